This design comes from an exercise in tuning for small area, a short achievable clock period and few clock cycles on the open sky130 flow, not from production work. RTL that was checked went through simulation tests only; none was proved equivalent to the original. Runs are listed by start time; runs that overlapped did not see each other's results, and the first one shown may already differ from the original design. The series may have gaps, and a smaller design here may also do less where the tests do not look. Only the layout flow was run in runs 2 to 6, 8, 9, 11, 12, 14, 15, 17 to 20 and 22; the RTL was not checked for function there. Power figures rest on the tool's default switching activity, not on a simulated workload.

--- flow/constraint.sdc ---
create_clock -name core_clock -period 12.0 [get_ports {clk}]
set_input_delay 2.4000 -clock core_clock [delete_from_list [all_inputs] [get_ports {clk}]]
set_output_delay 2.4000 -clock core_clock [all_outputs]
set_load 0.01 [all_outputs]
--- flow/design.v ---
module prc_div #(
    parameter DW = 48,    
    parameter VW = 32     
) (
    input  wire          clk,
    input  wire          rst,
    input  wire          start,
    input  wire [DW-1:0] dividend,
    input  wire [VW-1:0] divisor,
    output reg           done,
    output wire [DW-1:0] quotient
);
    reg [DW-1:0] q;       
    reg [VW-1:0] r;       
    reg [VW-1:0] d;       
    reg [6:0]    n;       
    reg          busy;
    wire [VW:0] shifted = {r, q[DW-1]};
    wire        fits    = shifted >= {1'b0, d};
    wire [VW:0] diff    = shifted - {1'b0, d};
    assign quotient = q;
    always @(posedge clk) begin
        if (rst) begin
            busy <= 1'b0;
            done <= 1'b0;
        end else begin
            done <= 1'b0;
            if (start) begin
                q    <= dividend;
                d    <= divisor;
                r    <= {VW{1'b0}};
                n    <= DW[6:0];
                busy <= 1'b1;
            end else if (busy) begin
                r <= fits ? diff[VW-1:0] : shifted[VW-1:0];
                q <= {q[DW-2:0], fits};
                n <= n - 7'd1;
                if (n == 7'd1) begin
                    busy <= 1'b0;
                    done <= 1'b1;
                end
            end
        end
    end
endmodule
module prc (
    input  wire        clk,
    input  wire        rst,             
    input  wire        op_valid,
    input  wire [31:0] op_word,
    output wire        op_ready,
    output reg         resp_valid,
    output reg  [3:0]  resp_code,
    output reg  [15:0] resp_data,
    output reg         ev_pot_write,    
    output reg         ev_gen_freq,     
    output reg         ev_gen_on,       
    output reg         ev_gen_off,      
    output reg         ev_adc_restart,  
    output reg         ev_announce,     
    output wire        out_en,
    output wire [7:0]  pot_pos,
    output wire [15:0] gen_freq
);
    localparam [31:0] CPU_CLOCK_HZ       = 32'd16000000;
    localparam [15:0] MID_SCALE_VOLTAGE  = 16'd512;
    localparam [4:0]  RATED_BUS_VOLTAGE  = 5'd24;
    localparam [15:0] DUTY_MAX_THRESHOLD = 16'd900;
    localparam [7:0]  MAX_STEP           = 8'd100;
    localparam [15:0] MIN_FREQ           = 16'd20000;
    localparam [15:0] MAX_FREQ           = 16'd40000;
    localparam [15:0] MAX_POWER          = 16'd5000;
    localparam [15:0] RUN_TICKS_MIN      = 16'd1;
    localparam [15:0] RUN_TICKS_MAX      = 16'd65535;
    localparam [15:0] PWM_DECIM          = 16'd1;
    localparam [15:0] ADC_DECIM          = 16'd1;
    localparam [15:0] DEF_FREQ           = 16'd28000;
    localparam [15:0] DEF_POWER          = 16'd0;
    localparam        DEF_RUNMODE        = 1'b0;
    localparam [15:0] DEF_RUNTICKS       = 16'd1;
    localparam        DEF_CTLMODE        = 1'b0;
    localparam [3:0] OK = 4'd0, ERR_RESERVED = 4'd1, ERR_RANGE = 4'd2,
                     ERR_ESTOP = 4'd3;
    localparam [7:0] OP_SETFREQ = 8'h01, OP_SETPWR  = 8'h02, OP_SETRUN  = 8'h03,
                     OP_SETCTL  = 8'h04, OP_SETBIND = 8'h05, OP_TURNON  = 8'h06,
                     OP_TURNOFF = 8'h07, OP_SETESTOP= 8'h08, OP_SETPOS  = 8'h09,
                     OP_READREG = 8'h0A, OP_TICK    = 8'h10, OP_PWMEDGE = 8'h20,
                     OP_ADCDONE = 8'h30, OP_INEDGE  = 8'h40;
    localparam [1:0] WAIT_FALL = 2'd0, WAIT_RISE1 = 2'd1, WAIT_RISE2 = 2'd2;
    localparam [2:0] S_IDLE = 3'd0, S_FREQ = 3'd1, S_DUTY = 3'd2,
                     S_AVG  = 3'd3, S_PWR  = 3'd4, S_REG  = 3'd5;
    reg [15:0] cfg_freq;
    reg [15:0] cfg_power;
    reg        cfg_runmode;      
    reg [15:0] cfg_runticks;
    reg        cfg_ctlmode;      
    reg [1:0]  in1_action, in2_action;
    reg        in1_announce, in2_announce;
    reg [15:0] st_freq, st_duty, st_cur, st_pwr;
    reg [7:0]  st_pos;
    reg [15:0] st_countdown;
    reg        st_en;
    reg        st_estop;
    reg [31:0] pwm_on, pwm_per;
    reg [15:0] pwm_cnt;
    reg [1:0]  pwm_phase;
    reg [15:0] pwm_skip;
    reg [15:0] pwm_tfall, pwm_trise1;
    reg [31:0] adc_sum;
    reg [15:0] adc_cnt;
    reg [15:0] adc_skip;
    reg [2:0]  state;
    reg        div_wait;
    reg [31:0] t_on, t_per, t_asum;
    reg [15:0] t_pcnt, t_acnt;
    assign op_ready = (state == S_IDLE);
    assign out_en   = st_en;
    assign pot_pos  = st_pos;
    assign gen_freq = cfg_freq;
    wire [7:0]  w_op  = op_word[31:24];
    wire [15:0] w_imm = op_word[15:0];
    wire [1:0]  w_id  = op_word[21:20];
    wire        w_b16 = op_word[16];
    wire        id_ok = (w_id == 2'd1) || (w_id == 2'd2);
    reg well_formed;
    always @* begin
        case (w_op)
            OP_SETFREQ, OP_SETPWR, OP_SETPOS:
                well_formed = (op_word[23:16] == 8'd0);
            OP_SETRUN, OP_PWMEDGE:
                well_formed = (op_word[23:17] == 7'd0);
            OP_SETCTL, OP_SETESTOP:
                well_formed = (op_word[23:17] == 7'd0) && (w_imm == 16'd0);
            OP_SETBIND:
                well_formed = (op_word[23:22] == 2'd0) && !op_word[19] &&
                              (w_imm == 16'd0) && id_ok;
            OP_TURNON, OP_TURNOFF, OP_TICK:
                well_formed = (op_word[23:0] == 24'd0);
            OP_READREG:
                well_formed = (op_word[23:20] == 4'd0) && (w_imm == 16'd0);
            OP_ADCDONE:
                well_formed = (op_word[23:16] == 8'd0) && (op_word[15:10] == 6'd0);
            OP_INEDGE:
                well_formed = (op_word[23:22] == 2'd0) && (op_word[19:17] == 3'd0) &&
                              (w_imm == 16'd0) && id_ok;
            default:
                well_formed = 1'b0;
        endcase
    end
    reg [15:0] rd_data;
    always @* begin
        case (op_word[19:16])
            4'h0: rd_data = cfg_freq;
            4'h1: rd_data = cfg_power;
            4'h2: rd_data = cfg_runticks;
            4'h3: rd_data = {14'd0, cfg_ctlmode, cfg_runmode};
            4'h4: rd_data = {9'd0, in2_announce, in2_action, 1'b0, in1_announce, in1_action};
            4'h5: rd_data = st_freq;
            4'h6: rd_data = st_duty;
            4'h7: rd_data = st_cur;
            4'h8: rd_data = st_pwr;
            4'h9: rd_data = {8'd0, st_pos};
            4'hA: rd_data = st_countdown;
            4'hB: rd_data = {14'd0, st_estop, st_en};
            default: rd_data = 16'd0;
        endcase
    end
    wire [15:0] pe_period = w_imm - pwm_trise1;
    wire [15:0] pe_low    = pwm_trise1 - pwm_tfall;
    wire [15:0] pe_ontime = pe_period - ((pe_low < pe_period) ? pe_low : pe_period);
    wire [32:0] pe_per_sum = {1'b0, pwm_per} + {17'd0, pe_period};
    wire [32:0] pe_on_sum  = {1'b0, pwm_on}  + {17'd0, pe_ontime};
    wire [32:0] ad_sum = {1'b0, adc_sum} + {23'd0, op_word[9:0]};
    wire [1:0] ie_action   = (w_id == 2'd1) ? in1_action   : in2_action;
    wire       ie_announce = (w_id == 2'd1) ? in1_announce : in2_announce;
    wire        no_pwm = (t_pcnt == 16'd0) || (t_per == 32'd0);
    reg         div_start;
    reg  [47:0] div_a;
    reg  [31:0] div_b;
    wire        div_done;
    wire [47:0] div_q;
    always @* begin
        div_start = 1'b0;
        div_a     = 48'd0;
        div_b     = 32'd1;
        case (state)
            S_FREQ: begin
                div_start = !div_wait && !no_pwm;
                div_a     = CPU_CLOCK_HZ * t_pcnt;
                div_b     = t_per;
            end
            S_DUTY: begin
                div_start = !div_wait && !no_pwm;
                div_a     = t_on * 48'd1000;
                div_b     = t_per;
            end
            S_AVG: begin
                div_start = !div_wait && (t_acnt != 16'd0);
                div_a     = {16'd0, t_asum};
                div_b     = {16'd0, t_acnt};
            end
            S_PWR: begin
                div_start = !div_wait;
                div_a     = st_cur * RATED_BUS_VOLTAGE * st_duty;
                div_b     = 32'd1000;
            end
            default: ;
        endcase
    end
    prc_div #(.DW(48), .VW(32)) u_div (
        .clk      (clk),
        .rst      (rst),
        .start    (div_start),
        .dividend (div_a),
        .divisor  (div_b),
        .done     (div_done),
        .quotient (div_q)
    );
    wire [15:0] q_sat16 = (div_q[47:16] != 32'd0) ? 16'hFFFF : div_q[15:0];
    wire [47:0] avg_minus_mid = div_q - {32'd0, MID_SCALE_VOLTAGE};
    wire [15:0] cur_sat = (div_q <= {32'd0, MID_SCALE_VOLTAGE}) ? 16'd0 :
                          (avg_minus_mid[47:16] != 32'd0)       ? 16'hFFFF :
                          avg_minus_mid[15:0];
    wire [15:0] cd_next = (st_countdown == 16'd0) ? 16'd0 : st_countdown - 16'd1;
    always @(posedge clk) begin
        if (rst) begin
            cfg_freq     <= DEF_FREQ;
            cfg_power    <= DEF_POWER;
            cfg_runmode  <= DEF_RUNMODE;
            cfg_runticks <= DEF_RUNTICKS;
            cfg_ctlmode  <= DEF_CTLMODE;
            in1_action   <= 2'd0;
            in2_action   <= 2'd0;
            in1_announce <= 1'b0;
            in2_announce <= 1'b0;
            st_freq      <= 16'd0;
            st_duty      <= 16'd0;
            st_cur       <= 16'd0;
            st_pwr       <= 16'd0;
            st_pos       <= 8'd0;
            st_countdown <= 16'd0;
            st_en        <= 1'b0;
            st_estop     <= 1'b1;
            pwm_on       <= 32'd0;
            pwm_per      <= 32'd0;
            pwm_cnt      <= 16'd0;
            pwm_phase    <= WAIT_FALL;
            pwm_skip     <= 16'd0;
            pwm_tfall    <= 16'd0;
            pwm_trise1   <= 16'd0;
            adc_sum      <= 32'd0;
            adc_cnt      <= 16'd0;
            adc_skip     <= 16'd0;
            state        <= S_IDLE;
            div_wait     <= 1'b0;
            resp_valid   <= 1'b0;
            resp_code    <= 4'd0;
            resp_data    <= 16'd0;
            ev_pot_write <= 1'b0;
            ev_gen_freq  <= 1'b0;
            ev_gen_on    <= 1'b0;
            ev_gen_off   <= 1'b0;
            ev_adc_restart <= 1'b0;
            ev_announce  <= 1'b0;
        end else begin
            resp_valid     <= 1'b0;
            resp_code      <= OK;
            resp_data      <= 16'd0;
            ev_pot_write   <= 1'b0;
            ev_gen_freq    <= 1'b0;
            ev_gen_on      <= 1'b0;
            ev_gen_off     <= 1'b0;
            ev_adc_restart <= 1'b0;
            ev_announce    <= 1'b0;
            case (state)
            S_IDLE: if (op_valid) begin
                if (!well_formed) begin
                    resp_valid <= 1'b1;
                    resp_code  <= ERR_RESERVED;
                end else begin
                    case (w_op)
                    OP_SETFREQ: begin
                        resp_valid <= 1'b1;
                        if (w_imm < MIN_FREQ || w_imm > MAX_FREQ) begin
                            resp_code <= ERR_RANGE;
                        end else begin
                            cfg_freq    <= w_imm;
                            ev_gen_freq <= 1'b1;
                        end
                    end
                    OP_SETPWR: begin
                        resp_valid <= 1'b1;
                        if (w_imm > MAX_POWER)
                            resp_code <= ERR_RANGE;
                        else
                            cfg_power <= w_imm;
                    end
                    OP_SETRUN: begin
                        resp_valid <= 1'b1;
                        if (w_b16 && (w_imm < RUN_TICKS_MIN || w_imm > RUN_TICKS_MAX)) begin
                            resp_code <= ERR_RANGE;
                        end else begin
                            cfg_runmode <= w_b16;
                            if (w_b16)
                                cfg_runticks <= w_imm;
                        end
                    end
                    OP_SETCTL: begin
                        resp_valid  <= 1'b1;
                        cfg_ctlmode <= w_b16;
                    end
                    OP_SETBIND: begin
                        resp_valid <= 1'b1;
                        if (w_id == 2'd1) begin
                            in1_action   <= op_word[17:16];
                            in1_announce <= op_word[18];
                        end else begin
                            in2_action   <= op_word[17:16];
                            in2_announce <= op_word[18];
                        end
                    end
                    OP_TURNON: begin
                        resp_valid <= 1'b1;
                        if (st_estop) begin
                            resp_code <= ERR_ESTOP;
                        end else if (!st_en) begin
                            st_en <= 1'b1;
                            if (cfg_runmode)
                                st_countdown <= cfg_runticks;
                            ev_gen_on <= 1'b1;
                        end
                    end
                    OP_TURNOFF: begin
                        resp_valid   <= 1'b1;
                        st_en        <= 1'b0;
                        st_countdown <= 16'd0;
                        ev_gen_off   <= 1'b1;
                    end
                    OP_SETESTOP: begin
                        resp_valid <= 1'b1;
                        st_estop   <= w_b16;
                        if (w_b16) begin
                            st_en        <= 1'b0;
                            st_countdown <= 16'd0;
                            ev_gen_off   <= 1'b1;
                        end
                    end
                    OP_SETPOS: begin
                        resp_valid   <= 1'b1;
                        st_pos       <= (w_imm > {8'd0, MAX_STEP}) ? MAX_STEP : w_imm[7:0];
                        ev_pot_write <= 1'b1;
                    end
                    OP_READREG: begin
                        resp_valid <= 1'b1;
                        resp_data  <= rd_data;
                    end
                    OP_PWMEDGE: begin
                        resp_valid <= 1'b1;
                        case (pwm_phase)
                        WAIT_FALL: if (!w_b16) begin
                            if (pwm_skip + 16'd1 == PWM_DECIM) begin
                                pwm_skip  <= 16'd0;
                                pwm_tfall <= w_imm;
                                pwm_phase <= WAIT_RISE1;
                            end else begin
                                pwm_skip  <= pwm_skip + 16'd1;
                            end
                        end
                        WAIT_RISE1: if (w_b16) begin
                            pwm_trise1 <= w_imm;
                            pwm_phase  <= WAIT_RISE2;
                        end
                        default: if (w_b16) begin
                            pwm_per   <= pe_per_sum[32] ? 32'hFFFFFFFF : pe_per_sum[31:0];
                            pwm_on    <= pe_on_sum[32]  ? 32'hFFFFFFFF : pe_on_sum[31:0];
                            pwm_cnt   <= (pwm_cnt == 16'hFFFF) ? 16'hFFFF : pwm_cnt + 16'd1;
                            pwm_phase <= WAIT_FALL;
                        end
                        endcase
                    end
                    OP_ADCDONE: begin
                        resp_valid     <= 1'b1;
                        ev_adc_restart <= 1'b1;
                        if (adc_skip + 16'd1 == ADC_DECIM) begin
                            adc_skip <= 16'd0;
                            adc_sum  <= ad_sum[32] ? 32'hFFFFFFFF : ad_sum[31:0];
                            adc_cnt  <= (adc_cnt == 16'hFFFF) ? 16'hFFFF : adc_cnt + 16'd1;
                        end else begin
                            adc_skip <= adc_skip + 16'd1;
                        end
                    end
                    OP_INEDGE: begin
                        resp_valid  <= 1'b1;
                        ev_announce <= ie_announce;
                        case (ie_action)
                        2'd1: begin                         
                            if (w_b16) begin
                                if (!st_estop && !st_en) begin
                                    st_en <= 1'b1;
                                    if (cfg_runmode)
                                        st_countdown <= cfg_runticks;
                                    ev_gen_on <= 1'b1;
                                end
                            end else begin
                                st_en        <= 1'b0;
                                st_countdown <= 16'd0;
                                ev_gen_off   <= 1'b1;
                            end
                        end
                        2'd2: if (w_b16) begin              
                            if (st_en) begin
                                st_en        <= 1'b0;
                                st_countdown <= 16'd0;
                                ev_gen_off   <= 1'b1;
                            end else if (!st_estop) begin
                                st_en <= 1'b1;
                                if (cfg_runmode)
                                    st_countdown <= cfg_runticks;
                                ev_gen_on <= 1'b1;
                            end
                        end
                        2'd3: if (w_b16) begin              
                            st_estop     <= 1'b1;
                            st_en        <= 1'b0;
                            st_countdown <= 16'd0;
                            ev_gen_off   <= 1'b1;
                        end
                        default: ;                          
                        endcase
                    end
                    OP_TICK: begin
                        t_on    <= pwm_on;
                        t_per   <= pwm_per;
                        t_pcnt  <= pwm_cnt;
                        t_asum  <= adc_sum;
                        t_acnt  <= adc_cnt;
                        pwm_on  <= 32'd0;
                        pwm_per <= 32'd0;
                        pwm_cnt <= 16'd0;
                        adc_sum <= 32'd0;
                        adc_cnt <= 16'd0;
                        state   <= S_FREQ;
                    end
                    default: begin
                        resp_valid <= 1'b1;
                        resp_code  <= ERR_RESERVED;
                    end
                    endcase
                end
            end
            S_FREQ: begin
                if (no_pwm) begin
                    st_freq <= 16'd0;
                    state   <= S_DUTY;
                end else if (div_start) begin
                    div_wait <= 1'b1;
                end else if (div_done) begin
                    st_freq  <= q_sat16;
                    div_wait <= 1'b0;
                    state    <= S_DUTY;
                end
            end
            S_DUTY: begin
                if (no_pwm) begin
                    st_duty <= 16'd0;
                    state   <= S_AVG;
                end else if (div_start) begin
                    div_wait <= 1'b1;
                end else if (div_done) begin
                    st_duty  <= q_sat16;
                    div_wait <= 1'b0;
                    state    <= S_AVG;
                end
            end
            S_AVG: begin
                if (t_acnt == 16'd0) begin
                    st_cur <= 16'd0;
                    state  <= S_PWR;
                end else if (div_start) begin
                    div_wait <= 1'b1;
                end else if (div_done) begin
                    st_cur   <= cur_sat;
                    div_wait <= 1'b0;
                    state    <= S_PWR;
                end
            end
            S_PWR: begin
                if (div_start) begin
                    div_wait <= 1'b1;
                end else if (div_done) begin
                    st_pwr   <= q_sat16;
                    div_wait <= 1'b0;
                    state    <= S_REG;
                end
            end
            S_REG: begin
                if (st_en && !cfg_ctlmode) begin
                    if (st_pwr > cfg_power) begin
                        if (st_duty != 16'd0 && st_pos != 8'd0) begin
                            st_pos       <= st_pos - 8'd1;
                            ev_pot_write <= 1'b1;
                        end
                    end else if (st_pwr < cfg_power) begin
                        if (st_duty <= DUTY_MAX_THRESHOLD && st_pos != MAX_STEP) begin
                            st_pos       <= st_pos + 8'd1;
                            ev_pot_write <= 1'b1;
                        end
                    end
                end
                if (st_en && cfg_runmode) begin
                    if (cd_next == 16'd0) begin
                        st_en        <= 1'b0;
                        st_countdown <= 16'd0;
                        ev_gen_off   <= 1'b1;
                    end else begin
                        st_countdown <= cd_next;
                    end
                end
                resp_valid <= 1'b1;
                state      <= S_IDLE;
            end
            default: state <= S_IDLE;
            endcase
        end
    end
endmodule
--- flow/config.mk ---
export PLATFORM = sky130hd
export DESIGN_NAME = prc
export DESIGN_NICKNAME = prc
export VERILOG_FILES = /design/flow/design.v
export SDC_FILE = /design/flow/constraint.sdc
export NUM_CORES = 4
export LEC_CHECK = 0
export CAP_MARGIN = 20
export CORE_MARGIN = 2
export CORE_UTILIZATION = 40
export PLACE_DENSITY = 0.6
export SLEW_MARGIN = 20
--- flow/run.sh ---
#!/bin/bash
# synth_recipe.tcl (not shown) runs the flow's synth.tcl, then flattens the netlist and writes it again
# the make line also repeats each setting of config.mk as NAME=value (left out here)
make -C /OpenROAD-flow-scripts/flow DESIGN_CONFIG=/design/flow/config.mk WORK_HOME=/design/flow/orfs CLKGATE_MAP_FILE= SYNTH_SCRIPT=/design/flow/synth_recipe.tcl finish
==> results of run 1 <==
==> layer usage <==
layer / wire [um] / vias up
li1: - / 21700
met1: 75600 / 22800
met2: 75000 / 1768
met3: 12400 / 290
met4: 5590 / 2
met5: 13 / -
==> registers in the layout, indices dropped and copies added (netlist names), 32 cells and up <==
| signal | cells |
|---|---|
| u_div.r | 32 |
| u_div.q | 48 |
| pwm_on | 32 |
| u_div.d | 32 |
| adc_sum | 32 |
| t_asum | 32 |
| pwm_per | 32 |
| t_on | 32 |
| t_per | 32 |
==> synth_stat cells, types with 132 or more instances <==
cell type	n
fa_1	404
dfxtp_1	371
nor3_1	132
nand3_1	140
xnor2_1	137
and2_1	142
nor2_1	491
clkbuf_1	245
inv_1	615
edfxtp_1	247
ha_1	492
nand2_1	564
o21ai_0	250
a21oi_1	408
==> layout by cell type (no fill, tap or decap), drive strengths merged, types with 137 or more instances in the layout <==
| cell | Yosys | final |
|---|---|---|
| a21oi | 410 | 410 |
| inv | 617 | 622 |
| nor2 | 495 | 495 |
| dfxtp | 371 | 371 |
| o21ai | 324 | 324 |
| nor3 | 137 | 137 |
| nand2 | 567 | 567 |
| edfxtp | 247 | 247 |
| nand3 | 140 | 140 |
| and2 | 144 | 144 |
| ha | 492 | 492 |
| xnor2 | 137 | 137 |
| fa | 404 | 404 |
==> path summary, 6_finish.rpt <==
kind | from | endpoint | slack, ps | cells after the start
worst max-delay path | op_word[0] | pwm_on[23] | 1280 | 37
worst min-delay path | pwm_cnt[9] | t_pcnt[9] | 460 | 0
worst max register to register | st_cur[1] | u_div.q[29] | 2040 | 30
worst min register to register | pwm_cnt[9] | t_pcnt[9] | 460 | 0
==> layout make-up <==
class,instances,area (um2),area share
clock inverter,43,526,0.00872
inverter,619,2320,0.0385
sequential,618,14800,0.246
timing repair buffer,194,1700,0.0282
antenna,1,2.50,0.0000415
tap,1781,2230,0.0370
clock buffer,96,2090,0.0347
multi-input combinational,4646,36600,0.607
==> stage by stage <==
step,hold WS [ps],cells
CTS,461,7997
finish,456,7998
detailed placement,449,7858
floorplan,424,6184
global placement,446,7858
global route,471,7997
==> logic make-up (layout without fill, tap and decap cells) <==
family          Yosys count  count (layout)  synth area share
compound gates         1507            1507             0.178
xor+xnor                225             225            0.0360
fa+ha+maj               896             896             0.260
buf+inv                 920             952            0.0652
flops                   618             618             0.271
mux                     130             130            0.0239
other cells               1               3         0.0000684
simple gates           1886            1886             0.166
==> where the power goes <==
| part | switching (mW) | internal [mW] | leakage [nW] |
|---|---|---|---|
| combinational | 0.989 | 0.636 | 18.0 |
| clock | 0.998 | 1.42 | 1.25 |
| sequential | 0.153 | 2.45 | 5.05 |
| total | 2.14 | 4.51 | 24.3 |
==> results.ini, run 1 <==
[yosys]
netlist_instances=6183
synth-async-reset-ratio=0
seq_area_frac_synth=0.271
ys.flop_type=dfxtp_1
synth_area_leader_cell=fa_1
ys_warn_count=2
synth_area_per_cell_um2=8.87
synth.cell_area_mm2=0.0548
yosys-top-cells-area=fa_1 15%, dfxtp_1 14%, edfxtp_1 14%, ha_1 11%, inv_1 4.2%
synth_top_area_frac=0.148
ys_ff_latch=618
ys_types=110
synth-edff-count=247

[floorplanning]
die_w_um=374
start_util=0.404
fp.dieH_um=374
num_rows=135
die_area_mm2=0.140
core_area_mm2=0.136
ioPinCount=88

[clock_network]
clk_latency_ps=680
hold_buffers=0
htreeDepth=3
cts_buffers=76
postCtsSetupRepairBufs=0
clk_pin_slew_ps=60
cts_resized=0
clock_path_buffers=3
cts_tree=built
cts_root_buffer=clkbuf_16
clkSinkCount=618

[route]
postRouteAntennaNets=0
firstDrtPassIters=8
drt_iter0_drc=3995
viasPerCell=5.81
wl_per_cell_um=21.1
drc=0
finalWirelength_um=169000
vias=46500

[worst_setup_path]
crit_required_ps=12580
critical-path-top-delay-family=compound AO/OA/AOI/OAI gates
cp-start-kind=primary input
criticalPathCategory=primary input to flop
critPathMaxFanout=6
critPathSlowestCell=nor3_1
arrival_ps=11300
cp-end-kind=flop
crit_buf_inv=3
slowest_delay_ps=640

[global_routing]
use_met1=0.333
grt_max_degree=129
grt.total_usage=0.238
globalRouteMet2Util=0.375
grt-ovfl-total=0
grt_util_met3=0.0368
grt_pass1_vias=45400
antenna_found_initial=1
busiest_layer=met2
grt_pass1_wl_um=264000

[sta]
fin_crit_sh=0.894
setup_ws_ps=1280
slew_headroom=0.254
grt_setup_unrepaired=false
fin_setup_tns_ps=0
fin_crit_ps=10720
hold_viol=0
tightest_slew_ps=1120
drv_slew=0
finalSetupViolCount=0
fmax_mhz=93.3
finalClockSkew_ps=55.5

[final_layout]
final_util=0.444
final_layout_size_suffix_gt1_frac=0.0536
synthToLayoutAreaGrowth_pct=9.99
nFillCells=13300
nets=7086
final_cell_area_mm2=0.0603

[min_path]
hold_path_class=flop to flop

[place]
placed_area_mm2=0.0577
post-place-ws_ps=601
place_hpwl_um=126000
io_buffers=85
gp_congestion=0.915

[run_status]
outcome=complete, no violations

[power_and_ir_drop]
p_leak_nw=24.3
p_total_mw=6.65
peakVddDrop_mv=0.101
powerDensity_mw_per_mm2=110

[flow_run]
cap_violations=0

Testbench counts, summed over its fixed seeds: cycles 99,428.
==> run 2: changes to the inputs <==
==> flow/design.v (replaced) <==
module prc_div (
    input  wire        b,
    input  wire [6:0]  r_in,       
    input  wire [6:0]  x_r,        
    input  wire [15:0] q_in,       
    input  wire [10:0] x_a,        
    output wire [6:0]  r_out,
    output wire [17:0] q_out
);
    wire [8:0] t  = {r_in, 1'b0} + (b ? {2'd0, x_r} : 9'd0);
    wire       k2 = (t >= 9'd250);
    wire       k1 = (t >= 9'd125) && !k2;
    wire [8:0] tr = t - (k2 ? 9'd250 : k1 ? 9'd125 : 9'd0);
    assign r_out = tr[6:0];
    assign q_out = {1'b0, q_in, 1'b0} + (b ? {7'd0, x_a} : 18'd0) + {16'd0, k2, k1};
endmodule
module prc (
    input  wire        clk,
    input  wire        rst,             
    input  wire        op_valid,
    input  wire [31:0] op_word,
    output wire        op_ready,
    output reg         resp_valid,
    output reg  [3:0]  resp_code,
    output reg  [15:0] resp_data,
    output reg         ev_pot_write,    
    output reg         ev_gen_freq,     
    output reg         ev_gen_on,       
    output reg         ev_gen_off,      
    output reg         ev_adc_restart,  
    output reg         ev_announce,     
    output wire        out_en,
    output wire [7:0]  pot_pos,
    output wire [15:0] gen_freq
);
    localparam [15:0] DEF_FREQ = 16'd28000;
    localparam [29:0] M_STEP   = 30'd15625;                
    localparam [29:0] M_MAX    = 30'd1023984375;           
    localparam [1:0] OK = 2'd0, ERR_RESERVED = 2'd1, ERR_RANGE = 2'd2,
                     ERR_ESTOP = 2'd3;
    localparam [7:0] OP_SETFREQ = 8'h01, OP_SETPWR  = 8'h02, OP_SETRUN  = 8'h03,
                     OP_SETCTL  = 8'h04, OP_SETBIND = 8'h05, OP_TURNON  = 8'h06,
                     OP_TURNOFF = 8'h07, OP_SETESTOP= 8'h08, OP_SETPOS  = 8'h09,
                     OP_READREG = 8'h0A, OP_TICK    = 8'h10, OP_PWMEDGE = 8'h20,
                     OP_ADCDONE = 8'h30, OP_INEDGE  = 8'h40;
    reg [15:0] cfg_freq;
    reg [12:0] cfg_power;
    reg        cfg_runmode;
    reg [15:0] cfg_runticks;
    reg        cfg_ctlmode;
    reg [1:0]  in1_action, in2_action;
    reg        in1_announce, in2_announce;
    reg [15:0] st_freq;
    reg [9:0]  st_duty;
    reg [15:0] st_cur;
    reg [15:0] st_pwr;
    reg [6:0]  st_pos;
    reg [15:0] st_countdown;
    reg        st_en;
    reg        st_estop;
    reg [31:0] pwm_on, pwm_per;
    reg [31:0] pwm_m;           
    reg [6:0]  pwm_ml;          
    reg [1:0]  pwm_phase;
    reg [15:0] cap_t;           
    reg [15:0] cap_low;         
    reg [31:0] adc_sum;
    reg [1:0]  adc_ext;         
    reg [15:0] adc_cnt;
    reg        busy;
    reg [5:0]  tcnt;
    reg        f_ovf, no_pwm, no_adc, p_ovf;
    reg [6:0]  p_r;
    assign op_ready = !busy;
    assign out_en   = st_en;
    assign pot_pos  = {1'b0, st_pos};
    assign gen_freq = cfg_freq;
    wire [7:0]  w_op  = op_word[31:24];
    wire [15:0] w_imm = op_word[15:0];
    wire [1:0]  w_id  = op_word[21:20];
    wire        w_b16 = op_word[16];
    wire        id_ok = (w_id == 2'd1) || (w_id == 2'd2);
    reg well_formed;
    always @* begin
        case (w_op)
            OP_SETFREQ, OP_SETPWR, OP_SETPOS:
                well_formed = (op_word[23:16] == 8'd0);
            OP_SETRUN, OP_PWMEDGE:
                well_formed = (op_word[23:17] == 7'd0);
            OP_SETCTL, OP_SETESTOP:
                well_formed = (op_word[23:17] == 7'd0) && (w_imm == 16'd0);
            OP_SETBIND:
                well_formed = (op_word[23:22] == 2'd0) && !op_word[19] &&
                              (w_imm == 16'd0) && id_ok;
            OP_TURNON, OP_TURNOFF, OP_TICK:
                well_formed = (op_word[23:0] == 24'd0);
            OP_READREG:
                well_formed = (op_word[23:20] == 4'd0) && (w_imm == 16'd0);
            OP_ADCDONE:
                well_formed = (op_word[23:16] == 8'd0) && (op_word[15:10] == 6'd0);
            OP_INEDGE:
                well_formed = (op_word[23:22] == 2'd0) && (op_word[19:17] == 3'd0) &&
                              (w_imm == 16'd0) && id_ok;
            default:
                well_formed = 1'b0;
        endcase
    end
    reg [15:0] rd_data;
    always @* begin
        case (op_word[19:16])
            4'h0: rd_data = cfg_freq;
            4'h1: rd_data = {3'd0, cfg_power};
            4'h2: rd_data = cfg_runticks;
            4'h3: rd_data = {14'd0, cfg_ctlmode, cfg_runmode};
            4'h4: rd_data = {9'd0, in2_announce, in2_action, 1'b0, in1_announce, in1_action};
            4'h5: rd_data = st_freq;
            4'h6: rd_data = {6'd0, st_duty};
            4'h7: rd_data = st_cur;
            4'h8: rd_data = st_pwr;
            4'h9: rd_data = {9'd0, st_pos};
            4'hA: rd_data = st_countdown;
            4'hB: rd_data = {14'd0, st_estop, st_en};
            default: rd_data = 16'd0;
        endcase
    end
    wire [15:0] pe_diff   = w_imm - cap_t;                  
    wire [16:0] pe_on     = {1'b0, pe_diff} - {1'b0, cap_low};
    wire [15:0] pe_ontime = pe_on[16] ? 16'd0 : pe_on[15:0];
    wire [32:0] pe_per_sum = {1'b0, pwm_per} + {17'd0, pe_diff};
    wire [32:0] pe_on_sum  = {1'b0, pwm_on}  + {17'd0, pe_ontime};
    wire [29:0] pe_m       = {pwm_m[22:0], pwm_ml};
    wire [29:0] pe_m_next  = (pe_m == M_MAX) ? M_MAX : pe_m + M_STEP;
    wire [32:0] ad_sum = {1'b0, adc_sum} + {23'd0, op_word[9:0]};
    wire [1:0] ie_action   = (w_id == 2'd1) ? in1_action   : in2_action;
    wire       ie_announce = (w_id == 2'd1) ? in1_announce : in2_announce;
    wire t_freq   = busy && (tcnt <= 6'd16);
    wire t_horner = busy && (tcnt >= 6'd17) && (tcnt <= 6'd23);
    wire t_duty   = busy && (tcnt >= 6'd24) && (tcnt <= 6'd33);
    wire t_avg    = busy && (tcnt <= 6'd17);
    wire t_cur    = busy && (tcnt == 6'd18);
    wire t_last   = busy && (tcnt == 6'd34);
    wire        h_c   = (tcnt != 6'd18);                  
    wire [33:0] sa_a  = t_horner ? {2'b0, pwm_m} : {1'b0, pwm_m, pwm_ml[6]};
    wire [33:0] sa_b  = t_horner ? (h_c ? {2'b0, pwm_on} : 34'd0) : ~{2'b0, pwm_per};
    wire [33:0] sa_s  = sa_a + sa_b + {33'd0, !t_horner};
    wire        sa_q  = !sa_s[33];
    wire [31:0] sa_r  = sa_q ? sa_s[31:0] : sa_a[31:0];
    wire [16:0] av_sh = {adc_ext, adc_sum[31:17]};
    wire [17:0] av_s  = {1'b0, av_sh} - {2'b0, adc_cnt};
    wire        av_q  = !av_s[17];
    wire [15:0] av_r  = av_q ? av_s[15:0] : av_sh[15:0];
    wire        on_b  = t_duty ? sa_q : av_q;
    wire [6:0]  on_r;
    wire [17:0] on_q;
    prc_div u_on (
        .b     (on_b),
        .r_in  (p_r),
        .x_r   (t_duty ? adc_sum[6:0] : 7'd3),
        .q_in  (st_pwr),
        .x_a   (t_duty ? adc_cnt[10:0] : 11'd0),
        .r_out (on_r),
        .q_out (on_q)
    );
    wire [16:0] avg     = adc_sum[16:0];
    wire        cur_zero = no_adc || (avg <= 17'd512);
    wire        cur_sat  = adc_sum[17] || (avg >= 17'd66048);
    wire [16:0] avg_m   = avg - 17'd512;
    wire        r_lo    = (p_r < 7'd36);
    wire [15:0] cur_v   = cur_zero ? 16'd0 : cur_sat ? 16'hFFFF : avg_m[15:0];
    wire [10:0] cur_a   = cur_zero ? 11'd0 : cur_sat ? 11'd1572 :
                          (st_pwr[10:0] - (r_lo ? 11'd13 : 11'd12));
    wire [6:0]  cur_r   = cur_zero ? 7'd0 : cur_sat ? 7'd105 :
                          (r_lo ? p_r + 7'd89 : p_r - 7'd36);
    wire [9:0]  duty_f = no_pwm ? 10'd0 : st_duty;
    wire [15:0] pwr_f  = no_pwm ? 16'd0 : p_ovf ? 16'hFFFF : st_pwr;
    wire        pwr_gt = (pwr_f > {3'd0, cfg_power});
    wire        pwr_lt = (pwr_f < {3'd0, cfg_power});
    wire [15:0] cd_next = (st_countdown == 16'd0) ? 16'd0 : st_countdown - 16'd1;
    always @(posedge clk) begin
        if (rst) begin
            cfg_freq     <= DEF_FREQ;
            cfg_power    <= 13'd0;
            cfg_runmode  <= 1'b0;
            cfg_runticks <= 16'd1;
            cfg_ctlmode  <= 1'b0;
            in1_action   <= 2'd0;
            in2_action   <= 2'd0;
            in1_announce <= 1'b0;
            in2_announce <= 1'b0;
            st_freq      <= 16'd0;
            st_duty      <= 10'd0;
            st_cur       <= 16'd0;
            st_pwr       <= 16'd0;
            st_pos       <= 7'd0;
            st_countdown <= 16'd0;
            st_en        <= 1'b0;
            st_estop     <= 1'b1;
            pwm_on       <= 32'd0;
            pwm_per      <= 32'd0;
            pwm_m        <= 32'd0;
            pwm_ml       <= 7'd0;
            pwm_phase    <= 2'd0;
            adc_sum      <= 32'd0;
            adc_ext      <= 2'd0;
            adc_cnt      <= 16'd0;
            busy         <= 1'b0;
            resp_valid   <= 1'b0;
        end else begin
            resp_valid     <= 1'b0;
            resp_code      <= 4'd0;
            resp_data      <= 16'd0;
            ev_pot_write   <= 1'b0;
            ev_gen_freq    <= 1'b0;
            ev_gen_on      <= 1'b0;
            ev_gen_off     <= 1'b0;
            ev_adc_restart <= 1'b0;
            ev_announce    <= 1'b0;
            if (busy) begin
                tcnt <= tcnt + 6'd1;
                if (t_freq) begin
                    pwm_m  <= (tcnt == 6'd16) ? 32'd0 : sa_r;
                    pwm_ml <= {pwm_ml[5:0], 1'b0};
                    if (tcnt == 6'd0) f_ovf <= sa_q;
                    else              st_freq <= {st_freq[14:0], sa_q};
                end
                if (t_horner) begin
                    pwm_m  <= sa_s[32:1];
                    pwm_ml <= {sa_s[0], pwm_ml[6:1]};
                end
                if (t_duty) begin
                    pwm_m   <= sa_r;
                    pwm_ml  <= {pwm_ml[5:0], 1'b0};
                    st_duty <= {st_duty[8:0], sa_q};
                    st_pwr  <= on_q[15:0];
                    p_r     <= on_r;
                    if (on_q[17:16] != 2'd0) p_ovf <= 1'b1;
                end
                if (t_avg) begin
                    {adc_ext, adc_sum[31:18]} <= av_r;
                    adc_sum[17:0] <= {adc_sum[16:0], av_q};
                    st_pwr <= on_q[15:0];
                    p_r    <= on_r;
                end
                if (t_cur) begin
                    st_cur        <= cur_v;
                    adc_cnt[10:0] <= cur_a;
                    adc_sum[6:0]  <= cur_r;
                    st_pwr        <= 16'd0;
                    p_r           <= 7'd0;
                    p_ovf         <= 1'b0;
                end
                if (t_last) begin
                    busy    <= 1'b0;
                    st_freq <= no_pwm ? 16'd0 : f_ovf ? 16'hFFFF : st_freq;
                    st_duty <= duty_f;
                    st_pwr  <= pwr_f;
                    pwm_on  <= 32'd0;
                    pwm_per <= 32'd0;
                    pwm_m   <= 32'd0;
                    pwm_ml  <= 7'd0;
                    adc_sum <= 32'd0;
                    adc_ext <= 2'd0;
                    adc_cnt <= 16'd0;
                    if (st_en && !cfg_ctlmode) begin
                        if (pwr_gt) begin
                            if (duty_f != 10'd0 && st_pos != 7'd0) begin
                                st_pos       <= st_pos - 7'd1;
                                ev_pot_write <= 1'b1;
                            end
                        end else if (pwr_lt) begin
                            if (duty_f <= 10'd900 && st_pos != 7'd100) begin
                                st_pos       <= st_pos + 7'd1;
                                ev_pot_write <= 1'b1;
                            end
                        end
                    end
                    if (st_en && cfg_runmode) begin
                        if (cd_next == 16'd0) begin
                            st_en        <= 1'b0;
                            st_countdown <= 16'd0;
                            ev_gen_off   <= 1'b1;
                        end else begin
                            st_countdown <= cd_next;
                        end
                    end
                    resp_valid <= 1'b1;
                end
            end else if (op_valid) begin
                resp_valid <= 1'b1;
                if (!well_formed) begin
                    resp_code <= {2'd0, ERR_RESERVED};
                end else begin
                    case (w_op)
                    OP_SETFREQ: begin
                        if (w_imm < 16'd20000 || w_imm > 16'd40000) begin
                            resp_code <= {2'd0, ERR_RANGE};
                        end else begin
                            cfg_freq    <= w_imm;
                            ev_gen_freq <= 1'b1;
                        end
                    end
                    OP_SETPWR: begin
                        if (w_imm > 16'd5000)
                            resp_code <= {2'd0, ERR_RANGE};
                        else
                            cfg_power <= w_imm[12:0];
                    end
                    OP_SETRUN: begin
                        if (w_b16 && w_imm == 16'd0) begin
                            resp_code <= {2'd0, ERR_RANGE};
                        end else begin
                            cfg_runmode <= w_b16;
                            if (w_b16)
                                cfg_runticks <= w_imm;
                        end
                    end
                    OP_SETCTL:
                        cfg_ctlmode <= w_b16;
                    OP_SETBIND: begin
                        if (w_id == 2'd1) begin
                            in1_action   <= op_word[17:16];
                            in1_announce <= op_word[18];
                        end else begin
                            in2_action   <= op_word[17:16];
                            in2_announce <= op_word[18];
                        end
                    end
                    OP_TURNON: begin
                        if (st_estop) begin
                            resp_code <= {2'd0, ERR_ESTOP};
                        end else if (!st_en) begin
                            st_en <= 1'b1;
                            if (cfg_runmode)
                                st_countdown <= cfg_runticks;
                            ev_gen_on <= 1'b1;
                        end
                    end
                    OP_TURNOFF: begin
                        st_en        <= 1'b0;
                        st_countdown <= 16'd0;
                        ev_gen_off   <= 1'b1;
                    end
                    OP_SETESTOP: begin
                        st_estop <= w_b16;
                        if (w_b16) begin
                            st_en        <= 1'b0;
                            st_countdown <= 16'd0;
                            ev_gen_off   <= 1'b1;
                        end
                    end
                    OP_SETPOS: begin
                        st_pos       <= (w_imm > 16'd100) ? 7'd100 : w_imm[6:0];
                        ev_pot_write <= 1'b1;
                    end
                    OP_READREG:
                        resp_data <= rd_data;
                    OP_PWMEDGE: begin
                        if (pwm_phase == 2'd0) begin
                            if (!w_b16) begin
                                cap_t     <= w_imm;
                                pwm_phase <= 2'd1;
                            end
                        end else if (pwm_phase == 2'd1) begin
                            if (w_b16) begin
                                cap_low   <= pe_diff;
                                cap_t     <= w_imm;
                                pwm_phase <= 2'd2;
                            end
                        end else if (w_b16) begin
                            pwm_per   <= pe_per_sum[32] ? 32'hFFFFFFFF : pe_per_sum[31:0];
                            pwm_on    <= pe_on_sum[32]  ? 32'hFFFFFFFF : pe_on_sum[31:0];
                            {pwm_m[22:0], pwm_ml} <= pe_m_next;
                            pwm_phase <= 2'd0;
                        end
                    end
                    OP_ADCDONE: begin
                        ev_adc_restart <= 1'b1;
                        adc_sum <= ad_sum[32] ? 32'hFFFFFFFF : ad_sum[31:0];
                        adc_cnt <= (adc_cnt == 16'hFFFF) ? 16'hFFFF : adc_cnt + 16'd1;
                    end
                    OP_INEDGE: begin
                        ev_announce <= ie_announce;
                        case (ie_action)
                        2'd1: begin
                            if (w_b16) begin
                                if (!st_estop && !st_en) begin
                                    st_en <= 1'b1;
                                    if (cfg_runmode)
                                        st_countdown <= cfg_runticks;
                                    ev_gen_on <= 1'b1;
                                end
                            end else begin
                                st_en        <= 1'b0;
                                st_countdown <= 16'd0;
                                ev_gen_off   <= 1'b1;
                            end
                        end
                        2'd2: if (w_b16) begin
                            if (st_en) begin
                                st_en        <= 1'b0;
                                st_countdown <= 16'd0;
                                ev_gen_off   <= 1'b1;
                            end else if (!st_estop) begin
                                st_en <= 1'b1;
                                if (cfg_runmode)
                                    st_countdown <= cfg_runticks;
                                ev_gen_on <= 1'b1;
                            end
                        end
                        2'd3: if (w_b16) begin
                            st_estop     <= 1'b1;
                            st_en        <= 1'b0;
                            st_countdown <= 16'd0;
                            ev_gen_off   <= 1'b1;
                        end
                        default: ;
                        endcase
                    end
                    OP_TICK: begin
                        resp_valid <= 1'b0;
                        busy       <= 1'b1;
                        tcnt       <= 6'd0;
                        no_pwm     <= (pe_m == 30'd0) || (pwm_per == 32'd0);
                        no_adc     <= (adc_cnt == 16'd0);
                        st_pwr     <= 16'd0;
                        p_r        <= 7'd0;
                    end
                    default:
                        resp_code <= {2'd0, ERR_RESERVED};
                    endcase
                end
            end
        end
    end
endmodule
==> run 2 against run 1 <==
- still clean on timing, DRC and antenna
- combinational power is 87% lower
- worst setup slack improved by 540 ps
- routed wire length decreased by 41%
- non-clock buffer count is 50 lower
- critical path type is now flop to flop
==> results.ini, run 2 <==
[floorplanning]
fp.dieH_um=269  ; -28%
die_w_um=269  ; -28%
ioPinCount=88  ; unchanged
die_area_mm2=0.0722  ; -48%
num_rows=97  ; -28%
start_util=0.402  ; -0.00124
core_area_mm2=0.0697  ; -49%

[worst_setup_path]
cp-end-kind=flop
reg2reg_to=p_ovf
crit_required_ps=12330  ; -250 ps
critPathMaxFanout=123  ; +117
rr_startpoint=tcnt[0]
cp-start-kind=flop
arrival_ps=10500  ; -800 ps
crit_top_cell=a21oi_1
critPathSlowestCell=fa_1
r2r_setup_slack_ps=1820  ; -220 ps
criticalPathCategory=flop to flop
rr_worst_depth=44  ; +47%
worstSetupStartpoint=tcnt[0]
slowest_delay_ps=550  ; -90 ps

[clock_network]
hold_buffers=0  ; unchanged
cts_buffers=46  ; -39%
cts_tree=built
clock_path_buffers=3  ; unchanged
clkSinkCount=366  ; -41%
clk_latency_ps=610  ; -70 ps
postCtsSetupRepairBufs=0  ; unchanged
cts_resized=0  ; unchanged
cts_root_buffer=clkbuf_16
htreeDepth=2  ; -1
clk_pin_slew_ps=70  ; about the same

[sta]
hold_viol=0  ; unchanged
fmax_mhz=98.3  ; +5.4%
fin_setup_tns_ps=0  ; unchanged
slew_headroom=0.190  ; -0.0635
tightest_slew_ps=1210  ; +92.8 ps
finalClockSkew_ps=43.5  ; -11.9 ps
finalSetupViolCount=0  ; unchanged
fin_crit_ps=10180  ; -545 ps
fin_crit_sh=0.848  ; -0.0454
drv_slew=0  ; unchanged
grt_setup_unrepaired=false

[route]
wl_per_cell_um=21.3  ; +1.1%
viasPerCell=6.03  ; +3.7%
finalWirelength_um=99100  ; -41%
postRouteAntennaNets=0  ; unchanged
firstDrtPassIters=8  ; unchanged
drc=0  ; unchanged
vias=28000  ; -40%
drt_iter0_drc=3219  ; -19%

[global_routing]
grt-ovfl-total=0  ; unchanged
grt_pass1_vias=25500  ; -44%
grt_pass1_wl_um=152000  ; -43%
antenna_found_initial=0  ; -1
grt_max_degree=136  ; +5.4%
grt.total_usage=0.268  ; +0.0296

[power_and_ir_drop]
p_leak_nw=12.2  ; -50%
powerDensity_mw_per_mm2=95.8  ; -13%
peakVddDrop_mv=0.0929  ; -8.5%

[min_path]
holdPathStages=2  ; +2
hold_path_class=flop to flop
hp-start=cfg_runticks[14]
min_to=cfg_runticks[14]

[yosys]
synth_area_per_cell_um2=7.59  ; -14%
seq_area_frac_synth=0.287  ; +0.0166
ys_ff_latch=366  ; -41%
synth_area_leader_cell=dfxtp_1
synth_top_area_frac=0.209  ; +0.0617
ys.flop_type=dfxtp_1
ys_warn_count=1  ; -1
yosysMostFrequentCell=nor2_1
synth.cell_area_mm2=0.0280  ; -49%
synthTopCellsByCount=427 x nor2_1, 410 x nand2_1, 395 x a21oi_1
ys_types=92  ; -16%
yosys-top-cells-area=dfxtp_1 21%, ha_1 8.7%, edfxtp_1 7.8%, a21oi_1 7.1%, nor2_1 5.7%
netlist_instances=3693  ; -40%
synth-edff-count=73  ; -70%
synth-async-reset-ratio=0  ; unchanged

[place]
place_hpwl_um=73700  ; -42%
gp_congestion=0.958  ; +4.8%
io_buffers=84  ; -1.2%
placed_area_mm2=0.0297  ; -48%

[final_layout]
antennaDiodeCount=0  ; -1
final_cell_area_mm2=0.0314  ; -48%
synthToLayoutAreaGrowth_pct=12.1
nets=3913  ; -45%
final_layout_size_suffix_gt1_frac=0.0566  ; +0.00305
layout_commonest_cell=nor2_1
final_cell_mix=425 x nor2_1, 410 x nand2_1, 395 x a21oi_1

[flow_run]
cap_violations=0  ; unchanged

[run_status]
outcome=complete, no violations

## run 2: stage by stage
stage                     power (mW)  utilization  hold slack, ps  setup slack (ps)  instances
after floorplan                 1.42            -             428              3250       3695
after global placement          1.50        0.427             456              2080       4562
after detailed placement        1.50        0.427             460              1830       4562
after CTS                       3.03        0.451             469              1830       4648
after global routing            3.09        0.451             494              1020       4649
final                           3.01        0.451             471              1820       4649
## run 2: how the worst max path moves through the flow
stage                  to  cells after the start
floorplan           p_ovf                     43
global placement    p_ovf                     43
detailed placement  p_ovf                     43
CTS                 p_ovf                     44
global route        p_ovf                     43
finish              p_ovf                     44
## run 2: power breakdown
group	switching [mW]	internal, mW
Clock	0.608	0.926
Combinational	0.140	0.0804
Sequential	0.00107	1.26
## run 2: cell type report
| type | count | area [um2] |
|---|---|---|
| clock inverter | 23 | 314 |
| clock buffer | 63 | 1360 |
| fill | 6969 | 38200 |
| inverter | 147 | 552 |
| multi-input combinational | 2966 | 18600 |
| tap | 940 | 1180 |
| timing repair buffer | 144 | 1320 |
| sequential | 366 | 8060 |
## run 2: logic make-up (layout without fill, tap and decap cells)
family                   Yosys count  after routing  share of synthesized area
AND/OR/NAND/NOR                 1389           1389                      0.229
adder cells (fa/ha/maj)          207            207                     0.0959
multiplexers                      64             64                     0.0232
flip-flops                       366            366                      0.287
XOR/XNOR                         162            162                     0.0506
AO/OA/AOI/OAI                   1141           1141                      0.263
buffers and inverters            363            377                     0.0508
other                              1              3                   0.000134
## run 2: worst max-delay path: cells and delay by family, from the launching register on
family          cells  cell delay (ps)
xor+xnor            1              120
compound gates     19             3820
fa+ha+maj           6             1810
buf+inv             8             2060
mux                 1               70
flops               1              460
simple gates        9             1540
## run 2: routing by layer
metal / track usage / part of all wire / up-vias
met2: 0.411 / 0.43 / 1145
met5: 0 / 0 / -
met1: 0.375 / 0.44 / 13300
li1: - / - / 13400
met3: 0.0432 / 0.080 / 180
met4: 0.103 / 0.041 / 0
==> run 3: changes to the inputs <==
==> flow/design.v (replaced) <==
module prc_div (
    input  wire        b,
    input  wire [6:0]  r_in,       
    input  wire [6:0]  x_r,        
    input  wire [15:0] q_in,       
    input  wire [10:0] x_a,        
    output wire [6:0]  r_out,
    output wire [17:0] q_out
);
    wire [8:0] t  = {r_in, 1'b0} + (b ? {2'd0, x_r} : 9'd0);
    wire       k2 = (t >= 9'd250);
    wire       k1 = (t >= 9'd125) && !k2;
    wire [8:0] tr = t - (k2 ? 9'd250 : k1 ? 9'd125 : 9'd0);
    assign r_out = tr[6:0];
    assign q_out = {1'b0, q_in, 1'b0} + (b ? {7'd0, x_a} : 18'd0) + {16'd0, k2, k1};
endmodule
module prc (
    input  wire        clk,
    input  wire        rst,             
    input  wire        op_valid,
    input  wire [31:0] op_word,
    output wire        op_ready,
    output reg         resp_valid,
    output reg  [3:0]  resp_code,
    output reg  [15:0] resp_data,
    output reg         ev_pot_write,    
    output reg         ev_gen_freq,     
    output reg         ev_gen_on,       
    output reg         ev_gen_off,      
    output reg         ev_adc_restart,  
    output reg         ev_announce,     
    output wire        out_en,
    output wire [7:0]  pot_pos,
    output wire [15:0] gen_freq
);
    localparam [15:0] DEF_FREQ = 16'd28000;
    localparam [29:0] M_STEP   = 30'd15625;                
    localparam [29:0] M_MAX    = 30'd1023984375;           
    reg [15:0] cfg_freq;
    reg [12:0] cfg_power;
    reg        cfg_runmode;
    reg [15:0] cfg_runticks;
    reg        cfg_ctlmode;
    reg [1:0]  in1_action, in2_action;
    reg        in1_announce, in2_announce;
    reg [15:0] st_freq;
    reg [9:0]  st_duty;
    reg [15:0] st_cur;
    reg [15:0] st_pwr;
    reg [6:0]  st_pos;
    reg [15:0] st_countdown;
    reg        st_en;
    reg        st_estop;
    reg [31:0] pwm_on, pwm_per;
    reg        on_sat, per_sat;
    reg [32:0] pwm_m;           
    reg [6:0]  pwm_ml;          
    reg [1:0]  pwm_phase;
    reg [15:0] cap_t;           
    reg [15:0] cap_low;         
    reg [15:0] pe_d;            
    reg        pe_s2, pe_s3;    
    reg [31:0] adc_sum;
    reg        adc_sat;
    reg [1:0]  adc_ext;         
    reg [15:0] adc_cnt;
    reg        busy;
    reg [5:0]  tcnt;
    reg        m_f, m_a, m_h, m_d, m_pa, m_c, m_pp, m_l, q_d;
    reg        f_ovf, no_pwm, no_adc, p_ovf;
    reg [6:0]  p_r;
    assign op_ready = !busy;
    assign out_en   = st_en;
    assign pot_pos  = {1'b0, st_pos};
    assign gen_freq = cfg_freq;
    wire [7:0]  w_op  = op_word[31:24];
    wire [15:0] w_imm = op_word[15:0];
    wire [1:0]  w_id  = op_word[21:20];
    wire        w_b16 = op_word[16];
    wire        id_ok = w_id[0] ^ w_id[1];
    wire        z2317 = (op_word[23:17] == 7'd0);
    wire        z1916 = (op_word[19:16] == 4'd0);
    wire        zimm  = (w_imm == 16'd0);
    wire        z2322 = (op_word[23:22] == 2'd0);
    wire acc = op_valid && !busy;
    wire op_setfreq = acc && (w_op == 8'h01) && z2317 && !w_b16;
    wire op_setpwr  = acc && (w_op == 8'h02) && z2317 && !w_b16;
    wire op_setrun  = acc && (w_op == 8'h03) && z2317;
    wire op_setctl  = acc && (w_op == 8'h04) && z2317 && zimm;
    wire op_setbind = acc && (w_op == 8'h05) && z2322 && !op_word[19] && zimm && id_ok;
    wire op_turnon  = acc && (w_op == 8'h06) && z2317 && !w_b16 && zimm;
    wire op_turnoff = acc && (w_op == 8'h07) && z2317 && !w_b16 && zimm;
    wire op_setestop= acc && (w_op == 8'h08) && z2317 && zimm;
    wire op_setpos  = acc && (w_op == 8'h09) && z2317 && !w_b16;
    wire op_readreg = acc && (w_op == 8'h0A) && (op_word[23:20] == 4'd0) && zimm;
    wire op_tick    = acc && (w_op == 8'h10) && z2317 && !w_b16 && zimm;
    wire op_pwmedge = acc && (w_op == 8'h20) && z2317;
    wire op_adcdone = acc && (w_op == 8'h30) && z2317 && !w_b16 && (op_word[15:10] == 6'd0);
    wire op_inedge  = acc && (w_op == 8'h40) && z2322 && (op_word[19:17] == 3'd0) && zimm && id_ok;
    wire op_good = op_setfreq | op_setpwr | op_setrun | op_setctl | op_setbind |
                   op_turnon | op_turnoff | op_setestop | op_setpos | op_readreg |
                   op_pwmedge | op_adcdone | op_inedge;
    wire setfreq_rng = (w_imm < 16'd20000) || (w_imm > 16'd40000);
    wire setpwr_rng  = (w_imm > 16'd5000);
    wire setrun_rng  = w_b16 && zimm;
    wire err_res   = acc && !op_good && !op_tick;
    wire err_estop = op_turnon && st_estop;
    wire err_rng   = (op_setfreq && setfreq_rng) || (op_setpwr && setpwr_rng) ||
                     (op_setrun && setrun_rng);
    reg [15:0] rd_data;
    always @* begin
        case (op_word[19:16])
            4'h0: rd_data = cfg_freq;
            4'h1: rd_data = {3'd0, cfg_power};
            4'h2: rd_data = cfg_runticks;
            4'h3: rd_data = {14'd0, cfg_ctlmode, cfg_runmode};
            4'h4: rd_data = {9'd0, in2_announce, in2_action, 1'b0, in1_announce, in1_action};
            4'h5: rd_data = st_freq;
            4'h6: rd_data = {6'd0, st_duty};
            4'h7: rd_data = st_cur;
            4'h8: rd_data = st_pwr;
            4'h9: rd_data = {9'd0, st_pos};
            4'hA: rd_data = st_countdown;
            4'hB: rd_data = {14'd0, st_estop, st_en};
            default: rd_data = 16'd0;
        endcase
    end
    wire [1:0] ie_action   = w_id[0] ? in1_action   : in2_action;
    wire       ie_announce = w_id[0] ? in1_announce : in2_announce;
    wire ie_on  = op_inedge && w_b16 && !st_en && !st_estop &&
                  ((ie_action == 2'd1) || (ie_action == 2'd2));
    wire ie_off = op_inedge && (((ie_action == 2'd1) && !w_b16) ||
                                ((ie_action == 2'd2) && w_b16 && st_en) ||
                                ((ie_action == 2'd3) && w_b16));
    wire ie_estop = op_inedge && (ie_action == 2'd3) && w_b16;
    wire turn_on  = (op_turnon && !st_estop && !st_en) || ie_on;
    wire turn_off = op_turnoff || (op_setestop && w_b16) || ie_off;
    wire pe_fall  = op_pwmedge && (pwm_phase == 2'd0) && !w_b16;
    wire pe_rise1 = op_pwmedge && (pwm_phase == 2'd1) && w_b16;
    wire pe_rise2 = op_pwmedge && pwm_phase[1] && w_b16;
    wire [15:0] pe_diff   = w_imm - cap_t;                  
    wire [16:0] pe_on     = {1'b0, pe_d} - {1'b0, cap_low};
    wire [15:0] pe_ontime = pe_on[16] ? 16'd0 : pe_on[15:0];
    wire [32:0] pe_sum    = {1'b0, pe_s2 ? pwm_per : pwm_on} + {17'd0, pe_d};
    wire [29:0] pe_m      = {pwm_m[22:0], pwm_ml};
    wire [29:0] pe_m_next = (pe_m == M_MAX) ? M_MAX : pe_m + M_STEP;
    wire [32:0] ad_sum = {1'b0, adc_sum} + {23'd0, op_word[9:0]};
    wire [5:0]  tn     = tcnt + 6'd1;
    wire [31:0] per_v  = pwm_per | {32{per_sat}};
    wire [31:0] on_v   = pwm_on  | {32{on_sat}};
    wire        h_c   = (tcnt != 6'd18);                  
    wire        sgn   = pwm_m[32];
    wire [33:0] sa_a  = m_h ? {2'b0, pwm_m[31:0]} : {pwm_m, pwm_ml[6]};
    wire [33:0] sa_b  = m_h ? (h_c ? {2'b0, on_v} : 34'd0) :
                        sgn ? {2'b0, per_v} : ~{2'b0, per_v};
    wire [33:0] sa_s  = sa_a + sa_b + {33'd0, !m_h && !sgn};
    wire        sa_q  = !sa_s[32];
    wire [16:0] av_sh = {adc_ext, adc_sum[31:17]};
    wire [17:0] av_s  = {1'b0, av_sh} - {2'b0, adc_cnt};
    wire        av_q  = !av_s[17];
    wire [15:0] av_r  = av_q ? av_s[15:0] : av_sh[15:0];
    wire [6:0]  on_r;
    wire [17:0] on_q;
    prc_div u_on (
        .b     (q_d),
        .r_in  (p_r),
        .x_r   (m_pp ? adc_sum[6:0] : 7'd3),
        .q_in  (st_pwr),
        .x_a   (m_pp ? adc_cnt[10:0] : 11'd0),
        .r_out (on_r),
        .q_out (on_q)
    );
    wire [16:0] avg      = adc_sum[16:0];
    wire        cur_zero = no_adc || (avg <= 17'd512);
    wire        cur_sat  = adc_sum[17] || (avg >= 17'd66048);
    wire [16:0] avg_m    = avg - 17'd512;
    wire        r_lo     = (p_r < 7'd36);
    wire [15:0] cur_v    = cur_zero ? 16'd0 : cur_sat ? 16'hFFFF : avg_m[15:0];
    wire [10:0] cur_a    = cur_zero ? 11'd0 : cur_sat ? 11'd1572 :
                           (st_pwr[10:0] - (r_lo ? 11'd13 : 11'd12));
    wire [6:0]  cur_r    = cur_zero ? 7'd0 : cur_sat ? 7'd105 :
                           (r_lo ? p_r + 7'd89 : p_r - 7'd36);
    wire [9:0]  duty_f  = no_pwm ? 10'd0 : st_duty;
    wire [15:0] pwr_f   = no_pwm ? 16'd0 : p_ovf ? 16'hFFFF : st_pwr;
    wire        pwr_gt  = (pwr_f > {3'd0, cfg_power});
    wire        pwr_lt  = (pwr_f < {3'd0, cfg_power});
    wire        reg_dn  = st_en && !cfg_ctlmode && pwr_gt && (duty_f != 10'd0) && (st_pos != 7'd0);
    wire        reg_up  = st_en && !cfg_ctlmode && pwr_lt && (duty_f <= 10'd900) && (st_pos != 7'd100);
    wire [15:0] cd_next = (st_countdown == 16'd0) ? 16'd0 : st_countdown - 16'd1;
    wire        cd_run  = st_en && cfg_runmode;
    wire        cd_end  = cd_run && (cd_next == 16'd0);
    always @(posedge clk) begin
        if (rst) begin
            cfg_freq     <= DEF_FREQ;
            cfg_power    <= 13'd0;
            cfg_runmode  <= 1'b0;
            cfg_runticks <= 16'd1;
            cfg_ctlmode  <= 1'b0;
            in1_action   <= 2'd0;
            in2_action   <= 2'd0;
            in1_announce <= 1'b0;
            in2_announce <= 1'b0;
            st_freq      <= 16'd0;
            st_duty      <= 10'd0;
            st_cur       <= 16'd0;
            st_pwr       <= 16'd0;
            st_pos       <= 7'd0;
            st_countdown <= 16'd0;
            st_en        <= 1'b0;
            st_estop     <= 1'b1;
            pwm_on       <= 32'd0;
            pwm_per      <= 32'd0;
            on_sat       <= 1'b0;
            per_sat      <= 1'b0;
            pwm_m        <= 33'd0;
            pwm_ml       <= 7'd0;
            pwm_phase    <= 2'd0;
            pe_s2        <= 1'b0;
            pe_s3        <= 1'b0;
            adc_sum      <= 32'd0;
            adc_sat      <= 1'b0;
            adc_ext      <= 2'd0;
            adc_cnt      <= 16'd0;
            busy         <= 1'b0;
            m_f <= 1'b0; m_a <= 1'b0; m_h <= 1'b0; m_d <= 1'b0;
            m_pa <= 1'b0; m_c <= 1'b0; m_pp <= 1'b0; m_l <= 1'b0;
            resp_valid   <= 1'b0;
        end else begin
            resp_valid     <= acc && !op_tick;
            resp_code      <= {2'd0, err_estop || err_rng, err_estop || err_res};
            resp_data      <= op_readreg ? rd_data : 16'd0;
            ev_pot_write   <= op_setpos;
            ev_gen_freq    <= op_setfreq && !setfreq_rng;
            ev_gen_on      <= turn_on;
            ev_gen_off     <= turn_off;
            ev_adc_restart <= op_adcdone;
            ev_announce    <= op_inedge && ie_announce;
            if (op_setfreq && !setfreq_rng) cfg_freq <= w_imm;
            if (op_setpwr && !setpwr_rng)   cfg_power <= w_imm[12:0];
            if (op_setrun && !setrun_rng) begin
                cfg_runmode <= w_b16;
                if (w_b16) cfg_runticks <= w_imm;
            end
            if (op_setctl) cfg_ctlmode <= w_b16;
            if (op_setbind && w_id[0]) begin
                in1_action   <= op_word[17:16];
                in1_announce <= op_word[18];
            end
            if (op_setbind && w_id[1]) begin
                in2_action   <= op_word[17:16];
                in2_announce <= op_word[18];
            end
            if (op_setestop) st_estop <= w_b16;
            if (ie_estop)    st_estop <= 1'b1;
            if (turn_on) begin
                st_en <= 1'b1;
                if (cfg_runmode) st_countdown <= cfg_runticks;
            end
            if (turn_off) begin
                st_en        <= 1'b0;
                st_countdown <= 16'd0;
            end
            if (op_setpos)
                st_pos <= (w_imm > 16'd100) ? 7'd100 : w_imm[6:0];
            if (pe_fall) begin
                cap_t     <= w_imm;
                pwm_phase <= 2'd1;
            end
            if (pe_rise1) begin
                cap_low   <= pe_diff;
                cap_t     <= w_imm;
                pwm_phase <= 2'd2;
            end
            pe_s2 <= pe_rise2;
            pe_s3 <= pe_s2;
            if (pe_rise2) begin
                pe_d      <= pe_diff;
                pwm_phase <= 2'd0;
                {pwm_m[22:0], pwm_ml} <= pe_m_next;
            end
            if (pe_s2) begin
                pwm_per <= pe_sum[31:0];
                if (pe_sum[32]) per_sat <= 1'b1;
                pe_d    <= pe_ontime;
            end
            if (pe_s3) begin
                pwm_on  <= pe_sum[31:0];
                if (pe_sum[32]) on_sat <= 1'b1;
            end
            if (op_adcdone) begin
                adc_sum <= ad_sum[31:0];
                if (ad_sum[32]) adc_sat <= 1'b1;
                adc_cnt <= (adc_cnt == 16'hFFFF) ? 16'hFFFF : adc_cnt + 16'd1;
            end
            if (op_tick) begin
                busy   <= 1'b1;
                tcnt   <= 6'd0;
                m_f <= 1'b1; m_a <= 1'b1; m_h <= 1'b0; m_d <= 1'b0;
                m_pa <= 1'b0; m_c <= 1'b0; m_pp <= 1'b0; m_l <= 1'b0;
                no_adc <= (adc_cnt == 16'd0);
                if (adc_sat) adc_sum <= 32'hFFFFFFFF;
                st_pwr <= 16'd0;
                p_r    <= 7'd0;
            end
            if (busy) begin
                tcnt <= tn;
                m_f  <= (tn <= 6'd16);
                m_a  <= (tn <= 6'd17);
                m_h  <= (tn >= 6'd17) && (tn <= 6'd23);
                m_d  <= (tn >= 6'd24) && (tn <= 6'd33);
                m_pa <= (tn >= 6'd1) && (tn <= 6'd18);
                m_c  <= (tn == 6'd19);
                m_pp <= (tn >= 6'd25) && (tn <= 6'd34);
                m_l  <= (tn == 6'd35);
                q_d  <= m_a ? av_q : sa_q;
            end
            if (m_f) begin
                pwm_m  <= (tcnt == 6'd16) ? 33'd0 : sa_s[32:0];
                pwm_ml <= {pwm_ml[5:0], 1'b0};
                if (tcnt == 6'd0) begin
                    f_ovf  <= sa_q;
                    no_pwm <= (pe_m == 30'd0) || ((pwm_per == 32'd0) && !per_sat);
                end else begin
                    st_freq <= {st_freq[14:0], sa_q};
                end
            end
            if (m_h) begin
                pwm_m  <= {1'b0, sa_s[32:1]};
                pwm_ml <= {sa_s[0], pwm_ml[6:1]};
            end
            if (m_d) begin
                pwm_m   <= sa_s[32:0];
                pwm_ml  <= {pwm_ml[5:0], 1'b0};
                st_duty <= {st_duty[8:0], sa_q};
            end
            if (m_a) begin
                {adc_ext, adc_sum[31:18]} <= av_r;
                adc_sum[17:0] <= {adc_sum[16:0], av_q};
            end
            if (m_pa) begin
                st_pwr <= on_q[15:0];
                p_r    <= on_r;
            end
            if (m_c) begin
                st_cur        <= cur_v;
                adc_cnt[10:0] <= cur_a;
                adc_sum[6:0]  <= cur_r;
                st_pwr        <= 16'd0;
                p_r           <= 7'd0;
                p_ovf         <= 1'b0;
            end
            if (m_pp) begin
                st_pwr <= on_q[15:0];
                p_r    <= on_r;
                if (on_q[17:16] != 2'd0) p_ovf <= 1'b1;
            end
            if (m_l) begin
                busy    <= 1'b0;
                m_l     <= 1'b0;
                st_freq <= no_pwm ? 16'd0 : f_ovf ? 16'hFFFF : st_freq;
                st_duty <= duty_f;
                st_pwr  <= pwr_f;
                pwm_on  <= 32'd0;
                pwm_per <= 32'd0;
                on_sat  <= 1'b0;
                per_sat <= 1'b0;
                pwm_m   <= 33'd0;
                pwm_ml  <= 7'd0;
                adc_sum <= 32'd0;
                adc_sat <= 1'b0;
                adc_ext <= 2'd0;
                adc_cnt <= 16'd0;
                if (reg_dn) st_pos <= st_pos - 7'd1;
                if (reg_up) st_pos <= st_pos + 7'd1;
                if (cd_run) st_countdown <= cd_next;
                if (cd_end) st_en <= 1'b0;
                resp_valid   <= 1'b1;
                ev_pot_write <= reg_dn || reg_up;
                ev_gen_off   <= cd_end;
            end
        end
    end
endmodule
==> run 3 against run 2 <==
- first-iteration DRC count shrank 29%
- largest power group unchanged
- sequential cell count grew 31
- still clean
- clock skew barely moved
- power is 2.0% higher
- global-route usage decreased by 2.3 points
- sequential share of layout area is 2.1 points higher
- design area increased by 1.4%
- via count is 6.0% lower
- synthesized cell count decreased by 4.7%
- non-clock buffer count is 16 lower
- combinational power decreased by 45%
==> results.ini, run 3 <==
[run_status]
outcome=complete, no violations

[floorplanning]
ioPinCount=88  ; unchanged
die_w_um=271  ; +0.96%
num_rows=98  ; +1.0%
start_util=0.402  ; -0.000520
die_area_mm2=0.0736  ; +1.9%
core_area_mm2=0.0711  ; +2.1%
fp.dieH_um=271  ; +0.96%

[worst_setup_path]
r2r_setup_slack_ps=6040  ; +4220 ps
reg2reg_to=st_pwr[13]
critPathMaxFanout=22  ; -82%
arrival_ps=6430  ; -4070 ps
criticalPathCategory=flop to flop
rr_startpoint=m_pp
cp-start-kind=flop
cp-end-kind=flop
crit_required_ps=12480  ; +150 ps
rr_worst_depth=24  ; -45%

[route]
viasPerCell=5.89  ; -2.3%
vias=26400  ; -6.0%
finalWirelength_um=92700  ; -6.5%
firstDrtPassIters=8  ; unchanged
wl_per_cell_um=20.7  ; -2.8%
drt_iter0_drc=2291  ; -29%
drc=0  ; unchanged
postRouteAntennaNets=0  ; unchanged

[sta]
grt_setup_unrepaired=false
hold_viol=0  ; unchanged
fin_setup_tns_ps=0  ; unchanged
finalClockSkew_ps=44.0  ; +0.481 ps
tightest_slew_ps=979  ; -232 ps
hold_slack_ps=483  ; +12.4 ps
slew_headroom=0.346  ; +0.156
fmax_mhz=168  ; +71%
finalSetupViolCount=0  ; unchanged
fin_crit_ps=5960  ; -4220 ps
fin_crit_sh=0.496  ; -0.352
drv_slew=0  ; unchanged

[yosys]
ys_warn_count=1  ; unchanged
synth_area_leader_cell=dfxtp_1
synth.cell_area_mm2=0.0286  ; +2.0%
ys.flop_type=dfxtp_1
synth-edff-count=90  ; +23%
synth-async-reset-ratio=0  ; unchanged
yosys-top-cells-area=dfxtp_1 22%, edfxtp_1 9.5%, ha_1 7.5%, nor2_1 6.1%, xnor2_1 4.5%
yosysMostFrequentCell=nor2_1
netlist_instances=3519  ; -4.7%
ys_types=101  ; +9.8%
synth_area_per_cell_um2=8.12  ; +7.0%
ys_ff_latch=397  ; +8.5%
synthTopCellsByCount=468 x nor2_1, 307 x dfxtp_1, 257 x a21oi_1
synth_top_area_frac=0.215  ; +0.00579
seq_area_frac_synth=0.310  ; +0.0222

[final_layout]
final_layout_size_suffix_gt1_frac=0.0684  ; +0.0118
regMostFlops=pwm_m
layout_commonest_cell=nor2_1
antennaDiodeCount=0  ; unchanged
largest_reg_flops=33
synthToLayoutAreaGrowth_pct=11.5
nets=3701  ; -5.4%
final_cell_mix=466 x nor2_1, 304 x dfxtp_1, 257 x a21oi_1

[global_routing]
busiest_layer=met2
grt_util_met3=0.0269  ; -0.0163
grt_max_degree=76  ; -44%
globalRouteMet2Util=0.407  ; -0.00431
grt.total_usage=0.245  ; -0.0226
grt_pass1_wl_um=145000  ; -4.5%
use_met1=0.326  ; -0.0487
grt-ovfl-total=0  ; unchanged
grt_pass1_vias=24900  ; -2.5%
antenna_found_initial=0  ; unchanged

[clock_network]
clock_path_buffers=3  ; unchanged
postCtsSetupRepairBufs=0  ; unchanged
hold_buffers=0  ; unchanged
cts_tree=built
clkSinkCount=397  ; +8.5%
clk_latency_ps=640  ; +30 ps
cts_buffers=49  ; +6.5%
cts_resized=0  ; unchanged
htreeDepth=2  ; unchanged
clk_pin_slew_ps=60  ; about the same
cts_root_buffer=clkbuf_16

[min_path]
min_to=st_cur[8]
hp-start=st_cur[8]
holdPathStages=2  ; unchanged
hold_path_class=flop to flop

[flow_run]
cap_violations=0  ; unchanged

[power_and_ir_drop]
peakVddDrop_mv=0.105  ; +13%
p_leak_nw=12.5  ; +2.4%
p_total_mw=3.07  ; +2.0%
powerDensity_mw_per_mm2=96.4  ; +0.63%

[place]
io_buffers=84  ; unchanged
gp_congestion=0.976  ; +1.9%
place_hpwl_um=66400  ; -9.8%

==> run 3: cell types whose count changed after synthesis, moves of 36 or more <==
| cell | previous run | this run |
|---|---|---|
| nand2_1 | 410 | 244 |
| xor2_1 | 50 | 95 |
| xnor2_1 | 112 | 148 |
| nor2_1 | 427 | 468 |
| mux2i_1 | 56 | 109 |
| mux2_2 | 8 | 54 |
| a211oi_1 | 65 | 26 |
| nor3_1 | 146 | 96 |
| a21oi_1 | 395 | 257 |
==> run 3: report_power, final <==
group	switching [mW]	internal (mW)	total [mW]
Sequential	0.00245	1.37	1.37
Clock	0.662	0.918	1.58
Combinational	0.0811	0.0399	0.121
==> run 3: worst max-delay path, stage by stage, from the launching register on <==
cell and delay (ps):
dfxtp_1 810, nand3_1 250, inv_1 120, ha_1 230, a21o_1 180, a21oi_1 220
o21bai_1 90, a21oi_1 210, xnor2_1 210, nand4_1 140, a21oi_1 170, a21oi_1 150
fa_1 520, inv_1 40, ha_1 210, fa_1 400, a21oi_1 150, o21bai_1 120
a211oi_1 310, o21ai_0 180, a311oi_1 470, nor3b_1 130, xor2_1 160, a221oi_1 290
nor2_1 60
==> run 3: area by class of cell <==
cell class	instances	area, um2
Fill cell	7165	39300
Multi-Input combinational cell	2747	18300
Sequential cell	397	8860
Clock buffer	64	1400
Tap cell	950	1190
Timing Repair Buffer	128	1170
Inverter	160	601
Clock inverter	28	320
==> run 3: cells by family (layout without fill, tap and decap cells) <==
group,after synthesis,after routing,synth area share
muxes,164,164,0.0602
adders and majority gates,183,183,0.0830
buffers and inverters,377,380,0.0510
AOI/OAI and AO/OA,928,928,0.216
DFF,397,397,0.310
and+or+nand+nor,1226,1226,0.205
other,1,3,0.000131
xor gates and xnor gates,243,243,0.0745
==> run 3: worst max-delay path by stage <==
stage          depth (start not counted)        start         end
6_report                              24         m_pp  st_pwr[13]
2_1_floorplan                          5  op_word[20]    cap_t[0]
4_1_cts                               24         m_pp  st_pwr[13]
5_1_grt                               24         m_pp  st_pwr[13]
3_3_place_gp                          10  op_word[19]  st_pwr[13]
3_5_place_dp                          10  op_word[19]  st_pwr[13]
==> run 3: through the flow <==
stage          utilization  setup slack [ps]  area, um2  cells
5_1_grt              0.448              5490      31900   4474
2_1_floorplan            -              6560      28600   3521
6_report             0.448              6040      31900   4474
3_3_place_gp         0.424              5620      30100   4382
4_1_cts              0.448              6040      31800   4474
3_5_place_dp         0.424              5550      30100   4382
==> run 3: layer usage <==
metal  routed length, um  vias up
met5                   0        -
met1               40500    12600
met2               42800      892
met4                3750        0
met3                5660      203
li1                    -    12700
==> run 4: changes to the inputs <==
--- a/flow/design.v
+++ b/flow/design.v
@@ -8,10 +8,19 @@
     output wire [17:0] q_out
 );
-    wire [8:0] t  = {r_in, 1'b0} + (b ? {2'd0, x_r} : 9'd0);
-    wire       k2 = (t >= 9'd250);
-    wire       k1 = (t >= 9'd125) && !k2;
-    wire [8:0] tr = t - (k2 ? 9'd250 : k1 ? 9'd125 : 9'd0);
+    wire [8:0]  t  = {r_in, 1'b0} + (b ? {2'd0, x_r} : 9'd0);
+    wire        k2 = (t >= 9'd250);
+    wire        k1 = (t >= 9'd125) && !k2;
+    wire [8:0]  tr = t - (k2 ? 9'd250 : k1 ? 9'd125 : 9'd0);
     assign r_out = tr[6:0];
-    assign q_out = {1'b0, q_in, 1'b0} + (b ? {7'd0, x_a} : 18'd0) + {16'd0, k2, k1};
+    wire [17:0] p  = {1'b0, q_in, 1'b0} + (b ? {7'd0, x_a} : 18'd0);
+    wire        x1 = k2 | (p[0] & k1);
+    reg  [17:0] c;
+    integer i;
+    always @* begin
+        c[0] = 1'b0;
+        for (i = 1; i < 18; i = i + 1)
+            c[i] = x1 & ((p[17:1] | ~({17{1'b1}} >> (18 - i))) == {17{1'b1}});
+    end
+    assign q_out = {p[17:1] ^ c[17:1], p[0] ^ k1};
 endmodule
 module prc (
@@ -70,32 +79,34 @@
     reg        f_ovf, no_pwm, no_adc, p_ovf;
     reg [6:0]  p_r;
-    assign op_ready = !busy;
+    reg        ir_valid, ir_tick;
+    reg [31:0] ir_word;
+    assign op_ready = !busy && !(ir_valid && ir_tick);
     assign out_en   = st_en;
     assign pot_pos  = {1'b0, st_pos};
     assign gen_freq = cfg_freq;
-    wire [7:0]  w_op  = op_word[31:24];
-    wire [15:0] w_imm = op_word[15:0];
-    wire [1:0]  w_id  = op_word[21:20];
-    wire        w_b16 = op_word[16];
+    wire [7:0]  w_op  = ir_word[31:24];
+    wire [15:0] w_imm = ir_word[15:0];
+    wire [1:0]  w_id  = ir_word[21:20];
+    wire        w_b16 = ir_word[16];
     wire        id_ok = w_id[0] ^ w_id[1];
-    wire        z2317 = (op_word[23:17] == 7'd0);
-    wire        z1916 = (op_word[19:16] == 4'd0);
+    wire        z2317 = (ir_word[23:17] == 7'd0);
+    wire        z1916 = (ir_word[19:16] == 4'd0);
     wire        zimm  = (w_imm == 16'd0);
-    wire        z2322 = (op_word[23:22] == 2'd0);
-    wire acc = op_valid && !busy;
+    wire        z2322 = (ir_word[23:22] == 2'd0);
+    wire acc = ir_valid;
     wire op_setfreq = acc && (w_op == 8'h01) && z2317 && !w_b16;
     wire op_setpwr  = acc && (w_op == 8'h02) && z2317 && !w_b16;
     wire op_setrun  = acc && (w_op == 8'h03) && z2317;
     wire op_setctl  = acc && (w_op == 8'h04) && z2317 && zimm;
-    wire op_setbind = acc && (w_op == 8'h05) && z2322 && !op_word[19] && zimm && id_ok;
+    wire op_setbind = acc && (w_op == 8'h05) && z2322 && !ir_word[19] && zimm && id_ok;
     wire op_turnon  = acc && (w_op == 8'h06) && z2317 && !w_b16 && zimm;
     wire op_turnoff = acc && (w_op == 8'h07) && z2317 && !w_b16 && zimm;
     wire op_setestop= acc && (w_op == 8'h08) && z2317 && zimm;
     wire op_setpos  = acc && (w_op == 8'h09) && z2317 && !w_b16;
-    wire op_readreg = acc && (w_op == 8'h0A) && (op_word[23:20] == 4'd0) && zimm;
+    wire op_readreg = acc && (w_op == 8'h0A) && (ir_word[23:20] == 4'd0) && zimm;
     wire op_tick    = acc && (w_op == 8'h10) && z2317 && !w_b16 && zimm;
     wire op_pwmedge = acc && (w_op == 8'h20) && z2317;
-    wire op_adcdone = acc && (w_op == 8'h30) && z2317 && !w_b16 && (op_word[15:10] == 6'd0);
-    wire op_inedge  = acc && (w_op == 8'h40) && z2322 && (op_word[19:17] == 3'd0) && zimm && id_ok;
+    wire op_adcdone = acc && (w_op == 8'h30) && z2317 && !w_b16 && (ir_word[15:10] == 6'd0);
+    wire op_inedge  = acc && (w_op == 8'h40) && z2322 && (ir_word[19:17] == 3'd0) && zimm && id_ok;
     wire op_good = op_setfreq | op_setpwr | op_setrun | op_setctl | op_setbind |
                    op_turnon | op_turnoff | op_setestop | op_setpos | op_readreg |
@@ -110,5 +121,5 @@
     reg [15:0] rd_data;
     always @* begin
-        case (op_word[19:16])
+        case (ir_word[19:16])
             4'h0: rd_data = cfg_freq;
             4'h1: rd_data = {3'd0, cfg_power};
@@ -145,5 +156,5 @@
     wire [29:0] pe_m      = {pwm_m[22:0], pwm_ml};
     wire [29:0] pe_m_next = (pe_m == M_MAX) ? M_MAX : pe_m + M_STEP;
-    wire [32:0] ad_sum = {1'b0, adc_sum} + {23'd0, op_word[9:0]};
+    wire [32:0] ad_sum = {1'b0, adc_sum} + {23'd0, ir_word[9:0]};
     wire [5:0]  tn     = tcnt + 6'd1;
     wire [31:0] per_v  = pwm_per | {32{per_sat}};
@@ -191,5 +202,8 @@
     wire        cd_end  = cd_run && (cd_next == 16'd0);
     always @(posedge clk) begin
+        ir_word <= op_word;
+        ir_tick <= (op_word == 32'h10000000);
         if (rst) begin
+            ir_valid     <= 1'b0;
             cfg_freq     <= DEF_FREQ;
             cfg_power    <= 13'd0;
@@ -227,4 +241,5 @@
             resp_valid   <= 1'b0;
         end else begin
+            ir_valid       <= op_valid && op_ready;
             resp_valid     <= acc && !op_tick;
             resp_code      <= {2'd0, err_estop || err_rng, err_estop || err_res};
@@ -244,10 +259,10 @@
             if (op_setctl) cfg_ctlmode <= w_b16;
             if (op_setbind && w_id[0]) begin
-                in1_action   <= op_word[17:16];
-                in1_announce <= op_word[18];
+                in1_action   <= ir_word[17:16];
+                in1_announce <= ir_word[18];
             end
             if (op_setbind && w_id[1]) begin
-                in2_action   <= op_word[17:16];
-                in2_announce <= op_word[18];
+                in2_action   <= ir_word[17:16];
+                in2_announce <= ir_word[18];
             end
             if (op_setestop) st_estop <= w_b16;
==> run 4 against run 3 <==
- count of clock-buffer cells in the layout rose by 3
- combinational power hardly changed
- clock power barely moved
- sequential share of layout area up 1.4 points
- power increased by 5.2%
- synthesized cell count increased by 2.8%
- critical path depth shrank 6
- sequential power up 9%
- area after synthesis up 2.3%
- clock skew grew 7.0 ps
- largest power group unchanged
- fmax grew 30%
- design area rose by 2.5%
==> results.ini, run 4 <==
[sta]
slew_headroom=0.278  ; -0.0684
drv_slew=0  ; unchanged
finalClockSkew_ps=51.0  ; +7.01 ps
tightest_slew_ps=1080  ; +105 ps
fin_crit_ps=4570  ; -1390 ps
grt_setup_unrepaired=false
finalSetupViolCount=0  ; unchanged
fin_crit_sh=0.381  ; -0.116
fin_setup_tns_ps=0  ; unchanged
fmax_mhz=219  ; +30%
hold_viol=0  ; unchanged

[floorplanning]
ioPinCount=88  ; unchanged
num_rows=99  ; +1.0%
fp.dieH_um=274  ; +1.2%
core_area_mm2=0.0727  ; +2.2%
start_util=0.402  ; +0.000420
die_w_um=274  ; +1.2%
die_area_mm2=0.0753  ; +2.3%

[power_and_ir_drop]
p_total_mw=3.23  ; +5.2%
peakVddDrop_mv=0.105  ; -0.22%
powerDensity_mw_per_mm2=98.9  ; +2.6%
p_leak_nw=12.3  ; -1.9%

[yosys]
ys.flop_type=dfxtp_1
synth.cell_area_mm2=0.0293  ; +2.3%
seq_area_frac_synth=0.326  ; +0.0162
yosysMostFrequentCell=nor2_1
synth-edff-count=90  ; unchanged
yosys-top-cells-area=dfxtp_1 23%, edfxtp_1 9.2%, ha_1 7.0%, nor2_1 5.8%, a21oi_1 4.8%
ys_types=92  ; -8.9%
synth_top_area_frac=0.233  ; +0.0183
synth_area_leader_cell=dfxtp_1
ys_ff_latch=431  ; +8.6%
ys_warn_count=2  ; +1
synth-async-reset-ratio=0  ; unchanged
netlist_instances=3618  ; +2.8%
synth_area_per_cell_um2=8.08  ; -0.45%
synthTopCellsByCount=455 x nor2_1, 341 x dfxtp_1, 290 x nand2_1

[worst_setup_path]
crit_required_ps=12480  ; about the same
cp-start-kind=flop
crit_buf_inv=2  ; unchanged
criticalPathCategory=flop to flop
arrival_ps=5050  ; -1380 ps
crit_chain=a21boi_0 > ha_1 > inv_1 > fa_1 > nor2b_1 > o31a_1 > or4b_1 > nand3_1 > a21oi_1 > nand2_1 > and2_1 > ha_1 > inv_1 > a211oi_2 > and4_1 > nand3_1 > nor3_1 > a31o_2
critical-path-top-delay-family=simple AND/OR/NAND/NOR gates
critPathSlowestCell=dfxtp_1
critPathMaxFanout=22  ; unchanged
slowest_delay_ps=780  ; -30 ps
cp-end-kind=flop

[flow_run]
cap_violations=0  ; unchanged

[final_layout]
final_cell_mix=454 x nor2_1, 337 x dfxtp_1, 289 x nand2_1
regMostFlops=pwm_m
synthToLayoutAreaGrowth_pct=11.7
nets=3806  ; +2.8%
largest_reg_flops=33  ; unchanged
layout_commonest_cell=nor2_1
antennaDiodeCount=0  ; unchanged
final_layout_size_suffix_gt1_frac=0.0684  ; about the same
final_cell_count_no_fill=4600  ; +2.8%

[global_routing]
grt_pass1_vias=25100  ; +0.93%
grt-ovfl-total=0  ; unchanged
grt_max_degree=84  ; +11%
grt_pass1_wl_um=144000  ; -0.79%
antenna_found_initial=1  ; +1
grt.total_usage=0.238  ; -0.00707

[place]
placed_cells=4503  ; +2.8%
gp_congestion=0.921  ; -5.7%
io_buffers=84  ; unchanged
place_hpwl_um=65700  ; -1.1%

[clock_network]
cts_resized=0  ; unchanged
cts_tree=built
clock_path_buffers=3  ; unchanged
clkSinkCount=431  ; +8.6%
cts_root_buffer=clkbuf_16
clk_latency_ps=630  ; about the same
hold_buffers=0  ; unchanged
htreeDepth=2  ; unchanged
clk_pin_slew_ps=70  ; about the same
cts_buffers=51  ; +4.1%
postCtsSetupRepairBufs=0  ; unchanged

[route]
drt_iter0_drc=2392  ; +4.4%
firstDrtPassIters=10  ; +2
vias=27000  ; +2.3%
viasPerCell=5.86  ; -0.53%
postRouteAntennaNets=0  ; unchanged
drc=0  ; unchanged
wl_per_cell_um=19.9  ; -4.1%
finalWirelength_um=91400  ; -1.4%

[run_status]
outcome=complete, no violations

[min_path]
hold_path_class=flop to flop

run 4: cell types whose count changed after synthesis, sizes merged, moves of 13 or more:
cell	delta
o21ai	+48
nand2	+44
dfxtp	+34
a21oi	+23
nor2	-17
a22oi	-16
a31oi	-16
nand4	+15
o21a	+15
xor2	-14
nor4	+13
run 4: final timing paths:
check | from | endpoint | slack (ps) | cells after the start
hold / removal | cfg_runticks[8] | st_countdown[8] | 460 | 2
setup / recovery | m_pp | p_ovf | 7430 | 18
setup reg to reg | m_pp | p_ovf | 7430 | 18
hold reg to reg | cfg_runticks[8] | st_countdown[8] | 460 | 2
run 4: metrics by stage:
stage,area (um2),hold slack (ps),utilization,setup WS [ps]
after floorplan,29300,432,-,7120
after global placement,30900,456,0.425,6970
after detailed placement,30900,460,0.425,6940
after CTS,32600,446,0.449,6950
after global routing,32700,491,0.449,6930
final,32700,463,0.449,7430
run 4: routing by layer:
metal	wire (um)	track usage	up-vias
li1	-	-	13100
met1	40400	0.316	12800
met2	41700	0.392	879
met3	5550	0.0294	173
met4	3720	0.0957	0
met5	0	0	-
run 4: cells by family after synthesis:
| family | after synthesis | synth area share |
|---|---|---|
| xor gates and xnor gates | 227 | 0.0680 |
| AOI/OAI and AO/OA | 947 | 0.209 |
| adders and majority gates | 173 | 0.0762 |
| buffers and inverters | 365 | 0.0480 |
| muxes | 162 | 0.0583 |
| and+or+nand+nor | 1312 | 0.215 |
| DFF | 431 | 0.326 |
| other | 1 | 0.000128 |
run 4: worst reg2reg max path: stages, from the launching register on:
cell,delay [ps]
dfxtp_1,780
a21boi_0,220
ha_1,250
inv_1,70
fa_1,210
nor2b_1,70
o31a_1,260
or4b_1,470
nand3_1,180
a21oi_1,60
nand2_1,140
and2_1,170
ha_1,140
inv_1,60
a211oi_2,330
and4_1,320
nand3_1,190
nor3_1,340
a31o_2,200
run 4: final cells by class:
cell class | count | area, um2
fillers | 7153 | 40000
multi-input cells | 2824 | 18400
well taps | 959 | 1200
clock inverters | 28 | 303
inverters | 157 | 589
clock buffers | 67 | 1430
flip-flops and latches | 431 | 9540
repair buffers | 134 | 1220
run 4: power breakdown:
group	switching, mW	total, mW	internal, mW
Clock	0.693	1.61	0.916
Sequential	0.0138	1.50	1.49
Combinational	0.0771	0.121	0.0442
==> run 5: changes to the inputs <==
==> flow/config.mk (replaced) <==
export PLATFORM = sky130hd
export DESIGN_NAME = prc
export DESIGN_NICKNAME = prc
export VERILOG_FILES = /design/flow/design.v
export SDC_FILE = /design/flow/constraint.sdc
export NUM_CORES = 4
export LEC_CHECK = 0
export CAP_MARGIN = 50
export CORE_MARGIN = 2
export CORE_UTILIZATION = 60
export PLACE_DENSITY = 0.8
export SLEW_MARGIN = 50
==> run 5 against run 4 <==
- sequential share of layout area is 0.37 points higher
- fmax is 1.8% lower
- via count is 2.1% higher
- routed wire length is 6.5% lower
- clock power hardly changed
- sequential power hardly changed
- die area is 33% lower
- global-route usage is 9.2 points higher
- critical path type unchanged
- critical endpoint is now q_d
- largest cell class unchanged
==> results.ini, run 5 <==
[run_status]
outcome=complete, no violations

[clock_network]
htreeDepth=2  ; unchanged
clk_latency_ps=610  ; -20 ps
clock_path_buffers=3  ; unchanged
clk_pin_slew_ps=60  ; about the same
cts_tree=built
cts_buffers=49  ; -3.9%
hold_buffers=0  ; unchanged
postCtsSetupRepairBufs=0  ; unchanged
clkSinkCount=431  ; unchanged
cts_resized=0  ; unchanged
cts_root_buffer=clkbuf_16

[yosys]
synthAdderAreaFrac=0.0762  ; unchanged
synth_area_leader_cell=dfxtp_1
yosysMostFrequentCell=nor2_1
synth_area_per_cell_um2=8.08  ; unchanged
ys_types=92  ; unchanged
synth-edff-count=90  ; unchanged
synth_comb_area_leader=simple AND/OR/NAND/NOR gates
ys_warn_count=2  ; unchanged
ys.flop_type=dfxtp_1
synth-simple-area-share=0.215  ; unchanged
synthTopCellsByCount=455 x nor2_1, 341 x dfxtp_1, 290 x nand2_1
netlist_instances=3618  ; unchanged
ys_ff_latch=431  ; unchanged
seq_area_frac_synth=0.326  ; unchanged
synth_compound_area_frac=0.209  ; unchanged
synth_xor_xnor_area_share=0.0680  ; unchanged
synth_mux_area_frac=0.0583  ; unchanged
yosys-top-cells-area=dfxtp_1 23%, edfxtp_1 9.2%, ha_1 7.0%, nor2_1 5.8%, a21oi_1 4.8%
synth_top_area_frac=0.233  ; unchanged
synth.cell_area_mm2=0.0293  ; unchanged
synth-async-reset-ratio=0  ; unchanged

[sta]
hold_viol=0  ; unchanged
fin_setup_tns_ps=0  ; unchanged
fin_crit_sh=0.388  ; +0.00700
drv_slew=0  ; unchanged
slew_headroom=0.417  ; +0.139
fmax_mhz=215  ; -1.8%
finalClockSkew_ps=32.1  ; -18.9 ps
fin_crit_ps=4660  ; +84.0 ps
grt_setup_unrepaired=false
finalSetupViolCount=0  ; unchanged
tightest_slew_ps=853  ; -230 ps

[worst_setup_path]
critPathMaxFanout=32  ; +45%
r2r_setup_slack_ps=7340  ; -80 ps
endpoint=q_d
worstSetupStartpoint=tcnt[2]
cp-end-kind=flop
crit_required_ps=12370  ; -110 ps
cp-start-kind=flop
rr_worst_depth=17  ; -1
criticalPathCategory=flop to flop
arrival_ps=5020  ; -30 ps
rr_startpoint=tcnt[2]
reg2reg_to=q_d

[power_and_ir_drop]
powerDensity_mw_per_mm2=100  ; +1.1%
peakVddDrop_mv=0.126  ; +20%
p_leak_nw=12.2  ; -0.34%

[place]
placed_cells=4152  ; -7.8%
place_hpwl_um=60300  ; -8.2%
io_buffers=84  ; unchanged
gp_congestion=0.950  ; +3.2%

[route]
vias=27500  ; +2.1%
wl_per_cell_um=20.1  ; +1.3%
drc=0  ; unchanged
firstDrtPassIters=8  ; -2
finalWirelength_um=85500  ; -6.5%
viasPerCell=6.48  ; +11%
postRouteAntennaNets=0  ; unchanged
drt_iter0_drc=3336  ; +39%

[final_layout]
ff_latch_area_mm2=0.00954  ; about the same
multi_input_area_mm2=0.0185  ; +0.49%
final_cell_count_no_fill=4245  ; -7.7%
nets=3795  ; -0.29%
final_cell_mix=448 x nor2_1, 334 x dfxtp_1, 289 x nand2_1
nFillCells=3971  ; -44%
regMostFlops=pwm_m
final_layout_size_suffix_gt1_frac=0.0714  ; +0.00298
largest_reg_flops=33  ; unchanged
synthToLayoutAreaGrowth_pct=10.4
layout_commonest_cell=nor2_1

[floorplanning]
die_area_mm2=0.0505  ; -33%
num_rows=80  ; -19%
core_area_mm2=0.0479  ; -34%
ioPinCount=88  ; unchanged
start_util=0.610  ; +0.208
fp.dieH_um=225  ; -18%
die_w_um=225  ; -18%

[min_path]
hold_path_class=flop to flop

[global_routing]
grt-ovfl-total=0  ; unchanged
antenna_found_initial=0  ; -1
grt.total_usage=0.330  ; +0.0922
grt_max_degree=77  ; -8.3%
grt_pass1_vias=25000  ; -0.48%
grt_pass1_wl_um=136000  ; -5.6%

[flow_run]
cap_violations=0  ; unchanged

## run 5: changes by cell type in the layout (fill, tap and decap cells not counted), sizes merged
cell	change
diode	+1
buf	-8
clkbuf	-1
clkinv	-2
inv	-2
bufinv	+1
## run 5: cell families (layout without fill, tap and decap cells)
| group | count (synthesis) | in the layout |
|---|---|---|
| flip-flops | 431 | 431 |
| multiplexers | 162 | 162 |
| buffers and inverters | 365 | 374 |
| XOR/XNOR | 227 | 227 |
| AO/OA/AOI/OAI | 947 | 947 |
| other | 1 | 4 |
| adder cells (fa/ha/maj) | 173 | 173 |
| AND/OR/NAND/NOR | 1312 | 1312 |
## run 5: final cells by class
type	instances	share of cell area
diodes	1	0.0000775
inverters	157	0.0183
clock inverters	25	0.00837
multi-input cells	2824	0.573
clock buffers	67	0.0455
repair buffers	125	0.0358
well taps	615	0.0238
flip-flops and latches	431	0.296
## run 5: routing by layer
layer	share of wire	vias to the layer above	global-route usage	wire, um
met5	0	-	0	0
met4	0.044	0	0.137	3790
met1	0.43	12800	0.458	36900
met3	0.085	236	0.0417	7240
li1	-	13100	-	-
met2	0.44	1336	0.521	37600
## run 5: worst min-delay path by stage
stage | startpoint | to | slack, ps | cells after the start
after floorplan | st_cur[0] | st_cur[0] | 430 | 2
after global placement | pwm_m[28] | pwm_m[28] | 450 | 2
after detailed placement | st_cur[0] | st_cur[0] | 460 | 2
after CTS | pwm_m[28] | pwm_m[28] | 470 | 2
after global routing | cfg_runticks[3] | cfg_runticks[3] | 490 | 2
final | pwm_m[28] | pwm_m[28] | 470 | 2
## run 5: per-stage QoR
step	utilization	setup WS, ps	hold slack (ps)	power [mW]	instance area [um2]
final	0.673	7340	470	3.23	32300
after global routing	0.673	7070	492	3.30	32300
after CTS	0.672	7460	472	3.23	32200
after detailed placement	0.636	7290	461	1.65	30500
after global placement	0.634	7250	455	1.65	30400
after floorplan	-	7120	432	1.60	29300
## run 5: where the power goes
part,internal [mW],total (mW),switching (mW)
combinational,0.0437,0.114,0.0698
sequential,1.49,1.51,0.0185
clock,0.949,1.61,0.659
total,2.48,3.23,0.748
## run 5: critical path, cell delays in order (launching register included)
cell and delay [ps]:
edfxtp_1 480, nor3_1 380, nand3_1 120, nand2_1 80
buf_4 310, o22ai_1 140, fa_1 430, inv_1 90
fa_1 190, nand2b_1 140, a21oi_1 100, o311a_1 420
o2111ai_1 270, nand4b_1 190, a31o_2 280, a21oi_1 270
xnor2_1 280, o21a_1 250
==> run 6: changes to the inputs <==
--- a/flow/design.v
+++ b/flow/design.v
@@ -79,41 +79,68 @@
     reg        f_ovf, no_pwm, no_adc, p_ovf;
     reg [6:0]  p_r;
-    reg        ir_valid, ir_tick;
-    reg [31:0] ir_word;
-    assign op_ready = !busy && !(ir_valid && ir_tick);
+    localparam [3:0] C_SETFREQ = 4'd1, C_SETPWR = 4'd2, C_SETRUN = 4'd3, C_SETCTL = 4'd4,
+                     C_SETBIND = 4'd5, C_TURNON = 4'd6, C_TURNOFF = 4'd7, C_SETESTOP = 4'd8,
+                     C_SETPOS = 4'd9, C_READREG = 4'd10, C_TICK = 4'd11, C_PWMEDGE = 4'd12,
+                     C_ADCDONE = 4'd13, C_INEDGE = 4'd14;
+    reg        ir_valid;
+    reg [3:0]  ir_code;
+    reg [5:0]  ir_f;            
+    reg [15:0] ir_imm;          
+    assign op_ready = !busy && !(ir_valid && (ir_code == C_TICK));
     assign out_en   = st_en;
     assign pot_pos  = {1'b0, st_pos};
     assign gen_freq = cfg_freq;
-    wire [7:0]  w_op  = ir_word[31:24];
-    wire [15:0] w_imm = ir_word[15:0];
-    wire [1:0]  w_id  = ir_word[21:20];
-    wire        w_b16 = ir_word[16];
-    wire        id_ok = w_id[0] ^ w_id[1];
-    wire        z2317 = (ir_word[23:17] == 7'd0);
-    wire        z1916 = (ir_word[19:16] == 4'd0);
+    wire [7:0]  i_op  = op_word[31:24];
+    wire        i_b16 = op_word[16];
+    wire        i_idok = op_word[20] ^ op_word[21];
+    wire        i_z2317 = (op_word[23:17] == 7'd0);
+    wire        i_z2322 = (op_word[23:22] == 2'd0);
+    wire        i_zimm  = (op_word[15:0] == 16'd0);
+    reg  [3:0]  i_code;
+    always @* begin
+        i_code = 4'd0;
+        case (i_op)
+            8'h01: if (i_z2317 && !i_b16) i_code = C_SETFREQ;
+            8'h02: if (i_z2317 && !i_b16) i_code = C_SETPWR;
+            8'h03: if (i_z2317) i_code = C_SETRUN;
+            8'h04: if (i_z2317 && i_zimm) i_code = C_SETCTL;
+            8'h05: if (i_z2322 && !op_word[19] && i_zimm && i_idok) i_code = C_SETBIND;
+            8'h06: if (i_z2317 && !i_b16 && i_zimm) i_code = C_TURNON;
+            8'h07: if (i_z2317 && !i_b16 && i_zimm) i_code = C_TURNOFF;
+            8'h08: if (i_z2317 && i_zimm) i_code = C_SETESTOP;
+            8'h09: if (i_z2317 && !i_b16) i_code = C_SETPOS;
+            8'h0A: if (op_word[23:20] == 4'd0 && i_zimm) i_code = C_READREG;
+            8'h10: if (i_z2317 && !i_b16 && i_zimm) i_code = C_TICK;
+            8'h20: if (i_z2317) i_code = C_PWMEDGE;
+            8'h30: if (i_z2317 && !i_b16 && op_word[15:10] == 6'd0) i_code = C_ADCDONE;
+            8'h40: if (i_z2322 && op_word[19:17] == 3'd0 && i_zimm && i_idok) i_code = C_INEDGE;
+            default: ;
+        endcase
+    end
+    wire [15:0] w_imm = ir_imm;
+    wire [1:0]  w_id  = ir_f[5:4];
+    wire        w_b16 = ir_f[0];
     wire        zimm  = (w_imm == 16'd0);
-    wire        z2322 = (ir_word[23:22] == 2'd0);
+    wire        ir_adc = (ir_code == C_ADCDONE);
     wire acc = ir_valid;
-    wire op_setfreq = acc && (w_op == 8'h01) && z2317 && !w_b16;
-    wire op_setpwr  = acc && (w_op == 8'h02) && z2317 && !w_b16;
-    wire op_setrun  = acc && (w_op == 8'h03) && z2317;
-    wire op_setctl  = acc && (w_op == 8'h04) && z2317 && zimm;
-    wire op_setbind = acc && (w_op == 8'h05) && z2322 && !ir_word[19] && zimm && id_ok;
-    wire op_turnon  = acc && (w_op == 8'h06) && z2317 && !w_b16 && zimm;
-    wire op_turnoff = acc && (w_op == 8'h07) && z2317 && !w_b16 && zimm;
-    wire op_setestop= acc && (w_op == 8'h08) && z2317 && zimm;
-    wire op_setpos  = acc && (w_op == 8'h09) && z2317 && !w_b16;
-    wire op_readreg = acc && (w_op == 8'h0A) && (ir_word[23:20] == 4'd0) && zimm;
-    wire op_tick    = acc && (w_op == 8'h10) && z2317 && !w_b16 && zimm;
-    wire op_pwmedge = acc && (w_op == 8'h20) && z2317;
-    wire op_adcdone = acc && (w_op == 8'h30) && z2317 && !w_b16 && (ir_word[15:10] == 6'd0);
-    wire op_inedge  = acc && (w_op == 8'h40) && z2322 && (ir_word[19:17] == 3'd0) && zimm && id_ok;
-    wire op_good = op_setfreq | op_setpwr | op_setrun | op_setctl | op_setbind |
-                   op_turnon | op_turnoff | op_setestop | op_setpos | op_readreg |
-                   op_pwmedge | op_adcdone | op_inedge;
+    wire op_setfreq = acc && (ir_code == C_SETFREQ);
+    wire op_setpwr  = acc && (ir_code == C_SETPWR);
+    wire op_setrun  = acc && (ir_code == C_SETRUN);
+    wire op_setctl  = acc && (ir_code == C_SETCTL);
+    wire op_setbind = acc && (ir_code == C_SETBIND);
+    wire op_turnon  = acc && (ir_code == C_TURNON);
+    wire op_turnoff = acc && (ir_code == C_TURNOFF);
+    wire op_setestop= acc && (ir_code == C_SETESTOP);
+    wire op_setpos  = acc && (ir_code == C_SETPOS);
+    wire op_readreg = acc && (ir_code == C_READREG);
+    wire op_tick    = acc && (ir_code == C_TICK);
+    wire op_pwmedge = acc && (ir_code == C_PWMEDGE);
+    wire op_adcdone = acc && (ir_code == C_ADCDONE);
+    wire op_inedge  = acc && (ir_code == C_INEDGE);
+    wire op_good    = acc && (ir_code != 4'd0);
     wire setfreq_rng = (w_imm < 16'd20000) || (w_imm > 16'd40000);
     wire setpwr_rng  = (w_imm > 16'd5000);
     wire setrun_rng  = w_b16 && zimm;
-    wire err_res   = acc && !op_good && !op_tick;
+    wire err_res   = acc && (ir_code == 4'd0);
     wire err_estop = op_turnon && st_estop;
     wire err_rng   = (op_setfreq && setfreq_rng) || (op_setpwr && setpwr_rng) ||
@@ -121,5 +148,5 @@
     reg [15:0] rd_data;
     always @* begin
-        case (ir_word[19:16])
+        case (ir_f[3:0])
             4'h0: rd_data = cfg_freq;
             4'h1: rd_data = {3'd0, cfg_power};
@@ -150,11 +177,12 @@
     wire pe_rise1 = op_pwmedge && (pwm_phase == 2'd1) && w_b16;
     wire pe_rise2 = op_pwmedge && pwm_phase[1] && w_b16;
-    wire [15:0] pe_diff   = w_imm - cap_t;                  
-    wire [16:0] pe_on     = {1'b0, pe_d} - {1'b0, cap_low};
-    wire [15:0] pe_ontime = pe_on[16] ? 16'd0 : pe_on[15:0];
+    wire [16:0] pe_sub    = (pe_s2 ? {1'b0, pe_d} : {1'b0, w_imm}) -
+                            (pe_s2 ? {1'b0, cap_low} : {1'b0, cap_t});
+    wire [15:0] pe_diff   = pe_sub[15:0];                   
+    wire [15:0] pe_ontime = pe_sub[16] ? 16'd0 : pe_sub[15:0];
     wire [32:0] pe_sum    = {1'b0, pe_s2 ? pwm_per : pwm_on} + {17'd0, pe_d};
     wire [29:0] pe_m      = {pwm_m[22:0], pwm_ml};
-    wire [29:0] pe_m_next = (pe_m == M_MAX) ? M_MAX : pe_m + M_STEP;
-    wire [32:0] ad_sum = {1'b0, adc_sum} + {23'd0, ir_word[9:0]};
+    wire        pe_m_max  = (pe_m == M_MAX);
+    wire [7:0]  pe_ml_s   = {1'b0, pwm_ml} + 8'd9;
     wire [5:0]  tn     = tcnt + 6'd1;
     wire [31:0] per_v  = pwm_per | {32{per_sat}};
@@ -162,8 +190,11 @@
     wire        h_c   = (tcnt != 6'd18);                  
     wire        sgn   = pwm_m[32];
-    wire [33:0] sa_a  = m_h ? {2'b0, pwm_m[31:0]} : {pwm_m, pwm_ml[6]};
-    wire [33:0] sa_b  = m_h ? (h_c ? {2'b0, on_v} : 34'd0) :
+    wire        m_div = m_f || m_d;
+    wire [33:0] sa_a  = m_div ? {pwm_m, pwm_ml[6]} :
+                        (ir_adc && !busy) ? {2'b0, adc_sum} : {2'b0, pwm_m[31:0]};
+    wire [33:0] sa_b  = !busy ? (ir_adc ? {24'd0, ir_imm[9:0]} : {27'd0, 7'd122}) :
+                        m_h ? (h_c ? {2'b0, on_v} : 34'd0) :
                         sgn ? {2'b0, per_v} : ~{2'b0, per_v};
-    wire [33:0] sa_s  = sa_a + sa_b + {33'd0, !m_h && !sgn};
+    wire [33:0] sa_s  = sa_a + sa_b + {33'd0, busy ? (m_div && !sgn) : (!ir_adc && pe_ml_s[7])};
     wire        sa_q  = !sa_s[32];
     wire [16:0] av_sh = {adc_ext, adc_sum[31:17]};
@@ -202,6 +233,7 @@
     wire        cd_end  = cd_run && (cd_next == 16'd0);
     always @(posedge clk) begin
-        ir_word <= op_word;
-        ir_tick <= (op_word == 32'h10000000);
+        ir_code <= i_code;
+        ir_f    <= op_word[21:16];
+        ir_imm  <= op_word[15:0];
         if (rst) begin
             ir_valid     <= 1'b0;
@@ -259,10 +291,10 @@
             if (op_setctl) cfg_ctlmode <= w_b16;
             if (op_setbind && w_id[0]) begin
-                in1_action   <= ir_word[17:16];
-                in1_announce <= ir_word[18];
+                in1_action   <= ir_f[1:0];
+                in1_announce <= ir_f[2];
             end
             if (op_setbind && w_id[1]) begin
-                in2_action   <= ir_word[17:16];
-                in2_announce <= ir_word[18];
+                in2_action   <= ir_f[1:0];
+                in2_announce <= ir_f[2];
             end
             if (op_setestop) st_estop <= w_b16;
@@ -292,5 +324,8 @@
                 pe_d      <= pe_diff;
                 pwm_phase <= 2'd0;
-                {pwm_m[22:0], pwm_ml} <= pe_m_next;
+                if (!pe_m_max) begin
+                    pwm_m[22:0] <= sa_s[22:0];
+                    pwm_ml      <= pe_ml_s[6:0];
+                end
             end
             if (pe_s2) begin
@@ -304,6 +339,6 @@
             end
             if (op_adcdone) begin
-                adc_sum <= ad_sum[31:0];
-                if (ad_sum[32]) adc_sat <= 1'b1;
+                adc_sum <= sa_s[31:0];
+                if (sa_s[32]) adc_sat <= 1'b1;
                 adc_cnt <= (adc_cnt == 16'hFFFF) ? 16'hFFFF : adc_cnt + 16'd1;
             end
==> flow/config.mk (replaced) <==
export PLATFORM = sky130hd
export DESIGN_NAME = prc
export DESIGN_NICKNAME = prc
export VERILOG_FILES = /design/flow/design.v
export SDC_FILE = /design/flow/constraint.sdc
export NUM_CORES = 4
export LEC_CHECK = 0
export CAP_MARGIN = 20
export CORE_MARGIN = 2
export CORE_UTILIZATION = 40
export PLACE_DENSITY = 0.6
export SLEW_MARGIN = 20
==> run 6 against run 5 <==
- still clean on timing, DRC and antenna
- design area decreased by 1.5%
- non-clock buffer count increased by 6
- sequential power about the same
- largest cell class unchanged
- sequential cell count decreased by 7
- critical path depth increased by 1
- clock skew increased by 1.6 ps
==> results.ini, run 6 <==
[final_layout]
final_cell_mix=422 x nor2_1, 340 x nand2_1, 332 x dfxtp_1
final_util=0.452  ; -0.221
largest_reg_flops=33  ; unchanged
regMostFlops=pwm_m
synthToLayoutAreaGrowth_pct=11.7
antennaDiodeCount=0  ; -1
nets=3715  ; -2.1%
nFillCells=6956  ; +75%
final_cell_count_no_fill=4519  ; +6.5%
layout_commonest_cell=nor2_1
final_cell_area_mm2=0.0318  ; -1.5%
final_layout_size_suffix_gt1_frac=0.0634  ; -0.00794

[yosys]
synth_area_leader_cell=dfxtp_1
synth_top_area_frac=0.235  ; +0.00163
synthAdderAreaFrac=0.0660  ; -0.0103
synth-simple-area-share=0.224  ; +0.00915
synth.cell_area_mm2=0.0285  ; -2.7%
synth_comb_area_leader=compound AO/OA/AOI/OAI gates
ys.flop_type=dfxtp_1
yosysMostFrequentCell=nor2_1
synth_compound_area_frac=0.228  ; +0.0190
synth_xor_xnor_area_share=0.0505  ; -0.0175
ys_warn_count=2  ; unchanged
ys_types=97  ; +5.4%
synth_area_per_cell_um2=7.94  ; -1.7%
synthTopCellsByCount=424 x nor2_1, 341 x nand2_1, 334 x dfxtp_1
synth-async-reset-ratio=0  ; unchanged
netlist_instances=3581  ; -1.0%
seq_area_frac_synth=0.330  ; +0.00423
yosys-top-cells-area=dfxtp_1 24%, edfxtp_1 9.5%, ha_1 6.1%, nor2_1 5.6%, nand2_1 4.5%
synth-edff-count=90  ; unchanged
ys_ff_latch=424  ; -1.6%
synth_mux_area_frac=0.0511  ; -0.00724

[min_path]
hp-start=st_cur[0]
hold_path_class=flop to flop

[floorplanning]
fp.dieH_um=271  ; +20%
ioPinCount=88  ; unchanged
die_area_mm2=0.0733  ; +45%
num_rows=97  ; +21%
core_area_mm2=0.0703  ; +47%
die_w_um=271  ; +20%
start_util=0.405  ; -0.205

[sta]
finalSetupViolCount=0  ; unchanged
hold_viol=0  ; unchanged
fin_crit_sh=0.481  ; +0.0935
finalClockSkew_ps=33.8  ; +1.61 ps
setup_ws_ps=6220  ; -1120 ps
grt_setup_unrepaired=false
fin_crit_ps=5780  ; +1120 ps
slew_headroom=0.272  ; -0.144
fmax_mhz=173  ; -19%
hold_slack_ps=476  ; +6.38 ps
drv_slew=0  ; unchanged
fin_setup_tns_ps=0  ; unchanged
tightest_slew_ps=1090  ; +234 ps

[clock_network]
clk_pin_slew_ps=60  ; about the same
clock_path_buffers=3  ; unchanged
clk_latency_ps=620  ; about the same
cts_root_buffer=clkbuf_16
postCtsSetupRepairBufs=0  ; unchanged
cts_buffers=52  ; +6.1%
hold_buffers=0  ; unchanged
htreeDepth=2  ; unchanged
cts_tree=built
clkSinkCount=424  ; -1.6%
cts_resized=0  ; unchanged

[global_routing]
grt_pass1_vias=24500  ; -1.8%
grt_pass1_wl_um=145000  ; +6.7%
grt-ovfl-total=0  ; unchanged
antenna_found_initial=0  ; unchanged
grt_max_degree=79  ; +2.6%
grt.total_usage=0.246  ; -0.0844

[place]
place_hpwl_um=67400  ; +12%
placed_area_mm2=0.0300  ; -1.6%
placed_cells=4421  ; +6.5%
io_buffers=84  ; unchanged
post-place-ws_ps=6290  ; -1000 ps
gp_congestion=0.904  ; -4.9%

[route]
vias=26800  ; -2.5%
postRouteAntennaNets=0  ; unchanged
finalWirelength_um=93500  ; +9.4%
drt_iter0_drc=2634  ; -21%
viasPerCell=5.94  ; -8.4%
drc=0  ; unchanged
firstDrtPassIters=6  ; -2
wl_per_cell_um=20.7  ; +2.8%

[worst_setup_path]
rr_startpoint=tcnt[2]
arrival_ps=6290  ; +1270 ps
cp-start-kind=flop
cp-end-kind=flop
worstSetupStartpoint=tcnt[2]
crit_required_ps=12510  ; +140 ps
critPathMaxFanout=27  ; -16%
criticalPathCategory=flop to flop

[power_and_ir_drop]
p_total_mw=3.24  ; +0.40%
powerDensity_mw_per_mm2=102  ; +1.9%
p_leak_nw=12.0  ; -2.1%
peakVddDrop_mv=0.111  ; -12%

[run_status]
outcome=complete, no violations

[flow_run]
cap_violations=0  ; unchanged

-- run 6: cell count changes in the layout (fill, tap and decap cells not counted), moves of 26 or more --
cell and change:
nor2_1 -26, nand2_1 +51, a21oi_1 -36, xnor2_1 -47, o22ai_1 -38, a31oi_1 +47
a22oi_1 +40, o21ai_0 +31
-- run 6: metal layers --
layer / up-vias / GRT usage / wire, um
met5: - / 0 / 0
met3: 127 / 0.0241 / 5850
met2: 877 / 0.379 / 41200
met1: 12900 / 0.366 / 44600
li1: 13000 / - / -
met4: 0 / 0.0606 / 1920
-- run 6: path summary, 6_finish.rpt --
kind | slack (ps) | cells past startpoint | to
worst max-delay path | 6220 | 18 | st_freq[0]
worst min-delay path | 480 | 2 | st_cur[0]
worst max register to register | 6220 | 18 | st_freq[0]
worst min register to register | 480 | 2 | st_cur[0]
-- run 6: power breakdown --
| part | switching, mW | internal (mW) |
|---|---|---|
| logic | 0.0730 | 0.0405 |
| clock network | 0.681 | 0.971 |
| registers | 0.0128 | 1.46 |
-- run 6: worst max-delay path, stage by stage (launching register included) --
cell and delay (ps):
edfxtp_1 470, nor3_1 500, nand3_1 720, o211ai_1 320, o21ai_0 120, a22oi_1 220
fa_1 240, inv_1 60, fa_1 390, a21oi_1 200, o2111ai_1 260, o31ai_1 340
o31ai_1 210, a21oi_1 230, a31oi_1 110, a211o_1 290, xnor2_1 660, nor2_1 80
o221a_2 250
-- run 6: kinds of logic (layout without fill, tap and decap cells) --
kind of cell | after synthesis | in the layout
AND/OR/NAND/NOR | 1344 | 1344
flip-flops | 424 | 424
multiplexers | 141 | 141
adder cells (fa/ha/maj) | 146 | 146
XOR/XNOR | 164 | 164
buffers and inverters | 371 | 367
AO/OA/AOI/OAI | 990 | 990
other | 1 | 3
-- run 6: layout make-up --
type	count	area, um2	share of cell area
repair buffers	131	1190	0.0375
flip-flops and latches	424	9390	0.296
well taps	940	1180	0.0370
clock buffers	70	1460	0.0459
clock inverters	28	337	0.0106
inverters	138	518	0.0163
multi-input cells	2788	17700	0.557
==> run 7: changes to the inputs <==
--- a/flow/design.v
+++ b/flow/design.v
@@ -79,4 +79,6 @@
     reg        f_ovf, no_pwm, no_adc, p_ovf;
     reg [6:0]  p_r;
+    reg [6:0]  p_xr;            
+    reg [10:0] p_xa;            
     localparam [3:0] C_SETFREQ = 4'd1, C_SETPWR = 4'd2, C_SETRUN = 4'd3, C_SETCTL = 4'd4,
                      C_SETBIND = 4'd5, C_TURNON = 4'd6, C_TURNOFF = 4'd7, C_SETESTOP = 4'd8,
@@ -87,5 +89,5 @@
     reg [5:0]  ir_f;            
     reg [15:0] ir_imm;          
-    assign op_ready = !busy && !(ir_valid && (ir_code == C_TICK));
+    assign op_ready = (!busy || m_l) && !(ir_valid && (ir_code == C_TICK));
     assign out_en   = st_en;
     assign pot_pos  = {1'b0, st_pos};
@@ -207,7 +209,7 @@
         .b     (q_d),
         .r_in  (p_r),
-        .x_r   (m_pp ? adc_sum[6:0] : 7'd3),
+        .x_r   (p_xr),
         .q_in  (st_pwr),
-        .x_a   (m_pp ? adc_cnt[10:0] : 11'd0),
+        .x_a   (p_xa),
         .r_out (on_r),
         .q_out (on_q)
@@ -352,4 +354,6 @@
                 st_pwr <= 16'd0;
                 p_r    <= 7'd0;
+                p_xr   <= 7'd3;
+                p_xa   <= 11'd0;
             end
             if (busy) begin
@@ -394,6 +398,6 @@
             if (m_c) begin
                 st_cur        <= cur_v;
-                adc_cnt[10:0] <= cur_a;
-                adc_sum[6:0]  <= cur_r;
+                p_xa          <= cur_a;
+                p_xr          <= cur_r;
                 st_pwr        <= 16'd0;
                 p_r           <= 7'd0;
==> run 7 against run 6 <==
- design area is 1.8% higher
- register-to-register slack better by 720 ps
- highest routed layer unchanged
- clock power barely moved
- worst setup slack improved by 530 ps
- sequential power is 5% higher
- hold slack better by 2.8 ps
==> results.ini, run 7 <==
[sta]
hold_viol=0  ; unchanged
finalClockSkew_ps=35.0  ; +1.25 ps
finalSetupViolCount=0  ; unchanged
fin_crit_sh=0.438  ; -0.0439
fin_setup_tns_ps=0  ; unchanged
fmax_mhz=190  ; +10%
slew_headroom=0.105  ; -0.167
fin_crit_ps=5250  ; -526 ps
tightest_slew_ps=1340  ; +251 ps
grt_setup_unrepaired=false
drv_slew=0  ; unchanged

[worst_setup_path]
slowest_delay_ps=660  ; -60 ps
critPathMaxFanout=7  ; -74%
worstSetupStartpoint=ir_code[2]
crit_chain=and3b_1 > and2_1 > a21oi_1 > clkdlybuf4s50_1
crit_cells=4  ; -14
endpoint=op_ready
cp-start-kind=flop
critical-path-top-delay-family=buffers and inverters
reg2reg_to=pwm_on[25]
arrival_ps=2850  ; -3440 ps
cp-end-kind=output port
critPathSlowestCell=clkdlybuf4s50_1
crit_buf_inv=1  ; unchanged
crit_required_ps=9600  ; -2910 ps
r2r_setup_slack_ps=6940  ; +720 ps
rr_worst_depth=11  ; -7
criticalPathCategory=flop to output port
rr_startpoint=pe_s2

[clock_network]
clk_latency_ps=620  ; about the same
cts_tree=built
clk_pin_slew_ps=60  ; about the same
htreeDepth=2  ; unchanged
hold_buffers=0  ; unchanged
clock_path_buffers=3  ; unchanged
postCtsSetupRepairBufs=0  ; unchanged
cts_buffers=51  ; -1.9%
clkSinkCount=442  ; +4.2%
cts_root_buffer=clkbuf_16
cts_resized=0  ; unchanged

[power_and_ir_drop]
p_leak_nw=12.5  ; +4.0%
switching_power_mw=0.756  ; -1.4%
p_clk_frac=0.502  ; -0.008
seqPwrFrac=0.467  ; +0.012
internal-power_mw=2.57  ; +3.7%
powerDensity_mw_per_mm2=103  ; +0.66%
p_sw_frac=0.228  ; -0.00903
peakVddDrop_mv=0.0913  ; -18%
pwr-share-comb=0.031  ; -0.004

[route]
finalWirelength_um=90700  ; -3.0%
top_layer_used=met4
drt_iter0_drc=2335  ; -11%
wl_met1_um=41100  ; -7.8%
firstDrtPassIters=8  ; +2
met2WireLength_um=40400  ; -2.0%
vias=26500  ; -1.1%
viasPerCell=5.86  ; -1.3%
postRouteAntennaNets=0  ; unchanged
drc=0  ; unchanged
wl_per_cell_um=20.0  ; -3.2%
dr_wl_met3_um=7000  ; +20%

[place]
placed_cells=4434  ; +0.29%
placed_area_mm2=0.0306  ; +1.9%
gp_congestion=0.905  ; +0.14%
io_buffers=84  ; unchanged
place_hpwl_um=65100  ; -3.4%

[final_layout]
synthToLayoutAreaGrowth_pct=11.7  ; about the same
regMostFlops=pwm_m
antennaDiodeCount=0  ; unchanged
final_cell_count_no_fill=4529  ; +0.22%
largest_reg_flops=33  ; unchanged
final_cell_area_mm2=0.0324  ; +1.8%
nets=3718  ; +0.081%
final_cell_mix=466 x nor2_1, 342 x nand2_1, 331 x dfxtp_1
final_layout_size_suffix_gt1_frac=0.0654  ; +0.00196
layout_commonest_cell=nor2_1

[floorplanning]
die_w_um=273  ; +0.91%
fp.dieH_um=273  ; +0.91%
die_area_mm2=0.0746  ; +1.8%
core_area_mm2=0.0716  ; +1.9%
ioPinCount=88  ; unchanged
num_rows=98  ; +1.0%
start_util=0.405  ; about the same

[global_routing]
grt_pass1_wl_um=142000  ; -1.8%
antenna_found_initial=0  ; unchanged
grt.total_usage=0.238  ; -0.00784
grt_max_degree=77  ; -2.5%
grt-ovfl-total=0  ; unchanged
grt_pass1_vias=24700  ; +0.58%

[min_path]
hold_path_class=flop to flop

[yosys]
synthTopCellsByCount=469 x nor2_1, 343 x nand2_1, 334 x dfxtp_1
synth_area_leader_cell=dfxtp_1
yosys-top-cells-area=dfxtp_1 23%, edfxtp_1 11%, nor2_1 6.1%, ha_1 6.0%, nand2_1 4.4%
yosysMostFrequentCell=nor2_1
synth-edff-count=108  ; +20%
ys_ff_latch=442  ; +4.2%
netlist_instances=3575  ; -0.17%
synth.cell_area_mm2=0.0290  ; +1.9%
seq_area_frac_synth=0.343  ; +0.0126
synth_top_area_frac=0.231  ; -0.00429
synth_area_per_cell_um2=8.11  ; +2.0%
synth-async-reset-ratio=0  ; unchanged
ys_warn_count=2  ; unchanged
ys.flop_type=dfxtp_1
ys_types=96  ; -1.0%

[flow_run]
cap_violations=0  ; unchanged

[run_status]
outcome=complete, no violations

## run 7: final cells by class
type | count | area (um2)
clock buffers | 67 | 1440
clock inverters | 27 | 339
fillers | 7118 | 39200
inverters | 130 | 488
multi-input cells | 2784 | 17800
flip-flops and latches | 442 | 9940
well taps | 950 | 1190
repair buffers | 129 | 1180
## run 7: stage by stage
step	utilization	total power [mW]	worst slack, ps	hold WS, ps
finish	0.452	3.32	6750	479
global route	0.452	3.42	6510	509
CTS	0.452	3.34	6720	483
detailed placement	0.427	1.68	7020	473
global placement	0.427	1.68	7080	468
floorplan	-	1.63	7170	403
## run 7: metal layers
| layer | GRT usage | vias to the layer above |
|---|---|---|
| met5 | 0 | - |
| met4 | 0.0673 | 0 |
| met3 | 0.0459 | 137 |
| met2 | 0.374 | 899 |
| met1 | 0.331 | 12600 |
| li1 | - | 12900 |
## run 7: worst min-delay path by stage
stage	to	cells after the start	slack, ps	from
final	st_cur[1]	2	480	st_cur[1]
after detailed placement	st_cur[1]	2	470	st_cur[1]
after global routing	st_cur[1]	2	510	st_cur[1]
after CTS	st_cur[1]	2	480	st_cur[1]
after floorplan	cap_t[4]	0	400	ir_imm[4]
after global placement	st_cur[1]	2	470	st_cur[1]
## run 7: cells by family after synthesis
| kind of cell | count (synthesis) | synth area share |
|---|---|---|
| other | 1 | 0.000129 |
| buffers and inverters | 351 | 0.0472 |
| XOR/XNOR | 188 | 0.0568 |
| flip-flops | 442 | 0.343 |
| AO/OA/AOI/OAI | 973 | 0.222 |
| AND/OR/NAND/NOR | 1314 | 0.210 |
| multiplexers | 161 | 0.0575 |
| adder cells (fa/ha/maj) | 145 | 0.0644 |
## run 7: power by group through the flow
stage               Clock (mW)  Sequential, mW  Combinational, mW
floorplan                    0            1.57             0.0631
global placement             0            1.58              0.100
detailed placement           0            1.58              0.101
CTS                       1.69            1.55              0.101
global route              1.76            1.55              0.112
finish                    1.67            1.55              0.102
## run 7: worst reg2reg max path: cells and delay by family (launching register included)
family                     cells  cell delay [ps]
adders and majority gates      1              360
muxes                          1              410
DFF                            1              940
buffers and inverters          1              670
AOI/OAI and AO/OA              3             1420
xor gates and xnor gates       1              190
and+or+nand+nor                4              970
Testbench counts for the RTL of run 7, summed over its fixed seeds: cycles 57,204.
==> run 8: changes to the inputs <==
--- a/flow/design.v
+++ b/flow/design.v
@@ -77,4 +77,5 @@
     reg [5:0]  tcnt;
     reg        m_f, m_a, m_h, m_d, m_pa, m_c, m_pp, m_l, q_d;
+    reg        m_f0, m_f16, m_hc;    
     reg        f_ovf, no_pwm, no_adc, p_ovf;
     reg [6:0]  p_r;
@@ -86,4 +87,5 @@
                      C_ADCDONE = 4'd13, C_INEDGE = 4'd14;
     reg        ir_valid;
+    reg        ir_adc;          
     reg [3:0]  ir_code;
     reg [5:0]  ir_f;            
@@ -124,5 +126,4 @@
     wire        w_b16 = ir_f[0];
     wire        zimm  = (w_imm == 16'd0);
-    wire        ir_adc = (ir_code == C_ADCDONE);
     wire acc = ir_valid;
     wire op_setfreq = acc && (ir_code == C_SETFREQ);
@@ -190,5 +191,4 @@
     wire [31:0] per_v  = pwm_per | {32{per_sat}};
     wire [31:0] on_v   = pwm_on  | {32{on_sat}};
-    wire        h_c   = (tcnt != 6'd18);                  
     wire        sgn   = pwm_m[32];
     wire        m_div = m_f || m_d;
@@ -196,5 +196,5 @@
                         (ir_adc && !busy) ? {2'b0, adc_sum} : {2'b0, pwm_m[31:0]};
     wire [33:0] sa_b  = !busy ? (ir_adc ? {24'd0, ir_imm[9:0]} : {27'd0, 7'd122}) :
-                        m_h ? (h_c ? {2'b0, on_v} : 34'd0) :
+                        m_h ? (m_hc ? {2'b0, on_v} : 34'd0) :
                         sgn ? {2'b0, per_v} : ~{2'b0, per_v};
     wire [33:0] sa_s  = sa_a + sa_b + {33'd0, busy ? (m_div && !sgn) : (!ir_adc && pe_ml_s[7])};
@@ -236,4 +236,5 @@
     always @(posedge clk) begin
         ir_code <= i_code;
+        ir_adc  <= (i_code == C_ADCDONE);
         ir_f    <= op_word[21:16];
         ir_imm  <= op_word[15:0];
@@ -349,4 +350,5 @@
                 tcnt   <= 6'd0;
                 m_f <= 1'b1; m_a <= 1'b1; m_h <= 1'b0; m_d <= 1'b0;
+                m_f0 <= 1'b1; m_f16 <= 1'b0; m_hc <= 1'b0;
                 m_pa <= 1'b0; m_c <= 1'b0; m_pp <= 1'b0; m_l <= 1'b0;
                 no_adc <= (adc_cnt == 16'd0);
@@ -360,4 +362,7 @@
                 tcnt <= tn;
                 m_f  <= (tn <= 6'd16);
+                m_f0 <= 1'b0;
+                m_f16 <= (tn == 6'd16);
+                m_hc <= (tn >= 6'd17) && (tn <= 6'd23) && (tn != 6'd18);
                 m_a  <= (tn <= 6'd17);
                 m_h  <= (tn >= 6'd17) && (tn <= 6'd23);
@@ -370,7 +375,7 @@
             end
             if (m_f) begin
-                pwm_m  <= (tcnt == 6'd16) ? 33'd0 : sa_s[32:0];
+                pwm_m  <= m_f16 ? 33'd0 : sa_s[32:0];
                 pwm_ml <= {pwm_ml[5:0], 1'b0};
-                if (tcnt == 6'd0) begin
+                if (m_f0) begin
                     f_ovf  <= sa_q;
                     no_pwm <= (pe_m == 30'd0) || ((pwm_per == 32'd0) && !per_sat);
==> run 8 against run 7 <==
- design area fell by 0.32%
- synthesized cell count fell by 2.6%
- critical path type is now flop to flop
- area after synthesis is 0.29% lower
- hold slack got worse by 7.2 ps
- fmax is 1.5% lower
- non-clock buffer count unchanged
- via count is 1.9% lower
- worst setup slack worse by 79 ps
- critical path depth grew 10
==> results.ini, run 8 <==
[run_status]
outcome=complete, no violations

[global_routing]
antenna_found_initial=0  ; unchanged
grt_pass1_wl_um=137000  ; -3.7%
grt.total_usage=0.228  ; -0.0103
grt_pass1_vias=23700  ; -3.8%
grt-ovfl-total=0  ; unchanged
grt_max_degree=78  ; +1.3%

[floorplanning]
core_area_mm2=0.0715  ; -0.17%
num_rows=98  ; unchanged
fp.dieH_um=273  ; -0.14%
die_w_um=273  ; -0.14%
ioPinCount=88  ; unchanged
die_area_mm2=0.0744  ; -0.29%
start_util=0.404  ; -0.000496

[sta]
finalSetupViolCount=0  ; unchanged
finalClockSkew_ps=26.7  ; -8.29 ps
fin_crit_ps=5330  ; +78.8 ps
hold_viol=0  ; unchanged
fin_setup_tns_ps=0  ; unchanged
fmax_mhz=188  ; -1.5%
grt_setup_unrepaired=false
fin_crit_sh=0.444  ; +0.00657
hold_slack_ps=472  ; -7.24 ps
drv_slew=0  ; unchanged
slew_headroom=0.253  ; +0.148
tightest_slew_ps=1120  ; -218 ps

[route]
drc=0  ; unchanged
firstDrtPassIters=7  ; -1
finalWirelength_um=87400  ; -3.6%
wl_met1_um=41400  ; +0.67%
dr_wl_met3_um=4850  ; -31%
drt_iter0_drc=2250  ; -3.6%
met2WireLength_um=38800  ; -4.0%
viasPerCell=5.86  ; about the same
vias=26000  ; -1.9%
top_layer_used=met4
postRouteAntennaNets=0  ; unchanged
wl_per_cell_um=19.7  ; -1.7%

[final_layout]
final_layout_size_suffix_gt1_frac=0.0648  ; -0.000625
final_util=0.451  ; -0.000677
largest_reg_flops=33  ; unchanged
synthToLayoutAreaGrowth_pct=11.7  ; about the same
final_cell_mix=440 x nor2_1, 332 x dfxtp_1, 291 x nand2_1
regMostFlops=pwm_m
antennaDiodeCount=0  ; unchanged
layout_commonest_cell=nor2_1
nets=3628  ; -2.4%

[clock_network]
cts_buffers=51  ; unchanged
postCtsSetupRepairBufs=0  ; unchanged
clock_path_buffers=3  ; unchanged
clk_latency_ps=610  ; about the same
cts_resized=0  ; unchanged
htreeDepth=2  ; unchanged
hold_buffers=0  ; unchanged
clkSinkCount=446  ; +0.90%
clk_pin_slew_ps=60  ; about the same
cts_root_buffer=clkbuf_16
cts_tree=built

[place]
gp_congestion=0.931  ; +2.9%
io_buffers=84  ; unchanged
place_hpwl_um=62000  ; -4.8%

[worst_setup_path]
cp-end-kind=flop
criticalPathCategory=flop to flop
critPathMaxFanout=66  ; +59
cp-start-kind=flop
crit_required_ps=12510  ; +2910 ps
arrival_ps=5840  ; +2990 ps

[power_and_ir_drop]
peakVddDrop_mv=0.0948  ; +3.9%
p_total_mw=3.29  ; -0.89%
powerDensity_mw_per_mm2=102  ; -0.57%
p_leak_nw=12.1  ; -2.9%

[yosys]
ys.flop_type=dfxtp_1
synth-async-reset-ratio=0  ; unchanged
ys_types=99  ; +3.1%
synthTopCellsByCount=443 x nor2_1, 335 x dfxtp_1, 293 x nand2_1
synth_area_leader_cell=dfxtp_1
seq_area_frac_synth=0.347  ; +0.00482
yosys-top-cells-area=dfxtp_1 23%, edfxtp_1 12%, ha_1 6.0%, nor2_1 5.8%, mux2i_1 5.3%
yosysMostFrequentCell=nor2_1
synth_area_per_cell_um2=8.30  ; +2.4%
synth-edff-count=111  ; +2.8%
synth.cell_area_mm2=0.0289  ; -0.29%
netlist_instances=3481  ; -2.6%
ys_warn_count=2  ; unchanged
ys_ff_latch=446  ; +0.90%
synth_top_area_frac=0.232  ; +0.00137

[min_path]
hold_path_class=flop to flop

[flow_run]
cap_violations=0  ; unchanged

-- run 8: changes by cell type after synthesis, moves of 20 or more --
cell,change
a31oi_1,-46
mux2i_1,+27
o211ai_1,+29
a22o_1,-20
nand2_1,-50
nor2_1,-26
-- run 8: routing by layer --
layer,vias up,GRT usage
li1,12700,-
met1,12500,0.333
met2,760,0.353
met3,118,0.0216
met4,0,0.0707
met5,-,0
-- run 8: area by class of cell --
class	count	area (um2)
clock inverter	21	180
clock buffer	74	1570
timing repair buffer	129	1190
tap	950	1190
sequential	446	10000
multi-input combinational	2684	17600
inverter	136	510
fill	7081	39200
-- run 8: report_power, final --
group | total (mW) | internal, mW | switching, mW | leakage, nW
clock | 1.62 | 0.951 | 0.673 | 0.870
sequential | 1.56 | 1.55 | 0.0165 | 3.72
combinational | 0.106 | 0.0403 | 0.0660 | 7.51
total | 3.29 | 2.54 | 0.756 | 12.1
-- run 8: final timing paths --
| path | depth (start not counted) | startpoint | slack (ps) | to |
|---|---|---|---|---|
| worst max-delay path | 14 | m_d | 6670 | st_freq[0] |
| worst max register to register | 14 | m_d | 6670 | st_freq[0] |
| worst min-delay path | 2 | st_cur[1] | 470 | st_cur[1] |
| worst min register to register | 2 | st_cur[1] | 470 | st_cur[1] |
-- run 8: stage by stage --
stage	instance area, um2	worst slack, ps	std cells
global placement	30500	6470	4344
finish	32300	6670	4440
detailed placement	30500	6420	4344
global route	32300	6330	4440
CTS	32200	6370	4439
floorplan	28900	7120	3483
-- run 8: worst max-delay path, cell delays in order, from the launching register on --
cell      delay [ps]
dfxtp_1          810
or2_2            220
buf_4            440
o21ai_0          240
fa_1             510
fa_1             430
a211oi_1         220
o21ai_1          150
o31ai_1          440
o22a_1           330
o21ai_1          140
o221ai_2         280
xor2_1           650
a21oi_1          150
nor3_1           190
-- run 8: cells by family after synthesis --
| logic type | count (synthesis) | share of synthesized area |
|---|---|---|
| flip-flops | 446 | 0.347 |
| multiplexers | 189 | 0.0670 |
| AND/OR/NAND/NOR | 1232 | 0.200 |
| other | 1 | 0.000130 |
| adder cells (fa/ha/maj) | 146 | 0.0650 |
| XOR/XNOR | 197 | 0.0600 |
| buffers and inverters | 353 | 0.0475 |
| AO/OA/AOI/OAI | 917 | 0.213 |
==> run 9: changes to the inputs <==
==> flow/flow/run.sh (new file) <==
#!/bin/bash
set -euo pipefail
bash standard.sh SETUP_SLACK_MARGIN=7.8 finish > standard_make.log 2>&1
==> flow/standard.sh (new file) <==
#!/bin/bash
# synth_recipe.tcl (not shown) runs the flow's synth.tcl, then flattens the netlist and writes it again
# the make line also repeats each setting of config.mk as NAME=value (left out here)
make -C /OpenROAD-flow-scripts/flow DESIGN_CONFIG=/design/flow/config.mk WORK_HOME=/design/flow/orfs CLKGATE_MAP_FILE= SYNTH_SCRIPT=/design/flow/synth_recipe.tcl "${@:-finish}"
removed: flow/run.sh
==> run 9 against run 8 <==
- combinational power about the same
- hold slack improved by 15 ps
- critical path depth shrank 9
- global-route usage up 0.65 points
- sequential power is essentially flat
- cell count up 0.99%
- register-to-register slack gained 1200 ps
- clock power increased by 2%
- utilization increased by 1.2 points
- sequential share of layout area is 0.74 points lower
- fmax up 27%
- via count is 0.41% higher
- critical endpoint is now op_ready
- highest routed layer is now met5
==> results.ini, run 9 <==
[run_status]
outcome=complete, no violations

[yosys]
synth_top_area_frac=0.232  ; unchanged
synth_area_leader_cell=dfxtp_1
synthTopCellsByCount=443 x nor2_1, 335 x dfxtp_1, 293 x nand2_1
ys_types=99  ; unchanged
ys_ff_latch=446  ; unchanged
seq_area_frac_synth=0.347  ; unchanged
synth-async-reset-ratio=0  ; unchanged
yosysMostFrequentCell=nor2_1
synth-edff-count=111  ; unchanged
ys_warn_count=2  ; unchanged
synth_area_per_cell_um2=8.30  ; unchanged
yosys-top-cells-area=dfxtp_1 23%, edfxtp_1 12%, ha_1 6.0%, nor2_1 5.8%, mux2i_1 5.3%
synth.cell_area_mm2=0.0289  ; unchanged
netlist_instances=3481  ; unchanged
ys.flop_type=dfxtp_1

[route]
wl_per_cell_um=20.1  ; +2.0%
finalWirelength_um=90000  ; +3.0%
firstDrtPassIters=8  ; +1
vias=26100  ; +0.41%
drc=0  ; unchanged
viasPerCell=5.83  ; -0.57%
postRouteAntennaNets=0  ; unchanged
drt_iter0_drc=2563  ; +14%

[clock_network]
clk_latency_ps=630  ; +20 ps
clock_path_buffers=3  ; unchanged
cts_tree=built
clk_pin_slew_ps=60  ; about the same
htreeDepth=2  ; unchanged
cts_buffers=53  ; +3.9%
clkSinkCount=446  ; unchanged
cts_root_buffer=clkbuf_16

[sta]
grt_setup_unrepaired=true
drv_slew=0  ; unchanged
fin_setup_tns_ps=0  ; unchanged
finalSetupViolCount=0  ; unchanged
tightest_slew_ps=1060  ; -61.0 ps
slew_headroom=0.293  ; +0.0399
hold_viol=0  ; unchanged
fmax_mhz=239  ; +27%
finalClockSkew_ps=34.9  ; +8.22 ps
fin_crit_ps=4180  ; -1150 ps
fin_crit_sh=0.348  ; -0.0958

[final_layout]
nFillCells=6963  ; -1.7%
largest_reg_flops=33  ; unchanged
layout_commonest_cell=nor2_1
regMostFlops=pwm_m
final_cell_mix=439 x nor2_1, 321 x dfxtp_1, 291 x nand2_1
synthToLayoutAreaGrowth_pct=14.7
antennaDiodeCount=0  ; unchanged
nets=3672  ; +1.2%
final_cell_count_no_fill=4484  ; +0.99%
final_layout_size_suffix_gt1_frac=0.0911  ; +0.0264

[global_routing]
antenna_found_initial=2  ; +2
busiest_layer=met2
globalRouteMet2Util=0.358  ; +0.00494
use_met1=0.336  ; +0.00339
grt_pass1_wl_um=140000  ; +2.3%
grt.total_usage=0.234  ; +0.00654
grt-ovfl-total=0  ; unchanged
grt_pass1_vias=24300  ; +2.5%
grt_util_met3=0.0353  ; +0.0137
grt_max_degree=79  ; +1.3%

[worst_setup_path]
crit_required_ps=9600  ; -2910 ps
crit_top_cell=buf_12
slowest_delay_ps=370  ; -440 ps
critical-path-top-delay-family=buffers and inverters
cp-end-kind=output port
cp-start-kind=flop
critPathSlowestCell=dfxtp_4
arrival_ps=1780  ; -4060 ps
criticalPathCategory=flop to output port
crit_chain=buf_12 > clkinvlp_4 > buf_12 > a21oi_4 > buf_2
critPathMaxFanout=8  ; -88%
crit_buf_inv=4  ; +3

[floorplanning]
core_area_mm2=0.0715  ; unchanged
num_rows=98  ; unchanged
ioPinCount=88  ; unchanged
start_util=0.404  ; unchanged
die_area_mm2=0.0744  ; unchanged
fp.dieH_um=273  ; unchanged
die_w_um=273  ; unchanged

[power_and_ir_drop]
pwr-share-comb=0.032  ; about the same
seqPwrFrac=0.469  ; -0.005
p_leak_nw=12.4  ; +2.7%
internal-power_mw=2.56  ; +0.87%
p_clk_frac=0.498  ; +0.005
powerDensity_mw_per_mm2=100  ; -1.5%
p_sw_frac=0.231  ; +0.00168
switching_power_mw=0.770  ; +1.8%
peakVddDrop_mv=0.110  ; +16%

[flow_run]
cap_violations=0  ; unchanged

[place]
place_hpwl_um=62600  ; +1.0%
placed_cells=4342  ; -0.046%
io_buffers=84  ; unchanged
gp_congestion=0.888  ; -4.7%

[min_path]
hold_path_class=flop to flop

==> run 9: cell counts after synthesis <==
Identical to the previous run, type by type.
==> run 9: kinds of logic (layout without fill, tap and decap cells) <==
family | after synthesis | after routing | share of synthesized area
AOI/OAI and AO/OA | 917 | 917 | 0.213
xor gates and xnor gates | 197 | 197 | 0.0600
adders and majority gates | 146 | 146 | 0.0650
buffers and inverters | 353 | 403 | 0.0475
DFF | 446 | 446 | 0.347
muxes | 189 | 189 | 0.0670
other | 1 | 3 | 0.000130
and+or+nand+nor | 1232 | 1233 | 0.200
==> run 9: final cells by class <==
class                      instances  area [um2]  share of cell area
tap                              950        1190              0.0359
timing repair buffer             168        1680              0.0506
clock buffer                      73        1480              0.0448
multi-input combinational       2685       17900               0.540
clock inverter                    24         277             0.00835
sequential                       446       10100               0.304
inverter                         136         522              0.0157
timing repair inverter             2        15.0            0.000453
==> run 9: worst register-to-register path, delay by kind of cell (launching register included) <==
| family | cells | cell delay, ps |
|---|---|---|
| AO/OA/AOI/OAI | 6 | 1370 |
| XOR/XNOR | 1 | 190 |
| AND/OR/NAND/NOR | 4 | 1020 |
| buffers and inverters | 2 | 350 |
| multiplexers | 1 | 200 |
| flip-flops | 1 | 390 |
| adder cells (fa/ha/maj) | 1 | 450 |
==> run 9: routing by layer <==
metal	vias up	wire length, um
li1	12700	-
met1	12400	41800
met2	842	39400
met3	154	5980
met4	2	2870
met5	-	12
==> run 9: metrics by stage <==
stage,setup slack (ps),util,power (mW),area [um2],hold WS (ps)
final,7820,0.463,3.33,33100,487
after global routing,7750,0.463,3.42,33100,507
after CTS,7800,0.457,3.36,32700,490
after detailed placement,6640,0.427,1.70,30500,477
after global placement,6730,0.427,1.70,30500,478
after floorplan,7820,-,1.65,28900,406
==> run 9: power groups by stage <==
stage	clock network (mW)	logic, mW	registers, mW
after floorplan	0	0.0630	1.58
after global routing	1.74	0.117	1.56
after detailed placement	0	0.106	1.59
after CTS	1.69	0.106	1.56
after global placement	0	0.105	1.60
final	1.66	0.107	1.56
==> run 9: repair_timing <==
item	4_1_cts	5_1_grt
pin swaps	8	14
endpoints found under the setup margin	115	94
gates resized for setup	56	51
setup buffers	18	21
hold buffers	0	0
gates cloned	5	1
==> run 9: worst paths after layout <==
| check | startpoint | to | slack [ps] | cells past startpoint |
|---|---|---|---|---|
| setup reg to reg | busy | adc_sum[31] | 7910 | 15 |
| hold reg to reg | st_cur[6] | st_cur[6] | 490 | 2 |
| setup / recovery | m_l | op_ready | 7820 | 5 |
| hold / removal | st_cur[6] | st_cur[6] | 490 | 2 |
==> run 10: changes to the inputs <==
--- a/flow/design.v
+++ b/flow/design.v
@@ -91,5 +91,6 @@
     reg [5:0]  ir_f;            
     reg [15:0] ir_imm;          
-    assign op_ready = (!busy || m_l) && !(ir_valid && (ir_code == C_TICK));
+    reg        r_ready;
+    assign op_ready = r_ready;
     assign out_en   = st_en;
     assign pot_pos  = {1'b0, st_pos};
@@ -184,9 +185,14 @@
     wire [15:0] pe_diff   = pe_sub[15:0];                   
     wire [15:0] pe_ontime = pe_sub[16] ? 16'd0 : pe_sub[15:0];
-    wire [32:0] pe_sum    = {1'b0, pe_s2 ? pwm_per : pwm_on} + {17'd0, pe_d};
+    wire [16:0] av_sh     = {adc_ext, adc_sum[31:17]};
+    wire [31:0] pe_opa    = m_a ? {15'd0, av_sh} : pe_s2 ? pwm_per : pwm_on;
+    wire [31:0] pe_opb    = m_a ? {16'hFFFF, ~adc_cnt} : {16'd0, pe_d};
+    wire [32:0] pe_sum    = {1'b0, pe_opa} + {1'b0, pe_opb} + {32'd0, m_a};
     wire [29:0] pe_m      = {pwm_m[22:0], pwm_ml};
     wire        pe_m_max  = (pe_m == M_MAX);
     wire [7:0]  pe_ml_s   = {1'b0, pwm_ml} + 8'd9;
     wire [5:0]  tn     = tcnt + 6'd1;
+    wire        busy_n = op_tick || (busy && !m_l);
+    wire        m_l_n  = busy && (tn == 6'd35);
     wire [31:0] per_v  = pwm_per | {32{per_sat}};
     wire [31:0] on_v   = pwm_on  | {32{on_sat}};
@@ -200,8 +206,7 @@
     wire [33:0] sa_s  = sa_a + sa_b + {33'd0, busy ? (m_div && !sgn) : (!ir_adc && pe_ml_s[7])};
     wire        sa_q  = !sa_s[32];
-    wire [16:0] av_sh = {adc_ext, adc_sum[31:17]};
-    wire [17:0] av_s  = {1'b0, av_sh} - {2'b0, adc_cnt};
-    wire        av_q  = !av_s[17];
-    wire [15:0] av_r  = av_q ? av_s[15:0] : av_sh[15:0];
+    wire        sa_qz = sa_q && !no_pwm;       
+    wire        av_q  = pe_sum[32];
+    wire [15:0] av_r  = av_q ? pe_sum[15:0] : av_sh[15:0];
     wire [6:0]  on_r;
     wire [17:0] on_q;
@@ -225,6 +230,6 @@
     wire [6:0]  cur_r    = cur_zero ? 7'd0 : cur_sat ? 7'd105 :
                            (r_lo ? p_r + 7'd89 : p_r - 7'd36);
-    wire [9:0]  duty_f  = no_pwm ? 10'd0 : st_duty;
-    wire [15:0] pwr_f   = no_pwm ? 16'd0 : p_ovf ? 16'hFFFF : st_pwr;
+    wire [9:0]  duty_f  = st_duty;
+    wire [15:0] pwr_f   = st_pwr | {16{p_ovf}};
     wire        pwr_gt  = (pwr_f > {3'd0, cfg_power});
     wire        pwr_lt  = (pwr_f < {3'd0, cfg_power});
@@ -272,4 +277,5 @@
             adc_cnt      <= 16'd0;
             busy         <= 1'b0;
+            r_ready      <= 1'b1;
             m_f <= 1'b0; m_a <= 1'b0; m_h <= 1'b0; m_d <= 1'b0;
             m_pa <= 1'b0; m_c <= 1'b0; m_pp <= 1'b0; m_l <= 1'b0;
@@ -277,4 +283,5 @@
         end else begin
             ir_valid       <= op_valid && op_ready;
+            r_ready        <= (!busy_n || m_l_n) && !(op_valid && op_ready && (i_code == C_TICK));
             resp_valid     <= acc && !op_tick;
             resp_code      <= {2'd0, err_estop || err_rng, err_estop || err_res};
@@ -349,5 +356,5 @@
                 busy   <= 1'b1;
                 tcnt   <= 6'd0;
-                m_f <= 1'b1; m_a <= 1'b1; m_h <= 1'b0; m_d <= 1'b0;
+                m_f <= 1'b1; m_a <= 1'b0; m_h <= 1'b0; m_d <= 1'b0;
                 m_f0 <= 1'b1; m_f16 <= 1'b0; m_hc <= 1'b0;
                 m_pa <= 1'b0; m_c <= 1'b0; m_pp <= 1'b0; m_l <= 1'b0;
@@ -365,12 +372,12 @@
                 m_f16 <= (tn == 6'd16);
                 m_hc <= (tn >= 6'd17) && (tn <= 6'd23) && (tn != 6'd18);
-                m_a  <= (tn <= 6'd17);
+                m_a  <= (tn >= 6'd1) && (tn <= 6'd18);
                 m_h  <= (tn >= 6'd17) && (tn <= 6'd23);
                 m_d  <= (tn >= 6'd24) && (tn <= 6'd33);
-                m_pa <= (tn >= 6'd1) && (tn <= 6'd18);
-                m_c  <= (tn == 6'd19);
+                m_pa <= (tn >= 6'd2) && (tn <= 6'd19);
+                m_c  <= (tn == 6'd20);
                 m_pp <= (tn >= 6'd25) && (tn <= 6'd34);
                 m_l  <= (tn == 6'd35);
-                q_d  <= m_a ? av_q : sa_q;
+                q_d  <= m_a ? av_q : sa_qz;
             end
             if (m_f) begin
@@ -379,7 +386,7 @@
                 if (m_f0) begin
                     f_ovf  <= sa_q;
-                    no_pwm <= (pe_m == 30'd0) || ((pwm_per == 32'd0) && !per_sat);
+                    no_pwm <= (pwm_per == 32'd0) && !per_sat;
                 end else begin
-                    st_freq <= {st_freq[14:0], sa_q};
+                    st_freq <= {st_freq[14:0], sa_qz};
                 end
             end
@@ -391,5 +398,5 @@
                 pwm_m   <= sa_s[32:0];
                 pwm_ml  <= {pwm_ml[5:0], 1'b0};
-                st_duty <= {st_duty[8:0], sa_q};
+                st_duty <= {st_duty[8:0], sa_qz};
             end
             if (m_a) begin
@@ -417,5 +424,5 @@
                 busy    <= 1'b0;
                 m_l     <= 1'b0;
-                st_freq <= no_pwm ? 16'd0 : f_ovf ? 16'hFFFF : st_freq;
+                st_freq <= st_freq | {16{f_ovf && !no_pwm}};
                 st_duty <= duty_f;
                 st_pwr  <= pwr_f;
==> run 10 against run 9 <==
- combinational power rose by 19%
- synthesized cell count fell by 3.2%
- register-to-register slack improved by 20 ps
- critical path type unchanged
- sequential share of layout area rose by 1.1 points
- still clean on timing, DRC and antenna
==> results.ini, run 10 <==
[global_routing]
antenna_found_initial=1  ; -1
grt_pass1_wl_um=138000  ; -1.7%
grt_pass1_vias=23400  ; -3.7%
grt_max_degree=93  ; +18%
grt_util_met3=0.0332  ; -0.00210
busiest_layer=met2
grt.total_usage=0.235  ; +0.000518
use_met1=0.337  ; +0.000777
globalRouteMet2Util=0.367  ; +0.00933
grt-ovfl-total=0  ; unchanged

[floorplanning]
ioPinCount=88  ; unchanged
start_util=0.403  ; -0.00116
fp.dieH_um=269  ; -1.3%
num_rows=97  ; -1.0%
core_area_mm2=0.0698  ; -2.4%
die_area_mm2=0.0725  ; -2.6%
die_w_um=269  ; -1.3%

[sta]
finalClockSkew_ps=24.9  ; -10.1 ps
fin_crit_ps=4220  ; +36.6 ps
setup_ws_ps=7780  ; -36.6 ps
slew_headroom=0.308  ; +0.0157
grt_setup_unrepaired=true
fin_crit_sh=0.351  ; +0.00305
hold_slack_ps=469  ; -18.0 ps
tightest_slew_ps=1040  ; -22.4 ps
fin_setup_tns_ps=0  ; unchanged
drv_slew=0  ; unchanged
finalSetupViolCount=0  ; unchanged
fmax_mhz=237  ; -0.87%
hold_viol=0  ; unchanged

[final_layout]
layout_commonest_cell=nor2_1
regMostFlops=pwm_m
final_cell_mix=350 x nor2_1, 345 x nand2_1, 327 x dfxtp_1
antennaDiodeCount=0  ; unchanged
largest_reg_flops=33  ; unchanged
final_layout_size_suffix_gt1_frac=0.0860  ; -0.00509
nets=3525  ; -4.0%
synthToLayoutAreaGrowth_pct=13.7

[place]
io_buffers=84  ; unchanged
gp_congestion=0.886  ; -0.19%
post-place-ws_ps=7010  ; +370 ps
place_hpwl_um=62400  ; -0.40%

[yosys]
ys_warn_count=2  ; unchanged
synth-edff-count=111  ; unchanged
seq_area_frac_synth=0.358  ; +0.0102
synth_area_leader_cell=dfxtp_1
yosysMostFrequentCell=nor2_1
ys_types=102  ; +3.0%
synth_top_area_frac=0.239  ; +0.00705
synthTopCellsByCount=352 x nor2_1, 345 x nand2_1, 336 x dfxtp_1
synth_area_per_cell_um2=8.34  ; +0.52%
synth-async-reset-ratio=0  ; unchanged
ys.flop_type=dfxtp_1
ys_ff_latch=447  ; +0.22%
synth.cell_area_mm2=0.0281  ; -2.7%
netlist_instances=3371  ; -3.2%
yosys-top-cells-area=dfxtp_1 24%, edfxtp_1 12%, mux2i_1 6.5%, ha_1 5.3%, nor2_1 4.7%

[clock_network]
clk_pin_slew_ps=60  ; about the same
hold_buffers=0  ; unchanged
clkSinkCount=447  ; +0.22%
cts_buffers=50  ; -5.7%
clock_path_buffers=3  ; unchanged
cts_tree=built
clk_latency_ps=610  ; -20 ps
htreeDepth=2  ; unchanged
cts_root_buffer=clkbuf_16

[route]
postRouteAntennaNets=0  ; unchanged
wl_per_cell_um=20.5  ; +2.2%
firstDrtPassIters=6  ; -2
viasPerCell=5.87  ; +0.74%
drc=0  ; unchanged
vias=25500  ; -2.4%
drt_iter0_drc=2416  ; -5.7%
finalWirelength_um=89200  ; -0.95%

[worst_setup_path]
criticalPathCategory=flop to output port
critPathMaxFanout=7  ; -1
cp-end-kind=output port
crit_buf_inv=1  ; -3
crit_chain=clkdlybuf4s50_1
crit_required_ps=9600  ; about the same
critical-path-top-delay-family=buffers and inverters
cp-start-kind=flop
slowest_delay_ps=630  ; +260 ps
critPathSlowestCell=clkdlybuf4s50_1
arrival_ps=1820  ; +40 ps

[power_and_ir_drop]
p_leak_nw=12.0  ; -3.6%
powerDensity_mw_per_mm2=104  ; +3.7%
peakVddDrop_mv=0.0996  ; -9.3%

[min_path]
hold_path_class=flop to flop

[flow_run]
cap_violations=0  ; unchanged

[run_status]
outcome=complete, no violations

==> run 10: changes by cell type in the layout (fill, tap and decap cells not counted), sizes merged, moves of 19 or more <==
cell / before / now
xnor2: 104 / 64
nor3: 102 / 83
a222oi: 28 / 8
nor2: 443 / 352
nand2: 293 / 346
a211oi: 41 / 64
ha: 138 / 119
mux2i: 153 / 184
inv: 133 / 95
o21ai: 221 / 251
==> run 10: cells by family (layout without fill, tap and decap cells) <==
group,count (synthesis),count (layout),synth area share
AO/OA/AOI/OAI,947,947,0.220
XOR/XNOR,162,162,0.0504
adder cells (fa/ha/maj),126,126,0.0579
buffers and inverters,312,345,0.0427
flip-flops,447,447,0.358
multiplexers,207,207,0.0747
other,1,3,0.000133
AND/OR/NAND/NOR,1169,1169,0.197
==> run 10: final timing paths <==
kind         cells after the start  slack, ps           to  startpoint
max                              1       7780   pot_pos[6]   st_pos[6]
min                              2        470    st_cur[8]   st_cur[8]
max reg2reg                     15       7930  adc_sum[31]         m_h
min reg2reg                      2        470    st_cur[8]   st_cur[8]
==> run 10: timing repair <==
item                       4_1_cts  5_1_grt
resized for setup               30       34
setup endpoints to repair      118       92
pin swaps                        4        9
gates cloned                     0        1
setup buffers                   11       13
==> run 10: layer usage <==
layer  vias up  routed length (um)
met5         -                   0
met4         0                2070
met3       129                5520
met2       814               40300
met1     12300               41300
li1      12300                   -
==> run 10: per-stage QoR <==
stage	util	cells	total power, mW	area (um2)
6_report	0.458	4346	3.33	32000
5_1_grt	0.458	4346	3.44	32000
4_1_cts	0.454	4331	3.36	31700
3_5_place_dp	0.426	4226	1.73	29700
3_3_place_gp	0.426	4226	1.73	29700
2_1_floorplan	-	3373	1.67	28200
==> run 10: cell type report <==
cell class,count,area (um2)
clock buffers,73,1460
clock inverters,21,270
inverters,97,365
flip-flops and latches,447,10100
well taps,940,1180
multi-input cells,2614,17100
fillers,6853,37800
repair buffers,154,1510
==> run 10: where the power goes <==
part / switching (mW) / internal (mW) / total (mW)
clock network: 0.660 / 0.974 / 1.63
logic: 0.0762 / 0.0505 / 0.127
registers: 0.0219 / 1.55 / 1.57
total: 0.758 / 2.58 / 3.33
Testbench counts for the RTL of run 10, summed over its fixed seeds: cycles 57,204.
==> run 11: changes to the inputs <==
--- a/flow/design.v
+++ b/flow/design.v
@@ -78,4 +78,5 @@
     reg        m_f, m_a, m_h, m_d, m_pa, m_c, m_pp, m_l, q_d;
     reg        m_f0, m_f16, m_hc;    
+    reg        t_early;              
     reg        f_ovf, no_pwm, no_adc, p_ovf;
     reg [6:0]  p_r;
@@ -192,5 +193,5 @@
     wire        pe_m_max  = (pe_m == M_MAX);
     wire [7:0]  pe_ml_s   = {1'b0, pwm_ml} + 8'd9;
-    wire [5:0]  tn     = tcnt + 6'd1;
+    wire [5:0]  tn     = op_tick ? {5'd0, t_early} : tcnt + 6'd1;
     wire        busy_n = op_tick || (busy && !m_l);
     wire        m_l_n  = busy && (tn == 6'd35);
@@ -200,9 +201,9 @@
     wire        m_div = m_f || m_d;
     wire [33:0] sa_a  = m_div ? {pwm_m, pwm_ml[6]} :
-                        (ir_adc && !busy) ? {2'b0, adc_sum} : {2'b0, pwm_m[31:0]};
-    wire [33:0] sa_b  = !busy ? (ir_adc ? {24'd0, ir_imm[9:0]} : {27'd0, 7'd122}) :
+                        (ir_adc && !m_h) ? {2'b0, adc_sum} : {2'b0, pwm_m[31:0]};
+    wire [33:0] sa_b  = !(m_div || m_h) ? (ir_adc ? {24'd0, ir_imm[9:0]} : {27'd0, 7'd122}) :
                         m_h ? (m_hc ? {2'b0, on_v} : 34'd0) :
                         sgn ? {2'b0, per_v} : ~{2'b0, per_v};
-    wire [33:0] sa_s  = sa_a + sa_b + {33'd0, busy ? (m_div && !sgn) : (!ir_adc && pe_ml_s[7])};
+    wire [33:0] sa_s  = sa_a + sa_b + {33'd0, m_div ? !sgn : !m_h && !ir_adc && pe_ml_s[7]};
     wire        sa_q  = !sa_s[32];
     wire        sa_qz = sa_q && !no_pwm;       
@@ -280,4 +281,6 @@
             m_f <= 1'b0; m_a <= 1'b0; m_h <= 1'b0; m_d <= 1'b0;
             m_pa <= 1'b0; m_c <= 1'b0; m_pp <= 1'b0; m_l <= 1'b0;
+            t_early      <= 1'b0;
+            m_f0 <= 1'b0; m_f16 <= 1'b0; m_hc <= 1'b0;
             resp_valid   <= 1'b0;
         end else begin
@@ -355,8 +358,4 @@
             if (op_tick) begin
                 busy   <= 1'b1;
-                tcnt   <= 6'd0;
-                m_f <= 1'b1; m_a <= 1'b0; m_h <= 1'b0; m_d <= 1'b0;
-                m_f0 <= 1'b1; m_f16 <= 1'b0; m_hc <= 1'b0;
-                m_pa <= 1'b0; m_c <= 1'b0; m_pp <= 1'b0; m_l <= 1'b0;
                 no_adc <= (adc_cnt == 16'd0);
                 if (adc_sat) adc_sum <= 32'hFFFFFFFF;
@@ -366,8 +365,8 @@
                 p_xa   <= 11'd0;
             end
-            if (busy) begin
+            if (busy || op_tick) begin
                 tcnt <= tn;
                 m_f  <= (tn <= 6'd16);
-                m_f0 <= 1'b0;
+                m_f0 <= (tn == 6'd0);
                 m_f16 <= (tn == 6'd16);
                 m_hc <= (tn >= 6'd17) && (tn <= 6'd23) && (tn != 6'd18);
@@ -381,4 +380,12 @@
                 q_d  <= m_a ? av_q : sa_qz;
             end
+            if (op_valid && op_ready && (i_code == C_TICK) && !pe_rise2 && !rst) begin
+                t_early <= 1'b1;
+                m_f     <= 1'b1;
+                m_f0    <= 1'b1;
+                m_f16   <= 1'b0;
+            end else if (op_tick) begin
+                t_early <= 1'b0;
+            end
             if (m_f) begin
                 pwm_m  <= m_f16 ? 33'd0 : sa_s[32:0];
==> run 11 against run 10 <==
- clock power about the same
- synthesized cell count grew 1.2%
- via count rose by 2.1%
- critical path type is now flop to flop
- largest power group unchanged
==> results.ini, run 11 <==
[worst_setup_path]
critPathMaxFanout=34  ; +27
critPathSlowestCell=dfxtp_2
cp-start-kind=flop
crit_chain=or2_4 > buf_12 > nor2_4 > nand3_1 > o22ai_1 > fa_2 > fa_2 > a211oi_2 > o211ai_1 > a32oi_2 > nand4b_1 > a41oi_2 > mux2i_2 > a311oi_4 > nor2_2 > o22a_1
cp-end-kind=flop
criticalPathCategory=flop to flop
slowest_delay_ps=490  ; -140 ps
crit_top_cell=fa_2
arrival_ps=4510  ; +2690 ps
crit_required_ps=12360  ; +2760 ps

[clock_network]
htreeDepth=2  ; unchanged
clk_latency_ps=630  ; +20 ps
clkSinkCount=448  ; +0.22%
hold_buffers=0  ; unchanged
cts_buffers=51  ; +2.0%
cts_tree=built
clock_path_buffers=3  ; unchanged
clk_pin_slew_ps=60  ; about the same
cts_root_buffer=clkbuf_16

[sta]
setup_ws_ps=7860  ; +75.9 ps
fin_crit_ps=4140  ; -75.9 ps
fmax_mhz=241  ; +1.8%
drv_slew=0  ; unchanged
fin_crit_sh=0.345  ; -0.00632
finalClockSkew_ps=38.7  ; +13.8 ps
grt_setup_unrepaired=true
fin_setup_tns_ps=0  ; unchanged
hold_viol=0  ; unchanged
tightest_slew_ps=1080  ; +42.0 ps
hold_slack_ps=454  ; -14.5 ps
finalSetupViolCount=0  ; unchanged
slew_headroom=0.278  ; -0.0307

[final_layout]
synthToLayoutAreaGrowth_pct=14.2
regMostFlops=pwm_m
final_cell_mix=379 x nor2_1, 327 x dfxtp_1, 311 x nand2_1
final_util=0.461  ; +0.00205
nets=3569  ; +1.2%
layout_commonest_cell=nor2_1
largest_reg_flops=33  ; unchanged
final_cell_area_mm2=0.0322  ; +0.62%
final_layout_size_suffix_gt1_frac=0.0904  ; +0.00433
final_cell_count_no_fill=4393  ; +1.1%
antennaDiodeCount=0  ; unchanged

[yosys]
synthTopCellsByCount=384 x nor2_1, 340 x dfxtp_1, 313 x nand2_1
ys_warn_count=2  ; unchanged
ys_types=87  ; -15%
synth.cell_area_mm2=0.0282  ; +0.19%
ys.flop_type=dfxtp_1
seq_area_frac_synth=0.357  ; -0.00102
synth_area_leader_cell=dfxtp_1
synth-async-reset-ratio=0  ; unchanged
netlist_instances=3412  ; +1.2%
synth-edff-count=108  ; -2.7%
ys_ff_latch=448  ; +0.22%
yosys-top-cells-area=dfxtp_1 24%, edfxtp_1 12%, mux2i_1 6.4%, ha_1 5.2%, nor2_1 5.1%
synth_top_area_frac=0.242  ; +0.00240
synth_area_per_cell_um2=8.26  ; -1.0%
yosysMostFrequentCell=nor2_1

[run_status]
outcome=complete, no violations

[floorplanning]
start_util=0.403  ; about the same
num_rows=97  ; unchanged
fp.dieH_um=269  ; about the same
core_area_mm2=0.0699  ; +0.17%
ioPinCount=88  ; unchanged
die_area_mm2=0.0726  ; +0.18%
die_w_um=269  ; about the same

[power_and_ir_drop]
p_total_mw=3.29  ; -1.3%
pwr-share-comb=0.037  ; about the same
seqPwrFrac=0.477  ; +0.005
p_clk_frac=0.486  ; -0.004
switching_power_mw=0.776  ; +2.4%
p_leak_nw=11.8  ; -1.1%
p_sw_frac=0.236  ; +0.00867
peakVddDrop_mv=0.102  ; +2.8%
powerDensity_mw_per_mm2=102  ; -2.0%
internal-power_mw=2.51  ; -2.5%

[route]
wl_per_cell_um=21.1  ; +2.8%
firstDrtPassIters=5  ; -1
drt_iter0_drc=2440  ; +0.99%
vias=26100  ; +2.1%
drc=0  ; unchanged
postRouteAntennaNets=0  ; unchanged
finalWirelength_um=92700  ; +3.9%
viasPerCell=5.93  ; +1.0%

[global_routing]
grt_max_degree=74  ; -20%
grt_pass1_wl_um=143000  ; +4.2%
grt-ovfl-total=0  ; unchanged
grt.total_usage=0.246  ; +0.0108
antenna_found_initial=2  ; +1
grt_pass1_vias=24100  ; +2.8%

[min_path]
hold_path_class=flop to flop

[flow_run]
cap_violations=0  ; unchanged

[place]
post-place-ws_ps=6360  ; -643 ps
placed_area_mm2=0.0298  ; +0.10%
io_buffers=84  ; unchanged
gp_congestion=0.921  ; +3.9%
place_hpwl_um=64900  ; +4.1%
placed_cells=4262  ; +0.85%

-- run 11: area by class of cell --
type	count	area [um2]
clock buffer	73	1460
clock inverter	23	226
fill	6948	37700
inverter	112	424
multi-input combinational	2639	17300
sequential	448	10100
tap	940	1180
timing repair buffer	158	1570
-- run 11: per-layer routing --
layer  wire [um]  track usage  vias to the layer above  share of wire
met5           0            0                        -              0
met3        5580       0.0287                      174          0.060
li1            -            -                    12500              -
met4        2710       0.0735                        0          0.029
met2       41900        0.392                      867           0.45
met1       42500        0.348                    12500           0.46
-- run 11: what timing repair did --
item                                   4_1_cts  5_1_grt
pin swaps                                    8       16
endpoints found under the hold margin        0        0
cloned                                       4        0
setup endpoints to repair                  115       86
setup buffers                               15       16
resized for setup                           48       44
-- run 11: final timing paths --
check	depth (start not counted)	from	slack (ps)	endpoint
worst max-delay path	16	m_f	7860	q_d
worst min-delay path	2	t_early	450	t_early
worst max register to register	16	m_f	7860	q_d
worst min register to register	2	t_early	450	t_early
-- run 11: critical path, delay by kind of cell, from the launching register on --
family / cells / cell delay, ps
buf+inv: 1 / 220
compound gates: 7 / 1600
simple gates: 5 / 670
mux: 1 / 110
fa+ha+maj: 2 / 770
flops: 1 / 490
-- run 11: power by group through the flow --
stage          Clock, mW  Sequential [mW]  Combinational, mW
6_report            1.60             1.57              0.123
5_1_grt             1.68             1.57              0.133
4_1_cts             1.61             1.57              0.120
3_5_place_dp           0             1.60              0.119
3_3_place_gp           0             1.60              0.118
2_1_floorplan          0             1.59             0.0737
-- run 11: logic make-up (layout without fill, tap and decap cells) --
kind of cell | after synthesis | after routing | share of synthesized area
simple gates | 1201 | 1203 | 0.202
compound gates | 954 | 954 | 0.219
flops | 448 | 448 | 0.357
buf+inv | 329 | 366 | 0.0449
mux | 202 | 202 | 0.0729
xor+xnor | 152 | 152 | 0.0472
fa+ha+maj | 125 | 125 | 0.0573
other cells | 1 | 3 | 0.000133
==> run 12: changes to the inputs <==
--- a/flow/design.v
+++ b/flow/design.v
@@ -81,6 +81,4 @@
     reg        f_ovf, no_pwm, no_adc, p_ovf;
     reg [6:0]  p_r;
-    reg [6:0]  p_xr;            
-    reg [10:0] p_xa;            
     localparam [3:0] C_SETFREQ = 4'd1, C_SETPWR = 4'd2, C_SETRUN = 4'd3, C_SETCTL = 4'd4,
                      C_SETBIND = 4'd5, C_TURNON = 4'd6, C_TURNOFF = 4'd7, C_SETESTOP = 4'd8,
@@ -215,7 +213,7 @@
         .b     (q_d),
         .r_in  (p_r),
-        .x_r   (p_xr),
+        .x_r   (m_pp ? adc_sum[6:0] : 7'd3),
         .q_in  (st_pwr),
-        .x_a   (p_xa),
+        .x_a   (m_pp ? adc_cnt[10:0] : 11'd0),
         .r_out (on_r),
         .q_out (on_q)
@@ -362,6 +360,4 @@
                 st_pwr <= 16'd0;
                 p_r    <= 7'd0;
-                p_xr   <= 7'd3;
-                p_xa   <= 11'd0;
             end
             if (busy || op_tick) begin
@@ -417,6 +413,6 @@
             if (m_c) begin
                 st_cur        <= cur_v;
-                p_xa          <= cur_a;
-                p_xr          <= cur_r;
+                adc_cnt[10:0] <= cur_a;
+                adc_sum[6:0]  <= cur_r;
                 st_pwr        <= 16'd0;
                 p_r           <= 7'd0;
--- a/flow/config.mk
+++ b/flow/config.mk
@@ -9,4 +9,7 @@
 export CORE_MARGIN = 2
 export CORE_UTILIZATION = 40
+export CTS_BUF_LIST = sky130_fd_sc_hd__clkbuf_8
+export CTS_CLUSTER_DIAMETER = 50
+export CTS_CLUSTER_SIZE = 14
 export PLACE_DENSITY = 0.6
 export SLEW_MARGIN = 20
==> run 12 against run 11 <==
- clock power decreased by 14%
- clock skew is 12 ps higher
- hold slack improved by 8.2 ps
- design area rose by 1.5%
- utilization shrank 0.34 points
- combinational power decreased by 6%
- sequential power fell by 4%
- critical path depth is 15 lower
- non-clock buffer count grew 8
- die area rose by 2.4%
- largest cell class unchanged
==> results.ini, run 12 <==
[sta]
fin_setup_tns_ps=0  ; unchanged
drv_slew=0  ; unchanged
fmax_mhz=240  ; -0.66%
fin_crit_ps=4170  ; +27.7 ps
slew_headroom=0.264  ; -0.0137
fin_crit_sh=0.347  ; +0.00231
setup_ws_ps=7830  ; -27.7 ps
finalSetupViolCount=0  ; unchanged
grt_setup_unrepaired=true
hold_slack_ps=463  ; +8.17 ps
finalClockSkew_ps=50.5  ; +11.8 ps
hold_viol=0  ; unchanged
tightest_slew_ps=1100  ; +21.9 ps

[yosys]
synth_top_area_frac=0.236  ; -0.00572
synth.cell_area_mm2=0.0289  ; +2.4%
synthTopCellsByCount=349 x nor2_1, 340 x dfxtp_1, 328 x nand2_1
synth_area_per_cell_um2=8.19  ; -0.83%
ys.flop_type=dfxtp_1
synth_area_leader_cell=dfxtp_1
synth-edff-count=90  ; -17%
seq_area_frac_synth=0.329  ; -0.0272
synth-async-reset-ratio=0  ; unchanged
yosysMostFrequentCell=nor2_1
ys_warn_count=2  ; unchanged
yosys-top-cells-area=dfxtp_1 24%, edfxtp_1 9.4%, mux2i_1 6.3%, ha_1 5.1%, nor2_1 4.5%
netlist_instances=3524  ; +3.3%
ys_types=118  ; +36%
ys_ff_latch=430  ; -4.0%

[power_and_ir_drop]
internal-power_mw=2.19  ; -13%
p_clk_frac=0.460  ; -0.026
peakVddDrop_mv=0.0966  ; -5.7%
p_sw_frac=0.269  ; +0.0335
pwr-share-comb=0.039  ; +0.002
seqPwrFrac=0.501  ; +0.024
powerDensity_mw_per_mm2=91.8  ; -10%
switching_power_mw=0.808  ; +4.1%
p_leak_nw=12.1  ; +2.6%

[clock_network]
cts_root_buffer=clkbuf_8
clock_path_buffers=3  ; unchanged
clk_latency_ps=730  ; +100 ps
cts_tree=built
htreeDepth=2  ; unchanged
clk_pin_slew_ps=70  ; about the same
hold_buffers=0  ; unchanged
clkSinkCount=430  ; -4.0%
cts_buffers=61  ; +20%

[global_routing]
grt_max_degree=76  ; +2.7%
grt_pass1_vias=25000  ; +3.8%
antenna_found_initial=3  ; +1
grt-ovfl-total=0  ; unchanged
grt_pass1_wl_um=151000  ; +5.3%
grt.total_usage=0.256  ; +0.0108

[final_layout]
final_cell_mix=344 x nor2_1, 324 x nand2_1, 323 x dfxtp_1
largest_reg_flops=33  ; unchanged
regMostFlops=pwm_m
nFillCells=7144  ; +2.8%
final_layout_size_suffix_gt1_frac=0.112  ; +0.0220
synthToLayoutAreaGrowth_pct=13.2
nets=3676  ; +3.0%
layout_commonest_cell=nor2_1

[worst_setup_path]
crit_cells=1  ; -15
critPathMaxFanout=8  ; -76%
rr_startpoint=ir_imm[8]
critical-path-top-delay-family=buffers and inverters
crit_chain=clkdlybuf4s50_1
critPathSlowestCell=clkdlybuf4s50_1
criticalPathCategory=flop to output port
cp-end-kind=output port
rr_worst_depth=11  ; -5
arrival_ps=1770  ; -2740 ps
crit_required_ps=9600  ; -2760 ps
worstSetupStartpoint=st_pos[5]
reg2reg_to=adc_sum[23]
slowest_delay_ps=580  ; +90 ps
cp-start-kind=flop
r2r_setup_slack_ps=7910  ; +50 ps
endpoint=pot_pos[5]
crit_buf_inv=1  ; unchanged

[floorplanning]
fp.dieH_um=273  ; +1.2%
num_rows=98  ; +1.0%
start_util=0.404  ; +0.000653
die_area_mm2=0.0743  ; +2.4%
core_area_mm2=0.0715  ; +2.3%
ioPinCount=88  ; unchanged
die_w_um=273  ; +1.2%

[route]
finalWirelength_um=99800  ; +7.7%
firstDrtPassIters=6  ; +1
vias=27700  ; +6.4%
drc=0  ; unchanged
postRouteAntennaNets=0  ; unchanged
wl_per_cell_um=22.1  ; +4.7%
drt_iter0_drc=2907  ; +19%
viasPerCell=6.14  ; +3.5%

[place]
post-place-ws_ps=6520  ; +162 ps
gp_congestion=0.948  ; +2.9%
place_hpwl_um=70600  ; +8.7%
io_buffers=84  ; unchanged

[min_path]
hold_path_class=flop to flop

[run_status]
outcome=complete, no violations

[flow_run]
cap_violations=0  ; unchanged

run 12: changes by cell type after synthesis, moves of 13 or more:
cell      before  now
or4_1          5   18
a21oi_1      246  220
and2_1        35   20
nand2_1      313  328
a21boi_0       3   27
nor2_1       384  349
edfxtp_1     108   90
nand3_1       64  113
a22oi_1       39   25
and3_1        25   47
nor2b_1       53   35
run 12: worst min-delay path by stage:
stage	start	end	slack, ps	cells past startpoint
after floorplan	ir_imm[10]	cap_t[10]	410	0
after global placement	t_early	t_early	450	2
after detailed placement	st_cur[2]	st_cur[2]	450	2
after CTS	st_cur[2]	st_cur[2]	460	2
after global routing	st_cur[2]	st_cur[2]	490	2
final	st_cur[2]	st_cur[2]	460	2
run 12: timing repair:
action	CTS	global route
cloned	1	2
gates resized for setup	57	76
setup buffers	18	17
setup endpoints to repair	130	91
pin swaps	11	16
run 12: area by class of cell:
| cell class | count | area [um2] | area share |
|---|---|---|---|
| tap | 950 | 1190 | 0.0364 |
| sequential | 430 | 9550 | 0.292 |
| clock inverter | 44 | 488 | 0.0149 |
| inverter | 108 | 409 | 0.0125 |
| multi-input combinational | 2750 | 18400 | 0.564 |
| timing repair buffer | 166 | 1630 | 0.0498 |
| clock buffer | 70 | 963 | 0.0295 |
| antenna | 2 | 5.00 | 0.000153 |
run 12: routing by layer:
| layer | up-vias | wire (um) | global-route usage |
|---|---|---|---|
| li1 | 13100 | - | - |
| met1 | 13400 | 45100 | 0.364 |
| met2 | 1053 | 44100 | 0.395 |
| met3 | 189 | 7500 | 0.0428 |
| met4 | 4 | 3060 | 0.0813 |
| met5 | - | 27 | 0 |
run 12: logic make-up (layout without fill, tap and decap cells):
group / count (synthesis) / after routing / synth area share
simple gates: 1250 / 1251 / 0.211
compound gates: 1016 / 1016 / 0.238
flops: 430 / 430 / 0.329
buf+inv: 347 / 388 / 0.0473
mux: 212 / 212 / 0.0748
xor+xnor: 143 / 143 / 0.0434
fa+ha+maj: 125 / 125 / 0.0559
other cells: 1 / 5 / 0.000130
run 12: stage by stage:
stage          utilization  cells  cell area [um2]  power [mW]
2_1_floorplan            -   3526            28900        1.59
3_3_place_gp         0.425   4365            30300        1.65
3_5_place_dp         0.425   4365            30300        1.65
4_1_cts              0.450   4498            32200        3.02
5_1_grt              0.457   4519            32700        3.09
6_report             0.457   4520            32700        3.00
run 12: power groups by stage:
stage | clock network [mW] | registers, mW | logic, mW
finish | 1.38 | 1.50 | 0.116
global route | 1.46 | 1.50 | 0.126
CTS | 1.41 | 1.50 | 0.114
detailed placement | 0 | 1.54 | 0.114
global placement | 0 | 1.54 | 0.114
floorplan | 0 | 1.52 | 0.0708
==> run 13: changes to the inputs <==
==> flow/design.v: back to that of run 10 <==
--- a/flow/config.mk
+++ b/flow/config.mk
@@ -10,6 +10,6 @@
 export CORE_UTILIZATION = 40
 export CTS_BUF_LIST = sky130_fd_sc_hd__clkbuf_8
-export CTS_CLUSTER_DIAMETER = 50
-export CTS_CLUSTER_SIZE = 14
+export CTS_CLUSTER_DIAMETER = 60
+export CTS_CLUSTER_SIZE = 16
 export PLACE_DENSITY = 0.6
 export SLEW_MARGIN = 20
==> run 13 against run 12 <==
- power is 6.6% lower
- utilization is 0.89 points lower
- largest cell class unchanged
- global-route usage is 2.2 points lower
- combinational power is 9% higher
- still clean on timing, DRC and antenna
- critical path type is now flop to flop
==> results.ini, run 13 <==
[clock_network]
hold_buffers=0  ; unchanged
clkSinkCount=447  ; +4.0%
cts_buffers=43  ; -30%
clk_latency_ps=660  ; -70 ps
cts_tree=built
clock_path_buffers=3  ; unchanged
cts_root_buffer=clkbuf_8
clk_pin_slew_ps=100  ; +30 ps
htreeDepth=2  ; unchanged

[power_and_ir_drop]
p_leak_nw=11.6  ; -4.2%
pwr-share-comb=0.045  ; +0.006
powerDensity_mw_per_mm2=89.5  ; -2.4%
p_sw_frac=0.255  ; -0.0148
p_total_mw=2.80  ; -6.6%
seqPwrFrac=0.561  ; +0.060
switching_power_mw=0.713  ; -12%
internal-power_mw=2.09  ; -4.7%
peakVddDrop_mv=0.0921  ; -4.7%
p_clk_frac=0.394  ; -0.066

[sta]
finalSetupViolCount=0  ; unchanged
hold_viol=0  ; unchanged
fin_setup_tns_ps=0  ; unchanged
drv_slew=0  ; unchanged
slew_headroom=0.303  ; +0.0387
fin_crit_ps=4110  ; -61.5 ps
fin_crit_sh=0.342  ; -0.00513
hold_slack_ps=476  ; +12.9 ps
fmax_mhz=243  ; +1.5%
finalClockSkew_ps=40.9  ; -9.56 ps
grt_setup_unrepaired=true
tightest_slew_ps=1050  ; -56.5 ps

[worst_setup_path]
crit_chain=buf_6 > buf_6 > nand2_1 > o21ai_0 > a22oi_1 > ha_1 > nand2_1 > o311ai_2 > o21a_1 > a21o_1 > a211oi_4 > o311ai_1 > xor2_1 > mux2_2 > a32o_1
criticalPathCategory=flop to flop
critPathSlowestCell=o311ai_1
worstSetupStartpoint=m_h
arrival_ps=4660  ; +2890 ps
cp-start-kind=flop
rr_startpoint=m_h
cp-end-kind=flop
critPathMaxFanout=33  ; +25
endpoint=adc_sum[31]
crit_required_ps=12560  ; +2960 ps
r2r_setup_slack_ps=7890  ; -20 ps
reg2reg_to=adc_sum[31]
rr_worst_depth=15  ; +4
slowest_delay_ps=400  ; -180 ps

[yosys]
synth-edff-count=111  ; +23%
ys_types=102  ; -14%
synth-simple-area-share=0.197  ; -0.0145
synth_top_area_frac=0.239  ; +0.00332
synth_area_leader_cell=dfxtp_1
yosys-top-cells-area=dfxtp_1 24%, edfxtp_1 12%, mux2i_1 6.5%, ha_1 5.3%, nor2_1 4.7%
ys.flop_type=dfxtp_1
ys_warn_count=2  ; unchanged
ys_ff_latch=447  ; +4.0%
seq_area_frac_synth=0.358  ; +0.0282
synth_compound_area_frac=0.220  ; -0.0181
synthTopCellsByCount=352 x nor2_1, 345 x nand2_1, 336 x dfxtp_1
netlist_instances=3371  ; -4.3%
synth.cell_area_mm2=0.0281  ; -2.5%
synth_area_per_cell_um2=8.34  ; +1.9%
synth_mux_area_frac=0.0747  ; -0.0000903
yosysMostFrequentCell=nor2_1
synth_xor_xnor_area_share=0.0504  ; +0.00705
synth_comb_area_leader=compound AO/OA/AOI/OAI gates
synth-async-reset-ratio=0  ; unchanged
synthAdderAreaFrac=0.0579  ; +0.00200

[place]
placed_cells=4226  ; -3.2%
place_hpwl_um=62400  ; -12%
io_buffers=84  ; unchanged
gp_congestion=0.886  ; -6.5%

[final_layout]
final_cell_count_no_fill=4330  ; -4.2%
largest_reg_flops=33  ; unchanged
layout_commonest_cell=nor2_1
nets=3516  ; -4.4%
final_cell_mix=351 x nor2_1, 345 x nand2_1, 321 x dfxtp_1
final_layout_size_suffix_gt1_frac=0.0859  ; -0.0265
regMostFlops=pwm_m
nFillCells=6953  ; -2.7%
synthToLayoutAreaGrowth_pct=11.2

[floorplanning]
die_w_um=269  ; -1.3%
core_area_mm2=0.0698  ; -2.4%
ioPinCount=88  ; unchanged
start_util=0.403  ; -0.000705
fp.dieH_um=269  ; -1.3%
num_rows=97  ; -1.0%
die_area_mm2=0.0725  ; -2.5%

[route]
vias=25500  ; -8.0%
firstDrtPassIters=6  ; unchanged
viasPerCell=5.89  ; -4.0%
postRouteAntennaNets=0  ; unchanged
drc=0  ; unchanged
finalWirelength_um=89000  ; -11%
wl_per_cell_um=20.6  ; -6.8%
drt_iter0_drc=2462  ; -15%

[min_path]
hold_path_class=flop to flop

[global_routing]
grt_pass1_wl_um=138000  ; -8.9%
grt-ovfl-total=0  ; unchanged
grt_pass1_vias=23400  ; -6.5%
antenna_found_initial=3  ; unchanged
grt_max_degree=93  ; +22%
grt.total_usage=0.235  ; -0.0218

[flow_run]
cap_violations=0  ; unchanged

[run_status]
outcome=complete, no violations

[run 13: changes by cell type in the layout (fill, tap and decap cells not counted), sizes merged, moves of 15 or more]
cell and change:
edfxtp +21, nand3 -29, xor2 +49, nand2 +17
a21oi +15, or4 -15, a21boi -15, o22ai -35
and3 -25, xnor2 -30, clkbuf -27, nor3 -19
[run 13: worst max-delay path: cells and delay by family (launching register included)]
| kind | cells | cell delay, ps |
|---|---|---|
| compound gates | 8 | 1960 |
| buf+inv | 2 | 570 |
| fa+ha+maj | 1 | 390 |
| flops | 1 | 340 |
| mux | 1 | 300 |
| simple gates | 2 | 200 |
| xor+xnor | 1 | 200 |
[run 13: area by class of cell]
cell class,instances,area (um2),area share
Multi-Input combinational cell,2614,17100,0.548
Antenna cell,1,2.50,0.0000800
Timing Repair Buffer,152,1520,0.0485
Sequential cell,447,10100,0.322
Inverter,97,367,0.0117
Clock buffer,46,633,0.0202
Clock inverter,33,354,0.0113
Tap cell,940,1180,0.0376
[run 13: worst min path at each step]
| stage | slack [ps] | startpoint | cells past startpoint | endpoint |
|---|---|---|---|---|
| after CTS | 470 | st_cur[8] | 2 | st_cur[8] |
| after detailed placement | 460 | st_cur[8] | 2 | st_cur[8] |
| after global placement | 460 | st_cur[7] | 2 | st_cur[7] |
| final | 480 | st_cur[7] | 2 | st_cur[7] |
| after floorplan | 410 | ir_imm[10] | 0 | cap_t[10] |
| after global routing | 500 | st_cur[8] | 2 | st_cur[8] |
[run 13: cell families after synthesis]
| kind of cell | Yosys count |
|---|---|
| mux | 207 |
| compound gates | 947 |
| other cells | 1 |
| xor+xnor | 162 |
| flops | 447 |
| fa+ha+maj | 126 |
| simple gates | 1169 |
| buf+inv | 312 |
[run 13: per-stage QoR]
stage / util / cell area (um2) / setup slack [ps]
5_1_grt: 0.448 / 31300 / 7710
4_1_cts: 0.444 / 31000 / 7810
2_1_floorplan: - / 28200 / 7770
3_5_place_dp: 0.426 / 29700 / 7010
6_report: 0.448 / 31300 / 7890
3_3_place_gp: 0.426 / 29700 / 7010
[run 13: layer usage]
layer / wire length (um) / vias to the layer above / global-route usage / share of wire
met5: 0 / - / 0 / 0
met4: 2220 / 0 / 0.0638 / 0.025
met3: 5960 / 133 / 0.0351 / 0.067
met2: 40100 / 877 / 0.368 / 0.45
met1: 40800 / 12200 / 0.334 / 0.46
li1: - / 12300 / - / -
[run 13: timing repair]
action	CTS	global route
endpoints found under the setup margin	129	88
setup buffers	13	8
resized for setup	38	36
pin swaps	5	12
cloned	0	2
[run 13: power by group through the flow]
| stage | clock network, mW | registers, mW | logic, mW |
|---|---|---|---|
| detailed placement | 0 | 1.60 | 0.124 |
| global placement | 0 | 1.60 | 0.123 |
| CTS | 1.13 | 1.57 | 0.125 |
| global route | 1.19 | 1.57 | 0.136 |
| finish | 1.10 | 1.57 | 0.126 |
| floorplan | 0 | 1.59 | 0.0776 |
Testbench counts for the RTL of run 13, summed over its fixed seeds: cycles 57,204.
==> run 14: changes to the inputs <==
==> flow/design.v: back to that of run 11 <==
==> run 14 against run 13 <==
- still clean
- routed wire length increased by 3.6%
- first-iteration DRC count decreased by 1.3%
- die area increased by 0.18%
- sequential share of layout area decreased by 0.34 points
==> results.ini, run 14 <==
[worst_setup_path]
criticalPathCategory=flop to output port
crit_chain=clkdlybuf4s50_1
crit_required_ps=9600  ; -2960 ps
critPathMaxFanout=3  ; -91%
arrival_ps=1760  ; -2900 ps
critical-path-top-delay-family=buffers and inverters
cp-start-kind=flop
crit_cells=1  ; -14
rr_worst_depth=13  ; -2
critPathSlowestCell=clkdlybuf4s50_1
rr_startpoint=m_a
crit_buf_inv=1  ; -1
worstSetupStartpoint=r_ready
slowest_delay_ps=620  ; +220 ps
cp-end-kind=output port

[final_layout]
final_cell_mix=378 x nor2_1, 325 x dfxtp_1, 311 x nand2_1
multi_input_area_mm2=0.0173  ; +0.68%
largest_reg_flops=33  ; unchanged
nFillCells=7014  ; +0.88%
regMostFlops=pwm_m
synthToLayoutAreaGrowth_pct=12.1
layout_commonest_cell=nor2_1
nets=3569  ; +1.5%
final_cell_area_mm2=0.0316  ; +0.98%
final_layout_size_suffix_gt1_frac=0.0918  ; +0.00589
ff_latch_area_mm2=0.0101  ; about the same

[clock_network]
cts_tree=built
cts_buffers=44  ; +2.3%
clk_pin_slew_ps=90  ; about the same
clk_latency_ps=690  ; +30 ps
htreeDepth=2  ; unchanged
clkSinkCount=448  ; +0.22%
hold_buffers=0  ; unchanged
cts_root_buffer=clkbuf_8
clock_path_buffers=3  ; unchanged

[yosys]
yosys-top-cells-area=dfxtp_1 24%, edfxtp_1 12%, mux2i_1 6.4%, ha_1 5.2%, nor2_1 5.1%
synth.cell_area_mm2=0.0282  ; +0.19%
seq_area_frac_synth=0.357  ; -0.00102
yosysMostFrequentCell=nor2_1
synthTopCellsByCount=384 x nor2_1, 340 x dfxtp_1, 313 x nand2_1
ys_ff_latch=448  ; +0.22%
synth_area_leader_cell=dfxtp_1
synth-edff-count=108  ; -2.7%
netlist_instances=3412  ; +1.2%
ys_types=87  ; -15%
synth_top_area_frac=0.242  ; +0.00240
ys_warn_count=2  ; unchanged
synth_area_per_cell_um2=8.26  ; -1.0%
ys.flop_type=dfxtp_1
synth-async-reset-ratio=0  ; unchanged

[global_routing]
grt.total_usage=0.245  ; +0.0102
antenna_found_initial=2  ; -1
grt-ovfl-total=0  ; unchanged
grt_pass1_wl_um=143000  ; +3.9%
grt_pass1_vias=24000  ; +2.5%
grt_max_degree=74  ; -20%

[power_and_ir_drop]
powerDensity_mw_per_mm2=89.2  ; -0.33%
peakVddDrop_mv=0.0854  ; -7.3%
p_leak_nw=11.6  ; -0.15%
p_total_mw=2.82  ; +0.64%

[route]
wl_per_cell_um=21.0  ; +2.3%
drc=0  ; unchanged
firstDrtPassIters=5  ; -1
drt_iter0_drc=2429  ; -1.3%
finalWirelength_um=92200  ; +3.6%
viasPerCell=5.90  ; about the same
vias=25900  ; +1.4%
postRouteAntennaNets=0  ; unchanged

[floorplanning]
die_area_mm2=0.0726  ; +0.18%
start_util=0.403  ; about the same
die_w_um=269  ; about the same
num_rows=97  ; unchanged
fp.dieH_um=269  ; about the same
core_area_mm2=0.0699  ; +0.17%
ioPinCount=88  ; unchanged

[sta]
tightest_slew_ps=1010  ; -30.3 ps
fin_setup_tns_ps=0  ; unchanged
fin_crit_sh=0.347  ; +0.00431
slew_headroom=0.322  ; +0.0193
drv_slew=0  ; unchanged
setup_ws_ps=7840  ; -51.8 ps
grt_setup_unrepaired=false
finalClockSkew_ps=75.4  ; +34.4 ps
fmax_mhz=240  ; -1.2%
finalSetupViolCount=0  ; unchanged
fin_crit_ps=4160  ; +51.8 ps
hold_slack_ps=460  ; -15.7 ps
hold_viol=0  ; unchanged

[place]
place_hpwl_um=64900  ; +4.1%
placed_area_mm2=0.0298  ; +0.10%
gp_congestion=0.921  ; +3.9%
post-place-ws_ps=6360  ; -643 ps
io_buffers=84  ; unchanged

[min_path]
holdPathStages=2  ; unchanged
hp-start=t_early
hold_path_class=flop to flop

[run_status]
outcome=complete, no violations

[flow_run]
cap_violations=0  ; unchanged

run 14: report_power, final:
part           switching [mW]  leakage [nW]  total (mW)  internal, mW
clock network           0.640         0.544        1.13         0.491
registers              0.0168          3.79        1.57          1.55
logic                  0.0759          7.28       0.122        0.0460
total                   0.732          11.6        2.82          2.09
run 14: layout make-up:
class / count / share of cell area
diodes: 1 / 0.0000792
clock buffers: 49 / 0.0214
clock inverters: 31 / 0.0111
inverters: 112 / 0.0134
multi-input cells: 2639 / 0.546
flip-flops and latches: 448 / 0.319
well taps: 940 / 0.0372
repair buffers: 165 / 0.0513
run 14: worst paths after layout:
path,to,slack (ps)
worst max-delay path,op_ready,7840
worst min-delay path,t_early,460
worst max register to register,pwm_per[19],7910
worst min register to register,t_early,460
run 14: per-layer routing:
| layer | GRT usage | share of wire | up-vias |
|---|---|---|---|
| li1 | - | - | 12500 |
| met1 | 0.348 | 0.46 | 12400 |
| met2 | 0.391 | 0.45 | 878 |
| met3 | 0.0287 | 0.066 | 149 |
| met4 | 0.0670 | 0.027 | 0 |
| met5 | 0 | 0 | - |
run 14: cell families (layout without fill, tap and decap cells):
family / Yosys count / count (layout) / synth area share
AND/OR/NAND/NOR: 1201 / 1203 / 0.202
other: 1 / 4 / 0.000133
AO/OA/AOI/OAI: 954 / 954 / 0.219
flip-flops: 448 / 448 / 0.357
XOR/XNOR: 152 / 152 / 0.0472
adder cells (fa/ha/maj): 125 / 125 / 0.0573
multiplexers: 202 / 202 / 0.0729
buffers and inverters: 329 / 357 / 0.0449
run 14: per-stage QoR:
stage,std cells,util
after floorplan,3414,-
after global placement,4261,0.426
after detailed placement,4262,0.426
after CTS,4360,0.446
after global routing,4384,0.452
final,4385,0.452
run 14: timing repair:
item,CTS,global route
pin swaps,8,14
gates resized for setup,49,44
setup buffers,14,24
endpoints found under the setup margin,121,85
cloned,4,0
==> run 15: changes to the inputs <==
--- a/flow/design.v
+++ b/flow/design.v
@@ -77,5 +77,6 @@
     reg [5:0]  tcnt;
     reg        m_f, m_a, m_h, m_d, m_pa, m_c, m_pp, m_l, q_d;
-    reg        m_f0, m_f16, m_hc;    
+    reg        m_f0, m_f16, m_hc;
+    reg        m_div;                
     reg        t_early;              
     reg        f_ovf, no_pwm, no_adc, p_ovf;
@@ -141,5 +142,5 @@
     wire op_tick    = acc && (ir_code == C_TICK);
     wire op_pwmedge = acc && (ir_code == C_PWMEDGE);
-    wire op_adcdone = acc && (ir_code == C_ADCDONE);
+    wire op_adcdone = ir_adc;
     wire op_inedge  = acc && (ir_code == C_INEDGE);
     wire op_good    = acc && (ir_code != 4'd0);
@@ -199,7 +200,6 @@
     wire [31:0] on_v   = pwm_on  | {32{on_sat}};
     wire        sgn   = pwm_m[32];
-    wire        m_div = m_f || m_d;
     wire [33:0] sa_a  = m_div ? {pwm_m, pwm_ml[6]} :
-                        (ir_adc && !m_h) ? {2'b0, adc_sum} : {2'b0, pwm_m[31:0]};
+                        ir_adc ? {2'b0, adc_sum} : {2'b0, pwm_m[31:0]};
     wire [33:0] sa_b  = !(m_div || m_h) ? (ir_adc ? {24'd0, ir_imm[9:0]} : {27'd0, 7'd122}) :
                         m_h ? (m_hc ? {2'b0, on_v} : 34'd0) :
@@ -242,5 +242,5 @@
     always @(posedge clk) begin
         ir_code <= i_code;
-        ir_adc  <= (i_code == C_ADCDONE);
+        ir_adc  <= (i_code == C_ADCDONE) && op_valid && op_ready && !rst;
         ir_f    <= op_word[21:16];
         ir_imm  <= op_word[15:0];
@@ -282,5 +282,5 @@
             m_pa <= 1'b0; m_c <= 1'b0; m_pp <= 1'b0; m_l <= 1'b0;
             t_early      <= 1'b0;
-            m_f0 <= 1'b0; m_f16 <= 1'b0; m_hc <= 1'b0;
+            m_f0 <= 1'b0; m_f16 <= 1'b0; m_hc <= 1'b0; m_div <= 1'b0;
             resp_valid   <= 1'b0;
         end else begin
@@ -368,4 +368,5 @@
                 tcnt <= tn;
                 m_f  <= (tn <= 6'd16);
+                m_div <= (tn <= 6'd16) || ((tn >= 6'd24) && (tn <= 6'd33));
                 m_f0 <= (tn == 6'd0);
                 m_f16 <= (tn == 6'd16);
@@ -383,4 +384,5 @@
                 t_early <= 1'b1;
                 m_f     <= 1'b1;
+                m_div   <= 1'b1;
                 m_f0    <= 1'b1;
                 m_f16   <= 1'b0;
==> run 15 against run 14 <==
- die area rose by 2.8%
- power barely moved
- largest power group unchanged
- sequential cell count rose by 1
- sequential power barely moved
- clock skew fell by 17 ps
- non-clock buffer count did not move
==> results.ini, run 15 <==
[global_routing]
grt_pass1_vias=24800  ; +3.5%
use_met1=0.347  ; -0.00108
globalRouteMet2Util=0.381  ; -0.0106
grt_pass1_wl_um=146000  ; +2.1%
grt_util_met3=0.0423  ; +0.0136
busiest_layer=met2
grt.total_usage=0.246  ; +0.00138
grt-ovfl-total=0  ; unchanged
antenna_found_initial=3  ; +1
grt_max_degree=85  ; +15%

[clock_network]
clk_latency_ps=690  ; about the same
cts_root_buffer=clkbuf_8
clk_pin_slew_ps=110  ; +20 ps
clock_path_buffers=3  ; unchanged
clkSinkCount=449  ; +0.22%
cts_buffers=41  ; -6.8%
htreeDepth=2  ; unchanged
cts_tree=built

[route]
drt_iter0_drc=2858  ; +18%
vias=26900  ; +4.0%
postRouteAntennaNets=0  ; unchanged
wl_per_cell_um=21.5  ; +2.2%
firstDrtPassIters=7  ; +2
drc=0  ; unchanged
finalWirelength_um=95900  ; +4.0%
viasPerCell=6.03  ; +2.2%

[sta]
finalSetupViolCount=0  ; unchanged
hold_viol=0  ; unchanged
grt_setup_unrepaired=true
fin_crit_ps=4140  ; -23.3 ps
tightest_slew_ps=1090  ; +71.9 ps
drv_slew=0  ; unchanged
fmax_mhz=242  ; +0.56%
slew_headroom=0.274  ; -0.0481
fin_crit_sh=0.345  ; -0.00194
fin_setup_tns_ps=0  ; unchanged
finalClockSkew_ps=58.7  ; -16.7 ps

[yosys]
synth_xor_xnor_area_share=0.0450  ; -0.00221
netlist_instances=3499  ; +2.5%
synth-edff-count=108  ; unchanged
yosysMostFrequentCell=nor2_1
synth_area_leader_cell=dfxtp_1
synthTopCellsByCount=361 x nor2_1, 341 x dfxtp_1, 320 x nand2_1
ys_ff_latch=449  ; +0.22%
ys_types=96  ; +10%
yosys-top-cells-area=dfxtp_1 24%, edfxtp_1 11%, mux2i_1 6.8%, ha_1 5.1%, nor2_1 4.7%
synth.cell_area_mm2=0.0290  ; +2.8%
synth-simple-area-share=0.200  ; -0.00202
synth_compound_area_frac=0.228  ; +0.00971
ys.flop_type=dfxtp_1
ys_warn_count=2  ; unchanged
seq_area_frac_synth=0.347  ; -0.00918
synth_area_per_cell_um2=8.28  ; +0.29%
synth-async-reset-ratio=0  ; unchanged
synth_top_area_frac=0.236  ; -0.00599
synth_comb_area_leader=compound AO/OA/AOI/OAI gates
synth_mux_area_frac=0.0773  ; +0.00442
synthAdderAreaFrac=0.0557  ; -0.00154

[min_path]
hold_path_class=flop to flop

[final_layout]
synthToLayoutAreaGrowth_pct=12.2  ; about the same
largest_reg_flops=33  ; unchanged
layout_commonest_cell=nor2_1
final_layout_size_suffix_gt1_frac=0.0969  ; +0.00514
regMostFlops=pwm_m
final_cell_mix=356 x nor2_1, 323 x dfxtp_1, 318 x nand2_1
final_cell_area_mm2=0.0325  ; +2.9%
nets=3636  ; +1.9%

[floorplanning]
num_rows=98  ; +1.0%
die_area_mm2=0.0746  ; +2.8%
core_area_mm2=0.0716  ; +2.4%
fp.dieH_um=273  ; +1.4%
start_util=0.405  ; +0.00162
ioPinCount=88  ; unchanged
die_w_um=273  ; +1.4%

[power_and_ir_drop]
powerDensity_mw_per_mm2=86.7  ; -2.8%
p_leak_nw=11.7  ; +1.0%
peakVddDrop_mv=0.0863  ; +1.1%

[worst_setup_path]
crit_chain=dlygate4sd2_1 > or4_4 > or3b_4 > nor4_2 > o2111a_1 > a211o_1 > buf_4 > nand2_1 > nor3_2 > nor3_1
criticalPathCategory=primary input to flop
arrival_ps=4660  ; +2900 ps
slowest_delay_ps=560  ; -60 ps
cp-start-kind=primary input
crit_required_ps=12520  ; +2920 ps
critPathMaxFanout=6  ; +3
critPathSlowestCell=or4_4
cp-end-kind=flop

[place]
place_hpwl_um=67300  ; +3.6%
io_buffers=84  ; unchanged
placed_area_mm2=0.0305  ; +2.5%
gp_congestion=0.924  ; +0.31%

[flow_run]
cap_violations=0  ; unchanged

[run_status]
outcome=complete, no violations

run 15: changes by cell type after synthesis, sizes merged, moves of 19 or more:
cell and change:
nor3 -21, nor2b -24, nor2 -22, o21ai +26, mux2i +19, nand3 +22
a221oi -25
run 15: final timing paths:
check	start	end	slack, ps	cells past startpoint
max	op_word[29]	m_f16	7860	10
min	st_duty[5]	st_duty[6]	450	2
max reg2reg	m_div	q_d	7890	16
min reg2reg	st_duty[5]	st_duty[6]	450	2
run 15: cell type report:
class | count | area [um2]
Antenna cell | 2 | 5.00
Clock buffer | 48 | 661
Clock inverter | 27 | 338
Fill cell | 7149 | 39100
Inverter | 109 | 425
Multi-Input combinational cell | 2711 | 18100
Sequential cell | 449 | 10100
Tap cell | 950 | 1190
Timing Repair Buffer | 165 | 1670
run 15: power breakdown:
group,switching (mW),leakage [nW],internal [mW]
Combinational,0.0799,7.44,0.0476
Sequential,0.0164,3.77,1.55
Clock,0.595,0.522,0.529
Total,0.691,11.7,2.13
run 15: layer usage:
layer | part of all wire | up-vias
li1 | - | 12900
met3 | 0.069 | 169
met5 | 0.00014 | -
met1 | 0.45 | 12900
met4 | 0.030 | 2
met2 | 0.45 | 973
run 15: repair_timing:
| item | CTS | global route |
|---|---|---|
| hold buffers | 0 | 0 |
| resized for setup | 65 | 78 |
| pin swaps | 10 | 23 |
| setup buffers | 11 | 25 |
| gates cloned | 0 | 3 |
| endpoints found under the hold margin | 0 | 0 |
| setup endpoints to repair | 186 | 79 |
run 15: through the flow:
stage / power [mW] / utilization / instances / setup slack, ps / hold WS (ps)
2_1_floorplan: 1.67 / - / 3501 / 7640 / 406
3_3_place_gp: 1.73 / 0.426 / 4345 / 6410 / 449
3_5_place_dp: 1.73 / 0.426 / 4345 / 6400 / 465
4_1_cts: 2.84 / 0.445 / 4431 / 7800 / 453
5_1_grt: 2.91 / 0.454 / 4460 / 7770 / 486
6_report: 2.82 / 0.454 / 4461 / 7860 / 448
run 15: kinds of logic after synthesis:
kind of cell               after synthesis
and+or+nand+nor                       1203
AOI/OAI and AO/OA                     1010
DFF                                    449
buffers and inverters                  341
muxes                                  221
xor gates and xnor gates               149
adders and majority gates              125
other                                    1
run 15: critical path: cells and delay by family:
family                 cells  cell delay [ps]
AND/OR/NAND/NOR            6             1450
AO/OA/AOI/OAI              2              370
buffers and inverters      2              420
==> run 16: changes to the inputs <==
==> flow/design.v: back to that of run 10 <==
==> flow/flow/run.sh (replaced) <==
#!/bin/bash
set -euo pipefail
bash standard.sh SETUP_SLACK_MARGIN=8.1 finish > standard_make.log 2>&1
==> run 16 against run 15 <==
- still clean
- clock skew barely moved
- sequential power about the same
- sequential share of layout area up 0.21 points
- power fell by 3.7%
- non-clock buffer count grew 55
- die area decreased by 2.9%
- clock power shrank 9%
- count of clock-buffer cells in the layout down 2
- synthesized cell count decreased by 3.7%
- worst setup slack better by 150 ps
- largest power group unchanged
==> results.ini, run 16 <==
[run_status]
outcome=complete, no violations

[route]
wl_per_cell_um=21.0  ; -2.2%
firstDrtPassIters=8  ; +1
viasPerCell=5.96  ; -1.2%
drc=0  ; unchanged
postRouteAntennaNets=0  ; unchanged
vias=26200  ; -2.4%
finalWirelength_um=92600  ; -3.5%
drt_iter0_drc=2386  ; -17%

[global_routing]
globalRouteMet2Util=0.374  ; -0.00717
busiest_layer=met2
grt.total_usage=0.238  ; -0.00847
grt_max_degree=73  ; -14%
grt_pass1_wl_um=139000  ; -4.6%
grt-ovfl-total=0  ; unchanged
use_met1=0.339  ; -0.00767
antenna_found_initial=2  ; -1
grt_pass1_vias=24000  ; -3.1%
grt_util_met3=0.0289  ; -0.0133

[floorplanning]
die_w_um=269  ; -1.5%
num_rows=97  ; -1.0%
ioPinCount=88  ; unchanged
fp.dieH_um=269  ; -1.5%
start_util=0.403  ; -0.00167
die_area_mm2=0.0725  ; -2.9%
core_area_mm2=0.0698  ; -2.5%

[final_layout]
final_layout_size_suffix_gt1_frac=0.125  ; +0.0285
regMostFlops=pwm_m
nFillCells=6882  ; -3.7%
nets=3588  ; -1.3%
multi_input_area_mm2=0.0176  ; -3.0%
largest_reg_flops=33  ; unchanged
final_cell_mix=346 x nor2_1, 342 x nand2_1, 306 x dfxtp_1
layout_commonest_cell=nor2_1
ff_latch_area_mm2=0.0101  ; +0.25%
synthToLayoutAreaGrowth_pct=15.1

[worst_setup_path]
cp-end-kind=flop
worstSetupStartpoint=q_d
critPathMaxFanout=7  ; +1
rr_startpoint=q_d
criticalPathCategory=flop to flop
cp-start-kind=flop
arrival_ps=4600  ; -60 ps
reg2reg_to=st_pwr[15]
r2r_setup_slack_ps=8010  ; +120 ps
endpoint=st_pwr[15]
crit_required_ps=12610  ; +90 ps
rr_worst_depth=20  ; +4

[yosys]
yosys-top-cells-area=dfxtp_1 24%, edfxtp_1 12%, mux2i_1 6.5%, ha_1 5.3%, nor2_1 4.7%
synth-async-reset-ratio=0  ; unchanged
synthTopCellsByCount=352 x nor2_1, 345 x nand2_1, 336 x dfxtp_1
synth_area_leader_cell=dfxtp_1
ys.flop_type=dfxtp_1
synth_area_per_cell_um2=8.34  ; +0.74%
yosysMostFrequentCell=nor2_1
ys_ff_latch=447  ; -0.45%
ys_types=102  ; +6.3%
seq_area_frac_synth=0.358  ; +0.0102
netlist_instances=3371  ; -3.7%
synth-edff-count=111  ; +2.8%
synth_top_area_frac=0.239  ; +0.00360
ys_warn_count=2  ; unchanged
synth.cell_area_mm2=0.0281  ; -2.9%

[clock_network]
cts_root_buffer=clkbuf_8
cts_buffers=42  ; +2.4%
htreeDepth=2  ; unchanged
hold_buffers=0  ; unchanged
cts_tree=built
clk_latency_ps=670  ; -20 ps
clk_pin_slew_ps=110  ; about the same
clock_path_buffers=3  ; unchanged
clkSinkCount=447  ; -0.45%

[sta]
fin_crit_sh=0.333  ; -0.0121
tightest_slew_ps=1120  ; +34.9 ps
fin_crit_ps=3990  ; -145 ps
fin_setup_tns_ps=0  ; unchanged
drv_slew=0  ; unchanged
setup_ws_ps=8010  ; +145 ps
hold_viol=0  ; unchanged
grt_setup_unrepaired=true
fmax_mhz=251  ; +3.6%
finalClockSkew_ps=58.6  ; -0.0588 ps
slew_headroom=0.251  ; -0.0223
finalSetupViolCount=0  ; unchanged

[min_path]
holdPathStages=2  ; unchanged
hold_path_class=flop to flop

[power_and_ir_drop]
peakVddDrop_mv=0.104  ; +21%
p_leak_nw=12.3  ; +4.6%
p_total_mw=2.71  ; -3.7%
powerDensity_mw_per_mm2=83.9  ; -3.3%

[place]
gp_congestion=0.907  ; -1.9%
io_buffers=84  ; unchanged
place_hpwl_um=62400  ; -7.3%
post-place-ws_ps=6400  ; +8.05 ps

[flow_run]
cap_violations=0  ; unchanged

run 16: changes by cell type in the layout (fill, tap and decap cells not counted), moves of 17 or more:
cell	before	now
xor2_1	47	95
dlygate4sd2_1	3	50
clkdlybuf4s50_1	75	33
buf_4	62	101
xnor2_1	98	61
o22ai_1	34	5
a21oi_1	245	220
nand2_1	318	342
o21ai_0	256	235
a211oi_1	35	55
dfxtp_1	323	306
run 16: cell type report:
| cell class | instances | share of cell area |
|---|---|---|
| Antenna cell | 2 | 0.000155 |
| Clock buffer | 46 | 0.0196 |
| Clock inverter | 32 | 0.00765 |
| Inverter | 97 | 0.0116 |
| Multi-Input combinational cell | 2619 | 0.543 |
| Sequential cell | 447 | 0.313 |
| Tap cell | 940 | 0.0363 |
| Timing Repair Buffer | 220 | 0.0690 |
run 16: metal layers:
| metal | routed length (um) | share of wire |
|---|---|---|
| met4 | 2810 | 0.030 |
| met1 | 42100 | 0.45 |
| met2 | 41500 | 0.45 |
| met3 | 6190 | 0.067 |
| met5 | 0 | 0 |
run 16: worst min path at each step:
stage | startpoint | end | slack, ps
global route | st_cur[1] | st_cur[1] | 490
finish | st_cur[7] | st_cur[7] | 480
CTS | st_cur[7] | st_cur[7] | 480
floorplan | ir_imm[10] | cap_t[10] | 410
global placement | st_cur[1] | st_cur[1] | 460
detailed placement | st_cur[7] | st_cur[7] | 460
run 16: what timing repair did:
item | 4_1_cts | 5_1_grt
gates cloned | 5 | 8
resized for setup | 149 | 107
setup buffers | 28 | 62
setup endpoints to repair | 254 | 106
pin swaps | 20 | 53
run 16: cells by family after synthesis:
| group | after synthesis | share of synthesized area |
|---|---|---|
| fa+ha+maj | 126 | 0.0579 |
| xor+xnor | 162 | 0.0504 |
| buf+inv | 312 | 0.0427 |
| mux | 207 | 0.0747 |
| simple gates | 1169 | 0.197 |
| other cells | 1 | 0.000133 |
| flops | 447 | 0.358 |
| compound gates | 947 | 0.220 |
run 16: power by group:
part / internal (mW) / total [mW] / switching [mW]
Clock: 0.402 / 1.02 / 0.618
Combinational: 0.0490 / 0.128 / 0.0793
Sequential: 1.55 / 1.57 / 0.0195
run 16: metrics by stage:
step           instance area, um2  cells  hold WS, ps   util
5_1_grt                     32400   4403          491  0.464
2_1_floorplan               28200   3373          406      -
6_report                    32400   4403          477  0.464
3_5_place_dp                29700   4220          462  0.426
4_1_cts                     31200   4331          476  0.447
3_3_place_gp                29700   4220          462  0.426
run 16: worst max-delay path, cell delays in order, from the launching register on:
cell and delay (ps):
edfxtp_1 360, buf_6 150, and2_4 160, ha_4 120, inv_2 40, fa_2 400, nor2b_1 120, o21a_1 190
or3_1 140, nand4_1 110, buf_4 170, o311a_4 400, nor2b_4 140, buf_4 130, ha_4 130, inv_4 40
o311ai_4 90, and3b_2 290, nand4_4 160, or4_1 510, nand3_1 90
Testbench counts for the RTL of run 16, summed over its fixed seeds: cycles 57,204.
==> run 17: changes to the inputs <==
--- a/flow/design.v
+++ b/flow/design.v
@@ -76,6 +76,8 @@
     reg        busy;
     reg [5:0]  tcnt;
-    reg        m_f, m_a, m_h, m_d, m_pa, m_c, m_pp, m_l, q_d;
-    reg        m_f0, m_f16, m_hc;    
+    reg        m_f, m_a, m_h1, m_h2, m_d, m_pa, m_c, m_pp, m_l, q_d;
+    reg        m_f0, m_f16;          
+    reg        m_div;                
+    reg        t_early;              
     reg        f_ovf, no_pwm, no_adc, p_ovf;
     reg [6:0]  p_r;
@@ -140,5 +142,5 @@
     wire op_tick    = acc && (ir_code == C_TICK);
     wire op_pwmedge = acc && (ir_code == C_PWMEDGE);
-    wire op_adcdone = acc && (ir_code == C_ADCDONE);
+    wire op_adcdone = ir_adc;
     wire op_inedge  = acc && (ir_code == C_INEDGE);
     wire op_good    = acc && (ir_code != 4'd0);
@@ -192,17 +194,17 @@
     wire        pe_m_max  = (pe_m == M_MAX);
     wire [7:0]  pe_ml_s   = {1'b0, pwm_ml} + 8'd9;
-    wire [5:0]  tn     = tcnt + 6'd1;
+    wire [5:0]  tn     = op_tick ? {5'd0, t_early} : tcnt + 6'd1;
     wire        busy_n = op_tick || (busy && !m_l);
-    wire        m_l_n  = busy && (tn == 6'd35);
+    wire        m_l_n  = busy && (tn == 6'd30);
     wire [31:0] per_v  = pwm_per | {32{per_sat}};
     wire [31:0] on_v   = pwm_on  | {32{on_sat}};
     wire        sgn   = pwm_m[32];
-    wire        m_div = m_f || m_d;
     wire [33:0] sa_a  = m_div ? {pwm_m, pwm_ml[6]} :
-                        (ir_adc && !busy) ? {2'b0, adc_sum} : {2'b0, pwm_m[31:0]};
-    wire [33:0] sa_b  = !busy ? (ir_adc ? {24'd0, ir_imm[9:0]} : {27'd0, 7'd122}) :
-                        m_h ? (m_hc ? {2'b0, on_v} : 34'd0) :
-                        sgn ? {2'b0, per_v} : ~{2'b0, per_v};
-    wire [33:0] sa_s  = sa_a + sa_b + {33'd0, busy ? (m_div && !sgn) : (!ir_adc && pe_ml_s[7])};
+                        ir_adc ? {2'b0, adc_sum} :
+                        m_h2 ? {{6{sgn}}, pwm_m[32:5]} : {sgn, pwm_m};
+    wire [33:0] sa_b  = m_div ? (sgn ? {2'b0, per_v} : ~{2'b0, per_v}) :
+                        m_h1 ? ~{2'b0, on_v} : m_h2 ? {2'b0, on_v} :
+                        ir_adc ? {24'd0, ir_imm[9:0]} : {27'd0, 7'd122};
+    wire [33:0] sa_s  = sa_a + sa_b + {33'd0, m_div ? !sgn : m_h1 || (!m_h2 && !ir_adc && pe_ml_s[7])};
     wire        sa_q  = !sa_s[32];
     wire        sa_qz = sa_q && !no_pwm;       
@@ -241,5 +243,5 @@
     always @(posedge clk) begin
         ir_code <= i_code;
-        ir_adc  <= (i_code == C_ADCDONE);
+        ir_adc  <= (i_code == C_ADCDONE) && op_valid && op_ready && !rst;
         ir_f    <= op_word[21:16];
         ir_imm  <= op_word[15:0];
@@ -278,6 +280,8 @@
             busy         <= 1'b0;
             r_ready      <= 1'b1;
-            m_f <= 1'b0; m_a <= 1'b0; m_h <= 1'b0; m_d <= 1'b0;
+            m_f <= 1'b0; m_a <= 1'b0; m_h1 <= 1'b0; m_h2 <= 1'b0; m_d <= 1'b0;
             m_pa <= 1'b0; m_c <= 1'b0; m_pp <= 1'b0; m_l <= 1'b0;
+            t_early      <= 1'b0;
+            m_f0 <= 1'b0; m_f16 <= 1'b0; m_div <= 1'b0;
             resp_valid   <= 1'b0;
         end else begin
@@ -355,8 +359,4 @@
             if (op_tick) begin
                 busy   <= 1'b1;
-                tcnt   <= 6'd0;
-                m_f <= 1'b1; m_a <= 1'b0; m_h <= 1'b0; m_d <= 1'b0;
-                m_f0 <= 1'b1; m_f16 <= 1'b0; m_hc <= 1'b0;
-                m_pa <= 1'b0; m_c <= 1'b0; m_pp <= 1'b0; m_l <= 1'b0;
                 no_adc <= (adc_cnt == 16'd0);
                 if (adc_sat) adc_sum <= 32'hFFFFFFFF;
@@ -366,22 +366,32 @@
                 p_xa   <= 11'd0;
             end
-            if (busy) begin
+            if (busy || op_tick) begin
                 tcnt <= tn;
                 m_f  <= (tn <= 6'd16);
-                m_f0 <= 1'b0;
+                m_div <= (tn <= 6'd16) || ((tn >= 6'd19) && (tn <= 6'd28));
+                m_f0 <= (tn == 6'd0);
                 m_f16 <= (tn == 6'd16);
-                m_hc <= (tn >= 6'd17) && (tn <= 6'd23) && (tn != 6'd18);
                 m_a  <= (tn >= 6'd1) && (tn <= 6'd18);
-                m_h  <= (tn >= 6'd17) && (tn <= 6'd23);
-                m_d  <= (tn >= 6'd24) && (tn <= 6'd33);
+                m_h1 <= (tn == 6'd17);
+                m_h2 <= (tn == 6'd18);
+                m_d  <= (tn >= 6'd19) && (tn <= 6'd28);
                 m_pa <= (tn >= 6'd2) && (tn <= 6'd19);
                 m_c  <= (tn == 6'd20);
-                m_pp <= (tn >= 6'd25) && (tn <= 6'd34);
-                m_l  <= (tn == 6'd35);
+                m_pp <= (tn >= 6'd21) && (tn <= 6'd29);
+                m_l  <= (tn == 6'd30);
                 q_d  <= m_a ? av_q : sa_qz;
             end
+            if (op_valid && op_ready && (i_code == C_TICK) && !pe_rise2 && !rst) begin
+                t_early <= 1'b1;
+                m_f     <= 1'b1;
+                m_div   <= 1'b1;
+                m_f0    <= 1'b1;
+                m_f16   <= 1'b0;
+            end else if (op_tick) begin
+                t_early <= 1'b0;
+            end
             if (m_f) begin
-                pwm_m  <= m_f16 ? 33'd0 : sa_s[32:0];
-                pwm_ml <= {pwm_ml[5:0], 1'b0};
+                pwm_m  <= m_f16 ? {3'd0, on_v[31:2]} : sa_s[32:0];
+                pwm_ml <= m_f16 ? {on_v[1:0], 5'd0} : {pwm_ml[5:0], 1'b0};
                 if (m_f0) begin
                     f_ovf  <= sa_q;
@@ -391,8 +401,10 @@
                 end
             end
-            if (m_h) begin
-                pwm_m  <= {1'b0, sa_s[32:1]};
-                pwm_ml <= {sa_s[0], pwm_ml[6:1]};
+            if (m_h1) begin
+                pwm_m  <= sa_s[32:0];
+                pwm_ml <= {sa_s[4:0], pwm_ml[6:5]};
             end
+            if (m_h2)
+                pwm_m  <= sa_s[32:0];
             if (m_d) begin
                 pwm_m   <= sa_s[32:0];
@@ -412,6 +424,6 @@
                 p_xa          <= cur_a;
                 p_xr          <= cur_r;
-                st_pwr        <= 16'd0;
-                p_r           <= 7'd0;
+                st_pwr        <= q_d ? {5'd0, cur_a} : 16'd0;
+                p_r           <= q_d ? cur_r : 7'd0;
                 p_ovf         <= 1'b0;
             end
==> run 17 against run 16 <==
- worst setup slack lost 58 ps
- cell count grew 4.0%
- power grew 7.2%
- count of clock-buffer cells in the layout grew 8
- fmax shrank 1.4%
- non-clock buffer count shrank 41
- critical path depth shrank 11
- die area grew 3.9%
- combinational power is essentially flat
==> results.ini, run 17 <==
[run_status]
outcome=complete, no violations

[yosys]
synthTopCellsByCount=472 x nor2_1, 341 x dfxtp_1, 308 x nand2_1
yosys-top-cells-area=dfxtp_1 23%, edfxtp_1 11%, mux2i_1 7.1%, nor2_1 6.1%, a21oi_1 5.1%
synth_xor_xnor_area_share=0.0497  ; -0.000723
synthAdderAreaFrac=0.0549  ; -0.00306
netlist_instances=3585  ; +6.3%
synth.cell_area_mm2=0.0292  ; +4.0%
synth_comb_area_leader=compound AO/OA/AOI/OAI gates
ys.flop_type=dfxtp_1
ys_types=101  ; -0.98%
synth-simple-area-share=0.206  ; +0.00933
seq_area_frac_synth=0.344  ; -0.0133
yosysMostFrequentCell=nor2_1
ys_ff_latch=449  ; +0.45%
synth_compound_area_frac=0.218  ; -0.00157
ys_warn_count=2  ; unchanged
synth_top_area_frac=0.233  ; -0.00568
synth_mux_area_frac=0.0832  ; +0.00854
synth_area_leader_cell=dfxtp_1
synth-edff-count=108  ; -2.7%
synth_area_per_cell_um2=8.16  ; -2.2%
synth-async-reset-ratio=0  ; unchanged

[min_path]
min_to=t_early
hold_path_class=flop to flop
hp-start=t_early
holdPathStages=2  ; unchanged

[power_and_ir_drop]
powerDensity_mw_per_mm2=87.3  ; +4.1%
peakVddDrop_mv=0.0818  ; -21%
p_leak_nw=12.4  ; +1.1%

[sta]
fin_crit_sh=0.337  ; +0.00484
grt_setup_unrepaired=true
drv_slew=0  ; unchanged
finalClockSkew_ps=66.7  ; +8.05 ps
slew_headroom=0.232  ; -0.0198
hold_slack_ps=478  ; +1.27 ps
hold_viol=0  ; unchanged
finalSetupViolCount=0  ; unchanged
tightest_slew_ps=1150  ; +26.7 ps
fin_setup_tns_ps=0  ; unchanged
fin_crit_ps=4050  ; +58.1 ps
fmax_mhz=247  ; -1.4%

[route]
vias=27200  ; +3.6%
drc=0  ; unchanged
drt_iter0_drc=2504  ; +4.9%
wl_per_cell_um=21.4  ; +2.0%
postRouteAntennaNets=0  ; unchanged
firstDrtPassIters=6  ; -2
finalWirelength_um=98300  ; +6.1%
viasPerCell=5.93  ; -0.42%

[clock_network]
clkSinkCount=449  ; +0.45%
clk_pin_slew_ps=100  ; about the same
cts_buffers=49  ; +17%
cts_tree=built
htreeDepth=2  ; unchanged
cts_root_buffer=clkbuf_8
clock_path_buffers=3  ; unchanged
clk_latency_ps=700  ; +30 ps
hold_buffers=0  ; unchanged

[global_routing]
grt.total_usage=0.248  ; +0.00998
antenna_found_initial=1  ; -1
grt-ovfl-total=0  ; unchanged
grt_pass1_vias=25000  ; +4.1%
grt_max_degree=90  ; +23%
grt_pass1_wl_um=147000  ; +5.9%

[flow_run]
cap_violations=0  ; unchanged

[worst_setup_path]
critical-path-top-delay-family=simple AND/OR/NAND/NOR gates
crit_required_ps=12570  ; -40 ps
cp-start-kind=primary input
critPathMaxFanout=6  ; -1
cp-end-kind=flop
rr_worst_depth=17  ; -15%
r2r_setup_slack_ps=8200  ; +190 ps
worstSetupStartpoint=op_word[16]
crit_buf_inv=1  ; -4
slowest_delay_ps=470  ; -40 ps
reg2reg_to=q_d
critPathSlowestCell=or4b_4
arrival_ps=4620  ; +20 ps
rr_startpoint=m_h1
criticalPathCategory=primary input to flop
crit_chain=dlygate4sd2_1 > or3_4 > nor4_4 > o21ai_2 > a21boi_2 > nand2b_1 > or4b_4 > nand2b_4 > and3_4

[final_layout]
largest_reg_flops=33  ; unchanged
final_layout_size_suffix_gt1_frac=0.124  ; -0.00167
final_cell_mix=464 x nor2_1, 308 x dfxtp_1, 304 x nand2_1
regMostFlops=pwm_m
nets=3740  ; +4.2%
synthToLayoutAreaGrowth_pct=13.9
layout_commonest_cell=nor2_1

[floorplanning]
die_w_um=274  ; +1.9%
core_area_mm2=0.0727  ; +4.2%
fp.dieH_um=274  ; +1.9%
num_rows=99  ; +2.1%
ioPinCount=88  ; unchanged
die_area_mm2=0.0753  ; +3.9%
start_util=0.402  ; -0.000900

[place]
io_buffers=84  ; unchanged
place_hpwl_um=67500  ; +8.3%
gp_congestion=0.931  ; +2.7%

run 17: changes by cell type in the layout (fill, tap and decap cells not counted), sizes merged, moves of 17 or more:
cell / change
o21ai: +29
buf: -27
xnor2: +32
nor2: +122
nand2: -38
clkdlybuf4s50: -32
mux2i: +22
inv: -17
a21oi: +63
xor2: -28
a221oi: -17
a22oi: -20
run 17: final cells by class:
class / count / area (um2)
fill: 7132 / 39400
inverter: 89 / 345
clock inverter: 37 / 412
timing repair buffer: 179 / 1830
clock buffer: 54 / 743
multi-input combinational: 2813 / 18600
tap: 959 / 1200
sequential: 449 / 10100
antenna: 1 / 2.50
run 17: cells by family (layout without fill, tap and decap cells):
group                      count (synthesis)  in the layout
adders and majority gates                124            124
xor gates and xnor gates                 166            166
and+or+nand+nor                         1278           1278
muxes                                    239            239
DFF                                      449            449
other                                      1              4
AOI/OAI and AO/OA                       1003           1003
buffers and inverters                    325            359
run 17: repair_timing:
action / in CTS / in global routing
setup endpoints to repair: 221 / 86
setup buffers: 26 / 24
resized for setup: 250 / 131
cloned: 0 / 5
pin swaps: 30 / 38
endpoints found under the hold margin: 0 / 0
run 17: worst max path at each step:
stage | slack, ps | end | cells after the start
floorplan | 7590 | m_f16 | 9
global placement | 6780 | m_f16 | 10
detailed placement | 6780 | m_f16 | 10
CTS | 7980 | m_f16 | 10
global route | 7910 | m_f16 | 9
finish | 7950 | m_f16 | 9
run 17: routing by layer:
layer	wire length, um	GRT usage
met1	44700	0.348
met2	44200	0.392
met4	3050	0.0788
met3	6330	0.0341
met5	0	0
run 17: report_power, final:
part	switching, mW	internal (mW)
Combinational	0.0809	0.0468
Sequential	0.0230	1.55
Clock	0.671	0.536
Total	0.775	2.13
run 17: metrics by stage:
step / worst slack, ps / utilization / instance area, um2 / cells / total power [mW]
4_1_cts: 7980 / 0.447 / 32500 / 4551 / 2.93
3_5_place_dp: 6780 / 0.423 / 30800 / 4434 / 1.73
6_report: 7950 / 0.458 / 33300 / 4581 / 2.91
5_1_grt: 7910 / 0.458 / 33300 / 4581 / 3.00
2_1_floorplan: 7590 / - / 29300 / 3587 / 1.67
3_3_place_gp: 6780 / 0.423 / 30800 / 4434 / 1.73
run 17: worst min-delay path, delay by kind of cell, from the launching register on:
kind / cells / cell delay (ps)
AOI/OAI and AO/OA: 1 / 50
DFF: 1 / 320
and+or+nand+nor: 1 / 70
==> run 18: changes to the inputs <==
--- a/flow/design.v
+++ b/flow/design.v
@@ -78,5 +78,4 @@
     reg        m_f, m_a, m_h1, m_h2, m_d, m_pa, m_c, m_pp, m_l, q_d;
     reg        m_f0, m_f16;          
-    reg        m_div;                
     reg        t_early;              
     reg        f_ovf, no_pwm, no_adc, p_ovf;
@@ -142,5 +141,5 @@
     wire op_tick    = acc && (ir_code == C_TICK);
     wire op_pwmedge = acc && (ir_code == C_PWMEDGE);
-    wire op_adcdone = ir_adc;
+    wire op_adcdone = acc && ir_adc;
     wire op_inedge  = acc && (ir_code == C_INEDGE);
     wire op_good    = acc && (ir_code != 4'd0);
@@ -200,11 +199,12 @@
     wire [31:0] on_v   = pwm_on  | {32{on_sat}};
     wire        sgn   = pwm_m[32];
+    wire        m_div = m_f || m_d;
     wire [33:0] sa_a  = m_div ? {pwm_m, pwm_ml[6]} :
-                        ir_adc ? {2'b0, adc_sum} :
+                        (ir_adc && !busy) ? {2'b0, adc_sum} :
                         m_h2 ? {{6{sgn}}, pwm_m[32:5]} : {sgn, pwm_m};
     wire [33:0] sa_b  = m_div ? (sgn ? {2'b0, per_v} : ~{2'b0, per_v}) :
                         m_h1 ? ~{2'b0, on_v} : m_h2 ? {2'b0, on_v} :
-                        ir_adc ? {24'd0, ir_imm[9:0]} : {27'd0, 7'd122};
-    wire [33:0] sa_s  = sa_a + sa_b + {33'd0, m_div ? !sgn : m_h1 || (!m_h2 && !ir_adc && pe_ml_s[7])};
+                        (ir_adc && !busy) ? {24'd0, ir_imm[9:0]} : {27'd0, 7'd122};
+    wire [33:0] sa_s  = sa_a + sa_b + {33'd0, m_div ? !sgn : m_h1 || (!m_h2 && !(ir_adc && !busy) && pe_ml_s[7])};
     wire        sa_q  = !sa_s[32];
     wire        sa_qz = sa_q && !no_pwm;       
@@ -243,5 +243,5 @@
     always @(posedge clk) begin
         ir_code <= i_code;
-        ir_adc  <= (i_code == C_ADCDONE) && op_valid && op_ready && !rst;
+        ir_adc  <= (i_code == C_ADCDONE);
         ir_f    <= op_word[21:16];
         ir_imm  <= op_word[15:0];
@@ -283,5 +283,5 @@
             m_pa <= 1'b0; m_c <= 1'b0; m_pp <= 1'b0; m_l <= 1'b0;
             t_early      <= 1'b0;
-            m_f0 <= 1'b0; m_f16 <= 1'b0; m_div <= 1'b0;
+            m_f0 <= 1'b0; m_f16 <= 1'b0;
             resp_valid   <= 1'b0;
         end else begin
@@ -369,5 +369,4 @@
                 tcnt <= tn;
                 m_f  <= (tn <= 6'd16);
-                m_div <= (tn <= 6'd16) || ((tn >= 6'd19) && (tn <= 6'd28));
                 m_f0 <= (tn == 6'd0);
                 m_f16 <= (tn == 6'd16);
@@ -385,5 +384,4 @@
                 t_early <= 1'b1;
                 m_f     <= 1'b1;
-                m_div   <= 1'b1;
                 m_f0    <= 1'b1;
                 m_f16   <= 1'b0;
==> run 18 against run 17 <==
- global-route usage rose by 0.74 points
- sequential cell count shrank 1
- utilization increased by 1.1 points
- power is 7.2% lower
- clock power down 16%
- largest power group unchanged
- design area is 0.77% higher
- synthesized cell count up 0.67%
- first-iteration DRC count fell by 2.6%
==> results.ini, run 18 <==
[final_layout]
largest_reg_flops=33  ; unchanged
layout_commonest_cell=nor2_1
regMostFlops=pwm_m
final_layout_size_suffix_gt1_frac=0.131  ; +0.00762
nFillCells=7214  ; +1.1%
final_cell_mix=478 x nor2_1, 345 x nand2_1, 312 x dfxtp_1
final_cell_area_mm2=0.0336  ; +0.77%
multi_input_area_mm2=0.0188  ; +0.64%
nets=3812  ; +1.9%
ff_latch_area_mm2=0.0101  ; -0.28%
final_util=0.469  ; +0.0106
synthToLayoutAreaGrowth_pct=15.8

[worst_setup_path]
r2r_setup_slack_ps=7800  ; -400 ps
crit_required_ps=12390  ; -180 ps
rr_startpoint=m_f
rr_worst_depth=15  ; -2
crit_top_cell=o21ai_2
arrival_ps=4580  ; -40 ps
cp-end-kind=flop
reg2reg_to=q_d
crit_chain=or2_4 > buf_6 > a311oi_2 > a21oi_2 > fa_2 > fa_2 > a21o_1 > a311o_1 > a221oi_4 > o21ai_2 > o21ai_2 > o21ai_2 > and4_4 > nor3_4 > o31ai_2
critPathMaxFanout=6  ; unchanged
critPathSlowestCell=nor3_4
slowest_delay_ps=400  ; -70 ps
criticalPathCategory=flop to flop
cp-start-kind=flop

[sta]
finalSetupViolCount=0  ; unchanged
setup_ws_ps=7800  ; -149 ps
hold_slack_ps=472  ; -5.78 ps
slew_headroom=0.328  ; +0.0962
drv_slew=0  ; unchanged
fin_crit_sh=0.350  ; +0.0124
hold_viol=0  ; unchanged
finalClockSkew_ps=59.5  ; -7.14 ps
grt_setup_unrepaired=true
fin_crit_ps=4200  ; +149 ps
tightest_slew_ps=1010  ; -140 ps
fmax_mhz=238  ; -3.5%
fin_setup_tns_ps=0  ; unchanged

[global_routing]
grt_pass1_vias=25100  ; +0.32%
grt-ovfl-total=0  ; unchanged
grt_pass1_wl_um=150000  ; +1.8%
antenna_found_initial=2  ; +1
grt.total_usage=0.255  ; +0.00740
grt_max_degree=87  ; -3.3%

[clock_network]
clk_latency_ps=680  ; -20 ps
hold_buffers=0  ; unchanged
clock_path_buffers=3  ; unchanged
clk_pin_slew_ps=110  ; about the same
cts_root_buffer=clkbuf_8
clkSinkCount=448  ; -0.22%
cts_tree=built
htreeDepth=2  ; unchanged
cts_buffers=42  ; -14%

[floorplanning]
num_rows=98  ; -1.0%
ioPinCount=88  ; unchanged
die_w_um=273  ; -0.41%
start_util=0.405  ; +0.00282
fp.dieH_um=273  ; -0.41%
die_area_mm2=0.0747  ; -0.81%
core_area_mm2=0.0716  ; -1.5%

[power_and_ir_drop]
powerDensity_mw_per_mm2=80.4  ; -7.9%
p_sw_frac=0.259  ; -0.00762
peakVddDrop_mv=0.0569  ; -30%
seqPwrFrac=0.579  ; +0.038
p_leak_nw=12.5  ; +1.1%
internal-power_mw=2.00  ; -6.2%
pwr-share-comb=0.045  ; about the same
switching_power_mw=0.699  ; -9.8%
p_clk_frac=0.376  ; -0.039

[route]
firstDrtPassIters=5  ; -1
drc=0  ; unchanged
postRouteAntennaNets=0  ; unchanged
viasPerCell=5.93  ; about the same
finalWirelength_um=101000  ; +2.3%
drt_iter0_drc=2438  ; -2.6%
vias=27500  ; +1.2%
wl_per_cell_um=21.7  ; +1.1%

[place]
post-place-ws_ps=6850  ; +65.2 ps
gp_congestion=0.925  ; -0.62%
io_buffers=84  ; unchanged
placed_area_mm2=0.0306  ; -0.39%
place_hpwl_um=67900  ; +0.46%

[yosys]
synthTopCellsByCount=494 x nor2_1, 354 x nand2_1, 340 x dfxtp_1
synth.cell_area_mm2=0.0290  ; -0.83%
yosysMostFrequentCell=nor2_1
synth_top_area_frac=0.235  ; +0.00125
netlist_instances=3609  ; +0.67%
synth-simple-area-share=0.212  ; +0.00577
synth-edff-count=108  ; unchanged
ys.flop_type=dfxtp_1
ys_warn_count=2  ; unchanged
synth_comb_area_leader=compound AO/OA/AOI/OAI gates
synth_xor_xnor_area_share=0.0513  ; +0.00162
synth_area_per_cell_um2=8.04  ; -1.5%
synthAdderAreaFrac=0.0553  ; +0.000457
seq_area_frac_synth=0.347  ; +0.00218
synth_mux_area_frac=0.0782  ; -0.00505
ys_types=86  ; -15%
ys_ff_latch=448  ; -0.22%
synth_compound_area_frac=0.214  ; -0.00418
yosys-top-cells-area=dfxtp_1 23%, edfxtp_1 11%, nor2_1 6.4%, mux2i_1 6.1%, a21oi_1 5.5%
synth-async-reset-ratio=0  ; unchanged
synth_area_leader_cell=dfxtp_1

[min_path]
holdPathStages=2  ; unchanged
hp-start=t_early
hold_path_class=flop to flop
min_to=t_early

[flow_run]
cap_violations=0  ; unchanged

[run_status]
outcome=complete, no violations

## run 18: cell types whose count changed after synthesis, moves of 11 or more
cell     previous run  this run
o22ai_1            13        36
xor2_1             70        55
buf_1              17        29
nand2_1           308       354
xnor2_1            96       115
nor4_1             46        32
nor2_1            472       494
a31oi_1            37        48
mux2i_1           206       177
o21ai_1            18         6
o221a_2            15         1
o21ai_0           261       250
a21oi_1           299       319
## run 18: cells by family (layout without fill, tap and decap cells)
kind of cell / Yosys count / count (layout)
AND/OR/NAND/NOR: 1332 / 1334
AO/OA/AOI/OAI: 1000 / 1000
other: 1 / 5
multiplexers: 215 / 215
XOR/XNOR: 170 / 170
adder cells (fa/ha/maj): 124 / 124
buffers and inverters: 319 / 391
flip-flops: 448 / 448
## run 18: how the worst max path moves through the flow
| stage | start | endpoint | slack, ps | cells after the start |
|---|---|---|---|---|
| after CTS | m_d | q_d | 7860 | 15 |
| after detailed placement | pe_s2 | pwm_per[27] | 6850 | 14 |
| final | m_f | q_d | 7800 | 15 |
| after floorplan | op_word[0] | m_f16 | 7640 | 8 |
| after global routing | m_f | q_d | 7730 | 15 |
| after global placement | pe_s2 | pwm_per[27] | 6890 | 14 |
## run 18: critical path: cells and delay by family (launching register included)
kind | cells | cell delay (ps)
AOI/OAI and AO/OA | 9 | 1760
and+or+nand+nor | 3 | 890
adders and majority gates | 2 | 750
DFF | 1 | 370
buffers and inverters | 1 | 130
## run 18: repair_timing
item                       4_1_cts  5_1_grt
cloned                           9        4
gates resized for setup        214      161
setup endpoints to repair      212      117
pin swaps                       59       86
setup buffers                   52       40
## run 18: area by class of cell
class / instances / area share
clock buffers: 45 / 0.0184
flip-flops and latches: 448 / 0.301
clock inverters: 31 / 0.00749
inverters: 88 / 0.00999
diodes: 2 / 0.000149
multi-input cells: 2846 / 0.559
repair buffers: 227 / 0.0686
well taps: 950 / 0.0354
## run 18: power by group through the flow
stage,logic [mW],registers (mW),clock network [mW]
2_1_floorplan,0.0740,1.59,0
3_3_place_gp,0.118,1.60,0
3_5_place_dp,0.118,1.60,0
4_1_cts,0.117,1.56,1.04
5_1_grt,0.132,1.56,1.10
6_report,0.121,1.56,1.02
## run 18: per-layer routing
layer / wire [um] / up-vias / GRT usage
met4: 4180 / 0 / 0.0982
met1: 44100 / 13100 / 0.351
met5: 0 / - / 0
met2: 45400 / 1023 / 0.405
met3: 6860 / 225 / 0.0349
li1: - / 13100 / -
## run 18: metrics by stage
step / total power, mW / std cells
after floorplan: 1.66 / 3611
after global placement: 1.72 / 4453
after detailed placement: 1.72 / 4454
after CTS: 2.72 / 4591
after global routing: 2.79 / 4637
final: 2.70 / 4637
==> run 19: changes to the inputs <==
==> flow/design.v: back to that of run 11 <==
==> run 19 against run 18 <==
- first-iteration DRC count grew 1.6%
- count of clock-buffer cells in the layout up 3
- via count down 4.1%
- worst setup slack better by 140 ps
- sequential power is essentially flat
==> results.ini, run 19 <==
[sta]
grt_setup_unrepaired=true
fin_crit_sh=0.338  ; -0.0114
fin_crit_ps=4060  ; -137 ps
fin_setup_tns_ps=0  ; unchanged
finalSetupViolCount=0  ; unchanged
slew_headroom=0.293  ; -0.0351
finalClockSkew_ps=69.6  ; +10.1 ps
tightest_slew_ps=1060  ; +50.0 ps
hold_viol=0  ; unchanged
fmax_mhz=246  ; +3.4%
drv_slew=0  ; unchanged

[min_path]
holdPathStages=2  ; unchanged
hp-start=t_early
hold_path_class=flop to flop
min_to=t_early

[place]
gp_congestion=0.945  ; +2.1%
place_hpwl_um=64600  ; -4.8%
io_buffers=84  ; unchanged
placed_area_mm2=0.0298  ; -2.8%
placed_cells=4259  ; -4.4%

[floorplanning]
die_w_um=269  ; -1.4%
ioPinCount=88  ; unchanged
core_area_mm2=0.0699  ; -2.4%
fp.dieH_um=269  ; -1.4%
die_area_mm2=0.0726  ; -2.8%
start_util=0.403  ; -0.00187
num_rows=97  ; -1.0%

[yosys]
ys_types=87  ; +1.2%
seq_area_frac_synth=0.357  ; +0.0101
synth_area_leader_cell=dfxtp_1
ys.flop_type=dfxtp_1
synth-async-reset-ratio=0  ; unchanged
netlist_instances=3412  ; -5.5%
ys_warn_count=2  ; unchanged
synth_area_per_cell_um2=8.26  ; +2.8%
yosys-top-cells-area=dfxtp_1 24%, edfxtp_1 12%, mux2i_1 6.4%, ha_1 5.2%, nor2_1 5.1%
synthTopCellsByCount=384 x nor2_1, 340 x dfxtp_1, 313 x nand2_1
synth_top_area_frac=0.242  ; +0.00683
synth.cell_area_mm2=0.0282  ; -2.8%
yosysMostFrequentCell=nor2_1
synth-edff-count=108  ; unchanged
ys_ff_latch=448  ; unchanged

[worst_setup_path]
cp-start-kind=flop
rr_worst_depth=17  ; +2
crit_required_ps=12620  ; +230 ps
critPathMaxFanout=12  ; +6
arrival_ps=4680  ; +100 ps
rr_startpoint=m_h
crit_chain=buf_12 > nor2b_4 > buf_12 > buf_6 > mux2i_1 > o21ai_0 > ha_1 > o21ai_0 > nor2_1 > o41ai_2 > nand4b_1 > a41oi_2 > mux2i_2 > a311oi_4 > buf_4 > or3_1 > a21oi_1
reg2reg_to=st_duty[0]
critPathSlowestCell=o41ai_2
r2r_setup_slack_ps=7940  ; +140 ps
slowest_delay_ps=420  ; +20 ps
criticalPathCategory=flop to flop
cp-end-kind=flop

[run_status]
outcome=complete, no violations

[flow_run]
cap_violations=0  ; unchanged

[route]
postRouteAntennaNets=0  ; unchanged
drc=0  ; unchanged
viasPerCell=5.95  ; +0.23%
vias=26400  ; -4.1%
finalWirelength_um=94000  ; -6.5%
drt_iter0_drc=2476  ; +1.6%
firstDrtPassIters=9  ; +4
wl_per_cell_um=21.2  ; -2.2%

[global_routing]
grt_max_degree=81  ; -6.9%
grt_pass1_vias=24200  ; -3.6%
grt-ovfl-total=0  ; unchanged
grt.total_usage=0.246  ; -0.00888
antenna_found_initial=4  ; +2
grt_pass1_wl_um=144000  ; -4.3%

[final_layout]
final_layout_size_suffix_gt1_frac=0.131  ; -0.000510
largest_reg_flops=33  ; unchanged
regMostFlops=pwm_m
synthToLayoutAreaGrowth_pct=15.3
final_cell_area_mm2=0.0325  ; -3.2%
final_cell_mix=374 x nor2_1, 311 x dfxtp_1, 308 x nand2_1
nets=3615  ; -5.2%
final_cell_count_no_fill=4435  ; -4.4%
layout_commonest_cell=nor2_1

[clock_network]
clk_pin_slew_ps=100  ; about the same
hold_buffers=0  ; unchanged
cts_tree=built
clk_latency_ps=700  ; +20 ps
cts_root_buffer=clkbuf_8
clock_path_buffers=3  ; unchanged
cts_buffers=45  ; +7.1%
clkSinkCount=448  ; unchanged
htreeDepth=2  ; unchanged

[power_and_ir_drop]
p_leak_nw=12.1  ; -3.4%
powerDensity_mw_per_mm2=85.7  ; +6.6%
peakVddDrop_mv=0.0835  ; +47%

run 19: cell types whose count changed in the layout (fill, tap and decap cells not counted), moves of 17 or more:
cell,change
o221a_2,+17
a21oi_1,-71
inv_1,+17
nor2_1,-104
a221oi_1,+24
xnor2_1,-20
nand3_1,-21
nand2_1,-37
nor3_1,+19
run 19: worst max-delay path: cells and delay by family, from the launching register on:
| kind | cells | cell delay (ps) |
|---|---|---|
| AOI/OAI and AO/OA | 6 | 1350 |
| muxes | 2 | 390 |
| DFF | 1 | 350 |
| and+or+nand+nor | 4 | 880 |
| adders and majority gates | 1 | 360 |
| buffers and inverters | 4 | 650 |
run 19: worst max path at each step:
stage / slack [ps] / startpoint / depth (start not counted) / end
finish: 7940 / m_h / 17 / st_duty[0]
detailed placement: 6530 / m_d / 15 / q_d
CTS: 8020 / m_h / 17 / st_duty[0]
global route: 7770 / m_h / 17 / st_duty[0]
floorplan: 7730 / op_word[7] / 9 / m_f16
global placement: 6680 / m_d / 15 / q_d
run 19: final cells by class:
cell class                      instances  area (um2)
Fill cell                            7006       37400
Multi-Input combinational cell       2640       17800
Sequential cell                       448       10100
Timing Repair Buffer                  209        2000
Tap cell                              940        1180
Clock buffer                           48         661
Inverter                              112         430
Clock inverter                         36         334
Antenna cell                            2        5.00
run 19: routing by layer:
layer / vias up / GRT usage / share of wire
met5: - / 0 / 0.00032
met4: 4 / 0.0788 / 0.032
met3: 171 / 0.0310 / 0.067
met2: 914 / 0.389 / 0.45
met1: 12700 / 0.349 / 0.45
li1: 12600 / - / -
run 19: timing repair:
item,in CTS,in global routing
gates resized for setup,177,127
gates cloned,6,2
setup buffers,50,32
setup endpoints to repair,213,94
pin swaps,29,67
run 19: kinds of logic (layout without fill, tap and decap cells):
group	count (synthesis)	after routing	synth area share
AOI/OAI and AO/OA	954	954	0.219
xor gates and xnor gates	152	152	0.0472
adders and majority gates	125	125	0.0573
buffers and inverters	329	405	0.0449
DFF	448	448	0.357
muxes	202	202	0.0729
other	1	5	0.000133
and+or+nand+nor	1201	1204	0.202
run 19: through the flow:
step	setup slack [ps]	utilization	power [mW]	hold slack (ps)
2_1_floorplan	7730	-	1.66	406
3_3_place_gp	6680	0.426	1.72	447
3_5_place_dp	6530	0.426	1.72	455
4_1_cts	8020	0.453	2.80	471
5_1_grt	7770	0.465	2.87	491
6_report	7940	0.465	2.79	466
run 19: where the power goes:
group / total (mW) / leakage (nW) / switching [mW] / internal, mW
Combinational: 0.122 / 7.80 / 0.0778 / 0.0440
Clock: 1.10 / 0.519 / 0.637 / 0.462
Sequential: 1.56 / 3.80 / 0.0181 / 1.55
Total: 2.79 / 12.1 / 0.733 / 2.05
==> run 20: changes to the inputs <==
==> flow/design.v: back to that of run 17 <==
--- a/flow/config.mk
+++ b/flow/config.mk
@@ -8,8 +8,8 @@
 export CAP_MARGIN = 20
 export CORE_MARGIN = 2
-export CORE_UTILIZATION = 40
+export CORE_UTILIZATION = 55
 export CTS_BUF_LIST = sky130_fd_sc_hd__clkbuf_8
 export CTS_CLUSTER_DIAMETER = 60
 export CTS_CLUSTER_SIZE = 16
-export PLACE_DENSITY = 0.6
+export PLACE_DENSITY = 0.7
 export SLEW_MARGIN = 20
==> run 20 against run 19 <==
- critical path depth fell by 4
- power rose by 0.52%
- worst setup slack got worse by 39 ps
- critical endpoint is now m_f16
- largest power group unchanged
==> results.ini, run 20 <==
[global_routing]
grt_pass1_vias=26000  ; +7.5%
grt.total_usage=0.339  ; +0.0927
grt_max_degree=102  ; +26%
grt_pass1_wl_um=147000  ; +2.3%
grt-ovfl-total=0  ; unchanged
antenna_found_initial=2  ; -2

[sta]
slew_headroom=0.268  ; -0.0250
hold_slack_ps=482  ; +16.0 ps
finalSetupViolCount=0  ; unchanged
tightest_slew_ps=1090  ; +36.0 ps
finalClockSkew_ps=50.2  ; -19.4 ps
grt_setup_unrepaired=true
drv_slew=0  ; unchanged
fin_setup_tns_ps=0  ; unchanged
fin_crit_ps=4100  ; +38.8 ps
fmax_mhz=244  ; -0.95%
hold_viol=0  ; unchanged
fin_crit_sh=0.342  ; +0.00323

[power_and_ir_drop]
powerDensity_mw_per_mm2=84.5  ; -1.4%
p_total_mw=2.80  ; +0.52%
peakVddDrop_mv=0.0851  ; +1.9%
p_leak_nw=12.5  ; +3.4%

[worst_setup_path]
crit_buf_inv=4  ; unchanged
slowest_delay_ps=520  ; +100 ps
criticalPathCategory=primary input to flop
crit_required_ps=12540  ; -80 ps
cp-start-kind=primary input
crit_chain=buf_6 > nor4_4 > buf_4 > buf_4 > buf_6 > a31oi_4 > nor3_2 > o21ai_1 > o211ai_2 > nand2_1 > or4b_4 > nand2b_4 > and3_1
arrival_ps=4640  ; -40 ps
critPathMaxFanout=5  ; -7
cp-end-kind=flop
critical-path-top-delay-family=simple AND/OR/NAND/NOR gates
critPathSlowestCell=or4b_4

[final_layout]
layout_commonest_cell=nor2_1
synthToLayoutAreaGrowth_pct=13.3
largest_reg_flops=33  ; unchanged
final_cell_count_no_fill=4322  ; -2.5%
final_layout_size_suffix_gt1_frac=0.128  ; -0.00315
final_cell_mix=464 x nor2_1, 310 x dfxtp_1, 303 x nand2_1
antennaDiodeCount=0  ; -2
final_cell_area_mm2=0.0331  ; +2.0%
regMostFlops=pwm_m
nets=3761  ; +4.0%

[route]
firstDrtPassIters=10  ; +1
drc=0  ; unchanged
finalWirelength_um=98900  ; +5.2%
wl_per_cell_um=22.9  ; +8.0%
viasPerCell=6.58  ; +11%
vias=28400  ; +7.8%
drt_iter0_drc=3176  ; +28%
postRouteAntennaNets=0  ; unchanged

[yosys]
yosys-top-cells-area=dfxtp_1 23%, edfxtp_1 11%, mux2i_1 7.1%, nor2_1 6.1%, a21oi_1 5.1%
netlist_instances=3585  ; +5.1%
synth-async-reset-ratio=0  ; unchanged
ys_types=101  ; +16%
synth_compound_area_frac=0.218  ; -0.000228
synth_area_per_cell_um2=8.16  ; -1.2%
synth_mux_area_frac=0.0832  ; +0.0103
synthTopCellsByCount=472 x nor2_1, 341 x dfxtp_1, 308 x nand2_1
ys_warn_count=2  ; unchanged
ys.flop_type=dfxtp_1
ys_ff_latch=449  ; +0.22%
synth_top_area_frac=0.233  ; -0.00808
synthAdderAreaFrac=0.0549  ; -0.00242
synth-edff-count=108  ; unchanged
synth_comb_area_leader=compound AO/OA/AOI/OAI gates
synth_area_leader_cell=dfxtp_1
synth-simple-area-share=0.206  ; +0.00348
synth_xor_xnor_area_share=0.0497  ; +0.00248
seq_area_frac_synth=0.344  ; -0.0123
synth.cell_area_mm2=0.0292  ; +3.8%
yosysMostFrequentCell=nor2_1

[clock_network]
clkSinkCount=449  ; +0.22%
cts_tree=built
clk_pin_slew_ps=110  ; about the same
clock_path_buffers=3  ; unchanged
clk_latency_ps=660  ; -40 ps
hold_buffers=0  ; unchanged
htreeDepth=2  ; unchanged
cts_buffers=41  ; -8.9%
cts_root_buffer=clkbuf_8

[place]
placed_cells=4160  ; -2.3%
gp_congestion=0.982  ; +4.0%
io_buffers=84  ; unchanged
place_hpwl_um=67300  ; +4.2%
placed_area_mm2=0.0304  ; +2.0%

[min_path]
hold_path_class=flop to flop

[floorplanning]
die_area_mm2=0.0550  ; -24%
num_rows=84  ; -13%
core_area_mm2=0.0526  ; -25%
die_w_um=235  ; -13%
fp.dieH_um=235  ; -13%
start_util=0.556  ; +0.153
ioPinCount=88  ; unchanged

[run_status]
outcome=complete, no violations

[flow_run]
cap_violations=0  ; unchanged

[run 20: changes by cell type in the layout (fill, tap and decap cells not counted), moves of 23 or more]
cell      delta
a21oi_1     +51
a221oi_1    -23
nor2_1      +90
mux2i_1     +27
o22ai_1     -32
o21ai_0     +30
[run 20: report_power, final]
part           internal [mW]  total, mW  switching (mW)
Sequential              1.55       1.57          0.0237
Combinational         0.0468      0.125          0.0782
Clock                  0.495       1.10           0.605
Total                   2.09       2.80           0.707
[run 20: cells by family (layout without fill, tap and decap cells)]
logic type | Yosys count | in the layout
fa+ha+maj | 124 | 124
other cells | 1 | 3
xor+xnor | 166 | 166
simple gates | 1278 | 1278
mux | 239 | 239
compound gates | 1003 | 1003
flops | 449 | 449
buf+inv | 325 | 372
[run 20: metrics by stage]
| stage | util | setup slack, ps |
|---|---|---|
| finish | 0.630 | 7900 |
| detailed placement | 0.578 | 6820 |
| CTS | 0.610 | 8000 |
| global placement | 0.578 | 6850 |
| floorplan | - | 7590 |
| global route | 0.630 | 7860 |
[run 20: routing by layer]
layer,wire length [um],GRT usage,up-vias
li1,-,-,13100
met1,40100,0.448,13500
met2,45000,0.549,1522
met3,8670,0.0497,310
met4,5090,0.152,0
met5,0,0,-
[run 20: worst paths after layout]
kind                            startpoint           to  slack [ps]  depth (start not counted)
worst max-delay path            op_word[0]        m_f16        7900                         13
worst min-delay path               t_early      t_early         480                          2
worst max register to register      on_sat  adc_sum[25]        8160                         15
worst min register to register     t_early      t_early         480                          2
[run 20: final cells by class]
type	count	area [um2]
repair buffers	208	2110
well taps	688	861
clock buffers	45	619
multi-input cells	2813	18700
clock inverters	30	352
fillers	4525	19400
inverters	89	339
flip-flops and latches	449	10100
[run 20: repair_timing]
action,in CTS,in global routing
setup buffers,28,49
endpoints found under the setup margin,178,90
gates resized for setup,256,124
pin swaps,29,48
gates cloned,3,6
[run 20: tightest hold or removal path: stages (launching register included)]
cell and delay (ps):
dfxtp_1 330, nand2_1 70, a21oi_2 50
==> run 21: changes to the inputs <==
==> flow/design.v: back to that of run 10 <==
--- a/flow/config.mk
+++ b/flow/config.mk
@@ -8,8 +8,8 @@
 export CAP_MARGIN = 20
 export CORE_MARGIN = 2
-export CORE_UTILIZATION = 55
-export CTS_BUF_LIST = sky130_fd_sc_hd__clkbuf_8
+export CORE_UTILIZATION = 40
+export CTS_BUF_LIST = sky130_fd_sc_hd__clkbuf_8 sky130_fd_sc_hd__clkbuf_16
 export CTS_CLUSTER_DIAMETER = 60
 export CTS_CLUSTER_SIZE = 16
-export PLACE_DENSITY = 0.7
+export PLACE_DENSITY = 0.6
 export SLEW_MARGIN = 20
==> run 21 against run 20 <==
- combinational power grew 5%
- synthesized cell count shrank 6.0%
- first-iteration DRC count shrank 15%
- area after synthesis shrank 3.8%
- global-route usage shrank 10 points
- still clean on timing, DRC and antenna
- sequential cell count shrank 2
- design area shrank 0.42%
==> results.ini, run 21 <==
[run_status]
outcome=complete, no violations

[route]
wl_per_cell_um=21.1  ; -7.9%
viasPerCell=5.95  ; -9.5%
finalWirelength_um=92600  ; -6.3%
drc=0  ; unchanged
drt_iter0_drc=2705  ; -15%
vias=26200  ; -8.0%
postRouteAntennaNets=0  ; unchanged
firstDrtPassIters=7  ; -3

[yosys]
synth_top_area_frac=0.239  ; +0.00568
synth-edff-count=111  ; +2.8%
ys.flop_type=dfxtp_1
seq_area_frac_synth=0.358  ; +0.0133
yosys-top-cells-area=dfxtp_1 24%, edfxtp_1 12%, mux2i_1 6.5%, ha_1 5.3%, nor2_1 4.7%
synth_compound_area_frac=0.220  ; +0.00157
synth_xor_xnor_area_share=0.0504  ; +0.000723
synth_area_per_cell_um2=8.34  ; +2.3%
synth_comb_area_leader=compound AO/OA/AOI/OAI gates
synth_mux_area_frac=0.0747  ; -0.00854
ys_types=102  ; +0.99%
synth_area_leader_cell=dfxtp_1
synthAdderAreaFrac=0.0579  ; +0.00306
synth.cell_area_mm2=0.0281  ; -3.8%
ys_warn_count=2  ; unchanged
synth-async-reset-ratio=0  ; unchanged
ys_ff_latch=447  ; -0.45%
synthTopCellsByCount=352 x nor2_1, 345 x nand2_1, 336 x dfxtp_1
yosysMostFrequentCell=nor2_1
netlist_instances=3371  ; -6.0%
synth-simple-area-share=0.197  ; -0.00933

[clock_network]
cts_tree=built
hold_buffers=0  ; unchanged
cts_root_buffer=clkbuf_16
clock_path_buffers=3  ; unchanged
clk_latency_ps=610  ; -50 ps
cts_buffers=42  ; +2.4%
clkSinkCount=447  ; -0.45%
htreeDepth=2  ; unchanged
clk_pin_slew_ps=70  ; -40 ps

[power_and_ir_drop]
powerDensity_mw_per_mm2=93.4  ; +10%
p_leak_nw=12.6  ; +0.53%
peakVddDrop_mv=0.0934  ; +9.8%

[final_layout]
final_layout_size_suffix_gt1_frac=0.126  ; -0.00214
multi_input_area_mm2=0.0177  ; -5.4%
nets=3584  ; -4.7%
ff_latch_area_mm2=0.0101  ; -0.25%
layout_commonest_cell=nor2_1
regMostFlops=pwm_m
synthToLayoutAreaGrowth_pct=17.3
final_cell_area_mm2=0.0330  ; -0.42%
final_util=0.473  ; -0.158
final_cell_mix=347 x nor2_1, 341 x nand2_1, 311 x dfxtp_1
nFillCells=6756  ; +49%
largest_reg_flops=33  ; unchanged
antennaDiodeCount=0  ; unchanged

[place]
placed_area_mm2=0.0297  ; -2.2%
place_hpwl_um=62400  ; -7.3%
io_buffers=84  ; unchanged
gp_congestion=0.907  ; -7.7%

[sta]
tightest_slew_ps=1130  ; +37.4 ps
finalSetupViolCount=0  ; unchanged
fin_crit_sh=0.338  ; -0.00365
grt_setup_unrepaired=true
fmax_mhz=247  ; +1.1%
drv_slew=0  ; unchanged
fin_setup_tns_ps=0  ; unchanged
finalClockSkew_ps=35.4  ; -14.8 ps
fin_crit_ps=4060  ; -43.8 ps
hold_viol=0  ; unchanged
slew_headroom=0.245  ; -0.0231

[global_routing]
grt.total_usage=0.239  ; -0.0995
grt_util_met3=0.0281  ; -0.0216
use_met1=0.343  ; -0.105
busiest_layer=met2
grt_pass1_wl_um=140000  ; -4.5%
grt-ovfl-total=0  ; unchanged
antenna_found_initial=0  ; -2
grt_pass1_vias=24100  ; -7.3%
globalRouteMet2Util=0.378  ; -0.172
grt_max_degree=73  ; -28%

[worst_setup_path]
arrival_ps=4610  ; -30 ps
criticalPathCategory=flop to flop
cp-end-kind=flop
cp-start-kind=flop
crit_required_ps=12550  ; about the same
critPathMaxFanout=6  ; +1

[floorplanning]
core_area_mm2=0.0698  ; +33%
num_rows=97  ; +15%
die_w_um=269  ; +15%
die_area_mm2=0.0725  ; +32%
fp.dieH_um=269  ; +15%
start_util=0.403  ; -0.153
ioPinCount=88  ; unchanged

[flow_run]
cap_violations=0  ; unchanged

[min_path]
hold_path_class=flop to flop

## run 21: cell count changes after synthesis, moves of 15 or more
cell / delta
nor2_1: -120
clkbuf_1: -19
a22oi_1: +20
o211ai_1: +19
o21ai_0: -15
a221oi_1: +18
xor2_1: +28
a21oi_1: -64
mux2i_1: -22
xnor2_1: -32
nand2_1: +37
## run 21: final timing paths
| kind | to | cells past startpoint | slack (ps) | from |
|---|---|---|---|---|
| max | st_pwr[15] | 19 | 7940 | q_d |
| min | st_cur[7] | 2 | 470 | st_cur[7] |
| max reg2reg | st_pwr[15] | 19 | 7940 | q_d |
| min reg2reg | st_cur[7] | 2 | 470 | st_cur[7] |
## run 21: cell families (layout without fill, tap and decap cells)
group | after synthesis | count (layout)
compound gates | 947 | 947
xor+xnor | 162 | 162
fa+ha+maj | 126 | 126
buf+inv | 312 | 392
flops | 447 | 447
mux | 207 | 207
other cells | 1 | 3
simple gates | 1169 | 1173
## run 21: critical path, stage by stage, from the launching register on
cell and delay, ps:
edfxtp_1 540, buf_6 200, buf_6 110, and2_4 130
ha_4 210, nor2b_4 120, o21a_4 210, buf_6 110
o2111a_1 270, a211oi_4 280, o31a_1 230, nor2b_4 190
buf_6 110, ha_4 130, inv_4 40, o311ai_4 90
and3b_2 290, nand4_4 140, or4_1 490, nand3_1 90
## run 21: timing repair
action                     CTS  global route
resized for setup          143           122
setup endpoints to repair  230           122
setup buffers               33            55
pin swaps                   32            56
cloned                       5             6
## run 21: area by class of cell
cell class                 instances  area share
multi-input combinational       2618       0.536
tap                              940      0.0356
clock buffer                      47      0.0346
timing repair buffer             217      0.0683
clock inverter                    31     0.00690
inverter                          97      0.0114
sequential                       447       0.307
## run 21: per-stage QoR
| stage | total power [mW] | cells | setup slack (ps) | hold WS, ps |
|---|---|---|---|---|
| floorplan | 1.67 | 3373 | 8110 | 406 |
| global placement | 1.73 | 4220 | 6400 | 462 |
| detailed placement | 1.73 | 4220 | 6400 | 462 |
| CTS | 3.10 | 4336 | 8020 | 472 |
| global route | 3.16 | 4397 | 7820 | 486 |
| finish | 3.08 | 4397 | 7940 | 473 |
## run 21: per-layer routing
metal  routed length, um  share of wire
met1               42500           0.46
met3                5860          0.063
met5                   0              0
met4                2630          0.028
met2               41600           0.45
## run 21: power breakdown
| group | internal, mW | total [mW] | switching (mW) |
|---|---|---|---|
| Sequential | 1.55 | 1.57 | 0.0197 |
| Combinational | 0.0512 | 0.131 | 0.0794 |
| Clock | 0.707 | 1.38 | 0.676 |
Testbench counts for the RTL of run 21, summed over its fixed seeds: cycles 57,204.
==> run 22: changes to the inputs <==
--- a/flow/design.v
+++ b/flow/design.v
@@ -77,5 +77,6 @@
     reg [5:0]  tcnt;
     reg        m_f, m_a, m_h, m_d, m_pa, m_c, m_pp, m_l, q_d;
-    reg        m_f0, m_f16, m_hc;    
+    reg        m_f0, m_f16;          
+    reg        t_early;              
     reg        f_ovf, no_pwm, no_adc, p_ovf;
     reg [6:0]  p_r;
@@ -192,7 +193,7 @@
     wire        pe_m_max  = (pe_m == M_MAX);
     wire [7:0]  pe_ml_s   = {1'b0, pwm_ml} + 8'd9;
-    wire [5:0]  tn     = tcnt + 6'd1;
+    wire [5:0]  tn     = op_tick ? {5'd0, t_early} : tcnt + 6'd1;
     wire        busy_n = op_tick || (busy && !m_l);
-    wire        m_l_n  = busy && (tn == 6'd35);
+    wire        m_l_n  = busy && (tn == 6'd33);
     wire [31:0] per_v  = pwm_per | {32{per_sat}};
     wire [31:0] on_v   = pwm_on  | {32{on_sat}};
@@ -200,9 +201,9 @@
     wire        m_div = m_f || m_d;
     wire [33:0] sa_a  = m_div ? {pwm_m, pwm_ml[6]} :
-                        (ir_adc && !busy) ? {2'b0, adc_sum} : {2'b0, pwm_m[31:0]};
-    wire [33:0] sa_b  = !busy ? (ir_adc ? {24'd0, ir_imm[9:0]} : {27'd0, 7'd122}) :
-                        m_h ? (m_hc ? {2'b0, on_v} : 34'd0) :
+                        (ir_adc && !m_h) ? {2'b0, adc_sum} : {2'b0, pwm_m[31:0]};
+    wire [33:0] sa_b  = !(m_div || m_h) ? (ir_adc ? {24'd0, ir_imm[9:0]} : {27'd0, 7'd122}) :
+                        m_h ? {2'b0, on_v} :
                         sgn ? {2'b0, per_v} : ~{2'b0, per_v};
-    wire [33:0] sa_s  = sa_a + sa_b + {33'd0, busy ? (m_div && !sgn) : (!ir_adc && pe_ml_s[7])};
+    wire [33:0] sa_s  = sa_a + sa_b + {33'd0, m_div ? !sgn : !m_h && !ir_adc && pe_ml_s[7]};
     wire        sa_q  = !sa_s[32];
     wire        sa_qz = sa_q && !no_pwm;       
@@ -280,4 +281,6 @@
             m_f <= 1'b0; m_a <= 1'b0; m_h <= 1'b0; m_d <= 1'b0;
             m_pa <= 1'b0; m_c <= 1'b0; m_pp <= 1'b0; m_l <= 1'b0;
+            t_early      <= 1'b0;
+            m_f0 <= 1'b0; m_f16 <= 1'b0;
             resp_valid   <= 1'b0;
         end else begin
@@ -355,8 +358,4 @@
             if (op_tick) begin
                 busy   <= 1'b1;
-                tcnt   <= 6'd0;
-                m_f <= 1'b1; m_a <= 1'b0; m_h <= 1'b0; m_d <= 1'b0;
-                m_f0 <= 1'b1; m_f16 <= 1'b0; m_hc <= 1'b0;
-                m_pa <= 1'b0; m_c <= 1'b0; m_pp <= 1'b0; m_l <= 1'b0;
                 no_adc <= (adc_cnt == 16'd0);
                 if (adc_sat) adc_sum <= 32'hFFFFFFFF;
@@ -366,22 +365,29 @@
                 p_xa   <= 11'd0;
             end
-            if (busy) begin
+            if (busy || op_tick) begin
                 tcnt <= tn;
                 m_f  <= (tn <= 6'd16);
-                m_f0 <= 1'b0;
+                m_f0 <= (tn == 6'd0);
                 m_f16 <= (tn == 6'd16);
-                m_hc <= (tn >= 6'd17) && (tn <= 6'd23) && (tn != 6'd18);
                 m_a  <= (tn >= 6'd1) && (tn <= 6'd18);
-                m_h  <= (tn >= 6'd17) && (tn <= 6'd23);
-                m_d  <= (tn >= 6'd24) && (tn <= 6'd33);
+                m_h  <= (tn >= 6'd17) && (tn <= 6'd21);
+                m_d  <= (tn >= 6'd22) && (tn <= 6'd31);
                 m_pa <= (tn >= 6'd2) && (tn <= 6'd19);
                 m_c  <= (tn == 6'd20);
-                m_pp <= (tn >= 6'd25) && (tn <= 6'd34);
-                m_l  <= (tn == 6'd35);
+                m_pp <= (tn >= 6'd23) && (tn <= 6'd32);
+                m_l  <= (tn == 6'd33);
                 q_d  <= m_a ? av_q : sa_qz;
             end
+            if (op_valid && op_ready && (i_code == C_TICK) && !pe_rise2 && !rst) begin
+                t_early <= 1'b1;
+                m_f     <= 1'b1;
+                m_f0    <= 1'b1;
+                m_f16   <= 1'b0;
+            end else if (op_tick) begin
+                t_early <= 1'b0;
+            end
             if (m_f) begin
-                pwm_m  <= m_f16 ? 33'd0 : sa_s[32:0];
-                pwm_ml <= {pwm_ml[5:0], 1'b0};
+                pwm_m  <= m_f16 ? {3'd0, on_v[31:2]} : sa_s[32:0];
+                pwm_ml <= m_f16 ? {on_v[1:0], 5'd0} : {pwm_ml[5:0], 1'b0};
                 if (m_f0) begin
                     f_ovf  <= sa_q;
==> flow/flow/run.sh (replaced) <==
#!/bin/bash
set -euo pipefail
bash standard.sh SETUP_SLACK_MARGIN=7.8 finish > standard_make.log 2>&1
--- a/flow/config.mk
+++ b/flow/config.mk
@@ -9,5 +9,5 @@
 export CORE_MARGIN = 2
 export CORE_UTILIZATION = 40
-export CTS_BUF_LIST = sky130_fd_sc_hd__clkbuf_8 sky130_fd_sc_hd__clkbuf_16
+export CTS_BUF_LIST = sky130_fd_sc_hd__clkbuf_8
 export CTS_CLUSTER_DIAMETER = 60
 export CTS_CLUSTER_SIZE = 16
==> run 22 against run 21 <==
- via count grew 2.7%
- register-to-register slack is essentially flat
- largest power group unchanged
- sequential share of layout area grew 0.52 points
- fmax shrank 1.7%
- power shrank 8.8%
- clock power shrank 19%
- combinational power shrank 6%
- highest routed layer is now met5
- utilization shrank 2.0 points
- die area grew 2.1%
- largest cell class unchanged
- routed wire length grew 5.3%
- worst setup slack lost 70 ps
- first-iteration DRC count grew 4.4%
- critical endpoint is now m_f16
==> results.ini, run 22 <==
[power_and_ir_drop]
p_total_mw=2.81  ; -8.8%
powerDensity_mw_per_mm2=87.1  ; -6.7%
p_leak_nw=11.9  ; -5.6%
peakVddDrop_mv=0.102  ; +9.1%

[route]
viasPerCell=5.98  ; +0.43%
drc=0  ; unchanged
finalWirelength_um=97600  ; +5.3%
drt_iter0_drc=2823  ; +4.4%
firstDrtPassIters=6  ; -1
postRouteAntennaNets=0  ; unchanged
wl_per_cell_um=21.7  ; +3.0%
vias=26900  ; +2.7%

[yosys]
synth-async-reset-ratio=0  ; unchanged
synth_top_area_frac=0.236  ; -0.00289
yosysMostFrequentCell=nand2_1
seq_area_frac_synth=0.349  ; -0.00849
ys_types=89  ; -13%
yosys-top-cells-area=dfxtp_1 24%, edfxtp_1 11%, mux2i_1 6.2%, o21ai_0 5.8%, ha_1 5.1%
synth_area_per_cell_um2=8.17  ; -2.1%
ys_ff_latch=447  ; unchanged
synthTopCellsByCount=383 x nand2_1, 349 x nor2_1, 339 x dfxtp_1
synth-edff-count=108  ; -2.7%
netlist_instances=3518  ; +4.4%
ys.flop_type=dfxtp_1
synth_area_leader_cell=dfxtp_1
ys_warn_count=2  ; unchanged
synth.cell_area_mm2=0.0287  ; +2.1%

[sta]
finalSetupViolCount=0  ; unchanged
finalClockSkew_ps=46.7  ; +11.3 ps
grt_setup_unrepaired=true
setup_ws_ps=7870  ; -70.5 ps
fin_setup_tns_ps=0  ; unchanged
drv_slew=0  ; unchanged
fmax_mhz=242  ; -1.7%
slew_headroom=0.222  ; -0.0228
tightest_slew_ps=1160  ; +32.7 ps
hold_viol=0  ; unchanged
fin_crit_sh=0.344  ; +0.00587
fin_crit_ps=4130  ; +70.5 ps

[clock_network]
cts_root_buffer=clkbuf_8
clkSinkCount=447  ; unchanged
cts_buffers=44  ; +4.8%
clk_pin_slew_ps=110  ; +40 ps
cts_tree=built
htreeDepth=2  ; unchanged
clock_path_buffers=3  ; unchanged
clk_latency_ps=680  ; +70 ps

[worst_setup_path]
cp-start-kind=primary input
arrival_ps=4680  ; +70 ps
crit_buf_inv=1  ; -4
critPathMaxFanout=4  ; -2
crit_chain=clkdlybuf4s50_1 > or4_1 > nor3_1 > nand4_1 > nor2_1 > and4_1 > and3_1 > nand2_2 > and3_1
slowest_delay_ps=540  ; about the same
critical-path-top-delay-family=simple AND/OR/NAND/NOR gates
criticalPathCategory=primary input to flop
crit_top_cell=and3_1
cp-end-kind=flop
crit_required_ps=12550  ; about the same
critPathSlowestCell=or4_1

[global_routing]
antenna_found_initial=3  ; +3
grt_pass1_wl_um=149000  ; +5.9%
grt-ovfl-total=0  ; unchanged
grt_pass1_vias=25000  ; +3.8%
grt.total_usage=0.253  ; +0.0139
grt_max_degree=75  ; +2.7%

[floorplanning]
num_rows=98  ; +1.0%
start_util=0.403  ; about the same
fp.dieH_um=272  ; +1.0%
ioPinCount=88  ; unchanged
core_area_mm2=0.0712  ; +2.1%
die_w_um=272  ; +1.0%
die_area_mm2=0.0740  ; +2.1%

[place]
io_buffers=84  ; unchanged
post-place-ws_ps=6480  ; +78.3 ps
placed_cells=4377  ; +3.7%
place_hpwl_um=68300  ; +9.5%
gp_congestion=0.947  ; +4.5%

[final_layout]
ff_latch_area_mm2=0.0101  ; -0.62%
layout_commonest_cell=nand2_1
largest_reg_flops=33  ; unchanged
regMostFlops=pwm_m
final_layout_size_suffix_gt1_frac=0.0942  ; -0.0314
final_cell_count_no_fill=4497  ; +2.3%
multi_input_area_mm2=0.0179  ; +1.2%
nFillCells=7107  ; +5.2%
synthToLayoutAreaGrowth_pct=12.3
final_cell_mix=380 x nand2_1, 345 x nor2_1, 326 x o21ai_0
final_util=0.453  ; -0.0201
nets=3671  ; +2.4%

[flow_run]
cap_violations=0  ; unchanged

[run_status]
outcome=complete, no violations

[min_path]
hold_path_class=flop to flop

-- run 22: changes by cell type after synthesis, moves of 11 or more --
cell	delta
nand3b_1	-13
nand2_1	+38
mux2_2	+13
o21ai_0	+88
o211ai_1	-20
xor2_1	-40
a21o_1	+11
xnor2_1	+44
nor3_1	-15
a211oi_1	-23
a21oi_1	+38
-- run 22: cells by family after synthesis --
| group | Yosys count | share of synthesized area |
|---|---|---|
| buffers and inverters | 318 | 0.0430 |
| other | 1 | 0.000131 |
| muxes | 214 | 0.0761 |
| adders and majority gates | 124 | 0.0558 |
| xor gates and xnor gates | 166 | 0.0506 |
| and+or+nand+nor | 1200 | 0.196 |
| AOI/OAI and AO/OA | 1048 | 0.229 |
| DFF | 447 | 0.349 |
-- run 22: routing by layer --
layer  track usage  up-vias  share of wire
li1              -    12800              -
met1         0.347    12800           0.44
met2         0.398     1056           0.45
met3        0.0488      205          0.081
met4        0.0869        2          0.035
met5             0        -        0.00015
-- run 22: metrics by stage --
step / hold slack [ps] / area [um2]
after floorplan: 406 / 28800
after global placement: 445 / 30300
after detailed placement: 451 / 30300
after CTS: 466 / 31700
after global routing: 489 / 32200
final: 464 / 32200
-- run 22: layout make-up --
cell class	count	area share
well taps	950	0.0369
repair buffers	166	0.0530
clock inverters	34	0.0119
clock buffers	46	0.0196
multi-input cells	2757	0.555
diodes	1	0.0000776
inverters	96	0.0112
flip-flops and latches	447	0.312
-- run 22: path summary, 6_finish.rpt --
path | startpoint | endpoint | slack, ps | cells past startpoint
setup / recovery | op_word[7] | m_f16 | 7870 | 9
hold / removal | t_early | t_early | 460 | 2
hold reg to reg | t_early | t_early | 460 | 2
setup reg to reg | m_h | adc_sum[22] | 7940 | 16
-- run 22: power breakdown --
group	total [mW]	internal, mW	leakage, nW	switching [mW]
Clock	1.12	0.493	0.538	0.630
Sequential	1.56	1.55	3.75	0.0181
Combinational	0.123	0.0466	7.59	0.0759
Total	2.81	2.09	11.9	0.724
-- run 22: worst reg2reg max path: stages, from the launching register on --
cell and delay (ps):
dfxtp_2 380, buf_12 190, nor2b_4 170, buf_12 200, mux2i_1 210, o21ai_0 140
fa_2 430, fa_2 380, a21oi_4 180, o21ai_4 110, a221oi_4 390, o31ai_1 150
a21oi_2 240, o21ai_0 140, xor2_1 300, nand2_1 100, a221oi_1 270
-- run 22: timing repair --
item	in CTS	in global routing
gates cloned	2	5
pin swaps	7	15
setup buffers	10	22
hold endpoints to repair	0	0
hold buffers	0	0
gates resized for setup	68	47
setup endpoints to repair	115	85
==> run 23: changes to the inputs <==
==> flow/design.v: back to that of run 10 <==
--- a/flow/config.mk
+++ b/flow/config.mk
@@ -6,5 +6,5 @@
 export NUM_CORES = 4
 export LEC_CHECK = 0
-export CAP_MARGIN = 20
+export CAP_MARGIN = 0
 export CORE_MARGIN = 2
 export CORE_UTILIZATION = 40
@@ -13,3 +13,3 @@
 export CTS_CLUSTER_SIZE = 16
 export PLACE_DENSITY = 0.6
-export SLEW_MARGIN = 20
+export SLEW_MARGIN = 0
==> run 23 against run 22 <==
- global-route usage fell by 1.9 points
- fmax increased by 0.29%
- sequential cell count unchanged
- sequential share of layout area is 0.95 points higher
- still clean
- area after synthesis is 2.1% lower
==> results.ini, run 23 <==
[floorplanning]
core_area_mm2=0.0698  ; -2.0%
die_w_um=269  ; -1.0%
ioPinCount=88  ; unchanged
fp.dieH_um=269  ; -1.0%
die_area_mm2=0.0725  ; -2.1%
num_rows=97  ; -1.0%
start_util=0.403  ; about the same

[worst_setup_path]
criticalPathCategory=flop to output port
slowest_delay_ps=580  ; +40 ps
r2r_setup_slack_ps=7900  ; -40 ps
critical-path-top-delay-family=buffers and inverters
rr_startpoint=busy
critPathMaxFanout=7  ; +3
crit_chain=clkdlybuf4s50_1
cp-end-kind=output port
crit_required_ps=9600  ; -2950 ps
reg2reg_to=adc_sum[23]
crit_buf_inv=1  ; unchanged
arrival_ps=1710  ; -2970 ps
rr_worst_depth=13  ; -3
cp-start-kind=flop
critPathSlowestCell=clkdlybuf4s50_1

[final_layout]
synthToLayoutAreaGrowth_pct=11.5
regMostFlops=pwm_m
final_layout_size_suffix_gt1_frac=0.0883  ; -0.00588
layout_commonest_cell=nor2_1
final_cell_count_no_fill=4338  ; -3.5%
final_cell_area_mm2=0.0314  ; -2.7%
final_cell_mix=351 x nor2_1, 345 x nand2_1, 321 x dfxtp_1
largest_reg_flops=33  ; unchanged
nets=3524  ; -4.0%

[min_path]
hold_path_class=flop to flop
holdPathStages=2  ; unchanged
hp-start=st_cur[7]
min_to=st_cur[7]

[clock_network]
clkSinkCount=447  ; unchanged
hold_buffers=0  ; unchanged
clk_pin_slew_ps=100  ; about the same
clk_latency_ps=660  ; -20 ps
cts_root_buffer=clkbuf_8
htreeDepth=2  ; unchanged
clock_path_buffers=3  ; unchanged
cts_tree=built
cts_buffers=43  ; -2.3%

[route]
finalWirelength_um=89600  ; -8.1%
firstDrtPassIters=6  ; unchanged
wl_per_cell_um=20.7  ; -4.8%
postRouteAntennaNets=0  ; unchanged
vias=25600  ; -4.8%
drt_iter0_drc=2459  ; -13%
viasPerCell=5.90  ; -1.3%
drc=0  ; unchanged

[place]
place_hpwl_um=62400  ; -8.7%
io_buffers=84  ; unchanged
post-place-ws_ps=7010  ; +523 ps
placed_cells=4226  ; -3.4%
placed_area_mm2=0.0297  ; -1.9%
gp_congestion=0.886  ; -6.4%

[sta]
finalSetupViolCount=0  ; unchanged
drv_slew=0  ; unchanged
slew_headroom=0.148  ; -0.0739
tightest_slew_ps=1270  ; +105 ps
hold_viol=0  ; unchanged
grt_setup_unrepaired=true
fin_setup_tns_ps=0  ; unchanged
finalClockSkew_ps=38.2  ; -8.47 ps
setup_ws_ps=7890  ; +12.1 ps
fin_crit_ps=4110  ; -12.1 ps
fin_crit_sh=0.343  ; -0.00101
fmax_mhz=243  ; +0.29%

[global_routing]
use_met1=0.334  ; -0.0124
grt_util_met3=0.0351  ; -0.0138
grt.total_usage=0.235  ; -0.0187
grt-ovfl-total=0  ; unchanged
antenna_found_initial=3  ; unchanged
busiest_layer=met2
grt_pass1_wl_um=138000  ; -7.4%
grt_max_degree=93  ; +24%
globalRouteMet2Util=0.368  ; -0.0303
grt_pass1_vias=23400  ; -6.5%

[yosys]
synth.cell_area_mm2=0.0281  ; -2.1%
ys.flop_type=dfxtp_1
yosys-top-cells-area=dfxtp_1 24%, edfxtp_1 12%, mux2i_1 6.5%, ha_1 5.3%, nor2_1 4.7%
synth-edff-count=111  ; +2.8%
ys_types=102  ; +15%
synth_top_area_frac=0.239  ; +0.00289
seq_area_frac_synth=0.358  ; +0.00849
ys_warn_count=2  ; unchanged
ys_ff_latch=447  ; unchanged
netlist_instances=3371  ; -4.2%
synth-async-reset-ratio=0  ; unchanged
synthTopCellsByCount=352 x nor2_1, 345 x nand2_1, 336 x dfxtp_1
yosysMostFrequentCell=nor2_1
synth_area_leader_cell=dfxtp_1
synth_area_per_cell_um2=8.34  ; +2.2%

[power_and_ir_drop]
p_leak_nw=11.7  ; -1.7%
powerDensity_mw_per_mm2=89.3  ; +2.5%
peakVddDrop_mv=0.0925  ; -9.3%

[run_status]
outcome=complete, no violations

[flow_run]
cap_violations=0  ; unchanged

## run 23: cell types whose count changed after synthesis, sizes merged, moves of 11 or more
| cell | before | now |
|---|---|---|
| nand2 | 383 | 346 |
| nor3 | 69 | 83 |
| nand3b | 9 | 22 |
| o21ai | 338 | 251 |
| xor2 | 58 | 98 |
| o211ai | 20 | 39 |
| xnor2 | 108 | 64 |
| a211oi | 40 | 64 |
| a21oi | 273 | 237 |
| a21o | 42 | 31 |
| mux2 | 36 | 23 |
## run 23: cell type report
| class | instances | area, um2 |
|---|---|---|
| Timing Repair Buffer | 160 | 1610 |
| Clock inverter | 33 | 354 |
| Inverter | 97 | 367 |
| Multi-Input combinational cell | 2614 | 17100 |
| Sequential cell | 447 | 10100 |
| Clock buffer | 46 | 633 |
| Tap cell | 940 | 1180 |
| Antenna cell | 1 | 2.50 |
| Fill cell | 6949 | 38400 |
## run 23: metal layers
layer,part of all wire,routed length [um]
met1,0.46,41100
met2,0.45,40600
met3,0.065,5850
met4,0.023,2090
met5,0,0
## run 23: power by group
part	total, mW	switching (mW)	internal [mW]
Clock	1.11	0.617	0.488
Sequential	1.57	0.0218	1.55
Combinational	0.126	0.0757	0.0503
## run 23: through the flow
stage          utilization  hold slack (ps)  power, mW
2_1_floorplan            -              406       1.67
3_3_place_gp         0.426              459       1.73
3_5_place_dp         0.426              459       1.73
4_1_cts              0.444              475       2.82
5_1_grt              0.450              501       2.89
6_report             0.450              477       2.80
## run 23: worst max-delay path by stage
stage                  end  slack, ps  cells after the start      start
2_1_floorplan      p_xa[0]       7770                      4        rst
3_3_place_gp   adc_sum[31]       7010                      5        rst
3_5_place_dp   adc_sum[31]       7010                      5        rst
4_1_cts          pwm_m[24]       7810                     15     ir_adc
5_1_grt        adc_sum[31]       7710                     12  pwm_ml[2]
6_report        pot_pos[6]       7890                      1  st_pos[6]
## run 23: repair_timing
action	in CTS	in global routing
cloned	0	3
pin swaps	5	17
setup buffers	13	16
resized for setup	38	43
hold endpoints to repair	0	0
endpoints found under the setup margin	129	94
## run 23: kinds of logic (layout without fill, tap and decap cells)
family / Yosys count / in the layout / share of synthesized area
compound gates: 947 / 947 / 0.220
xor+xnor: 162 / 162 / 0.0504
fa+ha+maj: 126 / 126 / 0.0579
buf+inv: 312 / 336 / 0.0427
flops: 447 / 447 / 0.358
mux: 207 / 207 / 0.0747
other cells: 1 / 4 / 0.000133
simple gates: 1169 / 1169 / 0.197
Testbench counts for the RTL of run 23, summed over its fixed seeds: cycles 57,204.

afterwards: timing with drivers on the ports:
Ports are ideal in the flow. The routed layouts listed here were re-timed in OpenROAD. Step 1: set_driving_cell puts a clkbuf_16 on clk and a buf_2 on each other input, an assumption about the parent block. Step 2, shift: input delay + t, output delay - t, t = (earliest + latest rising clock arrival at the registers) / 2. This alone moves slack from input paths to output paths. Slacks: ideal ports / drivers / drivers and shift; pairs: ideal ports / drivers.
run | t, ns | setup slack, ns | worst setup path after step 2 | slew at the worst register clock pin (ns)
run 1 | 0.728 | 1.277 / 1.329 / 0.601 | input to register | 0.07 / 0.07
run 2 | 0.655 | 1.822 / 1.822 / 1.822 | register to register | 0.07 / 0.07
run 3 | 0.679 | 6.042 / 6.042 / 5.474 | input to register | 0.07 / 0.07
run 4 | 0.677 | 7.428 / 7.428 / 6.876 | input to register | 0.07 / 0.07
run 5 | 0.659 | 7.344 / 7.344 / 7.274 | input to register | 0.07 / 0.07
run 6 | 0.667 | 6.223 / 6.223 / 6.223 | register to register | 0.06 / 0.06
run 7 | 0.667 | 6.749 / 6.686 / 6.939 | register to register | 0.07 / 0.07
run 8 | 0.659 | 6.670 / 6.670 / 6.670 | register to register | 0.06 / 0.06
run 9 | 0.669 | 7.819 / 7.761 / 7.401 | input to register | 0.06 / 0.06
run 10 | 0.667 | 7.782 / 7.716 / 7.358 | input to register | 0.07 / 0.07
run 11 | 0.675 | 7.858 / 7.798 / 7.320 | input to register | 0.07 / 0.07
run 12 | 0.766 | 7.831 / 7.767 / 7.141 | input to register | 0.10 / 0.10
run 13 | 0.701 | 7.892 / 7.838 / 7.317 | input to register | 0.12 / 0.12
run 14 | 0.713 | 7.840 / 7.783 / 7.209 | input to register | 0.11 / 0.11
run 15 | 0.722 | 7.864 / 7.804 / 7.185 | input to register | 0.11 / 0.11
run 16 | 0.701 | 8.009 / 8.009 / 7.462 | input to register | 0.12 / 0.12
run 17 | 0.731 | 7.951 / 7.990 / 7.259 | input to register | 0.11 / 0.11
run 18 | 0.710 | 7.802 / 7.802 / 7.284 | input to register | 0.11 / 0.11
run 19 | 0.719 | 7.939 / 7.939 / 7.520 | input to register | 0.11 / 0.11
run 20 | 0.696 | 7.900 / 7.923 / 7.227 | input to register | 0.11 / 0.11
run 21 | 0.655 | 7.944 / 7.944 / 7.560 | input to register | 0.08 / 0.08
run 22 | 0.718 | 7.873 / 7.821 / 7.187 | input to register | 0.11 / 0.11
run 23 | 0.703 | 7.885 / 7.829 / 7.294 | input to register | 0.11 / 0.11
After both steps setup and hold are still met in every run listed. The setup slack of run 17, which loses most, moves by +0.039 ns with the drivers and by -0.692 ns with both steps.
